What follows belongs to an exercise in optimizing a design on an open flow for a short achievable clock period and few clock cycles; a production flow would make more cautious choices.
In this exercise RTL edits were held to simulation tests only and were not proved equivalent to the original.
The runs stand in the order in which they began. Some may have run side by side, so a run need not build on the results above it, and the first need not be the original design.
The series may have gaps, and a smaller design here may also do less where the tests do not look.
Power figures rest on the tool's default switching activity, not on a simulated workload.

### design/flow/run.sh
#!/bin/bash
# synth_recipe.tcl (not shown) runs the flow's synth.tcl, then flattens the netlist and writes it again
# the make line also repeats each setting of config.mk as NAME=value (left out here)
make -C /OpenROAD-flow-scripts/flow DESIGN_CONFIG=/design/flow/config.mk WORK_HOME=/design/flow/orfs CLKGATE_MAP_FILE= SYNTH_SCRIPT=/design/flow/synth_recipe.tcl finish
### design/flow/config.mk
export PLATFORM = sky130hd
export DESIGN_NAME = e20_core
export DESIGN_NICKNAME = e20_core
export VERILOG_FILES = /design/flow/design.v
export SDC_FILE = /design/flow/constraint.sdc
export NUM_CORES = 4
export LEC_CHECK = 0
export CAP_MARGIN = 20
export CORE_MARGIN = 2
export CORE_UTILIZATION = 40
export PLACE_DENSITY = 0.6
export SLEW_MARGIN = 20
### design/flow/constraint.sdc
create_clock -name core_clock -period 8.0 [get_ports {clk}]
set_input_delay 1.6000 -clock core_clock [delete_from_list [all_inputs] [get_ports {clk}]]
set_output_delay 1.6000 -clock core_clock [all_outputs]
set_load 0.01 [all_outputs]
### design/flow/design.v
module e20_core (
    input  wire        clk,
    input  wire        rst,          
    output wire        mem_req,
    output wire        mem_we,
    output wire [12:0] mem_addr,
    output wire [15:0] mem_wdata,
    input  wire        mem_gnt,
    input  wire        mem_rvalid,
    input  wire [15:0] mem_rdata,
    output wire        halted
);
    localparam [2:0] OP_RRR  = 3'b000, OP_ADDI = 3'b001, OP_J   = 3'b010,
                     OP_JAL  = 3'b011, OP_LW   = 3'b100, OP_SW  = 3'b101,
                     OP_JEQ  = 3'b110, OP_SLTI = 3'b111;
    localparam integer QN = 4;    
    localparam integer FN = 8;    
    reg        data_req;          
    reg        data_we;
    reg [12:0] daddr;
    reg [15:0] dwdata;
    reg [2:0]  dldst;             
    reg        fetch_req;         
    reg [12:0] fpc;               
    reg        halt_r;
    reg        st_new;            
    reg [12:0] st_npc;            
    assign mem_req   = data_req | fetch_req;
    assign mem_we    = data_req & data_we;
    assign mem_addr  = data_req ? daddr : fpc;
    assign mem_wdata = dwdata;
    assign halted    = halt_r;
    wire rd_acc    = mem_gnt & (data_req ? ~data_we : fetch_req);
    wire fetch_acc = mem_gnt & ~data_req & fetch_req;
    wire port_busy = data_req & ~mem_gnt;
    reg [3:0]  nf;
    reg [FN-1:0] f_ld;        
    reg [FN-1:0] f_ok;        
    reg [13*FN-1:0] f_pc;    
    reg [3*FN-1:0]  f_dst;    
    reg [2:0]  nq;
    reg [16*QN-1:0] q_ins;
    reg [13*QN-1:0] q_pc;
    reg [13*QN-1:0] q_alt;   
    reg [QN-1:0] q_pred;     
    reg [15:0] regs [1:7];
    reg [7:1]  pmask;             
    reg [12:0] ras;               
    wire        arr       = mem_rvalid & (nf != 4'd0);
    wire        arr_load  = arr & f_ld[0];
    wire        arr_fetch = arr & ~f_ld[0] & f_ok[0];
    wire [12:0] arr_pc    = f_pc[(0)*13 +: 13];
    wire [15:0] w         = mem_rdata;
    wire [2:0]  w_op      = w[15:13];
    wire [12:0] w_npc     = arr_pc + 13'd1;
    wire [12:0] w_btgt    = w_npc + {{6{w[6]}}, w[6:0]};
    wire        w_isjr    = (w_op == OP_RRR) && (w[3:0] == 4'b1000);
    wire        w_jeqb    = (w_op == OP_JEQ) && w[6];
    wire        w_jr7     = w_isjr && (w[12:10] == 3'd7);
    wire        w_jump    = (w_op == OP_J) || (w_op == OP_JAL);
    wire        w_red     = w_jump || w_jeqb || w_jr7;
    reg  [12:0] w_tgt;
    always @(*) begin
        if (w_jump)      w_tgt = w[12:0];
        else if (w_jeqb) w_tgt = w_btgt;
        else             w_tgt = ras;
    end
    wire [12:0] w_alt = (w_op == OP_JEQ) ? (w_jeqb ? w_npc : w_btgt) : ras;
    wire        x_valid = (nq != 3'd0);
    wire [15:0] ir      = q_ins[(0)*16 +: 16];
    wire [12:0] xpc     = q_pc[(0)*13 +: 13];
    wire [2:0]  op      = ir[15:13];
    wire [2:0]  ra      = ir[12:10];
    wire [2:0]  rb      = ir[9:7];
    wire [2:0]  rd_rrr  = ir[6:4];
    wire [3:0]  func    = ir[3:0];
    wire [15:0] simm    = {{9{ir[6]}}, ir[6:0]};
    wire [12:0] xnpc    = xpc + 13'd1;
    wire [15:0] va = (ra == 3'd0) ? 16'd0 : regs[ra];
    wire [15:0] vb = (rb == 3'd0) ? 16'd0 : regs[rb];
    wire [15:0] sum = va + ((op == OP_RRR) ? vb : simm);
    wire [15:0] dif = va - vb;
    reg [15:0] result;
    reg [2:0]  dst;
    reg        wen, uses_a, uses_b;
    always @(*) begin
        result = sum;
        dst    = rb;
        wen    = 1'b0;
        uses_a = 1'b1;
        uses_b = 1'b0;
        case (op)
            OP_RRR: begin
                dst    = rd_rrr;
                uses_b = 1'b1;
                case (func)
                    4'b0000: begin result = sum; wen = 1'b1; end
                    4'b0001: begin result = dif; wen = 1'b1; end
                    4'b0010: begin result = va | vb; wen = 1'b1; end
                    4'b0011: begin result = va & vb; wen = 1'b1; end
                    4'b0100: begin result = {15'd0, va < vb}; wen = 1'b1; end
                    default: ;
                endcase
            end
            OP_ADDI: begin result = sum; wen = 1'b1; end
            OP_SLTI: begin result = {15'd0, va < simm}; wen = 1'b1; end
            OP_JAL:  begin result = {3'd0, xnpc}; dst = 3'd7; wen = 1'b1; uses_a = 1'b0; end
            OP_J:    uses_a = 1'b0;
            OP_LW:   begin dst = rb; end
            OP_SW:   uses_b = 1'b1;
            OP_JEQ:  uses_b = 1'b1;
            default: ;
        endcase
    end
    wire is_lw   = (op == OP_LW);
    wire is_sw   = (op == OP_SW);
    wire is_mem  = is_lw | is_sw;
    wire is_halt = (op == OP_J) && (ir[12:0] == xpc);
    wire is_jr   = (op == OP_RRR) && (func == 4'b1000);
    wire is_jeq  = (op == OP_JEQ);
    wire lw_dst  = is_lw | wen;    
    wire hazard = (uses_a & (ra != 3'd0) & pmask[ra]) |
                  (uses_b & (rb != 3'd0) & pmask[rb]) |
                  (lw_dst & (dst != 3'd0) & pmask[dst]);
    reg smc_hit;
    integer k;
    always @(*) begin
        smc_hit = 1'b0;
        for (k = 0; k < QN; k = k + 1)
            if (k < nq && q_pc[(k)*13 +: 13] == daddr) smc_hit = 1'b1;
        for (k = 0; k < FN; k = k + 1)
            if (k < nf && !f_ld[k] && f_pc[(k)*13 +: 13] == daddr) smc_hit = 1'b1;
        smc_hit = smc_hit & st_new;
    end
    wire x_fire = x_valid & ~halt_r & ~smc_hit & ~hazard &
                  ~((is_mem | is_halt) & port_busy) &
                  ~(is_lw & (nf > 4'd4));
    wire taken  = (va == vb);
    wire jeq_mp = is_jeq & (taken != q_pred[0]) & (ir[6:0] != 7'd0);
    wire jr_mp  = is_jr & ~(q_pred[0] & (va[12:0] == q_alt[(0)*13 +: 13]));
    wire x_red  = x_fire & (jeq_mp | jr_mp);
    wire [12:0] x_tgt = is_jr ? va[12:0] : q_alt[(0)*13 +: 13];
    wire        flush = x_red | smc_hit;
    wire [12:0] flush_tgt = smc_hit ? st_npc : x_tgt;
    wire d_red  = arr_fetch & ~flush & w_red;
    wire q_push = arr_fetch & ~flush;
    wire q_pop  = x_fire;
    wire do_halt = x_fire & is_halt;
    wire [3:0] nf_next = nf + {3'd0, rd_acc} - {3'd0, arr};
    wire [3:0] commit  = (flush ? 4'd0 : {1'b0, nq}) + nf + {3'd0, rd_acc};
    integer i;
    always @(posedge clk) begin
        if (rst) begin
            data_req  <= 1'b0;
            data_we   <= 1'b0;
            fetch_req <= 1'b1;
            fpc       <= 13'd0;
            halt_r    <= 1'b0;
            st_new    <= 1'b0;
            nf        <= 4'd0;
            nq        <= 3'd0;
            pmask     <= 7'd0;
            ras       <= 13'd0;
            for (i = 1; i < 8; i = i + 1)
                regs[i] <= 16'd0;
        end else begin
            st_new <= x_fire & is_sw;
            if (x_fire & is_mem) begin
                data_req <= 1'b1;
                data_we  <= is_sw;
                daddr    <= sum[12:0];
                dwdata   <= vb;
                dldst    <= rb;
                st_npc   <= xnpc;
            end else if (mem_gnt) begin
                data_req <= 1'b0;
            end
            if (flush)          fpc <= flush_tgt;
            else if (d_red)     fpc <= w_tgt;
            else if (fetch_acc) fpc <= fpc + 13'd1;
            fetch_req <= ~(halt_r | do_halt) & (commit <= 4'd3);
            if (do_halt) halt_r <= 1'b1;
            if (d_red && w_op == OP_JAL) ras <= w_npc;
            nf <= nf_next;
            for (i = 0; i < FN; i = i + 1) begin
                if (arr) begin
                    if (i + 1 < FN && i + 1 < nf) begin
                        f_ld[i]  <= f_ld[i+1];
                        f_ok[i]  <= f_ok[i+1] & ~(flush | d_red);
                        f_pc[(i)*13 +: 13]  <= f_pc[(i+1)*13 +: 13];
                        f_dst[(i)*3 +: 3] <= f_dst[(i+1)*3 +: 3];
                    end else if (rd_acc && i + 1 == nf) begin
                        f_ld[i]  <= data_req;
                        f_ok[i]  <= ~(flush | d_red);
                        f_pc[(i)*13 +: 13]  <= fpc;
                        f_dst[(i)*3 +: 3] <= dldst;
                    end
                end else begin
                    if (i < nf) begin
                        f_ok[i] <= f_ok[i] & ~(flush | d_red);
                    end else if (rd_acc && i == nf) begin
                        f_ld[i]  <= data_req;
                        f_ok[i]  <= ~(flush | d_red);
                        f_pc[(i)*13 +: 13]  <= fpc;
                        f_dst[(i)*3 +: 3] <= dldst;
                    end
                end
            end
            if (flush) begin
                nq <= 3'd0;
            end else begin
                nq <= nq + {2'd0, q_push} - {2'd0, q_pop};
                for (i = 0; i < QN; i = i + 1) begin
                    if (q_pop) begin
                        if (i + 1 < QN && i + 1 < nq) begin
                            q_ins[(i)*16 +: 16]  <= q_ins[(i+1)*16 +: 16];
                            q_pc[(i)*13 +: 13]   <= q_pc[(i+1)*13 +: 13];
                            q_alt[(i)*13 +: 13]  <= q_alt[(i+1)*13 +: 13];
                            q_pred[i] <= q_pred[i+1];
                        end else if (q_push && i + 1 == nq) begin
                            q_ins[(i)*16 +: 16]  <= w;
                            q_pc[(i)*13 +: 13]   <= arr_pc;
                            q_alt[(i)*13 +: 13]  <= w_alt;
                            q_pred[i] <= w_red;
                        end
                    end else if (q_push && i == nq) begin
                        q_ins[(i)*16 +: 16]  <= w;
                        q_pc[(i)*13 +: 13]   <= arr_pc;
                        q_alt[(i)*13 +: 13]  <= w_alt;
                        q_pred[i] <= w_red;
                    end
                end
            end
            if (x_fire & wen & (dst != 3'd0))
                regs[dst] <= result;
            if (arr_load && f_dst[(0)*3 +: 3] != 3'd0)
                regs[f_dst[(0)*3 +: 3]] <= mem_rdata;
            pmask <= (pmask & ~((arr_load && f_dst[(0)*3 +: 3] != 3'd0) ? (7'd1 << (f_dst[(0)*3 +: 3] - 3'd1)) : 7'd0))
                           | ((x_fire & is_lw & (rb != 3'd0)) ? (7'd1 << (rb - 3'd1)) : 7'd0);
        end
    end
endmodule
==> impl_results.md, run 1 <==
- Slew Viols, Final: 0
- Setup-failing EPs final: 0
- Remaining antenna violation count: 0
- Worst vdd ir: between 200 and 250 µV
- Clock Skews: roughly 43 ps
- Switching Fraction: a little over two fifths
- Synth top area cells: edfxtp_1, mux2_2, ha_1
- Prevailing post-synth register cell: edfxtp_1
- Critical path capture point type: flip-flop
- CP startpoint kind: flip-flop
- Sequential share of the synthesized area: between 40% and 50%
- Wire per inst: ~29 µm
- Highest net fanout along the worst path: 17
- Routed vias/inst: 6.20
- CTS Buf Count: 61
- Number of synthesized flops with an enable pin: 489
- Post-DP Area: 0.0337 mm²
- Worst Path Required: between 8000 and 9000 ps
- Count leader, synth: edfxtp_1
- Power Internal: approximately 8 mW
- CORE AREA: ~0.08 mm²
- RePlAce Congestion: about 0.98
- Slew HR: ~14%
- PwrDens: between 300 and 400 mW/mm²
- Global-route total usage across every layer: a little over a quarter
- Post-Synthesis Cells: 2,737
- Commonest cells post-synth: edfxtp_1, mux2_2, nand2_1
- Ys async rst share: 0%
- Tmin final: ~6800 ps
- Net Sw Power: ~5.8 mW
- H-tree depth: 2
- Post-CTS sizing: 0
- CTS sink cnt: 540
- Area share of the largest cell type after synthesis: a little under half
- Largest net degree at the start of global routing: 50
- Clock tree buffer depth: 3
- Avg Inst Size Synth: ~12 µm²
- Max Cap Viol: 0
- Die height: approximately 290 µm
- Global-route wire length before repair: ~160 mm
- Synthesized area: between 0.03 and 0.04 mm²
- IO Port Bufs: slightly above 50
- Hold path start: ras[2]
- Hold-fix buffer count after cts: 0
- First-pass iteration count of the detailed router: 6
- Share of layout cells above drive strength 1: 19.5%
- DP HPWL: ~78 mm
- Distinct cells, synth: slightly below 90
- Mux cell area share after synthesis: between 10% and 20%
- WL final: between 100 and 150 mm
- Vias in the first global route: approximately 23,000
- DRC viols: 0
- Reg2reg setup slack: approximately 1200 ps
- Drt initial violations: around 3,000
- Post-route cell area: 0.0360 mm²
- RSZ-0062 raised after global routing: false
- Leakage: ~13 nW
- Vias: 23,800
- Top-Level Pins: 52
- Synth Register Bits: 540
- Skew-Pair Late Insertion Delay: roughly 660 ps
- Endpoints failing hold: 0
- Initial antenna violation count: 1
- NumNets Final: between 2,000 and 3,000
- Reg clk slew, reported paths: 60 ps
- Final Core Density: between 40% and 50%
- Seq pwr share: roughly a third
- Adder-cell share of the synthesized area: approximately 5.0%
- Hold Crit Class: flip-flop to flip-flop
- Logic pwr share: 45.5%
- Largest family of logic cells by synthesized area: multiplexers
- Critical path type: flip-flop to flip-flop
- # Post-CTS Setup Buffers: 0
- Die Area: between 0.08 and 0.09 mm²
- Worst Tran Pin Value: 1250 ps
- # rows: 104
- Chip Width: between 200 and 300 µm
- Crit. Startpoint: q_ins[13]
- TritonCTS clock tree: built
- Reg2Reg Launch Point: q_ins[13]
- XOR/XNOR share of the synthesized area: 6.88%
- Root buf cell: clkbuf_16
- Outcome: timing/DRC/antenna clean
- Simple-Gate Fraction of Synth Area: 9.73%
- Initial Utilization: roughly 40%
- Area leader, netlist: edfxtp_1
- Hold WS: between 400 and 500 ps
- Clock power frac: 22.4%
- Final Cycle Share: a little over four fifths
- Worst Path Arrival: 7030 ps
- Aggregate negative setup slack: 0 ps
- YS warnings: 9
- Area grow syn2layout: 11.8%
- Fmax: 147 MHz
- Compound-Gate Fraction of Synth Area: a little under an eighth
- Grt total ovfl: 0
- Syn_nets: about 2,900
per-stage QoR:
| stage | total power, mW | instances | setup slack [ps] |
|---|---|---|---|
| 5_1_grt | 14.4 | 3839 | 938 |
| 3_3_place_gp | 10.5 | 3723 | 1480 |
| 4_1_cts | 13.7 | 3838 | 1380 |
| 3_5_place_dp | 10.5 | 3723 | 1430 |
| 6_report | 13.8 | 3840 | 1210 |
| 2_1_floorplan | 8.40 | 2737 | 311 |
power by group through the flow:
stage,clock network (mW),registers [mW],logic [mW]
6_report,3.09,4.42,6.27
5_1_grt,3.23,4.46,6.69
4_1_cts,3.12,4.40,6.14
3_5_place_dp,0,4.46,6.08
3_3_place_gp,0,4.45,6.03
2_1_floorplan,0,4.06,4.35
cells in the final DEF, fill, tap and decap left out, types with 9 or more instances in the layout:
| master | n |
|---|---|
| nand4_1 | 33 |
| nor4_1 | 37 |
| o22ai_1 | 12 |
| mux2i_1 | 24 |
| clkinv_2 | 9 |
| buf_4 | 62 |
| or3_1 | 9 |
| and2_1 | 11 |
| nor3_1 | 38 |
| nand3b_1 | 10 |
| nor2_1 | 116 |
| nand2b_1 | 11 |
| clkdlybuf4s50_1 | 50 |
| inv_1 | 92 |
| a21oi_1 | 98 |
| xnor2_1 | 121 |
| a21o_1 | 23 |
| a22oi_1 | 15 |
| xor2_1 | 132 |
| a211oi_1 | 14 |
| clkinv_1 | 10 |
| nand2_1 | 243 |
| o31ai_1 | 17 |
| bufinv_16 | 10 |
| edfxtp_1 | 489 |
| a31oi_1 | 12 |
| clkbuf_16 | 63 |
| o21bai_1 | 13 |
| nor2b_1 | 12 |
| and3_1 | 17 |
| a211o_1 | 9 |
| mux4_2 | 67 |
| nand3_1 | 58 |
| mux2_2 | 251 |
| dfxtp_1 | 49 |
| a22o_1 | 78 |
| o21ai_0 | 140 |
| o211ai_1 | 13 |
| ha_1 | 121 |
worst max-delay path, cell delays in order (launching register included):
cell and delay, ps:
edfxtp_1 710, nor2_1 440, a22oi_1 120, o22ai_1 890, ha_1 290, ha_1 260
mux2_2 280, a21oi_1 140, a21oi_1 50, o21ai_0 240, or3b_1 780, nor4_2 500
buf_4 300, nand2_1 400, nand3_1 930
per-layer routing:
layer / wire, µm / GRT usage (%)
met2: 49900 / 41.6
met3: 9330 / 4.26
met5: 0 / 0
met4: 4800 / 10.5
met1: 46900 / 36.9
path summary, 6_finish.rpt:
check / endpoint / cells past startpoint
hold / removal: ras[2] / 2
hold reg to reg: ras[2] / 2
setup reg to reg: regs[1][6] / 14
setup / recovery: regs[1][6] / 14
cell type report:
type,count,area (µm²)
fillers,7348,44200
flip-flops and latches,540,15700
multi-input cells,1910,15400
clock buffers,77,1710
well taps,1060,1330
repair buffers,114,982
clock inverters,38,505
inverters,100,375
diodes,1,2.50
flip-flops by register name, indices dropped and copies added (netlist names), 13 cells and up, named ones only:
register / count
ras: 13
dwdata: 16
st_npc: 13
f_dst: 24
f_pc: 104
q_pc: 52
regs: 128
q_alt: 52
daddr: 13
fpc: 13
q_ins: 64
kinds of logic (layout without fill, tap and decap cells):
group,Yosys count,in the layout
adders and majority gates,126,126
buffers and inverters,287,329
and+or+nand+nor,645,645
xor gates and xnor gates,253,253
DFF,540,540
other,0,1
muxes,342,342
AOI/OAI and AO/OA,544,544
Testbench counts, summed over its fixed seeds: cycles 293,465.
==> inputs of run 2 (changes only) <==
--- a/design/flow/config.mk
+++ b/design/flow/config.mk
@@ -5,8 +5,10 @@
 export SDC_FILE = /design/flow/constraint.sdc
 export NUM_CORES = 4
 export LEC_CHECK = 0
+export ABC_CLOCK_PERIOD_IN_PS = 3000
 export CAP_MARGIN = 20
 export CORE_MARGIN = 2
 export CORE_UTILIZATION = 40
 export PLACE_DENSITY = 0.6
+export SETUP_SLACK_MARGIN = 4.5
 export SLEW_MARGIN = 20
==> impl_results.md, run 2 <==
- Outcome: timing/DRC/antenna clean
- Distinct cells, synth: 89
- CTS Buf Count: 58
- Fillcell total: between 6,000 and 7,000
- Critical path type: flip-flop to flip-flop
- Reg clk slew, reported paths: 60 ps
- Setup-failing EPs final: 0
- Largest net degree at the start of global routing: between 50 and 60
- Register Area: ~0.016 mm²
- Count leader, synth: edfxtp_1
- Aggregate negative setup slack: 0 ps
- Vias in the first global route: ~26,000
- Area share of the largest cell type after synthesis: a little under half
- Final Core Density: 54.6%
- NumNets Final: 3,280
- Global-route total usage across every layer: about 31%
- Chip Width: roughly 290 µm
- Prevailing post-synth register cell: edfxtp_1
- Area of the multi-input gates: between 0.015 and 0.02 mm²
- Post-Synthesis Cells: 2,737
- WL final: between 100 and 150 mm
- # rows: approximately 100
- Clock Skews: approximately 35 ps
- Grt total ovfl: 0
- DP HPWL: roughly 80 mm
- Die Area: 0.0828 mm²
- Sequential share of the synthesized area: 48.8%
- Tmin final: about 5000 ps
- Wire per inst: 30.9 µm
- Max Cap Viol: 0
- Initial antenna violation count: 5
- Highest net fanout along the worst path: 5
- Area grow syn2layout: 35.8%
- Pre-CTS WS: about 1700 ps
- Drt initial violations: around 3,500
- YS warnings: 9
- First-pass iteration count of the detailed router: 6
- Hold Crit Class: flip-flop to flip-flop
- Hold WS: approximately 480 ps
- Synthesized area: approximately 0.032 mm²
- Slew Viols, Final: 0
- RePlAce Congestion: between 1 and 1.5
- Root buf cell: clkbuf_16
- Number of synthesized flops with an enable pin: ~490
- H-tree depth: 2
- Initial Utilization: ~40%
- Largest register by flop count: regs
- Ys async rst share: 0%
- Biggest regs: regs (128), f_pc (104), q_ins (64)
- Clock tree buffer depth: 3
- Worst Path Arrival: 5480 ps
- DRC viols: 0
- Commonest non-fill, non-tap cells in the layout: edfxtp_1, nand2_1, buf_4
- Diodes inserted: 0
- Commonest cells post-synth: edfxtp_1, mux2_2, nand2_1
- Leakage: ~16 nW
- Area leader, netlist: edfxtp_1
- Remaining antenna violation count: 0
- Worst vdd ir: roughly 210 µV
- PwrDens: between 300 and 400 mW/mm²
- TritonCTS clock tree: built
- Avg Inst Size Synth: 11.8 µm²
- CORE AREA: 0.0802 mm²
- Syn_nets: between 2,000 and 3,000
- Synth top area cells: edfxtp_1, mux2_2, ha_1
- Worst Path Required: 8340 ps
- Die height: about 290 µm
- Vias: around 27,000
- Max reg flops: 128
- Final worst slack: 2860 ps
- Top-Level Pins: between 50 and 60
- Critical path capture point type: flip-flop
- Commonest non-fill, non-tap cell in the layout: edfxtp_1
- Global-route wire length before repair: between 150 and 200 mm
- Routed vias/inst: between 6 and 7
- Worst Tran Pin Value: between 1000 and 1500 ps
- Final Cycle Share: between 60% and 70%
- IO Port Bufs: between 50 and 60
- CTS sink cnt: 540
- Post-route cell area: approximately 0.044 mm²
- Skew-Pair Late Insertion Delay: roughly 650 ps
- Fmax: ~200 MHz
- Post-DP Area: ~0.034 mm²
- Endpoints failing hold: 0
- RSZ-0062 raised after global routing: true
- Synth Register Bits: 540
- Share of layout cells above drive strength 1: about two fifths
- Slew HR: between 20% and 30%
- CP startpoint kind: flip-flop
run 2: cell types whose count changed in the layout (fill, tap and decap cells not counted), moves of 27 or more:
| cell | previous run | this run |
|---|---|---|
| buf_16 | 0 | 33 |
| nand2_1 | 243 | 216 |
| mux2_4 | 0 | 91 |
| o21ai_0 | 140 | 82 |
| o21ai_1 | 8 | 37 |
| clkdlybuf4s50_1 | 50 | 23 |
| buf_6 | 1 | 116 |
| buf_4 | 62 | 211 |
| ha_1 | 121 | 91 |
| buf_12 | 0 | 71 |
| mux2_2 | 251 | 160 |
| nor2_1 | 116 | 89 |
| a21oi_1 | 98 | 66 |
run 2: logic make-up (layout without fill, tap and decap cells):
| logic type | Yosys count | in the layout | synth area share [%] |
|---|---|---|---|
| DFF | 540 | 540 | 48.8 |
| xor gates and xnor gates | 253 | 253 | 6.88 |
| AOI/OAI and AO/OA | 544 | 547 | 11.6 |
| and+or+nand+nor | 645 | 654 | 9.73 |
| buffers and inverters | 287 | 719 | 3.76 |
| adders and majority gates | 126 | 126 | 5.01 |
| muxes | 342 | 342 | 14.2 |
run 2: power by group:
| group | switching [mW] | total (mW) | internal (mW) |
|---|---|---|---|
| sequential | 0.503 | 4.33 | 3.83 |
| combinational | 5.46 | 10.2 | 4.79 |
| clock | 1.19 | 2.89 | 1.70 |
run 2: path summary, 6_finish.rpt:
kind | from | end | slack [ps] | depth (start not counted)
hold / removal | fpc[6] | f_pc[97] | 480 | 0
setup reg to reg | flip-flop | q_ins[5] | 2860 | 23
setup / recovery | flip-flop | q_ins[5] | 2860 | 23
hold reg to reg | fpc[6] | f_pc[97] | 480 | 0
run 2: metal layers:
layer / up-vias / wire, µm / GRT usage (%)
met2: 1799 / 58200 / 47.0
met3: 458 / 14400 / 6.90
met4: 8 / 8600 / 16.6
met1: 13400 / 50000 / 40.6
li1: 11100 / - / -
met5: - / 50 / 0
run 2: what timing repair did:
| action | CTS | global route |
|---|---|---|
| setup buffers | 278 | 80 |
| cloned | 51 | 5 |
| resized for setup | 579 | 185 |
| hold endpoints to repair | 0 | 0 |
| pin swaps | 130 | 93 |
| endpoints found under the setup margin | 859 | 785 |
| hold buffers | 0 | 0 |
run 2: cell type report:
type	instances	share of cell area [%]
Clock buffer	78	3.77
Tap cell	1060	3.03
Timing Repair Buffer	505	14.1
Timing Repair inverter	7	0.120
Sequential cell	540	36.0
Multi-Input combinational cell	1922	41.3
Inverter	100	0.995
Clock inverter	29	0.807
run 2: through the flow:
step                      power, mW  cells
after global routing           18.0   4241
after detailed placement       10.9   3720
after CTS                      16.4   4156
final                          17.5   4241
after global placement         10.9   3720
after floorplan                8.90   2737
run 2: critical path, cell delays in order, from the launching register on:
cell and delay, ps:
dfxtp_4 440, buf_6 120, buf_6 110, mux4_2 500
mux2_4 280, and2_4 160, ha_4 260, or4bb_4 520
nor2_4 140, nand4_1 240, buf_4 220, xor2_1 140
o21ai_2 180, o41ai_4 100, buf_6 150, buf_6 110
o21a_4 230, buf_6 120, buf_6 100, buf_8 120
o311ai_4 120, buf_12 160, buf_16 140, clkinvlp_4 190
==> inputs of run 3 (changes only) <==
==> design/flow/design.v (replaced) <==
module e20_core (
    input  wire        clk,
    input  wire        rst,          
    output reg         mem_req,
    output reg         mem_we,
    output reg  [12:0] mem_addr,
    output reg  [15:0] mem_wdata,
    input  wire        mem_gnt,
    input  wire        mem_rvalid,
    input  wire [15:0] mem_rdata,
    output reg         halted
);
    localparam [2:0] OP_RRR  = 3'b000, OP_ADDI = 3'b001, OP_J   = 3'b010,
                     OP_JAL  = 3'b011, OP_LW   = 3'b100, OP_SW  = 3'b101,
                     OP_JEQ  = 3'b110, OP_SLTI = 3'b111;
    localparam integer QN = 4;    
    localparam integer FN = 8;    
    reg        m_data;            
    reg [2:0]  m_ldst;            
    reg [12:0] fpc;               
    reg        st_new;            
    reg [12:0] st_npc;            
    wire port_busy = mem_req & m_data & ~mem_gnt;
    wire rd_acc    = mem_req & mem_gnt & ~mem_we;
    wire fetch_acc = mem_req & mem_gnt & ~m_data;
    reg [3:0]       nf;
    reg [FN-1:0]    f_ld;         
    reg [FN-1:0]    f_ok;         
    reg [13*FN-1:0] f_pc;         
    reg [3*FN-1:0]  f_dst;        
    reg [2:0]       nq;
    reg [16*QN-1:0] q_ins;
    reg [13*QN-1:0] q_pc;
    reg [13*QN-1:0] q_alt;        
    reg [QN-1:0]    q_pred;       
    reg [16*8-1:0]  rf;           
    reg [7:1]       pmask;        
    reg [12:0]      ras;          
    function [15:0] rf_rd(input [2:0] r, input [16*8-1:0] f);
        case (r)
            3'd1: rf_rd = f[1*16 +: 16];
            3'd2: rf_rd = f[2*16 +: 16];
            3'd3: rf_rd = f[3*16 +: 16];
            3'd4: rf_rd = f[4*16 +: 16];
            3'd5: rf_rd = f[5*16 +: 16];
            3'd6: rf_rd = f[6*16 +: 16];
            3'd7: rf_rd = f[7*16 +: 16];
            default: rf_rd = 16'd0;
        endcase
    endfunction
    wire        arr       = mem_rvalid & (nf != 4'd0);
    wire        arr_load  = arr & f_ld[0];
    wire        arr_fetch = arr & ~f_ld[0] & f_ok[0];
    wire [12:0] arr_pc    = f_pc[12:0];
    wire [2:0]  arr_dst   = f_dst[2:0];
    wire [15:0] w         = mem_rdata;
    wire [2:0]  w_op      = w[15:13];
    wire [12:0] w_npc     = arr_pc + 13'd1;
    wire [12:0] w_btgt    = w_npc + {{6{w[6]}}, w[6:0]};
    wire        w_jeqb    = (w_op == OP_JEQ) && w[6];
    wire        w_jr7     = (w_op == OP_RRR) && (w[3:0] == 4'b1000) && (w[12:10] == 3'd7);
    wire        w_jump    = (w_op == OP_J) || (w_op == OP_JAL);
    wire        w_red     = w_jump || w_jeqb || w_jr7;
    reg  [12:0] w_tgt;
    always @(*) begin
        if (w_jump)      w_tgt = w[12:0];
        else if (w_jeqb) w_tgt = w_btgt;
        else             w_tgt = ras;
    end
    wire [12:0] w_alt = (w_op == OP_JEQ) ? (w_jeqb ? w_npc : w_btgt) : ras;
    reg        x_valid;
    reg [15:0] x_ins;
    reg [12:0] x_pc;
    reg [12:0] x_alt;
    reg        x_pred;
    reg [15:0] xa, xb;            
    wire [2:0]  x_op   = x_ins[15:13];
    wire [3:0]  x_func = x_ins[3:0];
    wire [15:0] x_simm = {{9{x_ins[6]}}, x_ins[6:0]};
    wire [12:0] x_npc  = x_pc + 13'd1;
    wire        x_rrr  = (x_op == OP_RRR);
    wire [15:0] x_sum = xa + (x_rrr ? xb : x_simm);
    wire [15:0] x_dif = xa - xb;
    wire        x_lt  = xa < (x_rrr ? xb : x_simm);
    reg [15:0] x_res;
    reg [2:0]  x_dst;
    reg        x_wen;
    always @(*) begin
        x_res = x_sum;
        x_dst = x_ins[9:7];
        x_wen = 1'b0;
        case (x_op)
            OP_RRR: begin
                x_dst = x_ins[6:4];
                case (x_func)
                    4'b0000: begin x_res = x_sum;   x_wen = 1'b1; end
                    4'b0001: begin x_res = x_dif;   x_wen = 1'b1; end
                    4'b0010: begin x_res = xa | xb; x_wen = 1'b1; end
                    4'b0011: begin x_res = xa & xb; x_wen = 1'b1; end
                    4'b0100: begin x_res = {15'd0, x_lt}; x_wen = 1'b1; end
                    default: ;
                endcase
            end
            OP_ADDI: x_wen = 1'b1;
            OP_SLTI: begin x_res = {15'd0, x_lt}; x_wen = 1'b1; end
            OP_JAL:  begin x_res = {3'd0, x_npc}; x_dst = 3'd7; x_wen = 1'b1; end
            default: ;
        endcase
    end
    wire x_wr = x_valid & x_wen & (x_dst != 3'd0);    
    wire x_lw   = (x_op == OP_LW);
    wire x_sw   = (x_op == OP_SW);
    wire x_mem  = x_lw | x_sw;
    wire x_halt = (x_op == OP_J) && (x_ins[12:0] == x_pc);
    wire x_jr   = x_rrr && (x_func == 4'b1000);
    wire x_jeq  = (x_op == OP_JEQ);
    reg smc_hit;
    integer k;
    always @(*) begin
        smc_hit = x_valid && (x_pc == mem_addr);
        for (k = 0; k < QN; k = k + 1)
            if (k < nq && q_pc[k*13 +: 13] == mem_addr) smc_hit = 1'b1;
        for (k = 0; k < FN; k = k + 1)
            if (k < nf && !f_ld[k] && f_pc[k*13 +: 13] == mem_addr) smc_hit = 1'b1;
        smc_hit = smc_hit & st_new;
    end
    wire x_stall = x_valid & (((x_mem | x_halt) & port_busy) | (x_lw & (nf > 4'd4)));
    wire x_go    = x_valid & ~x_stall & ~smc_hit & ~halted;
    wire x_we    = x_wr & ~smc_hit;
    wire x_taken = (xa == xb);
    wire jeq_mp  = x_jeq & (x_taken != x_pred) & (x_ins[6:0] != 7'd0);
    wire jr_mp   = x_jr & ~(x_pred & (xa[12:0] == x_alt));
    wire x_red   = x_go & (jeq_mp | jr_mp);
    wire [12:0] x_tgt = x_jr ? xa[12:0] : x_alt;
    wire        flush     = x_red | smc_hit;
    wire [12:0] flush_tgt = smc_hit ? st_npc : x_tgt;
    wire        do_halt   = x_go & x_halt;
    wire        r_valid = (nq != 3'd0);
    wire [15:0] r_ins   = q_ins[15:0];
    wire [2:0]  r_op    = r_ins[15:13];
    wire [2:0]  r_a     = r_ins[12:10];
    wire [2:0]  r_b     = r_ins[9:7];
    wire        r_rrr   = (r_op == OP_RRR);
    wire        r_usea  = (r_op != OP_J) && (r_op != OP_JAL);
    wire        r_useb  = r_rrr || (r_op == OP_SW) || (r_op == OP_JEQ);
    wire [2:0]  r_dst   = r_rrr ? r_ins[6:4] : (r_op == OP_JAL) ? 3'd7 : r_b;
    wire        r_wr    = r_rrr ? (r_ins[3:0] <= 4'd4) :
                          (r_op != OP_J) && (r_op != OP_SW) && (r_op != OP_JEQ);
    wire [7:0] arr_bit  = arr_load ? (8'd1 << arr_dst) : 8'd0;
    wire [7:0] xlw_bit  = (x_valid & x_lw) ? (8'd1 << x_ins[9:7]) : 8'd0;
    wire [7:0] pend     = (({pmask, 1'b0}) & ~arr_bit) | xlw_bit;
    wire       r_haz    = (r_usea & (r_a != 3'd0) & pend[r_a]) |
                          (r_useb & (r_b != 3'd0) & pend[r_b]) |
                          (r_wr   & (r_dst != 3'd0) & pend[r_dst]);
    wire r_go = r_valid & ~r_haz & ~x_stall & ~flush & ~halted;
    wire [15:0] ra_v = (x_wr && x_dst == r_a) ? x_res :
                       (arr_load && arr_dst == r_a && r_a != 3'd0) ? mem_rdata : rf_rd(r_a, rf);
    wire [15:0] rb_v = (x_wr && x_dst == r_b) ? x_res :
                       (arr_load && arr_dst == r_b && r_b != 3'd0) ? mem_rdata : rf_rd(r_b, rf);
    wire d_red  = arr_fetch & ~flush & w_red;
    wire q_push = arr_fetch & ~flush;
    wire q_pop  = r_go;
    wire [3:0] commit = (flush ? 4'd0 : {1'b0, nq}) + nf + {3'd0, rd_acc};
    wire want_fetch   = ~halted & ~do_halt & (commit <= 4'd3);
    reg [12:0] fpc_n;
    always @(*) begin
        if (flush)          fpc_n = flush_tgt;
        else if (d_red)     fpc_n = w_tgt;
        else if (fetch_acc) fpc_n = fpc + 13'd1;
        else                fpc_n = fpc;
    end
    integer i;
    always @(posedge clk) begin
        if (rst) begin
            mem_req  <= 1'b1;
            mem_we   <= 1'b0;
            mem_addr <= 13'd0;
            m_data   <= 1'b0;
            fpc      <= 13'd0;
            halted   <= 1'b0;
            st_new   <= 1'b0;
            nf       <= 4'd0;
            nq       <= 3'd0;
            x_valid  <= 1'b0;
            pmask    <= 7'd0;
            ras      <= 13'd0;
            rf       <= {16*8{1'b0}};
        end else begin
            st_new <= x_go & x_sw;
            if (x_go & x_mem) begin
                mem_req   <= 1'b1;
                mem_we    <= x_sw;
                mem_addr  <= x_sum[12:0];
                mem_wdata <= xb;
                m_data    <= 1'b1;
                m_ldst    <= x_ins[9:7];
                st_npc    <= x_npc;
            end else if (!port_busy) begin
                mem_req   <= want_fetch;
                mem_we    <= 1'b0;
                mem_addr  <= fpc_n;
                m_data    <= 1'b0;
            end
            fpc <= fpc_n;
            if (do_halt) halted <= 1'b1;
            if (d_red && w_op == OP_JAL) ras <= w_npc;
            nf <= nf + {3'd0, rd_acc} - {3'd0, arr};
            for (i = 0; i < FN; i = i + 1) begin
                if (arr) begin
                    if (i + 1 < FN && i + 1 < nf) begin
                        f_ld[i]            <= f_ld[i+1];
                        f_ok[i]            <= f_ok[i+1] & ~(flush | d_red);
                        f_pc[i*13 +: 13]   <= f_pc[(i+1)*13 +: 13];
                        f_dst[i*3 +: 3]    <= f_dst[(i+1)*3 +: 3];
                    end else if (rd_acc && i + 1 == nf) begin
                        f_ld[i]            <= m_data;
                        f_ok[i]            <= ~(flush | d_red);
                        f_pc[i*13 +: 13]   <= mem_addr;
                        f_dst[i*3 +: 3]    <= m_ldst;
                    end
                end else begin
                    if (i < nf) begin
                        f_ok[i]            <= f_ok[i] & ~(flush | d_red);
                    end else if (rd_acc && i == nf) begin
                        f_ld[i]            <= m_data;
                        f_ok[i]            <= ~(flush | d_red);
                        f_pc[i*13 +: 13]   <= mem_addr;
                        f_dst[i*3 +: 3]    <= m_ldst;
                    end
                end
            end
            if (flush) begin
                nq <= 3'd0;
            end else begin
                nq <= nq + {2'd0, q_push} - {2'd0, q_pop};
                for (i = 0; i < QN; i = i + 1) begin
                    if (q_pop) begin
                        if (i + 1 < QN && i + 1 < nq) begin
                            q_ins[i*16 +: 16] <= q_ins[(i+1)*16 +: 16];
                            q_pc[i*13 +: 13]  <= q_pc[(i+1)*13 +: 13];
                            q_alt[i*13 +: 13] <= q_alt[(i+1)*13 +: 13];
                            q_pred[i]         <= q_pred[i+1];
                        end else if (q_push && i + 1 == nq) begin
                            q_ins[i*16 +: 16] <= w;
                            q_pc[i*13 +: 13]  <= arr_pc;
                            q_alt[i*13 +: 13] <= w_alt;
                            q_pred[i]         <= w_red;
                        end
                    end else if (q_push && i == nq) begin
                        q_ins[i*16 +: 16] <= w;
                        q_pc[i*13 +: 13]  <= arr_pc;
                        q_alt[i*13 +: 13] <= w_alt;
                        q_pred[i]         <= w_red;
                    end
                end
            end
            if (!x_stall) begin
                x_valid <= r_go;
                x_ins   <= r_ins;
                x_pc    <= q_pc[12:0];
                x_alt   <= q_alt[12:0];
                x_pred  <= q_pred[0];
                xa      <= ra_v;
                xb      <= rb_v;
            end
            if (smc_hit) x_valid <= 1'b0;
            if (x_we)
                rf[x_dst*16 +: 16] <= x_res;
            if (arr_load && arr_dst != 3'd0)
                rf[arr_dst*16 +: 16] <= mem_rdata;
            pmask <= (pmask & ~arr_bit[7:1]) |
                     ((x_go & x_lw & (x_ins[9:7] != 3'd0)) ? xlw_bit[7:1] : 7'd0);
        end
    end
endmodule
--- a/design/flow/config.mk
+++ b/design/flow/config.mk
@@ -10,5 +10,5 @@
 export CORE_MARGIN = 2
 export CORE_UTILIZATION = 40
 export PLACE_DENSITY = 0.6
-export SETUP_SLACK_MARGIN = 4.5
+export SETUP_SLACK_MARGIN = 4.8
 export SLEW_MARGIN = 20
==> impl_results.md, run 3 <==
- Outcome: timing/DRC/antenna clean
- DR top layer: met5
- Global-route wire length before repair: roughly 210 mm
- Global-route total usage across every layer: between 30% and 40%
- Hold WS: 418 ps
- Die height: between 300 and 400 µm
- IO Port Bufs: slightly above 50
- Synthesized area: 0.0352 mm²
- Crit path capture: q_alt[48]
- Routed vias/inst: about 6.5
- Slew HR: 20.5%
- Skew-Pair Late Insertion Delay: 650 ps
- Synth top area cells: edfxtp_1, dfxtp_1, mux2_2
- Hold Crit Class: flip-flop to flip-flop
- Simple-Gate Fraction of Synth Area: a little under an eighth
- YS warnings: 9
- Drt initial violations: slightly below 5,000
- Root buf cell: clkbuf_16
- Worst r2r dst: q_alt[48]
- Worst Tran Pin Value: about 1200 ps
- Clock tree buffer depth: 3
- Number of synthesized flops with an enable pin: roughly 420
- Biggest regs: rf (112), f_pc (104), q_ins (64)
- Sequential share of the synthesized area: roughly 46%
- NumNets Final: a little under 4,000
- Met2 WL post-DR: approximately 63 mm
- TritonCTS clock tree: built
- Clock power frac: between 20% and 30%
- Vias in the first global route: ~30,000
- Max reg flops: between 100 and 150
- Syn_nets: 3,463
- Reg2reg setup slack: around 4000 ps
- Mux cell area share after synthesis: about an eighth
- Reg2Reg Launch Point: f_dst[0]
- Max Cap Viol: 0
- Seq pwr share: 31.2%
- Fillcell total: ~7,000
- Setup-failing EPs final: 0
- Metal-1 WL: a little under 60 mm
- DRC viols: 0
- Reg clk slew, reported paths: roughly 70 ps
- Worst Path Required: between 8000 and 9000 ps
- RePlAce Congestion: between 0.9 and 1
- Commonest cells post-synth: edfxtp_1, mux2_2, nand2_1
- Endpoints failing hold: 0
- Switching Fraction: a little under two fifths
- Largest net degree at the start of global routing: 76
- DP HPWL: just under 90 mm
- Worst vdd ir: about 170 µV
- Hold-fix buffer count after cts: 0
- Commonest non-fill, non-tap cells in the layout: edfxtp_1, buf_4, mux2_2
- Post-Synthesis Cells: ~3,300
- Top-Level Pins: 52
- Highest net fanout along the worst path: 11
- WL final: 151 mm
- Die Area: about 0.090 mm²
- Tmin final: around 4100 ps
- # rows: about 110
- Final Cycle Share: 51.3%
- Power Internal: 8.50 mW
- Prevailing post-synth register cell: edfxtp_1
- Critical path type: primary input to flip-flop
- Fmax: ~240 MHz
- Net Sw Power: 5.05 mW
- Logic pwr share: about 45%
- Critical path capture point type: flip-flop
- Synth Register Bits: slightly below 600
- Area grow syn2layout: 39.4%
- RSZ-0062 raised after global routing: true
- Chip Width: about 300 µm
- Adder-cell share of the synthesized area: ~4.6%
- CTS Buf Count: 68
- Slew Viols, Final: 0
- Wire per inst: around 30 µm
- CP startpoint kind: primary input
- H-tree depth: 3
- Clock Skews: roughly 37 ps
- Initial Utilization: between 40% and 50%
- First-pass iteration count of the detailed router: 8
- Largest register by flop count: rf
- Leakage: 18.2 nW
- Initial antenna violation count: 4
- Commonest non-fill, non-tap cell in the layout: edfxtp_1
- Met3 wire length: between 20 and 25 mm
- Ys async rst share: 0%
- Area share of the largest cell type after synthesis: a little over a third
- Grt total ovfl: 0
- Vias: roughly 33,000
- CTS sink cnt: 594
- XOR/XNOR share of the synthesized area: 6.74%
- Avg Inst Size Synth: about 11 µm²
- Area leader, netlist: edfxtp_1
- Count leader, synth: edfxtp_1
- Aggregate negative setup slack: 0 ps
- Crit. Startpoint: mem_rvalid
- Register-to-Register Path Depth: 16
- Largest family of logic cells by synthesized area: compound AO/OA/AOI/OAI gates
- Share of layout cells above drive strength 1: roughly two fifths
- Remaining antenna violation count: 0
- Worst Path Arrival: approximately 4500 ps
- Compound-Gate Fraction of Synth Area: between 15 and 20%
- CORE AREA: between 0.08 and 0.09 mm²
- Distinct cells, synth: 92
- PwrDens: approximately 280 mW/mm²
-- run 3: cell types whose count changed in the layout (fill, tap and decap cells not counted), sizes merged, moves of 29 or more --
| cell | delta |
|---|---|
| mux4 | -44 |
| a21oi | +44 |
| nand3 | +34 |
| a32oi | +40 |
| a22o | -66 |
| a22oi | +75 |
| o22ai | +51 |
| edfxtp | -66 |
| dfxtp | +120 |
| buf | +119 |
| nor2 | +78 |
| a221oi | +29 |
-- run 3: layout make-up --
cell class	instances	area [µm²]	share of cell area, %
antenna	1	2.50	0.00510
clock buffer	93	1910	3.88
clock inverter	29	357	0.726
inverter	114	477	0.971
multi-input combinational	2395	21300	43.4
sequential	594	16200	33.0
tap	1155	1450	2.94
timing repair buffer	636	7420	15.1
-- run 3: critical path, stage by stage --
cell and delay (ps):
buf_12 110, nand2_8 120, buf_6 150, o31ai_4 70
o31a_1 160, mux4_2 490, a211oi_2 190, a21oi_1 60
nor4b_4 150, buf_4 150, buf_6 130, or4_4 420
a211oi_4 290, buf_6 200, buf_16 160
-- run 3: worst min-delay path by stage --
stage	start	to	depth (start not counted)
global placement	q_alt[2]	x_alt[2]	0
floorplan	q_alt[0]	x_alt[0]	0
CTS	q_alt[9]	x_alt[9]	0
global route	q_alt[9]	x_alt[9]	0
finish	q_pred[0]	x_pred	0
detailed placement	q_pred[0]	x_pred	0
-- run 3: per-layer routing --
metal  GRT usage, %  up-vias
li1               -    13600
met1           43.7    15900
met2           45.8     2516
met3           10.9      540
met4           14.0        8
met5          0.317        -
-- run 3: timing repair --
item                       in CTS  in global routing
gates resized for setup       687                270
setup buffers                 353                104
pin swaps                     174                106
setup endpoints to repair     888                607
cloned                         51                 13
-- run 3: power by group through the flow --
stage	combinational [mW]	sequential, mW	clock, mW
floorplan	2.74	4.07	0
global placement	3.61	4.32	0
detailed placement	3.64	4.31	0
CTS	5.25	4.20	3.26
global route	6.29	4.24	3.38
finish	6.07	4.23	3.25
-- run 3: kinds of logic after synthesis --
| family | count (synthesis) |
|---|---|
| fa+ha+maj | 127 |
| flops | 594 |
| xor+xnor | 271 |
| simple gates | 845 |
| compound gates | 788 |
| mux | 349 |
| buf+inv | 344 |
-- run 3: per-stage QoR --
stage / std cells / area [µm²] / utilization, % / setup slack [ps] / power (mW)
6_report: 5017 / 49100 / 56.4 / 3890 / 13.6
2_1_floorplan: 3318 / 36300 / - / 2430 / 6.80
3_3_place_gp: 4372 / 37600 / 43.3 / 2110 / 7.93
3_5_place_dp: 4373 / 37700 / 43.3 / 2050 / 7.95
5_1_grt: 5016 / 49100 / 56.4 / 3830 / 13.9
4_1_cts: 4899 / 46900 / 53.9 / 3940 / 12.7
Testbench counts for the RTL of run 3, summed over its fixed seeds: cycles 300,369.
==> inputs of run 4 (changes only) <==
==> design/flow/config.mk (replaced) <==
export PLATFORM = sky130hd
export DESIGN_NAME = e20_core
export DESIGN_NICKNAME = e20_core
export VERILOG_FILES = /design/flow/design.v
export SDC_FILE = /design/flow/constraint.sdc
export NUM_CORES = 4
export LEC_CHECK = 0
export ABC_CLOCK_PERIOD_IN_PS = 2500
export CAP_MARGIN = 20
export CORE_MARGIN = 2
export CORE_UTILIZATION = 40
export PLACE_DENSITY = 0.6
export SETUP_SLACK_MARGIN = 5
export SLEW_MARGIN = 20
==> impl_results.md, run 4 <==
- Critical path type: flip-flop to flip-flop
- Die Area: 0.0904 mm²
- Area grow syn2layout: 37.3%
- Final Core Density: between 50% and 60%
- Tmin final: about 4300 ps
- CTS sink cnt: slightly below 600
- Biggest regs: rf (112), f_pc (104), q_ins (64)
- DR top layer: met4
- Met3 wire length: 18.7 mm
- Clock Skews: between 30 and 40 ps
- Commonest non-fill, non-tap cells in the layout: edfxtp_1, buf_4, mux2_2
- Post-DP Area: 0.0377 mm²
- Setup-failing EPs final: 0
- Reg2Reg Launch Point: f_dst[0]
- Prevailing post-synth register cell: edfxtp_1
- Pre-CTS WS: approximately 1700 ps
- Register-to-Register Path Depth: 16
- Ys async rst share: 0%
- # rows: 108
- CTS Buf Count: 69
- Hold path start: q_alt[8]
- Area share of the largest cell type after synthesis: between 30 and 40%
- Synthesized area: between 0.03 and 0.04 mm²
- Diodes inserted: 0
- Wire per inst: just under 30 µm
- Reg2reg setup slack: 3680 ps
- Fillcell total: ~7,000
- WL final: 145 mm
- Max Cap Viol: 0
- Commonest cells post-synth: edfxtp_1, mux2_2, nand2_1
- Root buf cell: clkbuf_16
- Share of layout cells above drive strength 1: 37.6%
- Largest net degree at the start of global routing: slightly above 60
- Outcome: timing/DRC/antenna clean
- Post-Synthesis Cells: ~3,300
- Die height: between 300 and 400 µm
- Reg clk slew, reported paths: around 60 ps
- Drt initial violations: 5,053
- Max reg flops: ~110
- Final Cycle Share: between 50% and 60%
- Final worst slack: around 3700 ps
- IO Port Bufs: 51
- CP startpoint kind: flip-flop
- Distinct cells, synth: ~90
- Critical path capture point type: flip-flop
- RePlAce Congestion: ~0.94
- Fmax: 231 MHz
- Global-route total usage across every layer: between 30% and 40%
- Slew HR: 27.1%
- WHS Path Cells: 0
- Met2 WL post-DR: approximately 60 mm
- RSZ-0062 raised after global routing: true
- Logic pwr share: between 40% and 50%
- Commonest non-fill, non-tap cell in the layout: edfxtp_1
- DP HPWL: 86.9 mm
- Skew-Pair Late Insertion Delay: roughly 650 ps
- Synth top area cells: edfxtp_1, dfxtp_1, mux2_2
- Count leader, synth: edfxtp_1
- Chip Width: 301 µm
- Largest register by flop count: rf
- Top-Level Pins: 52
- Worst Tran Pin Value: 1090 ps
- CORE AREA: ~0.087 mm²
- TritonCTS clock tree: built
- Aggregate negative setup slack: 0 ps
- Remaining antenna violation count: 0
- Metal-1 WL: roughly 58 mm
- Avg Inst Size Synth: 10.6 µm²
- Clock power frac: 24.4%
- H-tree depth: 3
- Synth Register Bits: 594
- Highest net fanout along the worst path: 18
- Post-route cell area: between 0.04 and 0.05 mm²
- Grt total ovfl: 0
- Number of synthesized flops with an enable pin: roughly 420
- Leakage: between 15 and 20 nW
- Global-route wire length before repair: ~200 mm
- YS warnings: 9
- Vias in the first global route: roughly 29,000
- Worst r2r dst: q_alt[4]
- DRC viols: 0
- Seq pwr share: between 30 and 40%
- Clock tree buffer depth: 3
- First-pass iteration count of the detailed router: 6
- NumNets Final: between 3,000 and 4,000
- Slew Viols, Final: 0
- Endpoints failing hold: 0
- Hold Crit Class: flip-flop to flip-flop
- PwrDens: 273 mW/mm²
- Net Sw Power: 4.91 mW
- Initial antenna violation count: 1
- Power Internal: slightly above 8 mW
- Area leader, netlist: edfxtp_1
- Worst vdd ir: roughly 170 µV
- Routed vias/inst: around 6.4
- Switching Fraction: between 30 and 40%
- Initial Utilization: around 40%
- Worst Path Required: roughly 8400 ps
- Vias: roughly 32,000
- Sequential share of the synthesized area: 45.8%
- Sink of the worst hold path: x_alt[8]
- Syn_nets: roughly 3,500
- Worst Path Arrival: around 4700 ps
[run 4: cell counts after synthesis]
Identical to the previous run, type by type.
[run 4: final cells by class]
class | count | area (µm²) | share of cell area (%)
clock buffers | 93 | 1890 | 3.90
clock inverters | 30 | 338 | 0.699
inverters | 114 | 475 | 0.983
multi-input cells | 2390 | 21000 | 43.4
flip-flops and latches | 594 | 16200 | 33.5
well taps | 1155 | 1450 | 2.99
repair buffers | 597 | 7020 | 14.5
[run 4: how the worst max path moves through the flow]
stage               start         to  depth (start not counted)  slack (ps)
2_1_floorplan  mem_rvalid  q_alt[26]                         10        2430
3_3_place_gp   mem_rvalid   q_ins[9]                         10        1750
3_5_place_dp   mem_rvalid   q_ins[1]                         10        1700
4_1_cts        mem_rvalid  q_alt[10]                         11        3800
5_1_grt          f_dst[0]   q_alt[4]                         16        3620
6_report         f_dst[0]   q_alt[4]                         16        3680
[run 4: worst max-delay path, cell delays in order (launching register included)]
cell and delay, ps:
edfxtp_1 400, buf_6 200, clkinvlp_4 160, ha_1 220, ha_1 160, inv_1 80
o31ai_4 300, o31a_1 270, mux4_2 290, a211oi_2 60, a21oi_1 160, nor4b_4 570
buf_4 270, buf_4 120, buf_6 90, and2b_4 290, mux2_2 390
[run 4: logic make-up after synthesis]
| family | after synthesis | share of synthesized area, % |
|---|---|---|
| buf+inv | 344 | 4.20 |
| compound gates | 788 | 15.3 |
| flops | 594 | 45.8 |
| simple gates | 845 | 11.7 |
| mux | 349 | 11.7 |
| xor+xnor | 271 | 6.74 |
| fa+ha+maj | 127 | 4.60 |
[run 4: power groups by stage]
stage / registers [mW] / clock network (mW) / logic [mW]
floorplan: 4.07 / 0 / 2.78
global placement: 4.34 / 0 / 3.61
detailed placement: 4.33 / 0 / 3.64
CTS: 4.21 / 3.23 / 5.05
global route: 4.24 / 3.34 / 5.98
finish: 4.23 / 3.21 / 5.75
[run 4: what timing repair did]
action / in CTS / in global routing
setup buffers: 314 / 113
gates cloned: 42 / 14
hold buffers: 0 / 0
pin swaps: 129 / 88
endpoints found under the setup margin: 926 / 628
gates resized for setup: 629 / 250
[run 4: per-layer routing]
metal	up-vias	global-route usage (%)
li1	13500	-
met1	15700	43.9
met2	2304	43.5
met3	469	7.87
met4	0	12.0
met5	-	0
[run 4: stage by stage]
| step | power (mW) | cells | hold slack (ps) |
|---|---|---|---|
| after floorplan | 6.85 | 3318 | 400 |
| after global placement | 7.95 | 4367 | 406 |
| after detailed placement | 7.97 | 4367 | 409 |
| after CTS | 12.5 | 4846 | 424 |
| after global routing | 13.6 | 4973 | 425 |
| final | 13.2 | 4973 | 425 |
==> inputs of run 5 (changes only) <==
--- a/design/flow/design.v
+++ b/design/flow/design.v
@@ -13,8 +13,9 @@
     localparam [2:0] OP_RRR  = 3'b000, OP_ADDI = 3'b001, OP_J   = 3'b010,
                      OP_JAL  = 3'b011, OP_LW   = 3'b100, OP_SW  = 3'b101,
                      OP_JEQ  = 3'b110, OP_SLTI = 3'b111;
-    localparam integer QN = 4;    
-    localparam integer FN = 8;    
+    localparam integer QN = 8;    
+    localparam integer CL = 6;    
+    localparam integer FN = 8;     
     reg        m_data;            
     reg [2:0]  m_ldst;            
     reg [12:0] fpc;               
@@ -23,12 +24,23 @@
     wire port_busy = mem_req & m_data & ~mem_gnt;
     wire rd_acc    = mem_req & mem_gnt & ~mem_we;
     wire fetch_acc = mem_req & mem_gnt & ~m_data;
-    reg [3:0]       nf;
+    reg [4:0]       nf;
     reg [FN-1:0]    f_ld;         
     reg [FN-1:0]    f_ok;         
     reg [13*FN-1:0] f_pc;         
     reg [3*FN-1:0]  f_dst;        
-    reg [2:0]       nq;
+    reg [FN-1:0]    f_bp;         
+    reg [13*FN-1:0] f_bt;         
+    localparam integer BN = 16;
+    reg [BN-1:0]    b_v;
+    reg [13*BN-1:0] b_pc;
+    reg [13*BN-1:0] b_tgt;
+    reg [BN-1:0]    b_ret;        
+    reg [BN-1:0]    b_call;       
+    reg [3:0]       b_ptr;        
+    reg [3:0]       nq;
+    reg [2:0]       qh;           
+    reg [QN-1:0]    q_v;          
     reg [16*QN-1:0] q_ins;
     reg [13*QN-1:0] q_pc;
     reg [13*QN-1:0] q_alt;        
@@ -48,11 +60,13 @@
             default: rf_rd = 16'd0;
         endcase
     endfunction
-    wire        arr       = mem_rvalid & (nf != 4'd0);
+    wire        arr       = mem_rvalid & (nf != 5'd0);
     wire        arr_load  = arr & f_ld[0];
     wire        arr_fetch = arr & ~f_ld[0] & f_ok[0];
     wire [12:0] arr_pc    = f_pc[12:0];
     wire [2:0]  arr_dst   = f_dst[2:0];
+    wire        arr_bp    = f_bp[0];
+    wire [12:0] arr_bt    = f_bt[12:0];
     wire [15:0] w         = mem_rdata;
     wire [2:0]  w_op      = w[15:13];
     wire [12:0] w_npc     = arr_pc + 13'd1;
@@ -67,7 +81,8 @@
         else if (w_jeqb) w_tgt = w_btgt;
         else             w_tgt = ras;
     end
-    wire [12:0] w_alt = (w_op == OP_JEQ) ? (w_jeqb ? w_npc : w_btgt) : ras;
+    wire [12:0] w_alt = (w_op == OP_JEQ) ? (w_jeqb ? w_npc : w_btgt) :
+                        (arr_bp ? arr_bt : ras);
     reg        x_valid;
     reg [15:0] x_ins;
     reg [12:0] x_pc;
@@ -119,12 +134,12 @@
     always @(*) begin
         smc_hit = x_valid && (x_pc == mem_addr);
         for (k = 0; k < QN; k = k + 1)
-            if (k < nq && q_pc[k*13 +: 13] == mem_addr) smc_hit = 1'b1;
+            if (q_v[k] && q_pc[k*13 +: 13] == mem_addr) smc_hit = 1'b1;
         for (k = 0; k < FN; k = k + 1)
             if (k < nf && !f_ld[k] && f_pc[k*13 +: 13] == mem_addr) smc_hit = 1'b1;
         smc_hit = smc_hit & st_new;
     end
-    wire x_stall = x_valid & (((x_mem | x_halt) & port_busy) | (x_lw & (nf > 4'd4)));
+    wire x_stall = x_valid & (((x_mem | x_halt) & port_busy) | (x_lw & (nf > FN - 3)));
     wire x_go    = x_valid & ~x_stall & ~smc_hit & ~halted;
     wire x_we    = x_wr & ~smc_hit;
     wire x_taken = (xa == xb);
@@ -135,8 +150,8 @@
     wire        flush     = x_red | smc_hit;
     wire [12:0] flush_tgt = smc_hit ? st_npc : x_tgt;
     wire        do_halt   = x_go & x_halt;
-    wire        r_valid = (nq != 3'd0);
-    wire [15:0] r_ins   = q_ins[15:0];
+    wire        r_valid = (nq != 4'd0);
+    wire [15:0] r_ins   = q_ins[qh*16 +: 16];
     wire [2:0]  r_op    = r_ins[15:13];
     wire [2:0]  r_a     = r_ins[12:10];
     wire [2:0]  r_b     = r_ins[9:7];
@@ -157,15 +172,34 @@
                        (arr_load && arr_dst == r_a && r_a != 3'd0) ? mem_rdata : rf_rd(r_a, rf);
     wire [15:0] rb_v = (x_wr && x_dst == r_b) ? x_res :
                        (arr_load && arr_dst == r_b && r_b != 3'd0) ? mem_rdata : rf_rd(r_b, rf);
-    wire d_red  = arr_fetch & ~flush & w_red;
+    wire d_red  = arr_fetch & ~flush & (arr_bp ? ~w_red : w_red);
+    wire d_lrn  = arr_fetch & ~flush & ~arr_bp & w_red;
+    wire [12:0] d_tgt = arr_bp ? w_npc : w_tgt;
+    reg        bt_hit, bt_retk, bt_callk;
+    integer    kb;
+    reg [12:0] bt_tgt;
+    always @(*) begin
+        bt_hit = 1'b0; bt_retk = 1'b0; bt_callk = 1'b0; bt_tgt = 13'd0;
+        for (kb = 0; kb < BN; kb = kb + 1)
+            if (b_v[kb] && b_pc[kb*13 +: 13] == mem_addr) begin
+                bt_hit   = 1'b1;
+                bt_retk  = b_ret[kb];
+                bt_callk = b_call[kb];
+                bt_tgt   = b_tgt[kb*13 +: 13];
+            end
+        if (bt_retk) bt_tgt = ras;
+    end
+    wire bt_use = fetch_acc & bt_hit;
     wire q_push = arr_fetch & ~flush;
     wire q_pop  = r_go;
-    wire [3:0] commit = (flush ? 4'd0 : {1'b0, nq}) + nf + {3'd0, rd_acc};
-    wire want_fetch   = ~halted & ~do_halt & (commit <= 4'd3);
+    wire [2:0] q_tl = qh + nq[2:0];
+    wire [4:0] commit = (flush ? 5'd0 : {1'b0, nq}) + {1'b0, nf} + {4'd0, rd_acc};
+    wire want_fetch   = ~halted & ~do_halt & (commit <= CL - 1);
     reg [12:0] fpc_n;
     always @(*) begin
         if (flush)          fpc_n = flush_tgt;
-        else if (d_red)     fpc_n = w_tgt;
+        else if (d_red)     fpc_n = d_tgt;
+        else if (bt_use)    fpc_n = bt_tgt;
         else if (fetch_acc) fpc_n = fpc + 13'd1;
         else                fpc_n = fpc;
     end
@@ -179,11 +213,15 @@
             fpc      <= 13'd0;
             halted   <= 1'b0;
             st_new   <= 1'b0;
-            nf       <= 4'd0;
-            nq       <= 3'd0;
+            nf       <= 5'd0;
+            nq       <= 4'd0;
+            qh       <= 3'd0;
+            q_v      <= {QN{1'b0}};
             x_valid  <= 1'b0;
             pmask    <= 7'd0;
             ras      <= 13'd0;
+            b_v      <= {BN{1'b0}};
+            b_ptr    <= 4'd0;
             rf       <= {16*8{1'b0}};
         end else begin
             st_new <= x_go & x_sw;
@@ -203,8 +241,19 @@
             end
             fpc <= fpc_n;
             if (do_halt) halted <= 1'b1;
-            if (d_red && w_op == OP_JAL) ras <= w_npc;
-            nf <= nf + {3'd0, rd_acc} - {3'd0, arr};
+            if (bt_use & bt_callk)           ras <= mem_addr + 13'd1;
+            else if (d_lrn && w_op == OP_JAL) ras <= w_npc;
+            for (i = 0; i < BN; i = i + 1)
+                if (st_new && b_pc[i*13 +: 13] == mem_addr) b_v[i] <= 1'b0;
+            if (d_lrn) begin
+                b_v[b_ptr]            <= 1'b1;
+                b_pc[b_ptr*13 +: 13]  <= arr_pc;
+                b_tgt[b_ptr*13 +: 13] <= w_tgt;
+                b_ret[b_ptr]          <= w_jr7;
+                b_call[b_ptr]         <= (w_op == OP_JAL);
+                b_ptr                 <= b_ptr + 4'd1;
+            end
+            nf <= nf + {4'd0, rd_acc} - {4'd0, arr};
             for (i = 0; i < FN; i = i + 1) begin
                 if (arr) begin
                     if (i + 1 < FN && i + 1 < nf) begin
@@ -212,11 +261,15 @@
                         f_ok[i]            <= f_ok[i+1] & ~(flush | d_red);
                         f_pc[i*13 +: 13]   <= f_pc[(i+1)*13 +: 13];
                         f_dst[i*3 +: 3]    <= f_dst[(i+1)*3 +: 3];
+                        f_bp[i]            <= f_bp[i+1];
+                        f_bt[i*13 +: 13]   <= f_bt[(i+1)*13 +: 13];
                     end else if (rd_acc && i + 1 == nf) begin
                         f_ld[i]            <= m_data;
                         f_ok[i]            <= ~(flush | d_red);
                         f_pc[i*13 +: 13]   <= mem_addr;
                         f_dst[i*3 +: 3]    <= m_ldst;
+                        f_bp[i]            <= bt_use;
+                        f_bt[i*13 +: 13]   <= bt_tgt;
                     end
                 end else begin
                     if (i < nf) begin
@@ -226,40 +279,34 @@
                         f_ok[i]            <= ~(flush | d_red);
                         f_pc[i*13 +: 13]   <= mem_addr;
                         f_dst[i*3 +: 3]    <= m_ldst;
+                        f_bp[i]            <= bt_use;
+                        f_bt[i*13 +: 13]   <= bt_tgt;
                     end
                 end
             end
             if (flush) begin
-                nq <= 3'd0;
+                nq  <= 4'd0;
+                q_v <= {QN{1'b0}};
             end else begin
-                nq <= nq + {2'd0, q_push} - {2'd0, q_pop};
-                for (i = 0; i < QN; i = i + 1) begin
-                    if (q_pop) begin
-                        if (i + 1 < QN && i + 1 < nq) begin
-                            q_ins[i*16 +: 16] <= q_ins[(i+1)*16 +: 16];
-                            q_pc[i*13 +: 13]  <= q_pc[(i+1)*13 +: 13];
-                            q_alt[i*13 +: 13] <= q_alt[(i+1)*13 +: 13];
-                            q_pred[i]         <= q_pred[i+1];
-                        end else if (q_push && i + 1 == nq) begin
-                            q_ins[i*16 +: 16] <= w;
-                            q_pc[i*13 +: 13]  <= arr_pc;
-                            q_alt[i*13 +: 13] <= w_alt;
-                            q_pred[i]         <= w_red;
-                        end
-                    end else if (q_push && i == nq) begin
-                        q_ins[i*16 +: 16] <= w;
-                        q_pc[i*13 +: 13]  <= arr_pc;
-                        q_alt[i*13 +: 13] <= w_alt;
-                        q_pred[i]         <= w_red;
-                    end
+                nq <= nq + {3'd0, q_push} - {3'd0, q_pop};
+                if (q_pop) begin
+                    qh      <= qh + 3'd1;
+                    q_v[qh] <= 1'b0;
+                end
+                if (q_push) begin
+                    q_v[q_tl]            <= 1'b1;
+                    q_ins[q_tl*16 +: 16] <= w;
+                    q_pc[q_tl*13 +: 13]  <= arr_pc;
+                    q_alt[q_tl*13 +: 13] <= w_alt;
+                    q_pred[q_tl]         <= w_red;
                 end
             end
             if (!x_stall) begin
                 x_valid <= r_go;
                 x_ins   <= r_ins;
-                x_pc    <= q_pc[12:0];
-                x_alt   <= q_alt[12:0];
-                x_pred  <= q_pred[0];
+                x_pc    <= q_pc[qh*13 +: 13];
+                x_alt   <= q_alt[qh*13 +: 13];
+                x_pred  <= q_pred[qh];
                 xa      <= ra_v;
                 xb      <= rb_v;
             end
==> design/flow/config.mk (replaced) <==
export PLATFORM = sky130hd
export DESIGN_NAME = e20_core
export DESIGN_NICKNAME = e20_core
export VERILOG_FILES = /design/flow/design.v
export SDC_FILE = /design/flow/constraint.sdc
export NUM_CORES = 4
export LEC_CHECK = 0
export ABC_CLOCK_PERIOD_IN_PS = 3000
export CAP_MARGIN = 20
export CORE_MARGIN = 2
export CORE_UTILIZATION = 40
export PLACE_DENSITY = 0.6
export SETUP_SLACK_MARGIN = 4.8
export SLEW_MARGIN = 20
==> impl_results.md, run 5 <==
- YS warnings: 7
- Number of synthesized flops with an enable pin: around 1,200
- Power Internal: between 20 and 25 mW
- Die Area: approximately 0.2 mm²
- DRC viols: 0
- Remaining antenna violation count: 0
- Seq pwr share: 26.4%
- Synthesized area: 0.0799 mm²
- Endpoints failing hold: 0
- Initial antenna violation count: 22
- Tmin final: approximately 4400 ps
- Critical path capture point type: flip-flop
- Reg2reg setup slack: about 3600 ps
- Drt initial violations: 13,300
- PwrDens: 315 mW/mm²
- Highest net fanout along the worst path: 6
- Reg2Reg Launch Point: qh[1]
- Logic pwr share: around 52%
- Hold path start: rf[65]
- Chip Width: between 400 and 500 µm
- CTS Buf Count: approximately 160
- TritonCTS clock tree: built
- Area leader, netlist: edfxtp_1
- Clock tree buffer depth: 3
- Commonest cells post-synth: nand2_1, edfxtp_1, o21ai_0
- Hold Crit Class: flip-flop to flip-flop
- Max Cap Viol: 0
- Area grow syn2layout: 44.2%
- Switching Fraction: between 40% and 50%
- Sink of the worst hold path: rf[65]
- Post-Place Cells: just over 10,000
- Crit. Startpoint: mem_rvalid
- Commonest non-fill, non-tap cells in the layout: nand2_1, edfxtp_1, buf_4
- RSZ-0062 raised after global routing: true
- Post-Synthesis Cells: roughly 8,000
- Routed vias/inst: about 7
- Worst vdd ir: approximately 370 µV
- Grt total ovfl: 0
- Top-Level Pins: 52
- Commonest non-fill, non-tap cell in the layout: nand2_1
- Metal-1 WL: between 100 and 150 mm
- CP startpoint kind: primary input
- Die height: approximately 450 µm
- Critical path type: primary input to flip-flop
- Leakage: around 43 nW
- Final Cycle Share: a little under three fifths
- Reg clk slew, reported paths: around 60 ps
- CTS sink cnt: ~1,400
- Area share of the largest cell type after synthesis: 43.4%
- RePlAce Congestion: between 1 and 1.5
- Net Sw Power: around 15 mW
- Vias: between 80,000 and 90,000
- Met2 WL post-DR: around 180 mm
- # rows: 164
- Synth Register Bits: between 1,000 and 1,500
- First-pass iteration count of the detailed router: 10
- WL final: around 420 mm
- Setup-failing EPs final: 0
- H-tree depth: 4
- Sequential share of the synthesized area: 48.5%
- Initial Utilization: around 40%
- WHS Path Cells: 2
- Biggest regs: b_pc (208), b_tgt (208), q_ins (128)
- Met3 wire length: just under 60 mm
- Root buf cell: clkbuf_16
- Ys async rst share: 0%
- Final Core Density: between 50% and 60%
- Worst Path Required: slightly below 9000 ps
- DP HPWL: ~230 mm
- Skew-Pair Late Insertion Delay: a little under 900 ps
- Worst r2r dst: nq[1]
- Syn_nets: about 8,000
- Worst Tran Pin Value: between 1000 and 1500 ps
- Clock Skews: around 61 ps
- Slew Viols, Final: 0
- DR top layer: met5
- Worst Path Arrival: around 5200 ps
- Slew HR: under 10%
- Global-route total usage across every layer: between 30% and 40%
- Clock power frac: about a fifth
- IO Port Bufs: 51
- Global-route wire length before repair: ~560 mm
- Share of layout cells above drive strength 1: around a third
- Wire per inst: 35.5 µm
- Synth top area cells: edfxtp_1, nand2_1, dfxtp_1
- Fillcell total: ~16,000
- CORE AREA: 0.199 mm²
- Outcome: timing/DRC/antenna clean
- Largest net degree at the start of global routing: just under 60
- Avg Inst Size Synth: between 10 and 15 µm²
- Hold-fix buffer count after cts: 0
- Prevailing post-synth register cell: edfxtp_1
- Distinct cells, synth: between 100 and 150
- Fmax: between 200 and 250 MHz
- Post-Layout Cell Count: about 12,000
- NumNets Final: 9,184
- Vias in the first global route: approximately 74,000
- Count leader, synth: nand2_1
- Register-to-Register Path Depth: 14
run 5: worst max-delay path by stage:
stage / end / slack, ps / depth (start not counted)
6_report: nq[1] / 3560 / 14
3_5_place_dp: q_alt[90] / 1820 / 13
5_1_grt: nq[3] / 3560 / 15
4_1_cts: rf[127] / 3930 / 17
2_1_floorplan: b_call[0] / -5840 / 4
3_3_place_gp: q_alt[90] / 1880 / 13
run 5: cell families (layout without fill, tap and decap cells):
logic type,Yosys count,after routing,synth area share (%)
buf+inv,777,1990,4.10
mux,320,320,5.65
compound gates,2082,2089,18.0
other cells,0,11,0
fa+ha+maj,149,149,2.41
flops,1359,1359,48.5
xor+xnor,556,556,6.16
simple gates,2669,2685,15.2
run 5: power groups by stage:
stage | sequential, mW | clock [mW] | combinational (mW)
after detailed placement | 9.98 | 0 | 10.2
after CTS | 9.51 | 7.64 | 15.5
after floorplan | 9.41 | 0 | 6.58
after global placement | 9.96 | 0 | 10.1
after global routing | 9.59 | 7.91 | 19.3
final | 9.57 | 7.68 | 19.0
run 5: per-stage QoR:
step / worst slack (ps) / hold slack, ps / total power [mW] / TNS, ps / cell area, µm²
floorplan: -5840 / 424 / 16.0 / -2751370 / 79900
global placement: 1880 / 454 / 20.1 / 0 / 83600
detailed placement: 1820 / 448 / 20.2 / 0 / 83700
CTS: 3930 / 459 / 32.6 / 0 / 108000
global route: 3560 / 481 / 36.8 / 0 / 115000
finish: 3560 / 465 / 36.2 / 0 / 115000
run 5: what timing repair did:
| action | in CTS | in global routing |
|---|---|---|
| gates cloned | 172 | 35 |
| setup endpoints to repair | 2237 | 1824 |
| setup buffers | 746 | 288 |
| hold endpoints to repair | 0 | 0 |
| pin swaps | 328 | 363 |
| resized for setup | 1886 | 900 |
run 5: layout make-up:
cell class	count	area, µm²	share of cell area [%]
Timing Repair Buffer	1517	19800	17.2
Inverter	178	734	0.638
Clock buffer	205	4230	3.68
Multi-Input combinational cell	5799	47100	40.9
Antenna cell	11	27.5	0.0239
Timing Repair inverter	1	7.51	0.00652
Clock inverter	89	1050	0.913
Sequential cell	1359	38900	33.7
Tap cell	2656	3320	2.89
run 5: worst max-delay path: stages:
cell	delay, ps
clkdlybuf4s15_2	310
inv_1	150
o41ai_2	440
o31a_1	330
a22oi_1	100
o211ai_1	530
nand4_1	420
nor2_4	280
ha_4	230
inv_2	70
ha_4	130
inv_2	40
fa_2	510
nor2_1	40
run 5: layer usage:
layer  vias to the layer above  global-route usage [%]
met5                         -                       0
met4                        14                    29.1
met3                      2122                    10.8
met2                      7072                    57.0
met1                     39200                    46.8
li1                      32000                       -
Testbench counts for the RTL of run 5, summed over its fixed seeds: cycles 271,198.
==> inputs of run 6 (changes only) <==
--- a/design/flow/config.mk
+++ b/design/flow/config.mk
@@ -8,7 +8,7 @@
 export ABC_CLOCK_PERIOD_IN_PS = 3000
 export CAP_MARGIN = 20
 export CORE_MARGIN = 2
-export CORE_UTILIZATION = 40
-export PLACE_DENSITY = 0.6
+export CORE_UTILIZATION = 30
+export PLACE_DENSITY = 0.5
 export SETUP_SLACK_MARGIN = 4.8
 export SLEW_MARGIN = 20
==> impl_results.md, run 6 <==
- Post-Place Cells: 11,200
- Die height: approximately 520 µm
- Worst Tran Pin Value: about 1300 ps
- RSZ-0062 raised after global routing: true
- DRC viols: 0
- CTS sink cnt: roughly 1,400
- Endpoints failing hold: 0
- Outcome: timing/DRC/antenna clean
- Chip Width: between 500 and 600 µm
- Critical path capture point type: flip-flop
- CTS Buf Count: 168
- Hold Crit Class: flip-flop to flip-flop
- Leakage: between 40 and 50 nW
- Share of layout cells above drive strength 1: 36.0%
- RePlAce Congestion: 0.967
- Number of synthesized flops with an enable pin: approximately 1,200
- Skew-Pair Late Insertion Delay: roughly 890 ps
- Syn_nets: 8,081
- Biggest regs: b_pc (208), b_tgt (208), q_ins (128)
- Clock tree buffer depth: 4
- Die Area: between 0.2 and 0.3 mm²
- Highest net fanout along the worst path: 7
- Synth Register Bits: 1,359
- Hold WS: approximately 460 ps
- Slew HR: between 10% and 20%
- Synth top area cells: edfxtp_1, nand2_1, dfxtp_1
- Synthesized area: between 0.07 and 0.08 mm²
- Vias: just under 80,000
- Initial Utilization: 30.1%
- Reg clk slew, reported paths: 60 ps
- Final worst slack: slightly below 4000 ps
- H-tree depth: 4
- Routed vias/inst: 6.10
- # rows: about 190
- CORE AREA: about 0.27 mm²
- YS warnings: 7
- Worst Path Required: just under 9000 ps
- Sequential share of the synthesized area: a little under 50%
- Fmax: ~250 MHz
- Final Core Density: between 40% and 50%
- Critical path type: flip-flop to flip-flop
- IO Port Bufs: slightly above 50
- Commonest non-fill, non-tap cells in the layout: nand2_1, edfxtp_1, buf_4
- Initial antenna violation count: 19
- DP HPWL: around 240 mm
- Final Cycle Share: approximately half
- Root buf cell: clkbuf_16
- Worst Path Arrival: a little under 5000 ps
- Slew Viols, Final: 0
- Prevailing post-synth register cell: edfxtp_1
- Area grow syn2layout: 44.6%
- Tmin final: 4080 ps
- Grt total ovfl: 0
- Post-Synthesis Cells: slightly below 8,000
- Post-Layout Cell Count: about 13,000
- Area share of the largest cell type after synthesis: 43.4%
- Top-Level Pins: 52
- Wire per inst: 32.7 µm
- First-pass iteration count of the detailed router: 6
- Global-route wire length before repair: roughly 560 mm
- Max Cap Viol: 0
- NumNets Final: just over 9,000
- CP startpoint kind: flip-flop
- Remaining antenna violation count: 0
- Setup-failing EPs final: 0
- Power, Total: approximately 35 mW
- PwrDens: about 300 mW/mm²
- Vias in the first global route: around 70,000
- Commonest cells post-synth: nand2_1, edfxtp_1, o21ai_0
- TritonCTS clock tree: built
- Area leader, netlist: edfxtp_1
- Largest net degree at the start of global routing: 76
- Distinct cells, synth: between 100 and 150
- Worst vdd ir: 386 µV
- Commonest non-fill, non-tap cell in the layout: nand2_1
- Pre-CTS WS: between 1000 and 1500 ps
- Avg Inst Size Synth: slightly above 10 µm²
- Drt initial violations: around 11,000
- Ys async rst share: 0%
- WL final: roughly 410 mm
- Global-route total usage across every layer: about 29%
- Count leader, synth: nand2_1
- Clock Skews: around 64 ps
==> run 6: cell types whose count changed in the layout (fill, tap and decap cells not counted), moves of 21 or more <==
cell       previous run  this run
buf_16              156        96
buf_4               686       747
buf_6               295       234
clkbuf_16           180       222
nand2_1            1313      1336
xnor2_1             309       288
==> run 6: where the power goes <==
group	internal, mW	switching [mW]
registers	8.90	0.624
clock network	4.40	3.32
logic	6.90	10.5
==> run 6: cell type report <==
class	instances	area [µm²]
antenna	10	25.0
clock buffer	220	4530
clock inverter	70	738
fill	24400	150000
inverter	178	749
multi-input combinational	5795	47300
sequential	1359	38900
tap	3533	4420
timing repair buffer	1492	18900
timing repair inverter	1	7.51
==> run 6: path summary, 6_finish.rpt <==
check                start        to  slack, ps  cells past startpoint
hold / removal    pmask[5]  pmask[5]        460                      2
setup reg to reg     qh[1]     nq[3]       3920                     18
setup / recovery     qh[1]     nq[3]       3920                     18
hold reg to reg   pmask[5]  pmask[5]        460                      2
==> run 6: repair_timing <==
item | in CTS | in global routing
setup endpoints to repair | 2249 | 1646
pin swaps | 321 | 350
resized for setup | 1950 | 795
setup buffers | 747 | 263
hold buffers | 0 | 0
cloned | 114 | 73
==> run 6: kinds of logic after synthesis <==
| family | after synthesis | synth area share (%) |
|---|---|---|
| and+or+nand+nor | 2669 | 15.2 |
| AOI/OAI and AO/OA | 2082 | 18.0 |
| DFF | 1359 | 48.5 |
| buffers and inverters | 777 | 4.10 |
| xor gates and xnor gates | 556 | 6.16 |
| muxes | 320 | 5.65 |
| adders and majority gates | 149 | 2.41 |
==> run 6: per-stage QoR <==
stage | TNS (ps) | cell area, µm²
3_5_place_dp | 0 | 84900
4_1_cts | 0 | 108000
6_report | 0 | 116000
5_1_grt | 0 | 115000
2_1_floorplan | -2751370 | 79900
3_3_place_gp | 0 | 84800
==> run 6: metal layers <==
| metal | part of all wire, % | vias to the layer above | GRT usage, % |
|---|---|---|---|
| met1 | 38 | 38700 | 37.0 |
| met3 | 11 | 1338 | 6.74 |
| met4 | 7.9 | 10 | 17.5 |
| li1 | - | 31900 | - |
| met5 | 0.021 | - | 0 |
| met2 | 43 | 5239 | 42.8 |
==> run 6: worst max-delay path, stage by stage, from the launching register on <==
cell and delay (ps):
dfxtp_4 370, buf_12 150, mux4_2 560, mux2i_4 280, clkinv_4 150, nor4_4 300, a211o_1 210, mux2i_1 250
a211oi_2 120, a211oi_4 350, nor2_2 90, ha_1 310, inv_2 50, ha_4 150, buf_4 120, a21o_1 160
a21oi_2 150, xnor2_1 130, nor2_1 60
==> inputs of run 7 (changes only) <==
==> design/flow/design.v (replaced) <==
module e20_core (
    input  wire        clk,
    input  wire        rst,          
    output reg         mem_req,
    output reg         mem_we,
    output reg  [12:0] mem_addr,
    output reg  [15:0] mem_wdata,
    input  wire        mem_gnt,
    input  wire        mem_rvalid,
    input  wire [15:0] mem_rdata,
    output reg         halted
);
    localparam [2:0] OP_RRR  = 3'b000, OP_ADDI = 3'b001, OP_J   = 3'b010,
                     OP_JAL  = 3'b011, OP_LW   = 3'b100, OP_SW  = 3'b101,
                     OP_JEQ  = 3'b110, OP_SLTI = 3'b111;
    localparam integer QN = 8;    
    localparam integer FN = 8;    
    localparam integer BN = 8;    
    reg        m_data;            
    reg [2:0]  m_ldst;            
    reg [12:0] fpc;               
    reg        smc_hit;           
    reg [12:0] st_npc;            
    wire port_busy = mem_req & m_data & ~mem_gnt;
    wire rd_acc    = mem_req & mem_gnt & ~mem_we;
    wire fetch_acc = mem_req & mem_gnt & ~m_data;
    reg [3:0]       nf;
    reg [FN-1:0]    f_ld;         
    reg [FN-1:0]    f_ok;         
    reg [13*FN-1:0] f_pc;         
    reg [3*FN-1:0]  f_dst;        
    reg [FN-1:0]    f_bp;         
    reg [13*FN-1:0] f_bt;         
    reg [BN-1:0]    b_v;
    reg [13*BN-1:0] b_pc;
    reg [13*BN-1:0] b_tgt;
    reg [BN-1:0]    b_ret;        
    reg [BN-1:0]    b_call;       
    reg [2:0]       b_ptr;        
    reg [3:0]       nq;
    reg [2:0]       qh, qtl;      
    reg [QN-1:0]    q_v;
    reg [16*QN-1:0] q_ins;
    reg [13*QN-1:0] q_pc;
    reg [13*QN-1:0] q_alt;        
    reg [QN-1:0]    q_pred;       
    reg [7*QN-1:0]  q_hm;         
    reg [16*8-1:0]  rf;           
    reg [7:1]       pmask;        
    reg [12:0]      ras;          
    function [15:0] rf_rd(input [2:0] r, input [16*8-1:0] f);
        case (r)
            3'd1: rf_rd = f[1*16 +: 16];
            3'd2: rf_rd = f[2*16 +: 16];
            3'd3: rf_rd = f[3*16 +: 16];
            3'd4: rf_rd = f[4*16 +: 16];
            3'd5: rf_rd = f[5*16 +: 16];
            3'd6: rf_rd = f[6*16 +: 16];
            3'd7: rf_rd = f[7*16 +: 16];
            default: rf_rd = 16'd0;
        endcase
    endfunction
    function [7:1] rbit(input [2:0] r);
        rbit = (8'd1 << r) >> 1;
    endfunction
    wire        arr       = mem_rvalid & (nf != 4'd0);
    wire        arr_load  = arr & f_ld[0];
    wire        arr_fetch = arr & ~f_ld[0] & f_ok[0];
    wire [12:0] arr_pc    = f_pc[12:0];
    wire [2:0]  arr_dst   = f_dst[2:0];
    wire        arr_bp    = f_bp[0];
    wire [12:0] arr_bt    = f_bt[12:0];
    wire [15:0] w         = mem_rdata;
    wire [2:0]  w_op      = w[15:13];
    wire [12:0] w_npc     = arr_pc + 13'd1;
    wire [12:0] w_btgt    = w_npc + {{6{w[6]}}, w[6:0]};
    wire        w_rrr     = (w_op == OP_RRR);
    wire        w_jeqb    = (w_op == OP_JEQ) && w[6];
    wire        w_jr7     = w_rrr && (w[3:0] == 4'b1000) && (w[12:10] == 3'd7);
    wire        w_jump    = (w_op == OP_J) || (w_op == OP_JAL);
    wire        w_red     = w_jump || w_jeqb || w_jr7;
    reg  [12:0] w_tgt;
    always @(*) begin
        if (w_jump)      w_tgt = w[12:0];
        else if (w_jeqb) w_tgt = w_btgt;
        else             w_tgt = ras;
    end
    wire [12:0] w_alt = (w_op == OP_JEQ) ? (w_jeqb ? w_npc : w_btgt) :
                        (arr_bp ? arr_bt : ras);
    wire        w_usea = ~w_jump;
    wire        w_useb = w_rrr || (w_op == OP_SW) || (w_op == OP_JEQ);
    wire        w_wr   = w_rrr ? (w[3:0] <= 4'd4) :
                         (w_op != OP_J) && (w_op != OP_SW) && (w_op != OP_JEQ);
    wire [2:0]  w_dst  = w_rrr ? w[6:4] : (w_op == OP_JAL) ? 3'd7 : w[9:7];
    wire [7:1]  w_hm   = (w_usea ? rbit(w[12:10]) : 7'd0) |
                         (w_useb ? rbit(w[9:7])   : 7'd0) |
                         (w_wr   ? rbit(w_dst)    : 7'd0);
    reg        x_valid;
    reg [12:0] x_pc, x_npc, x_alt;
    reg        x_pred;
    reg [15:0] xa, xb, xo;        
    reg        x_wr;              
    reg [2:0]  x_dst;
    reg [7:1]  x_lwb;             
    reg        s_sum, s_dif, s_or, s_and, s_lt, s_npc;
    reg        x_lw, x_sw, x_halt, x_jr, x_jeq;
    wire [15:0] x_sum = xa + xo;
    wire [15:0] x_dif = xa - xb;
    wire        x_lt  = xa < xo;
    wire [15:0] x_res = ({16{s_sum}} & x_sum) | ({16{s_dif}} & x_dif) |
                        ({16{s_or}} & (xa | xb)) | ({16{s_and}} & (xa & xb)) |
                        {15'd0, s_lt & x_lt} | ({16{s_npc}} & {3'd0, x_npc});
    wire        x_mem = x_lw | x_sw;
    wire x_stall = x_valid & (((x_mem | x_halt) & port_busy) | (x_lw & (nf > 4'd5)));
    wire x_go    = x_valid & ~x_stall & ~smc_hit & ~halted;
    wire x_we    = x_valid & x_wr & ~smc_hit;
    wire x_taken = (xa == xb);
    wire jeq_mp  = x_jeq & (x_taken != x_pred);
    wire jr_mp   = x_jr & ~(x_pred & (xa[12:0] == x_alt));
    wire x_red   = x_go & (jeq_mp | jr_mp);
    wire [12:0] x_tgt = x_jr ? xa[12:0] : x_alt;
    wire        flush     = x_red | smc_hit;
    wire [12:0] flush_tgt = smc_hit ? st_npc : x_tgt;
    wire        do_halt   = x_go & x_halt;
    reg smc_m;
    integer k;
    always @(*) begin
        smc_m = fetch_acc && (mem_addr == x_sum[12:0]);
        for (k = 0; k < QN; k = k + 1)
            if (q_v[k] && q_pc[k*13 +: 13] == x_sum[12:0]) smc_m = 1'b1;
        for (k = 0; k < FN; k = k + 1)
            if (k < nf && !f_ld[k] && f_pc[k*13 +: 13] == x_sum[12:0]) smc_m = 1'b1;
    end
    wire        r_valid = q_v[qh];
    wire [15:0] r_ins   = q_ins[qh*16 +: 16];
    wire [12:0] r_pc    = q_pc[qh*13 +: 13];
    wire [2:0]  r_op    = r_ins[15:13];
    wire [2:0]  r_a     = r_ins[12:10];
    wire [2:0]  r_b     = r_ins[9:7];
    wire [3:0]  r_func  = r_ins[3:0];
    wire        r_rrr   = (r_op == OP_RRR);
    wire [15:0] r_simm  = {{9{r_ins[6]}}, r_ins[6:0]};
    wire [2:0]  r_dst   = r_rrr ? r_ins[6:4] : (r_op == OP_JAL) ? 3'd7 : r_b;
    wire        r_wr    = r_rrr ? (r_func <= 4'd4) :
                          (r_op == OP_ADDI) || (r_op == OP_SLTI) || (r_op == OP_JAL);
    wire [7:1] arr_bit = arr_load ? rbit(arr_dst) : 7'd0;
    wire [7:1] pend    = (pmask & ~arr_bit) | (x_valid ? x_lwb : 7'd0);
    wire       r_haz   = |(q_hm[qh*7 +: 7] & pend);
    wire r_go = r_valid & ~r_haz & ~x_stall & ~flush & ~halted;
    wire [15:0] ra_v = (x_wr && x_valid && x_dst == r_a) ? x_res :
                       (arr_load && arr_dst == r_a && r_a != 3'd0) ? mem_rdata : rf_rd(r_a, rf);
    wire [15:0] rb_v = (x_wr && x_valid && x_dst == r_b) ? x_res :
                       (arr_load && arr_dst == r_b && r_b != 3'd0) ? mem_rdata : rf_rd(r_b, rf);
    wire d_red  = arr_fetch & ~flush & (arr_bp ? ~w_red : w_red);
    wire d_lrn  = arr_fetch & ~smc_hit & ~arr_bp & w_red;
    wire [12:0] d_tgt = arr_bp ? w_npc : w_tgt;
    reg [BN-1:0] bt_m;
    reg [12:0]   bt_t;
    reg          bt_retk, bt_callk;
    integer      kb;
    always @(*) begin
        bt_t = 13'd0; bt_retk = 1'b0; bt_callk = 1'b0;
        for (kb = 0; kb < BN; kb = kb + 1) begin
            bt_m[kb] = b_v[kb] && (b_pc[kb*13 +: 13] == mem_addr);
            bt_t     = bt_t | ({13{bt_m[kb]}} & b_tgt[kb*13 +: 13]);
            bt_retk  = bt_retk | (bt_m[kb] & b_ret[kb]);
            bt_callk = bt_callk | (bt_m[kb] & b_call[kb]);
        end
    end
    wire        bt_hit = |bt_m;
    wire [12:0] bt_tgt = bt_retk ? ras : bt_t;
    wire        bt_use = fetch_acc & bt_hit;
    wire q_push = arr_fetch & ~flush;
    wire q_pop  = r_go;
    wire want_fetch = ~halted & ~(x_valid & x_halt) &
                      (nq <= 4'd3) &
                      ((nf <= 4'd1) | ((nf == 4'd2) & ~rd_acc));
    reg [12:0] fpc_n;
    always @(*) begin
        if (flush)          fpc_n = flush_tgt;
        else if (d_red)     fpc_n = d_tgt;
        else if (bt_use)    fpc_n = bt_tgt;
        else if (fetch_acc) fpc_n = fpc + 13'd1;
        else                fpc_n = fpc;
    end
    wire [3:0] nq_p1 = nq + 4'd1;
    wire [3:0] nq_m1 = nq - 4'd1;
    integer i;
    always @(posedge clk) begin
        if (rst) begin
            mem_req  <= 1'b1;
            mem_we   <= 1'b0;
            mem_addr <= 13'd0;
            m_data   <= 1'b0;
            fpc      <= 13'd0;
            halted   <= 1'b0;
            smc_hit  <= 1'b0;
            nf       <= 4'd0;
            nq       <= 4'd0;
            qh       <= 3'd0;
            qtl      <= 3'd0;
            q_v      <= {QN{1'b0}};
            x_valid  <= 1'b0;
            pmask    <= 7'd0;
            ras      <= 13'd0;
            b_v      <= {BN{1'b0}};
            b_ptr    <= 3'd0;
            rf       <= {16*8{1'b0}};
        end else begin
            smc_hit <= x_go & x_sw & smc_m;
            if (x_go & x_mem) begin
                mem_req   <= 1'b1;
                mem_we    <= x_sw;
                mem_addr  <= x_sum[12:0];
                mem_wdata <= xb;
                m_data    <= 1'b1;
                m_ldst    <= x_dst;
                st_npc    <= x_npc;
            end else if (!port_busy) begin
                mem_req   <= want_fetch;
                mem_we    <= 1'b0;
                mem_addr  <= fpc_n;
                m_data    <= 1'b0;
            end
            fpc <= fpc_n;
            if (do_halt) halted <= 1'b1;
            if (bt_use & bt_callk)             ras <= mem_addr + 13'd1;
            else if (d_lrn && w_op == OP_JAL)   ras <= w_npc;
            if (mem_req & m_data & mem_we)
                for (i = 0; i < BN; i = i + 1)
                    if (b_pc[i*13 +: 13] == mem_addr) b_v[i] <= 1'b0;
            if (d_lrn) begin
                b_v[b_ptr]            <= 1'b1;
                b_pc[b_ptr*13 +: 13]  <= arr_pc;
                b_tgt[b_ptr*13 +: 13] <= w_tgt;
                b_ret[b_ptr]          <= w_jr7;
                b_call[b_ptr]         <= (w_op == OP_JAL);
                b_ptr                 <= b_ptr + 3'd1;
            end
            nf <= nf + {3'd0, rd_acc} - {3'd0, arr};
            for (i = 0; i < FN; i = i + 1) begin
                if (arr) begin
                    if (i + 1 < FN && i + 1 < nf) begin
                        f_ld[i]            <= f_ld[i+1];
                        f_ok[i]            <= f_ok[i+1] & ~(flush | d_red);
                        f_pc[i*13 +: 13]   <= f_pc[(i+1)*13 +: 13];
                        f_dst[i*3 +: 3]    <= f_dst[(i+1)*3 +: 3];
                        f_bp[i]            <= f_bp[i+1];
                        f_bt[i*13 +: 13]   <= f_bt[(i+1)*13 +: 13];
                    end else if (rd_acc && i + 1 == nf) begin
                        f_ld[i]            <= m_data;
                        f_ok[i]            <= ~(flush | d_red);
                        f_pc[i*13 +: 13]   <= mem_addr;
                        f_dst[i*3 +: 3]    <= m_ldst;
                        f_bp[i]            <= bt_use;
                        f_bt[i*13 +: 13]   <= bt_tgt;
                    end
                end else begin
                    if (i < nf) begin
                        f_ok[i]            <= f_ok[i] & ~(flush | d_red);
                    end else if (rd_acc && i == nf) begin
                        f_ld[i]            <= m_data;
                        f_ok[i]            <= ~(flush | d_red);
                        f_pc[i*13 +: 13]   <= mem_addr;
                        f_dst[i*3 +: 3]    <= m_ldst;
                        f_bp[i]            <= bt_use;
                        f_bt[i*13 +: 13]   <= bt_tgt;
                    end
                end
            end
            if (flush) begin
                nq  <= 4'd0;
                qtl <= qh;
                q_v <= {QN{1'b0}};
            end else begin
                nq <= q_pop ? (q_push ? nq : nq_m1) : (q_push ? nq_p1 : nq);
                if (q_pop) begin
                    qh      <= qh + 3'd1;
                    q_v[qh] <= 1'b0;
                end
                if (q_push) begin
                    qtl                   <= qtl + 3'd1;
                    q_v[qtl]              <= 1'b1;
                    q_ins[qtl*16 +: 16]   <= w;
                    q_pc[qtl*13 +: 13]    <= arr_pc;
                    q_alt[qtl*13 +: 13]   <= w_alt;
                    q_pred[qtl]           <= w_red;
                    q_hm[qtl*7 +: 7]      <= w_hm;
                end
            end
            if (!x_stall) begin
                x_valid <= r_go;
                x_pc    <= r_pc;
                x_npc   <= r_pc + 13'd1;
                x_alt   <= q_alt[qh*13 +: 13];
                x_pred  <= q_pred[qh];
                xa      <= ra_v;
                xb      <= rb_v;
                xo      <= r_rrr ? rb_v : r_simm;
                x_wr    <= r_wr & (r_dst != 3'd0);
                x_dst   <= r_dst;
                x_lwb   <= (r_op == OP_LW) ? rbit(r_b) : 7'd0;
                s_sum   <= (r_rrr & (r_func == 4'b0000)) | (r_op == OP_ADDI);
                s_dif   <= r_rrr & (r_func == 4'b0001);
                s_or    <= r_rrr & (r_func == 4'b0010);
                s_and   <= r_rrr & (r_func == 4'b0011);
                s_lt    <= (r_rrr & (r_func == 4'b0100)) | (r_op == OP_SLTI);
                s_npc   <= (r_op == OP_JAL);
                x_lw    <= (r_op == OP_LW);
                x_sw    <= (r_op == OP_SW);
                x_halt  <= (r_op == OP_J) && (r_ins[12:0] == r_pc);
                x_jr    <= r_rrr & (r_func == 4'b1000);
                x_jeq   <= (r_op == OP_JEQ) && (r_ins[6:0] != 7'd0);
            end
            if (smc_hit) x_valid <= 1'b0;
            if (x_we)
                rf[x_dst*16 +: 16] <= x_res;
            if (arr_load && arr_dst != 3'd0)
                rf[arr_dst*16 +: 16] <= mem_rdata;
            pmask <= (pmask & ~arr_bit) | ((x_go & x_lw) ? x_lwb : 7'd0);
        end
    end
endmodule
==> impl_results.md, run 7 <==
- DRC viols: 0
- Seq pwr share: between 30 and 40%
- Area grow syn2layout: 34.3%
- Outcome: timing/DRC/antenna clean
- Met3 wire length: roughly 29 mm
- Wire per inst: around 29 µm
- Largest register by flop count: q_ins
- NumNets Final: roughly 7,000
- Synth top area cells: edfxtp_1, nand2_1, dfxtp_1
- RSZ-0062 raised after global routing: true
- Hold Crit Class: flip-flop to flip-flop
- Biggest regs: q_ins (128), rf (112)
- Routed vias/inst: 5.78
- Clock tree buffer depth: 3
- Chip Width: between 400 and 500 µm
- Ys async rst share: 0%
- Largest net degree at the start of global routing: 116
- Reg clk slew, reported paths: ~60 ps
- Commonest non-fill, non-tap cells in the layout: nand2_1, edfxtp_1, buf_4
- Worst-path cell chain: ha_2 -> inv_2 -> fa_2 -> or2_4 -> a21o_4 -> xnor2_4 -> buf_8 -> xnor2_1 -> or4_4 -> nor4_4 -> nand4_1 -> o22ai_2 -> a211oi_1 -> a22o_1 -> a21oi_2
- Avg Inst Size Synth: about 11 µm²
- Worst vdd ir: around 320 µV
- Number of synthesized flops with an enable pin: 1,009
- Setup-failing EPs final: 0
- Switching Fraction: a little under two fifths
- H-tree depth: 4
- Skew-Pair Late Insertion Delay: around 840 ps
- Slew Viols, Final: 0
- Synth Register Bits: 1,206
- PwrDens: between 200 and 300 mW/mm²
- Distinct cells, synth: roughly 120
- Slew HR: a little over a quarter
- Max reg flops: roughly 130
- TritonCTS clock tree: built
- Max stage delay on crit path: 580 ps
- Area leader, netlist: edfxtp_1
- First-pass iteration count of the detailed router: 6
- Max Cap Viol: 0
- Highest net fanout along the worst path: 6
- Sequential share of the synthesized area: about half
- Hold WS: approximately 470 ps
- Vias: 58,600
- Area share of the largest cell type after synthesis: ~45%
- Syn_nets: 6,559
- WL final: 290 mm
- Critical path capture point type: flip-flop
- # rows: approximately 170
- DR top layer: met5
- WP buf/inv: 2
- Worst Path Arrival: 4720 ps
- Grt total ovfl: 0
- Synthesized area: 0.0674 mm²
- Global-route wire length before repair: 408 mm
- Share of layout cells above drive strength 1: just under 30%
- CTS Buf Count: ~150
- Critical path's slowest cell: or4_4
- Fmax: approximately 250 MHz
- Logic pwr share: a little over two fifths
- Power, Total: between 20 and 30 mW
- Initial Utilization: a little under a third
- CP startpoint kind: flip-flop
- Drt initial violations: about 7,900
- Clock power frac: between 20% and 30%
- Aggregate negative setup slack: 0 ps
- Top-Level Pins: 52
- IO Port Bufs: 51
- DP HPWL: 171 mm
- Root buf cell: clkbuf_16
- Commonest cells post-synth: nand2_1, edfxtp_1, o21ai_0
- Metal-1 WL: 118 mm
- Power Internal: 16.4 mW
- Met2 WL post-DR: 128 mm
- YS warnings: 7
- Critical path type: flip-flop to flip-flop
- Leakage: between 30 and 40 nW
- Die Area: between 0.2 and 0.25 mm²
- Commonest non-fill, non-tap cell in the layout: nand2_1
- Remaining antenna violation count: 0
- Hold-fix buffer count after cts: 0
- Post-Place Cells: between 9,000 and 10,000
- CORE AREA: 0.224 mm²
- Crit path max-delay family: simple AND/OR/NAND/NOR gates
- Post-Layout Cell Count: 10,100
- Worst Path Required: 8770 ps
- Clock Skews: 41.5 ps
- Worst Tran Pin Value: roughly 1100 ps
- RePlAce Congestion: between 0.9 and 1
- Final Cycle Share: about half
- Endpoints failing hold: 0
- Prevailing post-synth register cell: edfxtp_1
- Vias in the first global route: between 50,000 and 60,000
- Initial antenna violation count: 10
- Die height: roughly 480 µm
- Tmin final: 3950 ps
- Count leader, synth: nand2_1
- Global-route total usage across every layer: about a quarter
- Post-Synthesis Cells: approximately 6,400
- Net Sw Power: approximately 10 mW
- CTS sink cnt: ~1,200
-- run 7: final timing paths --
kind / slack, ps / start / cells past startpoint / endpoint
worst max register to register: 4050 / xa[0] / 15 / smc_hit
worst min-delay path: 470 / x_npc[8] / 0 / st_npc[8]
worst min register to register: 470 / x_npc[8] / 0 / st_npc[8]
worst max-delay path: 4050 / xa[0] / 15 / smc_hit
-- run 7: cell type report --
cell class | instances | area, µm²
inverter | 183 | 717
antenna | 2 | 5.00
timing repair buffer | 911 | 11700
tap | 2992 | 3740
fill | 21100 | 133000
sequential | 1206 | 34300
clock inverter | 70 | 712
multi-input combinational | 4561 | 35300
clock buffer | 201 | 4060
-- run 7: cell families (layout without fill, tap and decap cells) --
group,Yosys count,count (layout),synth area share (%)
compound gates,1639,1641,16.2
xor+xnor,435,435,6.14
fa+ha+maj,140,140,2.65
buf+inv,643,1365,3.87
flops,1206,1206,50.8
mux,335,337,7.26
other cells,0,2,0
simple gates,2003,2008,13.1
-- run 7: what timing repair did --
action                     in CTS  in global routing
setup endpoints to repair    1950               1431
gates resized for setup      1203                502
hold endpoints to repair        0                  0
gates cloned                  104                  8
setup buffers                 417                155
pin swaps                     225                252
-- run 7: power by group through the flow --
stage | Combinational [mW] | Sequential [mW] | Clock (mW)
2_1_floorplan | 4.95 | 8.21 | 0
3_3_place_gp | 7.51 | 8.47 | 0
3_5_place_dp | 7.57 | 8.48 | 0
4_1_cts | 10.2 | 8.28 | 6.84
5_1_grt | 11.9 | 8.34 | 7.05
6_report | 11.4 | 8.29 | 6.77
-- run 7: metal layers --
metal	up-vias	global-route usage [%]
li1	25000	-
met2	3426	37.0
met4	14	10.3
met5	-	0
met1	29400	33.1
met3	716	5.37
-- run 7: through the flow --
| step | utilization [%] | instance area (µm²) | worst slack (ps) |
|---|---|---|---|
| after global placement | 31.9 | 71500 | 1480 |
| after CTS | 38.9 | 87100 | 4070 |
| after floorplan | - | 67500 | -1010 |
| final | 40.4 | 90600 | 4050 |
| after global routing | 40.4 | 90600 | 3950 |
| after detailed placement | 31.9 | 71500 | 1520 |
Testbench counts for the RTL of run 7, summed over its fixed seeds: cycles 271,528.
==> inputs of run 8 (changes only) <==
--- a/design/flow/config.mk
+++ b/design/flow/config.mk
@@ -10,5 +10,5 @@
 export CORE_MARGIN = 2
 export CORE_UTILIZATION = 30
 export PLACE_DENSITY = 0.5
-export SETUP_SLACK_MARGIN = 4.8
+export SETUP_SLACK_MARGIN = 5
 export SLEW_MARGIN = 20
==> impl_results.md, run 8 <==
- Remaining antenna violation count: 0
- WHS Path Cells: 0
- Avg Inst Size Synth: 10.5 µm²
- Aggregate negative setup slack: 0 ps
- CTS Buf Count: roughly 150
- Number of synthesized flops with an enable pin: 1,009
- Fmax: 255 MHz
- Skew-Pair Late Insertion Delay: 840 ps
- Pre-CTS WS: around 1500 ps
- Commonest non-fill, non-tap cell in the layout: nand2_1
- Slew Viols, Final: 0
- Biggest regs: q_ins (128), rf (112)
- Reg2reg setup slack: a little over 4000 ps
- Top-Level Pins: 52
- Prevailing post-synth register cell: edfxtp_1
- Clock tree buffer depth: 3
- Reg2Reg Launch Point: xa[1]
- Crit path max-delay family: simple AND/OR/NAND/NOR gates
- Ys async rst share: 0%
- Post-route cell area: roughly 0.096 mm²
- Worst Path Required: between 8000 and 9000 ps
- Max stage delay on crit path: between 600 and 700 ps
- Power, Total: approximately 27 mW
- Initial antenna violation count: 6
- Critical path capture point type: flip-flop
- Sequential share of the synthesized area: 50.8%
- NumNets Final: between 7,000 and 8,000
- Register-to-Register Path Depth: 13
- Outcome: timing/DRC/antenna clean
- Critical path's slowest cell: fa_2
- RePlAce Congestion: just over 0.9
- Endpoints failing hold: 0
- Count leader, synth: nand2_1
- CP startpoint kind: flip-flop
- DRC viols: 0
- IO Port Bufs: 51
- WP buf/inv: 2
- WL final: around 300 mm
- Highest net fanout along the worst path: 4
- Commonest non-fill, non-tap cells in the layout: nand2_1, edfxtp_1, buf_4
- Area grow syn2layout: 41.9%
- RSZ-0062 raised after global routing: true
- Initial Utilization: 30.1%
- Post-DP Area: 0.0715 mm²
- Sink of the worst hold path: st_npc[8]
- Grt total ovfl: 0
- Drt initial violations: approximately 8,200
- Commonest cells post-synth: nand2_1, edfxtp_1, o21ai_0
- Syn_nets: approximately 6,600
- Worst r2r dst: smc_hit
- Synth Register Bits: roughly 1,200
- Vias: roughly 60,000
- Worst Path Arrival: 4690 ps
- YS warnings: 7
- H-tree depth: 4
- Slew HR: 27.6%
- First-pass iteration count of the detailed router: 7
- Setup-failing EPs final: 0
- Distinct cells, synth: about 120
- Critical path type: flip-flop to flip-flop
- Max reg flops: around 130
- Area share of the largest cell type after synthesis: 44.9%
- Worst-path cell chain: inv_2 -> fa_2 -> buf_12 -> xor2_1 -> nand3_1 -> a311o_1 -> or3_1 -> or4_4 -> nor4_4 -> a221o_1 -> nor4_2 -> a22o_1 -> a21oi_2
- Final Cycle Share: roughly half
- Synth top area cells: edfxtp_1, nand2_1, dfxtp_1
- CTS sink cnt: 1,206
- Largest net degree at the start of global routing: ~120
- Synthesized area: just under 0.07 mm²
- Global-route total usage across every layer: between 20 and 25%
- Area leader, netlist: edfxtp_1
- Routed vias/inst: slightly below 6
- Root buf cell: clkbuf_16
- Reg clk slew, reported paths: ~70 ps
- Leakage: ~35 nW
- Global-route wire length before repair: about 420 mm
- Chip Width: ~480 µm
- Post-Synthesis Cells: 6,401
- Final worst slack: 4080 ps
- Max Cap Viol: 0
- Die height: 478 µm
- # rows: about 170
- Vias in the first global route: about 57,000
- Hold path start: x_npc[8]
- Largest register by flop count: q_ins
- Share of layout cells above drive strength 1: between 30% and 40%
- Hold Crit Class: flip-flop to flip-flop
- Worst Tran Pin Value: 1080 ps
- Worst vdd ir: ~320 µV
- Tmin final: around 3900 ps
- Die Area: around 0.23 mm²
- PwrDens: about 290 mW/mm²
- TritonCTS clock tree: built
- CORE AREA: 0.224 mm²
- Clock Skews: roughly 47 ps
- Fillcell total: 20,500
- Wire per inst: between 20 and 30 µm
- DP HPWL: approximately 170 mm
[run 8: cell counts after synthesis]
No cell type changed its count.
[run 8: power breakdown]
group / internal [mW] / switching, mW
Sequential: 7.78 / 0.518
Clock: 3.84 / 2.94
Combinational: 5.35 / 6.99
Total: 17.0 / 10.4
[run 8: final cells by class]
type / instances / area (µm²) / area share, %
tap: 2992 / 3740 / 3.91
clock inverter: 70 / 712 / 0.744
timing repair buffer: 1168 / 15900 / 16.7
antenna: 6 / 15.0 / 0.0157
inverter: 183 / 734 / 0.767
clock buffer: 201 / 4060 / 4.24
multi-input combinational: 4563 / 36200 / 37.8
sequential: 1206 / 34300 / 35.9
[run 8: kinds of logic after synthesis]
family | after synthesis | synth area share (%)
and+or+nand+nor | 2003 | 13.1
adders and majority gates | 140 | 2.65
DFF | 1206 | 50.8
buffers and inverters | 643 | 3.87
AOI/OAI and AO/OA | 1639 | 16.2
xor gates and xnor gates | 435 | 6.14
muxes | 335 | 7.26
[run 8: timing repair]
action,4_1_cts,5_1_grt
hold buffers,0,0
endpoints found under the hold margin,0,0
pin swaps,253,313
cloned,152,12
setup buffers,561,218
gates resized for setup,1563,696
setup endpoints to repair,2061,1641
[run 8: metal layers]
metal / share of wire [%] / vias up / GRT usage, %
met4: 5.2 / 6 / 11.2
met5: 0.012 / - / 0
met1: 40 / 30200 / 33.5
met2: 45 / 3713 / 38.2
li1: - / 25500 / -
met3: 10 / 747 / 5.70
[run 8: worst register-to-register path, delay by kind of cell, from the launching register on]
family / cells / cell delay [ps]
flops: 1 / 540
buf+inv: 2 / 300
simple gates: 5 / 1320
fa+ha+maj: 1 / 640
compound gates: 4 / 920
xor+xnor: 1 / 150
[run 8: per-stage QoR]
step	cells	hold slack, ps	util, %
2_1_floorplan	6401	424	-
3_3_place_gp	9167	442	31.9
3_5_place_dp	9169	448	31.9
4_1_cts	10200	464	40.6
5_1_grt	10400	469	42.7
6_report	10400	461	42.7
[run 8: how the worst max path moves through the flow]
stage	start	to	slack [ps]	cells after the start
CTS	xa[0]	smc_hit	4070	15
floorplan	mem_gnt	q_alt[0]	-1010	10
global route	xb[4]	nq[3]	3970	18
detailed placement	mem_rvalid	nq[3]	1520	18
finish	xa[1]	smc_hit	4080	13
global placement	mem_rvalid	nq[3]	1480	18
==> inputs of run 9 (changes only) <==
--- a/design/flow/design.v
+++ b/design/flow/design.v
@@ -19,7 +19,8 @@
     reg        m_data;            
     reg [2:0]  m_ldst;            
     reg [12:0] fpc;               
-    reg        smc_hit;           
+    reg        st_new;            
+    reg        smc_q;             
     reg [12:0] st_npc;            
     wire port_busy = mem_req & m_data & ~mem_gnt;
     wire rd_acc    = mem_req & mem_gnt & ~mem_we;
@@ -104,6 +105,8 @@
     reg [7:1]  x_lwb;             
     reg        s_sum, s_dif, s_or, s_and, s_lt, s_npc;
     reg        x_lw, x_sw, x_halt, x_jr, x_jeq;
+    reg        x_eq;              
+    reg        x_jrok;            
     wire [15:0] x_sum = xa + xo;
     wire [15:0] x_dif = xa - xb;
     wire        x_lt  = xa < xo;
@@ -112,24 +115,35 @@
                         {15'd0, s_lt & x_lt} | ({16{s_npc}} & {3'd0, x_npc});
     wire        x_mem = x_lw | x_sw;
     wire x_stall = x_valid & (((x_mem | x_halt) & port_busy) | (x_lw & (nf > 4'd5)));
+    wire smc_x   = st_new & x_valid & (x_pc == mem_addr);
+    wire smc_hit = smc_x | smc_q;
     wire x_go    = x_valid & ~x_stall & ~smc_hit & ~halted;
     wire x_we    = x_valid & x_wr & ~smc_hit;
-    wire x_taken = (xa == xb);
-    wire jeq_mp  = x_jeq & (x_taken != x_pred);
-    wire jr_mp   = x_jr & ~(x_pred & (xa[12:0] == x_alt));
+    wire jeq_mp  = x_jeq & (x_eq != x_pred);
+    wire jr_mp   = x_jr & ~(x_pred & x_jrok);
     wire x_red   = x_go & (jeq_mp | jr_mp);
     wire [12:0] x_tgt = x_jr ? xa[12:0] : x_alt;
     wire        flush     = x_red | smc_hit;
-    wire [12:0] flush_tgt = smc_hit ? st_npc : x_tgt;
+    wire [12:0] flush_tgt = smc_x ? st_npc : smc_q ? smc_tgt : x_tgt;
     wire        do_halt   = x_go & x_halt;
     reg smc_m;
+    reg [12:0] smc_tgt, f_old;
+    reg f_any;
     integer k;
     always @(*) begin
-        smc_m = fetch_acc && (mem_addr == x_sum[12:0]);
+        f_old = fpc;
+        f_any = 1'b0;
+        for (k = 0; k < FN; k = k + 1)
+            if (!f_any && k < nf && !f_ld[k] && f_ok[k]) begin
+                f_old = f_pc[k*13 +: 13];
+                f_any = 1'b1;
+            end
+        smc_tgt = x_valid ? x_pc : q_v[qh] ? q_pc[qh*13 +: 13] : f_old;
+        smc_m = 1'b0;
         for (k = 0; k < QN; k = k + 1)
-            if (q_v[k] && q_pc[k*13 +: 13] == x_sum[12:0]) smc_m = 1'b1;
+            if (q_v[k] && q_pc[k*13 +: 13] == mem_addr) smc_m = 1'b1;
         for (k = 0; k < FN; k = k + 1)
-            if (k < nf && !f_ld[k] && f_pc[k*13 +: 13] == x_sum[12:0]) smc_m = 1'b1;
+            if (k < nf && !f_ld[k] && f_pc[k*13 +: 13] == mem_addr) smc_m = 1'b1;
     end
     wire        r_valid = q_v[qh];
     wire [15:0] r_ins   = q_ins[qh*16 +: 16];
@@ -152,7 +166,8 @@
     wire [15:0] rb_v = (x_wr && x_valid && x_dst == r_b) ? x_res :
                        (arr_load && arr_dst == r_b && r_b != 3'd0) ? mem_rdata : rf_rd(r_b, rf);
     wire d_red  = arr_fetch & ~flush & (arr_bp ? ~w_red : w_red);
-    wire d_lrn  = arr_fetch & ~smc_hit & ~arr_bp & w_red;
+    wire d_lrn  = arr_fetch & ~smc_hit & ~arr_bp & w_red &
+                  ~(mem_req & mem_we & (arr_pc == mem_addr));
     wire [12:0] d_tgt = arr_bp ? w_npc : w_tgt;
     reg [BN-1:0] bt_m;
     reg [12:0]   bt_t;
@@ -194,7 +209,8 @@
             m_data   <= 1'b0;
             fpc      <= 13'd0;
             halted   <= 1'b0;
-            smc_hit  <= 1'b0;
+            st_new   <= 1'b0;
+            smc_q    <= 1'b0;
             nf       <= 4'd0;
             nq       <= 4'd0;
             qh       <= 3'd0;
@@ -207,7 +223,8 @@
             b_ptr    <= 3'd0;
             rf       <= {16*8{1'b0}};
         end else begin
-            smc_hit <= x_go & x_sw & smc_m;
+            st_new <= x_go & x_sw;
+            smc_q  <= st_new & ~smc_x & smc_m;
             if (x_go & x_mem) begin
                 mem_req   <= 1'b1;
                 mem_we    <= x_sw;
@@ -311,6 +328,8 @@
                 x_halt  <= (r_op == OP_J) && (r_ins[12:0] == r_pc);
                 x_jr    <= r_rrr & (r_func == 4'b1000);
                 x_jeq   <= (r_op == OP_JEQ) && (r_ins[6:0] != 7'd0);
+                x_eq    <= (ra_v == rb_v);
+                x_jrok  <= (ra_v[12:0] == q_alt[qh*13 +: 13]);
             end
             if (smc_hit) x_valid <= 1'b0;
             if (x_we)
==> impl_results.md, run 9 <==
- Outcome: timing/DRC/antenna clean
- Hold Crit Class: flip-flop to flip-flop
- Synthesized area: about 0.069 mm²
- Vias in the first global route: 56,500
- Metal-1 WL: approximately 120 mm
- Avg Inst Size Synth: about 10 µm²
- Power, Total: between 20 and 30 mW
- CP startpoint kind: flip-flop
- Initial Utilization: between 30% and 40%
- YS warnings: 7
- Slew HR: a little over a fifth
- IO Port Bufs: just over 50
- Max Cap Viol: 0
- CTS Buf Count: between 100 and 150
- DRC viols: 0
- Clock Skews: approximately 44 ps
- Post-Layout Cell Count: 10,500
- Wire per inst: slightly below 30 µm
- Global-route total usage across every layer: about a quarter
- Met3 wire length: just over 30 mm
- Worst-path cell chain: buf_12 -> mux2_4 -> mux4_2 -> buf_6 -> nor3_4 -> buf_6 -> a41oi_4 -> a21boi_4 -> buf_4 -> buf_6 -> buf_6 -> a21oi_1 -> o21ai_2 -> a21boi_4 -> nor3_1 -> a221o_1 -> nand4b_1 -> nor4_2
- DP HPWL: 178 mm
- Crit path capture: x_eq
- Reg clk slew, reported paths: approximately 60 ps
- Prevailing post-synth register cell: edfxtp_1
- RePlAce Congestion: 0.927
- Biggest regs: q_ins (128), rf (112)
- Distinct cells, synth: 111
- Synth top area cells: edfxtp_1, nand2_1, dfxtp_1
- Highest net fanout along the worst path: 5
- Share of layout cells above drive strength 1: approximately a third
- Drt initial violations: 8,190
- H-tree depth: 4
- Synth Register Bits: between 1,000 and 1,500
- TritonCTS clock tree: built
- Tmin final: 3940 ps
- Number of synthesized flops with an enable pin: between 1,000 and 1,500
- Root buf cell: clkbuf_16
- Pre-CTS WS: slightly above 2000 ps
- Max stage delay on crit path: about 600 ps
- Worst Tran Pin Value: about 1200 ps
- Syn_nets: 6,775
- Max reg flops: 128
- Most used cell, CP: buf_6
- Largest register by flop count: q_ins
- Remaining antenna violation count: 0
- Setup-failing EPs final: 0
- Critical path capture point type: flip-flop
- Crit. Startpoint: qh[2]
- Post-route cell area: approximately 0.095 mm²
- Post-DP Area: 0.0729 mm²
- Die height: slightly below 500 µm
- Met2 WL post-DR: around 130 mm
- Register Area: between 0.03 and 0.04 mm²
- Commonest cells post-synth: nand2_1, edfxtp_1, o21ai_0
- Ys async rst share: 0%
- WL final: 306 mm
- Area leader, netlist: edfxtp_1
- # rows: about 180
- Vias: approximately 61,000
- Area grow syn2layout: 39.0%
- Top-Level Pins: 52
- Post-Synthesis Cells: about 6,600
- Slew Viols, Final: 0
- Endpoints failing hold: 0
- PwrDens: ~280 mW/mm²
- Register-to-Register Path Depth: 18
- RSZ-0062 raised after global routing: true
- Fillcell total: around 21,000
- Final worst slack: 4060 ps
- Final Cycle Share: between 40% and 50%
- Worst Path Required: about 8700 ps
- Chip Width: 483 µm
- Aggregate negative setup slack: 0 ps
- Critical path's slowest cell: mux4_2
- Leakage: around 35 nW
- Reg2Reg Launch Point: qh[2]
- Critical path type: flip-flop to flip-flop
- Sequential share of the synthesized area: a little over 50%
- Clock tree buffer depth: 3
- Post-Place Cells: ~9,400
- Die Area: between 0.2 and 0.25 mm²
- Area of the multi-input gates: around 0.038 mm²
- Largest net degree at the start of global routing: 67
- Fmax: roughly 250 MHz
- Initial antenna violation count: 9
- Global-route wire length before repair: about 420 mm
- Commonest non-fill, non-tap cells in the layout: nand2_1, edfxtp_1, buf_4
- Worst r2r dst: x_eq
- CORE AREA: 0.227 mm²
- First-pass iteration count of the detailed router: 8
- Grt total ovfl: 0
- Worst vdd ir: 279 µV
- Reg2reg setup slack: roughly 4100 ps
- Worst Path Arrival: 4590 ps
- Hold-fix buffer count after cts: 0
- NumNets Final: around 7,600
- Routed vias/inst: around 5.8
- CTS sink cnt: roughly 1,200
- DR top layer: met5
- Area share of the largest cell type after synthesis: between 40% and 50%
- Count leader, synth: nand2_1
- Skew-Pair Late Insertion Delay: between 800 and 900 ps
- Commonest non-fill, non-tap cell in the layout: nand2_1
==> run 9: cell types whose count changed in the layout (fill, tap and decap cells not counted), moves of 25 or more <==
cell	change
buf_12	-58
xor2_1	+38
buf_16	-89
a32oi_1	-25
a21oi_1	-60
a22oi_1	+84
nor2_1	+30
a22o_1	-57
mux2i_1	+42
buf_4	+73
o21ai_2	+54
nand2_1	+34
==> run 9: critical path: cells and delay by family (launching register included) <==
| kind | cells | cell delay [ps] |
|---|---|---|
| AND/OR/NAND/NOR | 4 | 580 |
| multiplexers | 2 | 890 |
| AO/OA/AOI/OAI | 6 | 1080 |
| buffers and inverters | 6 | 800 |
| flip-flops | 1 | 400 |
==> run 9: per-layer routing <==
layer  GRT usage (%)  vias up
met1            34.1    30700
met5               0        -
met2            36.6     3556
met3            5.35      742
met4            13.8        6
li1                -    26100
==> run 9: area by class of cell <==
type / instances / share of cell area, %
inverters: 173 / 0.773
repair buffers: 1106 / 14.1
well taps: 3009 / 3.94
diodes: 5 / 0.0131
clock inverters: 82 / 0.794
flip-flops and latches: 1222 / 36.4
multi-input cells: 4763 / 39.9
clock buffers: 182 / 4.03
==> run 9: worst min-delay path by stage <==
stage	start	cells after the start	slack, ps	endpoint
after floorplan	m_data	0	410	f_ld[7]
after global placement	x_npc[0]	0	440	st_npc[0]
after detailed placement	st_new	2	450	smc_q
after CTS	x_npc[0]	0	440	st_npc[0]
after global routing	x_npc[0]	0	470	st_npc[0]
final	x_npc[0]	0	450	st_npc[0]
==> run 9: report_power, final <==
group	leakage (nW)	switching [mW]	internal, mW
sequential	11.1	0.581	7.88
combinational	21.7	6.90	4.86
clock	2.25	2.89	3.75
==> run 9: cells by family (layout without fill, tap and decap cells) <==
logic type | Yosys count | count (layout) | share of synthesized area (%)
other | 0 | 5 | 0
muxes | 388 | 390 | 7.75
adders and majority gates | 137 | 137 | 2.55
AOI/OAI and AO/OA | 1638 | 1639 | 15.9
and+or+nand+nor | 2104 | 2120 | 13.4
DFF | 1222 | 1222 | 50.5
buffers and inverters | 652 | 1543 | 3.84
xor gates and xnor gates | 477 | 477 | 6.11
==> run 9: what timing repair did <==
item | CTS | global route
setup buffers | 560 | 219
pin swaps | 306 | 376
setup endpoints to repair | 2099 | 1522
hold endpoints to repair | 0 | 0
gates cloned | 72 | 46
gates resized for setup | 1601 | 774
==> run 9: through the flow <==
step / hold slack (ps) / util, %
final: 452 / 42.0
after global routing: 473 / 42.0
after CTS: 444 / 39.4
after global placement: 439 / 32.0
after detailed placement: 448 / 32.0
after floorplan: 406 / -
Testbench counts for the RTL of run 9, summed over its fixed seeds: cycles 271,636.
==> inputs of run 10 (changes only) <==
--- a/design/flow/design.v
+++ b/design/flow/design.v
@@ -38,6 +38,11 @@
     reg [BN-1:0]    b_ret;        
     reg [BN-1:0]    b_call;       
     reg [2:0]       b_ptr;        
+    reg             rv;
+    reg [15:0]      ri;
+    reg [12:0]      rp, ralt;
+    reg             rpred;
+    reg [7:1]       rhm;
     reg [3:0]       nq;
     reg [2:0]       qh, qtl;      
     reg [QN-1:0]    q_v;
@@ -138,16 +143,16 @@
                 f_old = f_pc[k*13 +: 13];
                 f_any = 1'b1;
             end
-        smc_tgt = x_valid ? x_pc : q_v[qh] ? q_pc[qh*13 +: 13] : f_old;
-        smc_m = 1'b0;
+        smc_tgt = x_valid ? x_pc : rv ? rp : f_old;
+        smc_m = rv && (rp == mem_addr);
         for (k = 0; k < QN; k = k + 1)
             if (q_v[k] && q_pc[k*13 +: 13] == mem_addr) smc_m = 1'b1;
         for (k = 0; k < FN; k = k + 1)
             if (k < nf && !f_ld[k] && f_pc[k*13 +: 13] == mem_addr) smc_m = 1'b1;
     end
-    wire        r_valid = q_v[qh];
-    wire [15:0] r_ins   = q_ins[qh*16 +: 16];
-    wire [12:0] r_pc    = q_pc[qh*13 +: 13];
+    wire        r_valid = rv;
+    wire [15:0] r_ins   = ri;
+    wire [12:0] r_pc    = rp;
     wire [2:0]  r_op    = r_ins[15:13];
     wire [2:0]  r_a     = r_ins[12:10];
     wire [2:0]  r_b     = r_ins[9:7];
@@ -159,7 +164,7 @@
                           (r_op == OP_ADDI) || (r_op == OP_SLTI) || (r_op == OP_JAL);
     wire [7:1] arr_bit = arr_load ? rbit(arr_dst) : 7'd0;
     wire [7:1] pend    = (pmask & ~arr_bit) | (x_valid ? x_lwb : 7'd0);
-    wire       r_haz   = |(q_hm[qh*7 +: 7] & pend);
+    wire       r_haz   = |(rhm & pend);
     wire r_go = r_valid & ~r_haz & ~x_stall & ~flush & ~halted;
     wire [15:0] ra_v = (x_wr && x_valid && x_dst == r_a) ? x_res :
                        (arr_load && arr_dst == r_a && r_a != 3'd0) ? mem_rdata : rf_rd(r_a, rf);
@@ -186,9 +191,11 @@
     wire [12:0] bt_tgt = bt_retk ? ras : bt_t;
     wire        bt_use = fetch_acc & bt_hit;
     wire q_push = arr_fetch & ~flush;
-    wire q_pop  = r_go;
+    wire r_free = r_go | ~rv;                 
+    wire b_pop  = r_free & q_v[qh];           
+    wire b_push = q_push & ~(r_free & ~q_v[qh]);   
     wire want_fetch = ~halted & ~(x_valid & x_halt) &
-                      (nq <= 4'd3) &
+                      (nq <= 4'd2) &
                       ((nf <= 4'd1) | ((nf == 4'd2) & ~rd_acc));
     reg [12:0] fpc_n;
     always @(*) begin
@@ -215,6 +222,7 @@
             nq       <= 4'd0;
             qh       <= 3'd0;
             qtl      <= 3'd0;
+            rv       <= 1'b0;
             q_v      <= {QN{1'b0}};
             x_valid  <= 1'b0;
             pmask    <= 7'd0;
@@ -286,16 +294,25 @@
                 end
             end
             if (flush) begin
+                rv  <= 1'b0;
                 nq  <= 4'd0;
                 qtl <= qh;
                 q_v <= {QN{1'b0}};
             end else begin
-                nq <= q_pop ? (q_push ? nq : nq_m1) : (q_push ? nq_p1 : nq);
-                if (q_pop) begin
+                if (r_free) begin
+                    rv    <= q_v[qh] | q_push;
+                    ri    <= q_v[qh] ? q_ins[qh*16 +: 16] : w;
+                    rp    <= q_v[qh] ? q_pc[qh*13 +: 13]  : arr_pc;
+                    ralt  <= q_v[qh] ? q_alt[qh*13 +: 13] : w_alt;
+                    rpred <= q_v[qh] ? q_pred[qh]         : w_red;
+                    rhm   <= q_v[qh] ? q_hm[qh*7 +: 7]    : w_hm;
+                end
+                nq <= b_pop ? (b_push ? nq : nq_m1) : (b_push ? nq_p1 : nq);
+                if (b_pop) begin
                     qh      <= qh + 3'd1;
                     q_v[qh] <= 1'b0;
                 end
-                if (q_push) begin
+                if (b_push) begin
                     qtl                   <= qtl + 3'd1;
                     q_v[qtl]              <= 1'b1;
                     q_ins[qtl*16 +: 16]   <= w;
@@ -309,8 +326,8 @@
                 x_valid <= r_go;
                 x_pc    <= r_pc;
                 x_npc   <= r_pc + 13'd1;
-                x_alt   <= q_alt[qh*13 +: 13];
-                x_pred  <= q_pred[qh];
+                x_alt   <= ralt;
+                x_pred  <= rpred;
                 xa      <= ra_v;
                 xb      <= rb_v;
                 xo      <= r_rrr ? rb_v : r_simm;
@@ -329,7 +346,7 @@
                 x_jr    <= r_rrr & (r_func == 4'b1000);
                 x_jeq   <= (r_op == OP_JEQ) && (r_ins[6:0] != 7'd0);
                 x_eq    <= (ra_v == rb_v);
-                x_jrok  <= (ra_v[12:0] == q_alt[qh*13 +: 13]);
+                x_jrok  <= (ra_v[12:0] == ralt);
             end
             if (smc_hit) x_valid <= 1'b0;
             if (x_we)
==> impl_results.md, run 10 <==
- Largest family of logic cells by synthesized area: compound AO/OA/AOI/OAI gates
- Ys async rst share: 0%
- Initial antenna violation count: 15
- Worst Tran Pin Value: between 1000 and 1500 ps
- Skew-Pair Late Insertion Delay: 850 ps
- Mux cell area share after synthesis: between 8 and 9%
- Die height: about 490 µm
- Crit. Startpoint: f_pc[1]
- Compound-Gate Fraction of Synth Area: between 15 and 20%
- Crit path capture: b_tgt[64]
- Met3 wire length: between 30 and 40 mm
- Share of layout cells above drive strength 1: between 30% and 40%
- Critical path type: flip-flop to flip-flop
- Die Area: ~0.24 mm²
- Drt initial violations: around 7,700
- Final Cycle Share: between 40% and 50%
- NumNets Final: 7,631
- Tmin final: about 3700 ps
- RSZ-0062 raised after global routing: true
- Fmax: about 270 MHz
- Fillcell total: 22,300
- Reg clk slew, reported paths: about 60 ps
- Critical path capture point type: flip-flop
- Commonest non-fill, non-tap cell in the layout: edfxtp_1
- Synth Register Bits: roughly 1,300
- Max Cap Viol: 0
- CP startpoint kind: flip-flop
- Reg2Reg Launch Point: f_pc[1]
- Synth top area cells: edfxtp_1, dfxtp_1, nand2_1
- Worst r2r dst: b_tgt[64]
- Synthesized area: around 0.07 mm²
- Routed vias/inst: approximately 5.9
- Simple-Gate Fraction of Synth Area: 12.8%
- Chip Width: ~490 µm
- Commonest cells post-synth: edfxtp_1, nand2_1, o21ai_0
- Register-to-Register Path Depth: 14
- First-pass iteration count of the detailed router: 8
- Post-Synthesis Cells: about 6,800
- TritonCTS clock tree: built
- Post-Layout Cell Count: between 10,000 and 15,000
- Power, Total: 24.1 mW
- Initial Utilization: between 30% and 40%
- Outcome: timing/DRC/antenna clean
- Number of synthesized flops with an enable pin: 1,074
- PwrDens: roughly 250 mW/mm²
- Clock Skews: between 40 and 50 ps
- Global-route total usage across every layer: around 25%
- Top-Level Pins: 52
- Area grow syn2layout: 35.6%
- Count leader, synth: edfxtp_1
- Avg Inst Size Synth: between 10 and 15 µm²
- Area share of the largest cell type after synthesis: between 40 and 50%
- Clock tree buffer depth: 3
- Endpoints failing hold: 0
- Leakage: 35.0 nW
- Reg2reg setup slack: roughly 4300 ps
- WL final: about 310 mm
- IO Port Bufs: between 50 and 60
- Met2 WL post-DR: approximately 140 mm
- Biggest regs: q_ins (128), rf (112)
- YS warnings: 7
- # rows: 179
- Largest register by flop count: q_ins
- Wire per inst: 29.1 µm
- Highest net fanout along the worst path: 8
- Vias in the first global route: 59,000
- DR top layer: met5
- Hold WS: about 430 ps
- DP HPWL: 192 mm
- Worst Path Arrival: about 4300 ps
- CTS Buf Count: 145
- DRC viols: 0
- Distinct cells, synth: between 90 and 100
- Sequential share of the synthesized area: between 50% and 60%
- Hold-fix buffer count after cts: 0
- H-tree depth: 4
- Max reg flops: about 130
- CTS sink cnt: around 1,300
- CORE AREA: 0.238 mm²
- Area leader, netlist: edfxtp_1
- Metal-1 WL: 126 mm
- Commonest non-fill, non-tap cells in the layout: edfxtp_1, nand2_1, buf_4
- Remaining antenna violation count: 0
- Post-Place Cells: approximately 9,700
- Worst vdd ir: 258 µV
- Worst Path Required: between 8000 and 9000 ps
- Grt total ovfl: 0
- Root buf cell: clkbuf_16
- Final Core Density: just over 40%
- Register Area: about 0.036 mm²
- Largest net degree at the start of global routing: 102
- Area of the multi-input gates: 0.0384 mm²
- Adder-cell share of the synthesized area: between 2 and 3%
- Vias: about 63,000
- Slew Viols, Final: 0
- RePlAce Congestion: between 0.9 and 1
- Slew HR: slightly above 20%
- Global-route wire length before repair: about 440 mm
- XOR/XNOR share of the synthesized area: 5.72%
- Hold Crit Class: flip-flop to flip-flop
- Setup-failing EPs final: 0
- Syn_nets: approximately 6,900
- Prevailing post-synth register cell: edfxtp_1
run 10: power by group:
part / internal (mW) / leakage, nW / switching (mW)
clock network: 4.04 / 2.39 / 3.03
registers: 7.90 / 11.5 / 0.605
logic: 3.40 / 21.0 / 5.14
run 10: timing repair:
| action | CTS | global route |
|---|---|---|
| cloned | 102 | 19 |
| pin swaps | 264 | 276 |
| setup buffers | 468 | 197 |
| resized for setup | 1404 | 567 |
| endpoints found under the setup margin | 2174 | 1537 |
run 10: cells by family (layout without fill, tap and decap cells):
group,after synthesis,count (layout)
AND/OR/NAND/NOR,2038,2052
buffers and inverters,682,1470
flip-flops,1273,1273
XOR/XNOR,468,468
multiplexers,405,405
other,0,11
AO/OA/AOI/OAI,1780,1781
adder cells (fa/ha/maj),142,142
run 10: worst min-delay path by stage:
stage	startpoint	end	slack [ps]	cells after the start
4_1_cts	rpred	x_pred	420	0
6_report	rpred	x_pred	430	0
3_3_place_gp	rpred	x_pred	410	0
5_1_grt	rpred	x_pred	450	0
2_1_floorplan	rpred	x_pred	400	0
3_5_place_dp	rpred	x_pred	420	0
run 10: area by class of cell:
| cell class | count | area share, % |
|---|---|---|
| diodes | 11 | 0.0283 |
| clock buffers | 176 | 3.92 |
| clock inverters | 91 | 1.15 |
| inverters | 178 | 0.734 |
| multi-input cells | 4848 | 39.5 |
| flip-flops and latches | 1273 | 37.4 |
| well taps | 3167 | 4.08 |
| repair buffers | 1025 | 13.2 |
run 10: worst max-delay path, cell delays in order (launching register included):
cell and delay (ps):
edfxtp_1 530, ha_4 240, and3_4 230, nand3_4 100, xnor2_4 260, ha_4 260, a21o_1 170, and2_1 150
a311o_1 360, a221o_1 380, buf_6 150, xor2_4 140, a21oi_4 80, buf_12 150, mux2_2 250
run 10: metrics by stage:
| stage | TNS, ps | instance area, µm² | worst slack, ps |
|---|---|---|---|
| floorplan | -946110 | 71700 | -1580 |
| global placement | 0 | 76000 | 1580 |
| detailed placement | 0 | 76100 | 1520 |
| CTS | 0 | 92700 | 4320 |
| global route | 0 | 97100 | 4220 |
| finish | 0 | 97100 | 4270 |
run 10: metal layers:
| metal | global-route usage (%) | vias up |
|---|---|---|
| met5 | 0 | - |
| met4 | 11.7 | 6 |
| met3 | 4.80 | 761 |
| met2 | 37.7 | 3614 |
| met1 | 33.5 | 31900 |
| li1 | - | 26800 |
Testbench counts for the RTL of run 10, summed over its fixed seeds: cycles 271,636.
==> inputs of run 11 (changes only) <==
--- a/design/flow/design.v
+++ b/design/flow/design.v
@@ -26,6 +26,7 @@
     wire rd_acc    = mem_req & mem_gnt & ~mem_we;
     wire fetch_acc = mem_req & mem_gnt & ~m_data;
     reg [3:0]       nf;
+    reg             nf_hi;        
     reg [FN-1:0]    f_ld;         
     reg [FN-1:0]    f_ok;         
     reg [13*FN-1:0] f_pc;         
@@ -105,28 +106,29 @@
     reg [12:0] x_pc, x_npc, x_alt;
     reg        x_pred;
     reg [15:0] xa, xb, xo;        
+    reg        xci;               
     reg        x_wr;              
     reg [2:0]  x_dst;
     reg [7:1]  x_lwb;             
-    reg        s_sum, s_dif, s_or, s_and, s_lt, s_npc;
+    reg        s_sum, s_or, s_and, s_lt, s_npc;
     reg        x_lw, x_sw, x_halt, x_jr, x_jeq;
     reg        x_eq;              
     reg        x_jrok;            
-    wire [15:0] x_sum = xa + xo;
-    wire [15:0] x_dif = xa - xb;
-    wire        x_lt  = xa < xo;
-    wire [15:0] x_res = ({16{s_sum}} & x_sum) | ({16{s_dif}} & x_dif) |
+    wire [16:0] x_add = {1'b0, xa} + {1'b0, xo} + {16'd0, xci};
+    wire [15:0] x_sum = x_add[15:0];
+    wire        x_lt  = ~x_add[16];
+    wire [15:0] x_res = ({16{s_sum}} & x_sum) |
                         ({16{s_or}} & (xa | xb)) | ({16{s_and}} & (xa & xb)) |
                         {15'd0, s_lt & x_lt} | ({16{s_npc}} & {3'd0, x_npc});
     wire        x_mem = x_lw | x_sw;
-    wire x_stall = x_valid & (((x_mem | x_halt) & port_busy) | (x_lw & (nf > 4'd5)));
+    wire x_stall = x_valid & (((x_mem | x_halt) & port_busy) | (x_lw & nf_hi));
     wire smc_x   = st_new & x_valid & (x_pc == mem_addr);
     wire smc_hit = smc_x | smc_q;
     wire x_go    = x_valid & ~x_stall & ~smc_hit & ~halted;
     wire x_we    = x_valid & x_wr & ~smc_hit;
     wire jeq_mp  = x_jeq & (x_eq != x_pred);
     wire jr_mp   = x_jr & ~(x_pred & x_jrok);
-    wire x_red   = x_go & (jeq_mp | jr_mp);
+    wire x_red   = x_valid & ~smc_hit & ~halted & (jeq_mp | jr_mp);
     wire [12:0] x_tgt = x_jr ? xa[12:0] : x_alt;
     wire        flush     = x_red | smc_hit;
     wire [12:0] flush_tgt = smc_x ? st_npc : smc_q ? smc_tgt : x_tgt;
@@ -158,6 +160,8 @@
     wire [2:0]  r_b     = r_ins[9:7];
     wire [3:0]  r_func  = r_ins[3:0];
     wire        r_rrr   = (r_op == OP_RRR);
+    wire        r_sub   = (r_rrr & ((r_func == 4'b0001) | (r_func == 4'b0100))) |
+                          (r_op == OP_SLTI);
     wire [15:0] r_simm  = {{9{r_ins[6]}}, r_ins[6:0]};
     wire [2:0]  r_dst   = r_rrr ? r_ins[6:4] : (r_op == OP_JAL) ? 3'd7 : r_b;
     wire        r_wr    = r_rrr ? (r_func <= 4'd4) :
@@ -205,6 +209,7 @@
         else if (fetch_acc) fpc_n = fpc + 13'd1;
         else                fpc_n = fpc;
     end
+    wire [3:0] nf_n  = nf + {3'd0, rd_acc} - {3'd0, arr};
     wire [3:0] nq_p1 = nq + 4'd1;
     wire [3:0] nq_m1 = nq - 4'd1;
     integer i;
@@ -219,6 +224,7 @@
             st_new   <= 1'b0;
             smc_q    <= 1'b0;
             nf       <= 4'd0;
+            nf_hi    <= 1'b0;
             nq       <= 4'd0;
             qh       <= 3'd0;
             qtl      <= 3'd0;
@@ -262,7 +268,8 @@
                 b_call[b_ptr]         <= (w_op == OP_JAL);
                 b_ptr                 <= b_ptr + 3'd1;
             end
-            nf <= nf + {3'd0, rd_acc} - {3'd0, arr};
+            nf    <= nf_n;
+            nf_hi <= (nf_n > 4'd4);
             for (i = 0; i < FN; i = i + 1) begin
                 if (arr) begin
                     if (i + 1 < FN && i + 1 < nf) begin
@@ -330,12 +337,12 @@
                 x_pred  <= rpred;
                 xa      <= ra_v;
                 xb      <= rb_v;
-                xo      <= r_rrr ? rb_v : r_simm;
+                xo      <= (r_rrr ? rb_v : r_simm) ^ {16{r_sub}};
+                xci     <= r_sub;
                 x_wr    <= r_wr & (r_dst != 3'd0);
                 x_dst   <= r_dst;
                 x_lwb   <= (r_op == OP_LW) ? rbit(r_b) : 7'd0;
-                s_sum   <= (r_rrr & (r_func == 4'b0000)) | (r_op == OP_ADDI);
-                s_dif   <= r_rrr & (r_func == 4'b0001);
+                s_sum   <= (r_rrr & (r_func <= 4'b0001)) | (r_op == OP_ADDI);
                 s_or    <= r_rrr & (r_func == 4'b0010);
                 s_and   <= r_rrr & (r_func == 4'b0011);
                 s_lt    <= (r_rrr & (r_func == 4'b0100)) | (r_op == OP_SLTI);
==> impl_results.md, run 11 <==
- Outcome: timing/DRC/antenna clean
- Reg2Reg Launch Point: nf[2]
- Worst r2r dst: q_ins[122]
- H-tree depth: 4
- Chip Width: roughly 490 µm
- CP startpoint kind: primary input
- Commonest cells post-synth: edfxtp_1, nand2_1, o21ai_0
- Drt initial violations: approximately 8,100
- Die height: 488 µm
- Post-DP Area: between 0.07 and 0.08 mm²
- Max Cap Viol: 0
- WL final: roughly 310 mm
- Max reg flops: 128
- Crit path capture: q_ins[122]
- WP buf/inv: 8
- Hold Crit Class: flip-flop to flip-flop
- Crit. Startpoint: mem_rvalid
- Final Core Density: around 40%
- Clock Skews: ~55 ps
- CORE AREA: ~0.23 mm²
- Worst Path Arrival: ~4200 ps
- Ys async rst share: 0%
- Setup-failing EPs final: 0
- Reg2reg setup slack: 4400 ps
- Hold WS: 431 ps
- Crit path max-delay family: buffers and inverters
- Largest net degree at the start of global routing: about 90
- Avg Inst Size Synth: 10.7 µm²
- NumNets Final: ~7,200
- CTS Buf Count: between 100 and 150
- Top-Level Pins: 52
- Synth Register Bits: 1,274
- Highest net fanout along the worst path: 19
- Sequential share of the synthesized area: ~52%
- Reg clk slew, reported paths: approximately 60 ps
- Worst Path Required: ~8600 ps
- Synthesized area: 0.0703 mm²
- Skew-Pair Late Insertion Delay: roughly 860 ps
- YS warnings: 7
- Remaining antenna violation count: 0
- Wire per inst: 30.1 µm
- Vias: approximately 61,000
- Critical path capture point type: flip-flop
- Global-route wire length before repair: between 400 and 500 mm
- Syn_nets: between 6,000 and 7,000
- Hold path start: rpred
- Worst-path cell chain: buf_12 -> buf_8 -> and2_4 -> a31oi_2 -> o21ai_0 -> nand4b_1 -> o41ai_4 -> buf_4 -> a21o_4 -> nor2_4 -> buf_6 -> buf_8 -> buf_16 -> buf_12 -> buf_16
- DRC viols: 0
- Worst Tran Pin Value: 1250 ps
- CP Depth: 15
- Tmin final: around 3600 ps
- Clock tree buffer depth: 3
- Count leader, synth: edfxtp_1
- Leakage: 34.5 nW
- PwrDens: 244 mW/mm²
- Largest register by flop count: q_ins
- Fmax: 275 MHz
- Distinct cells, synth: 100
- Initial Utilization: between 30% and 40%
- RePlAce Congestion: 0.929
- Number of synthesized flops with an enable pin: approximately 1,100
- TritonCTS clock tree: built
- Routed vias/inst: between 5 and 6
- Grt total ovfl: 0
- Slew HR: approximately 16%
- Register-to-Register Path Depth: 16
- Critical path type: primary input to flip-flop
- Post-Synthesis Cells: around 6,500
- RSZ-0062 raised after global routing: true
- Biggest regs: q_ins (128), rf (112)
- DP HPWL: approximately 190 mm
- Area leader, netlist: edfxtp_1
- Share of layout cells above drive strength 1: 31.8%
- Prevailing post-synth register cell: edfxtp_1
- Critical path's slowest cell: o41ai_4
- First-pass iteration count of the detailed router: 9
- Area grow syn2layout: 35.8%
- Die Area: about 0.24 mm²
- Initial antenna violation count: 13
- Commonest non-fill, non-tap cells in the layout: edfxtp_1, nand2_1, buf_4
- Global-route total usage across every layer: 25.4%
- Commonest non-fill, non-tap cell in the layout: edfxtp_1
- Final Cycle Share: a little under half
- Post-route cell area: 0.0954 mm²
- Synth top area cells: edfxtp_1, dfxtp_1, nand2_1
- Vias in the first global route: ~59,000
- Root buf cell: clkbuf_16
- Endpoints failing hold: 0
- Worst vdd ir: 253 µV
- Area share of the largest cell type after synthesis: 45.9%
- Max stage delay on crit path: roughly 450 ps
- IO Port Bufs: 51
- CTS sink cnt: 1,274
- Slew Viols, Final: 0
- # rows: 177
-- run 11: changes by cell type after synthesis, moves of 28 or more --
cell / change
xnor2_1: -34
a21oi_1: -92
a22oi_1: +47
ha_1: -65
nand2_1: -36
mux2_2: -28
o21ai_0: -42
a22o_1: +66
xor2_1: +48
inv_1: -36
-- run 11: cell type report --
| cell class | instances | area [µm²] |
|---|---|---|
| diodes | 2 | 5.00 |
| clock buffers | 198 | 4070 |
| clock inverters | 73 | 782 |
| fillers | 21700 | 137000 |
| inverters | 140 | 592 |
| multi-input cells | 4628 | 37200 |
| flip-flops and latches | 1274 | 36300 |
| well taps | 3132 | 3920 |
| repair buffers | 946 | 12600 |
-- run 11: kinds of logic (layout without fill, tap and decap cells) --
logic type      count (synthesis)  count (layout)  synth area share, %
other cells                     0               2                    0
buf+inv                       667            1357                 3.70
flops                        1274            1274                 51.6
mux                           371             373                 7.76
fa+ha+maj                      77              77                 1.42
compound gates               1763            1764                 17.3
simple gates                 1914            1931                 12.2
xor+xnor                      483             483                 6.03
-- run 11: stage by stage --
| stage | power, mW | worst slack [ps] | TNS, ps | instances |
|---|---|---|---|---|
| after floorplan | 11.6 | -1170 | -472760 | 6549 |
| after global placement | 13.7 | 1800 | 0 | 9384 |
| after detailed placement | 13.8 | 1740 | 0 | 9386 |
| after CTS | 22.5 | 4390 | 0 | 10200 |
| after global routing | 23.9 | 4330 | 0 | 10400 |
| final | 23.3 | 4370 | 0 | 10400 |
-- run 11: what timing repair did --
item,in CTS,in global routing
endpoints found under the setup margin,2117,1616
resized for setup,1471,569
setup buffers,461,133
gates cloned,130,8
hold buffers,0,0
pin swaps,315,282
-- run 11: worst reg2reg max path: stages (launching register included) --
cell	delay [ps]
dfxtp_2	350
inv_4	50
ha_4	160
buf_12	120
nor3b_4	190
o41a_1	420
a21o_1	160
a2111o_1	480
o41ai_4	300
buf_4	200
a21o_4	140
nor2_4	50
buf_6	150
buf_8	130
buf_16	150
buf_12	130
buf_16	140
-- run 11: worst min path at each step --
| stage | endpoint | slack, ps | cells after the start |
|---|---|---|---|
| after global routing | x_pred | 450 | 0 |
| final | x_pred | 430 | 0 |
| after CTS | mem_wdata[14] | 440 | 0 |
| after floorplan | x_pred | 400 | 0 |
| after detailed placement | x_pred | 420 | 0 |
| after global placement | x_pred | 440 | 0 |
-- run 11: power by group --
part           internal, mW  switching (mW)
combinational          3.12            4.71
sequential             7.90           0.565
clock                  3.95            3.05
total                  15.0            8.32
-- run 11: per-layer routing --
| metal | track usage, % | vias up | part of all wire [%] |
|---|---|---|---|
| met5 | 0 | - | 0.023 |
| met4 | 13.5 | 12 | 6.0 |
| met3 | 5.09 | 762 | 9.3 |
| met2 | 38.2 | 3412 | 44 |
| met1 | 34.3 | 31100 | 41 |
| li1 | - | 25900 | - |
Testbench counts for the RTL of run 11, summed over its fixed seeds: cycles 271,636.
==> inputs of run 12 (changes only) <==
--- a/design/flow/design.v
+++ b/design/flow/design.v
@@ -30,6 +30,8 @@
     reg [FN-1:0]    f_ld;         
     reg [FN-1:0]    f_ok;         
     reg [13*FN-1:0] f_pc;         
+    reg [13*FN-1:0] f_npc;        
+    reg             nf_nz;        
     reg [3*FN-1:0]  f_dst;        
     reg [FN-1:0]    f_bp;         
     reg [13*FN-1:0] f_bt;         
@@ -70,7 +72,7 @@
     function [7:1] rbit(input [2:0] r);
         rbit = (8'd1 << r) >> 1;
     endfunction
-    wire        arr       = mem_rvalid & (nf != 4'd0);
+    wire        arr       = mem_rvalid & nf_nz;
     wire        arr_load  = arr & f_ld[0];
     wire        arr_fetch = arr & ~f_ld[0] & f_ok[0];
     wire [12:0] arr_pc    = f_pc[12:0];
@@ -79,7 +81,7 @@
     wire [12:0] arr_bt    = f_bt[12:0];
     wire [15:0] w         = mem_rdata;
     wire [2:0]  w_op      = w[15:13];
-    wire [12:0] w_npc     = arr_pc + 13'd1;
+    wire [12:0] w_npc     = f_npc[12:0];
     wire [12:0] w_btgt    = w_npc + {{6{w[6]}}, w[6:0]};
     wire        w_rrr     = (w_op == OP_RRR);
     wire        w_jeqb    = (w_op == OP_JEQ) && w[6];
@@ -225,6 +227,7 @@
             smc_q    <= 1'b0;
             nf       <= 4'd0;
             nf_hi    <= 1'b0;
+            nf_nz    <= 1'b0;
             nq       <= 4'd0;
             qh       <= 3'd0;
             qtl      <= 3'd0;
@@ -270,12 +273,14 @@
             end
             nf    <= nf_n;
             nf_hi <= (nf_n > 4'd4);
+            nf_nz <= (nf_n != 4'd0);
             for (i = 0; i < FN; i = i + 1) begin
                 if (arr) begin
                     if (i + 1 < FN && i + 1 < nf) begin
                         f_ld[i]            <= f_ld[i+1];
                         f_ok[i]            <= f_ok[i+1] & ~(flush | d_red);
                         f_pc[i*13 +: 13]   <= f_pc[(i+1)*13 +: 13];
+                        f_npc[i*13 +: 13]  <= f_npc[(i+1)*13 +: 13];
                         f_dst[i*3 +: 3]    <= f_dst[(i+1)*3 +: 3];
                         f_bp[i]            <= f_bp[i+1];
                         f_bt[i*13 +: 13]   <= f_bt[(i+1)*13 +: 13];
@@ -283,6 +288,7 @@
                         f_ld[i]            <= m_data;
                         f_ok[i]            <= ~(flush | d_red);
                         f_pc[i*13 +: 13]   <= mem_addr;
+                        f_npc[i*13 +: 13]  <= mem_addr + 13'd1;
                         f_dst[i*3 +: 3]    <= m_ldst;
                         f_bp[i]            <= bt_use;
                         f_bt[i*13 +: 13]   <= bt_tgt;
@@ -294,6 +300,7 @@
                         f_ld[i]            <= m_data;
                         f_ok[i]            <= ~(flush | d_red);
                         f_pc[i*13 +: 13]   <= mem_addr;
+                        f_npc[i*13 +: 13]  <= mem_addr + 13'd1;
                         f_dst[i*3 +: 3]    <= m_ldst;
                         f_bp[i]            <= bt_use;
                         f_bt[i*13 +: 13]   <= bt_tgt;
==> impl_results.md, run 12 <==
- Outcome: timing/DRC/antenna clean
- Remaining antenna violation count: 0
- DP HPWL: roughly 200 mm
- Hold Crit Class: flip-flop to flip-flop
- Top-Level Pins: between 50 and 60
- Tmin final: around 3700 ps
- Highest net fanout along the worst path: 11
- DRC viols: 0
- Biggest regs: q_ins (128), rf (112)
- Worst Path Arrival: between 4000 and 5000 ps
- Drt initial violations: 9,026
- Final Cycle Share: a little under half
- H-tree depth: 4
- Largest register by flop count: q_ins
- Adder-cell share of the synthesized area: around 1.4%
- Fillcell total: between 20,000 and 25,000
- CTS sink cnt: between 1,000 and 1,500
- Compound-Gate Fraction of Synth Area: between 15 and 20%
- Synth top area cells: edfxtp_1, nand2_1, dfxtp_1
- Synthesized area: ~0.074 mm²
- First-pass iteration count of the detailed router: 8
- Worst Tran Pin Value: 1370 ps
- CORE AREA: 0.245 mm²
- # rows: ~180
- Initial antenna violation count: 10
- Vias in the first global route: roughly 60,000
- YS warnings: 8
- Commonest cells post-synth: nand2_1, edfxtp_1, o21ai_0
- Setup-failing EPs final: 0
- Hold WS: 433 ps
- Global-route total usage across every layer: about 25%
- XOR/XNOR share of the synthesized area: 5.64%
- Distinct cells, synth: just over 100
- CP startpoint kind: primary input
- Critical path type: primary input to flip-flop
- Endpoints failing hold: 0
- Area grow syn2layout: 34.0%
- RePlAce Congestion: about 0.94
- Synth Register Bits: between 1,000 and 1,500
- Sequential share of the synthesized area: 53.3%
- Chip Width: between 500 and 600 µm
- Slew Viols, Final: 0
- Max stage delay on crit path: roughly 580 ps
- Count leader, synth: nand2_1
- Register-to-Register Path Depth: 12
- Largest net degree at the start of global routing: approximately 110
- Skew-Pair Late Insertion Delay: ~850 ps
- WL final: approximately 330 mm
- Simple-Gate Fraction of Synth Area: between 10 and 15%
- Routed vias/inst: a little under 6
- Area leader, netlist: edfxtp_1
- Avg Inst Size Synth: roughly 10 µm²
- Share of layout cells above drive strength 1: between 20 and 30%
- Die Area: between 0.2 and 0.3 mm²
- Worst-path cell chain: buf_8 -> nand3_2 -> o41a_1 -> a2bb2oi_4 -> a221oi_1 -> a21oi_1 -> xor2_1 -> nand4_1 -> nor4_2 -> nand4_1 -> nor4_2
- Max reg flops: ~130
- Commonest non-fill, non-tap cell in the layout: nand2_1
- Grt total ovfl: 0
- CTS Buf Count: 158
- Max Cap Viol: 0
- Global-route wire length before repair: approximately 460 mm
- Post-Synthesis Cells: 7,042
- Final Core Density: around 40%
- Post-DP Area: 0.0783 mm²
- Mux cell area share after synthesis: between 5 and 6%
- Number of synthesized flops with an enable pin: 1,178
- NumNets Final: 7,769
- Die height: roughly 500 µm
- Reg clk slew, reported paths: about 60 ps
- WHS Path Cells: 0
- Critical path capture point type: flip-flop
- PwrDens: around 230 mW/mm²
- Vias: approximately 65,000
- Power, Total: between 20 and 25 mW
- Worst Path Required: about 8700 ps
- TritonCTS clock tree: built
- Post-route cell area: 0.0990 mm²
- IO Port Bufs: 51
- Root buf cell: clkbuf_16
- Largest family of logic cells by synthesized area: compound AO/OA/AOI/OAI gates
- Critical path's slowest cell: o41a_1
- Area share of the largest cell type after synthesis: between 40% and 50%
- Initial Utilization: a little under a third
- Ys async rst share: 0%
- Hold-fix buffer count after cts: 0
- Wire per inst: 30.0 µm
- Syn_nets: between 7,000 and 8,000
- Worst vdd ir: between 150 and 200 µV
- Prevailing post-synth register cell: edfxtp_1
- Commonest non-fill, non-tap cells in the layout: nand2_1, edfxtp_1, buf_4
- Clock Skews: ~45 ps
- Leakage: 36.2 nW
- Slew HR: about 6.3%
- Clock tree buffer depth: 3
- Fmax: 267 MHz
- RSZ-0062 raised after global routing: true
## run 12: cell types whose count changed in the layout (fill, tap and decap cells not counted), moves of 18 or more
| cell | change |
|---|---|
| edfxtp_1 | +104 |
| buf_4 | +22 |
| a21oi_1 | +100 |
| nand2_1 | +406 |
| buf_6 | +29 |
| mux2_2 | -93 |
| a22oi_1 | -38 |
| nor2_1 | +108 |
| a221oi_1 | +18 |
| o21ai_0 | -57 |
| a22o_1 | -30 |
| a32oi_1 | +30 |
## run 12: critical path, delay by kind of cell
kind,cells,cell delay (ps)
AOI/OAI and AO/OA,4,1310
xor gates and xnor gates,1,200
buffers and inverters,1,120
and+or+nand+nor,5,1130
## run 12: cell families (layout without fill, tap and decap cells)
| logic type | after synthesis | after routing |
|---|---|---|
| buffers and inverters | 677 | 1420 |
| adder cells (fa/ha/maj) | 79 | 79 |
| flip-flops | 1379 | 1379 |
| multiplexers | 278 | 279 |
| XOR/XNOR | 476 | 476 |
| AND/OR/NAND/NOR | 2402 | 2414 |
| other | 0 | 5 |
| AO/OA/AOI/OAI | 1751 | 1759 |
## run 12: repair_timing
item | 4_1_cts | 5_1_grt
cloned | 109 | 24
pin swaps | 201 | 290
setup buffers | 456 | 178
gates resized for setup | 1201 | 771
setup endpoints to repair | 2354 | 1673
## run 12: power breakdown
group          internal, mW  switching [mW]
clock network          4.13            3.23
logic                  2.48            4.20
registers              8.46           0.510
total                  15.1            7.94
## run 12: worst paths after layout
| kind | end | slack, ps | start |
|---|---|---|---|
| max | x_eq | 4250 | mem_rvalid |
| min | x_pred | 430 | rpred |
| max reg2reg | x_eq | 4250 | ri[9] |
| min reg2reg | x_pred | 430 | rpred |
## run 12: through the flow
step	setup WS, ps	cells	setup TNS, ps
after CTS	4450	10800	0
final	4250	11000	0
after global placement	2080	9960	0
after global routing	4180	11000	0
after detailed placement	1970	9963	0
after floorplan	-1350	7042	-546150
## run 12: layer usage
layer  part of all wire [%]  track usage [%]  vias to the layer above
met5                 0.0042           0.0193                        -
met4                    5.6             10.8                        2
met3                     11             4.80                      797
met2                     44             37.8                     4124
met1                     40             34.5                    32800
li1                       -                -                    27400
## run 12: final cells by class
cell class | instances | area [µm²] | share of cell area [%]
well taps | 3220 | 4030 | 4.07
inverters | 125 | 527 | 0.532
multi-input cells | 5007 | 36900 | 37.2
flip-flops and latches | 1379 | 39500 | 39.9
diodes | 5 | 12.5 | 0.0126
repair inverters | 1 | 5.00 | 0.00506
clock inverters | 70 | 659 | 0.666
clock buffers | 225 | 4390 | 4.43
repair buffers | 999 | 13000 | 13.2
Testbench counts for the RTL of run 12, summed over its fixed seeds: cycles 271,636.
==> inputs of run 13 (changes only) <==
--- a/design/flow/design.v
+++ b/design/flow/design.v
@@ -41,6 +41,9 @@
     reg [BN-1:0]    b_ret;        
     reg [BN-1:0]    b_call;       
     reg [2:0]       b_ptr;        
+    reg             l_v;          
+    reg [12:0]      l_pc, l_npc, l_tgt;
+    reg             l_ret, l_call;
     reg             rv;
     reg [15:0]      ri;
     reg [12:0]      rp, ralt;
@@ -84,7 +87,7 @@
     wire [12:0] w_npc     = f_npc[12:0];
     wire [12:0] w_btgt    = w_npc + {{6{w[6]}}, w[6:0]};
     wire        w_rrr     = (w_op == OP_RRR);
-    wire        w_jeqb    = (w_op == OP_JEQ) && w[6];
+    wire        w_jeqb    = (w_op == OP_JEQ) && (w[6] || ((w[12:10] == w[9:7]) && (w[5:0] != 6'd0)));
     wire        w_jr7     = w_rrr && (w[3:0] == 4'b1000) && (w[12:10] == 3'd7);
     wire        w_jump    = (w_op == OP_J) || (w_op == OP_JAL);
     wire        w_red     = w_jump || w_jeqb || w_jr7;
@@ -169,8 +172,10 @@
     wire        r_wr    = r_rrr ? (r_func <= 4'd4) :
                           (r_op == OP_ADDI) || (r_op == OP_SLTI) || (r_op == OP_JAL);
     wire [7:1] arr_bit = arr_load ? rbit(arr_dst) : 7'd0;
-    wire [7:1] pend    = (pmask & ~arr_bit) | (x_valid ? x_lwb : 7'd0);
-    wire       r_haz   = |(rhm & pend);
+    wire       h_x     = x_valid & |(rhm & x_lwb);
+    wire       h_all   = |(rhm & pmask);
+    wire       h_ex    = |(rhm & pmask & ~rbit(arr_dst));
+    wire       r_haz   = h_x | (arr_load ? h_ex : h_all);
     wire r_go = r_valid & ~r_haz & ~x_stall & ~flush & ~halted;
     wire [15:0] ra_v = (x_wr && x_valid && x_dst == r_a) ? x_res :
                        (arr_load && arr_dst == r_a && r_a != 3'd0) ? mem_rdata : rf_rd(r_a, rf);
@@ -180,6 +185,7 @@
     wire d_lrn  = arr_fetch & ~smc_hit & ~arr_bp & w_red &
                   ~(mem_req & mem_we & (arr_pc == mem_addr));
     wire [12:0] d_tgt = arr_bp ? w_npc : w_tgt;
+    wire l_wr = l_v & ~smc_hit & ~(mem_req & m_data & mem_we & (l_pc == mem_addr));
     reg [BN-1:0] bt_m;
     reg [12:0]   bt_t;
     reg          bt_retk, bt_callk;
@@ -238,6 +244,7 @@
             ras      <= 13'd0;
             b_v      <= {BN{1'b0}};
             b_ptr    <= 3'd0;
+            l_v      <= 1'b0;
             rf       <= {16*8{1'b0}};
         end else begin
             st_new <= x_go & x_sw;
@@ -258,17 +265,23 @@
             end
             fpc <= fpc_n;
             if (do_halt) halted <= 1'b1;
-            if (bt_use & bt_callk)             ras <= mem_addr + 13'd1;
-            else if (d_lrn && w_op == OP_JAL)   ras <= w_npc;
+            if (bt_use & bt_callk)   ras <= mem_addr + 13'd1;
+            else if (l_wr & l_call)  ras <= l_npc;
+            l_v    <= d_lrn;
+            l_pc   <= arr_pc;
+            l_npc  <= w_npc;
+            l_tgt  <= w_tgt;
+            l_ret  <= w_jr7;
+            l_call <= (w_op == OP_JAL);
             if (mem_req & m_data & mem_we)
                 for (i = 0; i < BN; i = i + 1)
                     if (b_pc[i*13 +: 13] == mem_addr) b_v[i] <= 1'b0;
-            if (d_lrn) begin
+            if (l_wr) begin
                 b_v[b_ptr]            <= 1'b1;
-                b_pc[b_ptr*13 +: 13]  <= arr_pc;
-                b_tgt[b_ptr*13 +: 13] <= w_tgt;
-                b_ret[b_ptr]          <= w_jr7;
-                b_call[b_ptr]         <= (w_op == OP_JAL);
+                b_pc[b_ptr*13 +: 13]  <= l_pc;
+                b_tgt[b_ptr*13 +: 13] <= l_tgt;
+                b_ret[b_ptr]          <= l_ret;
+                b_call[b_ptr]         <= l_call;
                 b_ptr                 <= b_ptr + 3'd1;
             end
             nf    <= nf_n;
@@ -329,12 +342,12 @@
                 if (b_push) begin
                     qtl                   <= qtl + 3'd1;
                     q_v[qtl]              <= 1'b1;
-                    q_ins[qtl*16 +: 16]   <= w;
-                    q_pc[qtl*13 +: 13]    <= arr_pc;
-                    q_alt[qtl*13 +: 13]   <= w_alt;
-                    q_pred[qtl]           <= w_red;
-                    q_hm[qtl*7 +: 7]      <= w_hm;
                 end
+                q_ins[qtl*16 +: 16]   <= w;
+                q_pc[qtl*13 +: 13]    <= arr_pc;
+                q_alt[qtl*13 +: 13]   <= w_alt;
+                q_pred[qtl]           <= w_red;
+                q_hm[qtl*7 +: 7]      <= w_hm;
             end
             if (!x_stall) begin
                 x_valid <= r_go;
==> impl_results.md, run 13 <==
- Vias in the first global route: approximately 59,000
- Hold Crit Class: flip-flop to flip-flop
- Largest register by flop count: q_ins
- Count leader, synth: edfxtp_1
- Worst r2r dst: mem_addr[12]
- Number of synthesized flops with an enable pin: between 1,000 and 1,500
- CTS sink cnt: 1,421
- Post-Layout Cell Count: between 10,000 and 15,000
- Chip Width: roughly 500 µm
- Hold-fix buffer count after cts: 0
- Area share of the largest cell type after synthesis: about half
- CP startpoint kind: primary input
- Initial antenna violation count: 8
- Root buf cell: clkbuf_16
- Net Sw Power: a little over 8 mW
- Routed vias/inst: just under 6
- Worst Path Required: just under 9000 ps
- Synthesized area: between 0.07 and 0.08 mm²
- Top-Level Pins: between 50 and 60
- RePlAce Congestion: approximately 0.97
- Most used cell, CP: buf_12
- Area leader, netlist: edfxtp_1
- Final worst slack: around 4400 ps
- NumNets Final: between 7,000 and 8,000
- Logic pwr share: 27.7%
- DP HPWL: 192 mm
- Skew-Pair Late Insertion Delay: approximately 880 ps
- Synth Register Bits: 1,421
- Grt total ovfl: 0
- Reg clk slew, reported paths: ~60 ps
- Max reg flops: ~130
- Drt initial violations: approximately 8,000
- Commonest non-fill, non-tap cells in the layout: edfxtp_1, nand2_1, a22o_1
- Leakage: ~35 nW
- WL final: 318 mm
- Largest net degree at the start of global routing: 105
- Post-Synthesis Cells: 6,764
- Power Internal: 15.9 mW
- Ys async rst share: 0%
- YS warnings: 8
- RSZ-0062 raised after global routing: true
- Worst Path Arrival: ~4400 ps
- Vias: roughly 63,000
- Avg Inst Size Synth: 11.1 µm²
- Slew Viols, Final: 0
- Share of layout cells above drive strength 1: roughly 27%
- Final Cycle Share: 45.4%
- DRC viols: 0
- First-pass iteration count of the detailed router: 9
- Commonest cells post-synth: edfxtp_1, nand2_1, a22o_1
- Slew HR: between 20% and 30%
- Reg2Reg Launch Point: mem_addr[1]
- Initial Utilization: between 30 and 40%
- Worst Tran Pin Value: between 1000 and 1500 ps
- H-tree depth: 4
- TritonCTS clock tree: built
- Critical path type: primary input to flip-flop
- Clock power frac: approximately a third
- Sink of the worst hold path: x_pred
- Clock Skews: 39.3 ps
- Wire per inst: around 30 µm
- Global-route total usage across every layer: a little under a quarter
- Max stage delay on crit path: 410 ps
- PwrDens: around 250 mW/mm²
- Hold path start: rpred
- Post-Place Cells: about 9,800
- Worst vdd ir: around 280 µV
- Register-to-Register Path Depth: 15
- # rows: between 150 and 200
- CTS Buf Count: approximately 160
- Fillcell total: about 24,000
- Syn_nets: between 6,000 and 7,000
- Global-route wire length before repair: between 400 and 500 mm
- Clock tree buffer depth: 3
- Reg2reg setup slack: roughly 4400 ps
- Endpoints failing hold: 0
- Switching Fraction: 33.8%
- IO Port Bufs: between 50 and 60
- Fmax: 275 MHz
- WHS Path Cells: 0
- Pre-CTS WS: around 1700 ps
- Seq pwr share: between 40% and 50%
- Die Area: 0.254 mm²
- Setup-failing EPs final: 0
- CORE AREA: 0.249 mm²
- Final Core Density: 39.2%
- Area grow syn2layout: 30.0%
- Synth top area cells: edfxtp_1, a22o_1, dfxtp_1
- Sequential share of the synthesized area: 54.1%
- Remaining antenna violation count: 0
- Worst-path cell chain: buf_12 -> buf_12 -> or3_4 -> o2111ai_4 -> buf_12 -> a21oi_2 -> buf_6 -> o31a_1 -> or3_4 -> buf_12 -> buf_12 -> nor3_4 -> a311oi_4 -> o32ai_1
- Distinct cells, synth: approximately 100
- Biggest regs: q_ins (128), rf (112)
- Max Cap Viol: 0
- Critical path's slowest cell: or3_4
- Tmin final: about 3600 ps
- Commonest non-fill, non-tap cell in the layout: edfxtp_1
- Highest net fanout along the worst path: 7
- Outcome: timing/DRC/antenna clean
- Critical path capture point type: flip-flop
- Prevailing post-synth register cell: edfxtp_1
- Die height: about 500 µm
## run 13: critical path, delay by kind of cell
kind	cells	cell delay [ps]
AND/OR/NAND/NOR	3	1030
AO/OA/AOI/OAI	5	880
buffers and inverters	6	840
## run 13: routing by layer
| metal | GRT usage (%) | part of all wire [%] |
|---|---|---|
| met5 | 0 | 0.011 |
| met4 | 11.9 | 5.8 |
| met3 | 4.28 | 9.3 |
| met2 | 35.3 | 44 |
| met1 | 32.9 | 41 |
## run 13: timing repair
item,4_1_cts,5_1_grt
setup buffers,351,159
pin swaps,205,265
setup endpoints to repair,2128,1517
gates resized for setup,1125,571
cloned,85,25
## run 13: metrics by stage
step | hold WS (ps) | instance area [µm²] | power (mW) | TNS, ps
floorplan | 400 | 75200 | 12.6 | -159250
global placement | 404 | 79300 | 14.5 | 0
detailed placement | 415 | 79400 | 14.6 | 0
CTS | 430 | 93700 | 23.5 | 0
global route | 425 | 97600 | 24.8 | 0
finish | 428 | 97600 | 24.1 | 0
## run 13: how the worst max path moves through the flow
stage / startpoint / end / slack, ps / depth (start not counted)
3_5_place_dp: mem_rdata[0] / mem_addr[4] / 1680 / 12
6_report: mem_rdata[2] / mem_addr[12] / 4370 / 14
4_1_cts: mem_rdata[5] / mem_addr[4] / 4380 / 13
5_1_grt: xci / x_eq / 4300 / 13
3_3_place_gp: mem_rdata[0] / mem_addr[4] / 1690 / 12
2_1_floorplan: rst / q_alt[0] / -400 / 5
## run 13: cell families after synthesis
group / share of synthesized area, %
XOR/XNOR: 5.64
multiplexers: 7.12
buffers and inverters: 3.38
adder cells (fa/ha/maj): 1.33
AO/OA/AOI/OAI: 16.4
AND/OR/NAND/NOR: 12.0
flip-flops: 54.1
## run 13: cell type report
cell class	instances	area [µm²]	share of cell area, %
Timing Repair inverter	1	7.51	0.00769
Antenna cell	4	10.0	0.0103
Tap cell	3330	4170	4.27
Timing Repair Buffer	828	10600	10.9
Multi-Input combinational cell	4712	36300	37.2
Inverter	106	452	0.463
Sequential cell	1421	40700	41.7
Clock buffer	215	4390	4.50
Clock inverter	83	893	0.915
## run 13: power groups by stage
stage / sequential (mW) / clock, mW / combinational (mW)
floorplan: 9.43 / 0 / 3.15
global placement: 9.95 / 0 / 4.59
detailed placement: 9.95 / 0 / 4.64
CTS: 9.73 / 7.72 / 6.01
global route: 9.81 / 7.98 / 6.99
finish: 9.78 / 7.62 / 6.67
Testbench counts for the RTL of run 13, summed over its fixed seeds: cycles 269,996.
==> inputs of run 14 (changes only) <==
--- a/design/flow/design.v
+++ b/design/flow/design.v
@@ -97,8 +97,7 @@
         else if (w_jeqb) w_tgt = w_btgt;
         else             w_tgt = ras;
     end
-    wire [12:0] w_alt = (w_op == OP_JEQ) ? (w_jeqb ? w_npc : w_btgt) :
-                        (arr_bp ? arr_bt : ras);
+    wire [12:0] w_alt = w[15] ? w_btgt : (arr_bp ? arr_bt : ras);
     wire        w_usea = ~w_jump;
     wire        w_useb = w_rrr || (w_op == OP_SW) || (w_op == OP_JEQ);
     wire        w_wr   = w_rrr ? (w[3:0] <= 4'd4) :
@@ -108,7 +107,7 @@
                          (w_useb ? rbit(w[9:7])   : 7'd0) |
                          (w_wr   ? rbit(w_dst)    : 7'd0);
     reg        x_valid;
-    reg [12:0] x_pc, x_npc, x_alt;
+    reg [12:0] x_pc, x_npc, x_alt;    
     reg        x_pred;
     reg [15:0] xa, xb, xo;        
     reg        xci;               
@@ -117,8 +116,6 @@
     reg [7:1]  x_lwb;             
     reg        s_sum, s_or, s_and, s_lt, s_npc;
     reg        x_lw, x_sw, x_halt, x_jr, x_jeq;
-    reg        x_eq;              
-    reg        x_jrok;            
     wire [16:0] x_add = {1'b0, xa} + {1'b0, xo} + {16'd0, xci};
     wire [15:0] x_sum = x_add[15:0];
     wire        x_lt  = ~x_add[16];
@@ -131,10 +128,12 @@
     wire smc_hit = smc_x | smc_q;
     wire x_go    = x_valid & ~x_stall & ~smc_hit & ~halted;
     wire x_we    = x_valid & x_wr & ~smc_hit;
+    wire x_eq    = (xa == xb);
+    wire x_jrok  = (xa[12:0] == x_alt);
     wire jeq_mp  = x_jeq & (x_eq != x_pred);
     wire jr_mp   = x_jr & ~(x_pred & x_jrok);
     wire x_red   = x_valid & ~smc_hit & ~halted & (jeq_mp | jr_mp);
-    wire [12:0] x_tgt = x_jr ? xa[12:0] : x_alt;
+    wire [12:0] x_tgt = x_jr ? xa[12:0] : x_pred ? x_npc : x_alt;
     wire        flush     = x_red | smc_hit;
     wire [12:0] flush_tgt = smc_x ? st_npc : smc_q ? smc_tgt : x_tgt;
     wire        do_halt   = x_go & x_halt;
@@ -176,7 +175,8 @@
     wire       h_all   = |(rhm & pmask);
     wire       h_ex    = |(rhm & pmask & ~rbit(arr_dst));
     wire       r_haz   = h_x | (arr_load ? h_ex : h_all);
-    wire r_go = r_valid & ~r_haz & ~x_stall & ~flush & ~halted;
+    wire r_gon = r_valid & ~r_haz & ~x_stall & ~halted;    
+    wire r_go  = r_gon & ~flush;
     wire [15:0] ra_v = (x_wr && x_valid && x_dst == r_a) ? x_res :
                        (arr_load && arr_dst == r_a && r_a != 3'd0) ? mem_rdata : rf_rd(r_a, rf);
     wire [15:0] rb_v = (x_wr && x_valid && x_dst == r_b) ? x_res :
@@ -203,7 +203,7 @@
     wire [12:0] bt_tgt = bt_retk ? ras : bt_t;
     wire        bt_use = fetch_acc & bt_hit;
     wire q_push = arr_fetch & ~flush;
-    wire r_free = r_go | ~rv;                 
+    wire r_free = r_gon | ~rv;                
     wire b_pop  = r_free & q_v[qh];           
     wire b_push = q_push & ~(r_free & ~q_v[qh]);   
     wire want_fetch = ~halted & ~(x_valid & x_halt) &
@@ -320,20 +320,21 @@
                     end
                 end
             end
+            if (r_free) begin
+                ri    <= q_v[qh] ? q_ins[qh*16 +: 16] : w;
+                rp    <= q_v[qh] ? q_pc[qh*13 +: 13]  : arr_pc;
+                ralt  <= q_v[qh] ? q_alt[qh*13 +: 13] : w_alt;
+                rpred <= q_v[qh] ? q_pred[qh]         : w_red;
+                rhm   <= q_v[qh] ? q_hm[qh*7 +: 7]    : w_hm;
+            end
             if (flush) begin
                 rv  <= 1'b0;
                 nq  <= 4'd0;
                 qtl <= qh;
                 q_v <= {QN{1'b0}};
             end else begin
-                if (r_free) begin
+                if (r_free)
                     rv    <= q_v[qh] | q_push;
-                    ri    <= q_v[qh] ? q_ins[qh*16 +: 16] : w;
-                    rp    <= q_v[qh] ? q_pc[qh*13 +: 13]  : arr_pc;
-                    ralt  <= q_v[qh] ? q_alt[qh*13 +: 13] : w_alt;
-                    rpred <= q_v[qh] ? q_pred[qh]         : w_red;
-                    rhm   <= q_v[qh] ? q_hm[qh*7 +: 7]    : w_hm;
-                end
                 nq <= b_pop ? (b_push ? nq : nq_m1) : (b_push ? nq_p1 : nq);
                 if (b_pop) begin
                     qh      <= qh + 3'd1;
@@ -372,8 +373,6 @@
                 x_halt  <= (r_op == OP_J) && (r_ins[12:0] == r_pc);
                 x_jr    <= r_rrr & (r_func == 4'b1000);
                 x_jeq   <= (r_op == OP_JEQ) && (r_ins[6:0] != 7'd0);
-                x_eq    <= (ra_v == rb_v);
-                x_jrok  <= (ra_v[12:0] == ralt);
             end
             if (smc_hit) x_valid <= 1'b0;
             if (x_we)
==> impl_results.md, run 14 <==
- Outcome: timing/DRC/antenna clean
- Routed vias/inst: between 6 and 7
- Count leader, synth: edfxtp_1
- Aggregate negative setup slack: 0 ps
- Worst Path Arrival: a little under 4000 ps
- Biggest regs: q_ins (128), rf (112)
- Reg clk slew, reported paths: around 60 ps
- Max reg flops: between 100 and 150
- CP startpoint kind: primary input
- First-pass iteration count of the detailed router: 9
- YS warnings: 8
- Grt total ovfl: 0
- Worst vdd ir: approximately 250 µV
- Worst Path Required: roughly 8600 ps
- Die height: between 500 and 600 µm
- Commonest non-fill, non-tap cell in the layout: edfxtp_1
- Hold Crit Class: flip-flop to flip-flop
- Sequential share of the synthesized area: 52.9%
- TritonCTS clock tree: built
- Synthesized area: roughly 0.077 mm²
- Global-route total usage across every layer: between 20% and 30%
- CORE AREA: 0.254 mm²
- Highest net fanout along the worst path: 8
- Critical path capture point type: flip-flop
- Drt initial violations: a little under 10,000
- Share of layout cells above drive strength 1: 30.1%
- Vias in the first global route: about 63,000
- Setup-failing EPs final: 0
- Die Area: approximately 0.26 mm²
- Wire per inst: 31.7 µm
- Top-Level Pins: between 50 and 60
- CTS sink cnt: about 1,400
- DP HPWL: ~210 mm
- Number of synthesized flops with an enable pin: 1,217
- WL final: 356 mm
- Final Core Density: a little over 40%
- Ys async rst share: 0%
- Critical path's slowest cell: fa_2
- # rows: between 150 and 200
- Hold path start: rpred
- Endpoints failing hold: 0
- Distinct cells, synth: 96
- DRC viols: 0
- Worst Tran Pin Value: between 1000 and 1500 ps
- CTS Buf Count: 167
- Critical path type: primary input to flip-flop
- Commonest non-fill, non-tap cells in the layout: edfxtp_1, nand2_1, buf_4
- Global-route wire length before repair: roughly 490 mm
- Syn_nets: approximately 7,300
- Slew Viols, Final: 0
- Max stage delay on crit path: ~390 ps
- Area share of the largest cell type after synthesis: roughly 48%
- IO Port Bufs: 51
- H-tree depth: 4
- Vias: just under 70,000
- Final Cycle Share: a little over two fifths
- Chip Width: slightly above 500 µm
- Reg2Reg Launch Point: xa[12]
- PwrDens: about 230 mW/mm²
- Post-Synthesis Cells: slightly above 7,000
- Initial antenna violation count: 27
- Avg Inst Size Synth: between 10 and 15 µm²
- Area grow syn2layout: 33.3%
- Clock Skews: a little under 50 ps
- Largest register by flop count: q_ins
- Synth Register Bits: between 1,000 and 1,500
- Tmin final: about 3400 ps
- Slew HR: between 20% and 30%
- RSZ-0062 raised after global routing: true
- Worst-path cell chain: buf_6 -> buf_12 -> ha_4 -> fa_2 -> a211oi_4 -> o21ai_2 -> a41oi_2 -> o21bai_1 -> a21oi_2 -> xnor2_4 -> a21oi_4 -> o21ai_1
- Fillcell total: ~24,000
- Synth top area cells: edfxtp_1, dfxtp_1, nand2_1
- WHS Path Cells: 0
- Leakage: roughly 37 nW
- Fmax: approximately 290 MHz
- Commonest cells post-synth: edfxtp_1, nand2_1, o21ai_0
- Area leader, netlist: edfxtp_1
- NumNets Final: between 7,000 and 8,000
- Remaining antenna violation count: 0
- Skew-Pair Late Insertion Delay: 870 ps
- Pre-CTS WS: about 2100 ps
- Root buf cell: clkbuf_16
- Largest net degree at the start of global routing: 80
- Max Cap Viol: 0
- Prevailing post-synth register cell: edfxtp_1
- Register-to-Register Path Depth: 13
- Initial Utilization: between 30% and 40%
- RePlAce Congestion: roughly 0.98
- Final worst slack: 4590 ps
- Crit. Startpoint: mem_rdata[0]
- Clock tree buffer depth: 3
==> run 14: changes by cell type after synthesis, sizes merged, moves of 18 or more <==
cell   delta
and4     +18
nand4    +79
a22o    -152
a32oi    -38
nor2     -41
inv      +43
o22ai    +60
mux2i    -25
nand2    +72
xor2     +19
a21oi    +51
o21ai   +135
ha       +33
xnor2    -39
==> run 14: report_power, final <==
| group | leakage, nW | switching (mW) | internal [mW] |
|---|---|---|---|
| Combinational | 21.1 | 3.77 | 2.43 |
| Clock | 2.72 | 3.46 | 4.51 |
| Sequential | 13.2 | 0.664 | 8.81 |
| Total | 37.1 | 7.90 | 15.8 |
==> run 14: critical path: cells and delay by family <==
kind	cells	cell delay, ps
compound gates	7	1420
xor+xnor	1	160
fa+ha+maj	2	550
buf+inv	2	220
==> run 14: cell families after synthesis <==
logic type	count (synthesis)	synth area share, %
mux	354	6.73
simple gates	2213	13.1
xor+xnor	463	5.29
flops	1419	52.9
compound gates	1887	16.6
fa+ha+maj	110	1.84
buf+inv	700	3.52
==> run 14: worst paths after layout <==
check                                     to  slack (ps)
worst min-delay path                  x_pred         420
worst max-delay path               q_alt[38]        4590
worst max register to register  mem_addr[12]        4650
worst min register to register        x_pred         420
==> run 14: area by class of cell <==
cell class,instances,area [µm²],area share [%]
clock inverter,87,1040,1.01
tap,3366,4210,4.12
timing repair buffer,937,11500,11.2
inverter,149,639,0.625
timing repair inverter,17,339,0.332
antenna,12,30.0,0.0294
clock buffer,224,4530,4.43
multi-input combinational,5042,39300,38.5
sequential,1419,40700,39.8
==> run 14: stage by stage <==
step / cell area [µm²] / std cells / hold WS, ps / power [mW]
after floorplan: 77000 / 7146 / 400 / 11.9
after global placement: 81200 / 10200 / 407 / 13.6
after detailed placement: 81200 / 10200 / 405 / 13.7
after CTS: 97700 / 11000 / 419 / 22.9
after global routing: 102000 / 11200 / 429 / 24.2
final: 102000 / 11300 / 416 / 23.6
==> run 14: what timing repair did <==
| action | in CTS | in global routing |
|---|---|---|
| setup buffers | 435 | 187 |
| gates resized for setup | 1300 | 685 |
| gates cloned | 92 | 18 |
| hold endpoints to repair | 0 | 0 |
| pin swaps | 254 | 320 |
| endpoints found under the setup margin | 2198 | 1514 |
| hold buffers | 0 | 0 |
==> run 14: metal layers <==
| layer | track usage [%] | share of wire (%) | vias up | wire (µm) |
|---|---|---|---|---|
| met5 | 0 | 0.020 | - | 73 |
| met2 | 38.6 | 43 | 4425 | 153000 |
| li1 | - | - | 28200 | - |
| met3 | 6.77 | 11 | 972 | 40800 |
| met4 | 12.1 | 5.5 | 12 | 19800 |
| met1 | 35.6 | 40 | 34600 | 143000 |
Testbench counts for the RTL of run 14, summed over its fixed seeds: cycles 269,996.
==> inputs of run 15 (changes only) <==
--- a/design/flow/design.v
+++ b/design/flow/design.v
@@ -13,8 +13,9 @@
     localparam [2:0] OP_RRR  = 3'b000, OP_ADDI = 3'b001, OP_J   = 3'b010,
                      OP_JAL  = 3'b011, OP_LW   = 3'b100, OP_SW  = 3'b101,
                      OP_JEQ  = 3'b110, OP_SLTI = 3'b111;
-    localparam integer QN = 8;    
-    localparam integer FN = 8;    
+    localparam integer QB = 2;         
+    localparam integer QN = 1 << QB;   
+    localparam integer FN = 4;         
     localparam integer BN = 8;    
     reg        m_data;            
     reg [2:0]  m_ldst;            
@@ -50,7 +51,7 @@
     reg             rpred;
     reg [7:1]       rhm;
     reg [3:0]       nq;
-    reg [2:0]       qh, qtl;      
+    reg [QB-1:0]    qh, qtl;      
     reg [QN-1:0]    q_v;
     reg [16*QN-1:0] q_ins;
     reg [13*QN-1:0] q_pc;
@@ -207,7 +208,7 @@
     wire b_pop  = r_free & q_v[qh];           
     wire b_push = q_push & ~(r_free & ~q_v[qh]);   
     wire want_fetch = ~halted & ~(x_valid & x_halt) &
-                      (nq <= 4'd2) &
+                      (nq <= 4'd1) &
                       ((nf <= 4'd1) | ((nf == 4'd2) & ~rd_acc));
     reg [12:0] fpc_n;
     always @(*) begin
@@ -235,8 +236,8 @@
             nf_hi    <= 1'b0;
             nf_nz    <= 1'b0;
             nq       <= 4'd0;
-            qh       <= 3'd0;
-            qtl      <= 3'd0;
+            qh       <= {QB{1'b0}};
+            qtl      <= {QB{1'b0}};
             rv       <= 1'b0;
             q_v      <= {QN{1'b0}};
             x_valid  <= 1'b0;
@@ -285,7 +286,7 @@
                 b_ptr                 <= b_ptr + 3'd1;
             end
             nf    <= nf_n;
-            nf_hi <= (nf_n > 4'd4);
+            nf_hi <= (nf_n > 4'd2);
             nf_nz <= (nf_n != 4'd0);
             for (i = 0; i < FN; i = i + 1) begin
                 if (arr) begin
@@ -337,11 +338,11 @@
                     rv    <= q_v[qh] | q_push;
                 nq <= b_pop ? (b_push ? nq : nq_m1) : (b_push ? nq_p1 : nq);
                 if (b_pop) begin
-                    qh      <= qh + 3'd1;
+                    qh      <= qh + 1'b1;
                     q_v[qh] <= 1'b0;
                 end
                 if (b_push) begin
-                    qtl                   <= qtl + 3'd1;
+                    qtl                   <= qtl + 1'b1;
                     q_v[qtl]              <= 1'b1;
                 end
                 q_ins[qtl*16 +: 16]   <= w;
==> impl_results.md, run 15 <==
- Drt initial violations: approximately 6,400
- Worst Tran Pin Value: 1070 ps
- Largest register by flop count: rf
- DRC viols: 0
- Synth top area cells: edfxtp_1, dfxtp_1, nand2_1
- Count leader, synth: edfxtp_1
- XOR/XNOR share of the synthesized area: ~5.6%
- Area share of the largest cell type after synthesis: 43.9%
- Critical path capture point type: flip-flop
- Prevailing post-synth register cell: edfxtp_1
- Die Area: around 0.2 mm²
- Ys async rst share: 0%
- Aggregate negative setup slack: 0 ps
- Skew-Pair Late Insertion Delay: ~810 ps
- Clock power frac: 33.1%
- WL final: 243 mm
- DP HPWL: 150 mm
- CTS Buf Count: approximately 120
- Syn_nets: roughly 5,500
- Worst vdd ir: just under 200 µV
- Critical path's slowest cell: or4_4
- Outcome: timing/DRC/antenna clean
- Logic pwr share: a little over a quarter
- CTS sink cnt: ~1,000
- Pre-CTS WS: 2450 ps
- Final worst slack: about 4400 ps
- CORE AREA: between 0.15 and 0.2 mm²
- Post-Layout Cell Count: slightly above 8,000
- Post-DP Area: ~0.061 mm²
- Synth Register Bits: approximately 1,000
- Commonest non-fill, non-tap cell in the layout: edfxtp_1
- First-pass iteration count of the detailed router: 8
- Die height: about 440 µm
- Hold WS: ~420 ps
- Max reg flops: about 110
- Largest family of logic cells by synthesized area: compound AO/OA/AOI/OAI gates
- Global-route total usage across every layer: between 20% and 30%
- NumNets Final: 5,801
- Grt total ovfl: 0
- Chip Width: about 440 µm
- RePlAce Congestion: a little over 0.9
- Worst Path Arrival: 4230 ps
- WHS Path Cells: 0
- Seq pwr share: 40.9%
- Fmax: about 280 MHz
- Worst Path Required: around 8600 ps
- Sink of the worst hold path: x_alt[0]
- H-tree depth: 3
- YS warnings: 8
- Final Cycle Share: 45.2%
- Mux cell area share after synthesis: 7.83%
- CP startpoint kind: primary input
- PwrDens: ~230 mW/mm²
- Post-route cell area: roughly 0.074 mm²
- Slew Viols, Final: 0
- Distinct cells, synth: 100
- Area leader, netlist: edfxtp_1
- Post-Synthesis Cells: between 5,000 and 6,000
- Remaining antenna violation count: 0
- Crit path max-delay family: simple AND/OR/NAND/NOR gates
- RSZ-0062 raised after global routing: true
- Max Cap Viol: 0
- Hold-fix buffer count after cts: 0
- Global-route wire length before repair: roughly 340 mm
- Register-to-Register Path Depth: 12
- Synthesized area: between 0.05 and 0.06 mm²
- Routed vias/inst: ~5.9
- Highest net fanout along the worst path: 5
- Max stage delay on crit path: roughly 580 ps
- Worst-path cell chain: buf_6 -> buf_12 -> or4_4 -> o21a_4 -> a211oi_4 -> xor2_4 -> buf_12 -> or4_4 -> a31oi_4 -> o31a_1 -> a211oi_2
- WP buf/inv: 3
- Initial Utilization: between 30 and 40%
- Reg2reg setup slack: around 4600 ps
- Sequential share of the synthesized area: 50.8%
- Compound-Gate Fraction of Synth Area: 16.7%
- Slew HR: 28.6%
- Hold Crit Class: flip-flop to flip-flop
- Vias in the first global route: ~45,000
- Worst r2r dst: xo[14]
- Largest net degree at the start of global routing: 96
- IO Port Bufs: 51
- Biggest regs: rf (112), b_pc (104), b_tgt (104)
- Power, Total: approximately 17 mW
- Clock Skews: 88.6 ps
- Adder-cell share of the synthesized area: under 10%
- Top-Level Pins: 52
- Area grow syn2layout: 28.6%
- Number of synthesized flops with an enable pin: 837
- Commonest non-fill, non-tap cells in the layout: edfxtp_1, nand2_1, buf_4
- Tmin final: between 3000 and 4000 ps
- Avg Inst Size Synth: approximately 11 µm²
- Wire per inst: approximately 29 µm
- Endpoints failing hold: 0
- Reg clk slew, reported paths: about 60 ps
- Power Internal: approximately 11 mW
- Initial antenna violation count: 9
- Root buf cell: clkbuf_16
- # rows: 160
- Net Sw Power: about 5.7 mW
- Critical path type: primary input to flip-flop
- Share of layout cells above drive strength 1: about 28%
- Setup-failing EPs final: 0
- Final Core Density: between 30% and 40%
- Leakage: about 27 nW
- Hold path start: ralt[0]
- Simple-Gate Fraction of Synth Area: between 10% and 20%
- Switching Fraction: roughly a third
- Post-Place Cells: ~7,700
- Clock tree buffer depth: 3
- TritonCTS clock tree: built
- Vias: 48,600
- Reg2Reg Launch Point: xa[0]
- Commonest cells post-synth: edfxtp_1, nand2_1, nor2_1
run 15: cell count changes in the layout (fill, tap and decap cells not counted), sizes merged, moves of 45 or more:
cell / delta
buf: -362
nand4: -78
a21oi: -79
clkbuf: -48
edfxtp: -380
mux2: +67
a22o: -159
xnor2: -127
mux4: -45
nand2: -440
o21ai: -254
inv: +112
nor2: -123
run 15: worst reg2reg max path, delay by kind of cell (launching register included):
kind,cells,cell delay [ps]
buffers and inverters,1,70
XOR/XNOR,1,140
AO/OA/AOI/OAI,7,1820
AND/OR/NAND/NOR,1,50
adder cells (fa/ha/maj),2,610
flip-flops,1,500
run 15: cells by family after synthesis:
family | after synthesis
buffers and inverters | 695
adders and majority gates | 98
DFF | 1033
and+or+nand+nor | 1480
AOI/OAI and AO/OA | 1372
xor gates and xnor gates | 368
muxes | 334
run 15: layout make-up:
type / count / area [µm²]
diodes: 2 / 5.00
clock inverters: 53 / 674
clock buffers: 172 / 3280
flip-flops and latches: 1033 / 29100
inverters: 272 / 1060
fillers: 18200 / 116000
repair buffers: 595 / 6960
well taps: 2511 / 3140
multi-input cells: 3663 / 29400
run 15: power groups by stage:
| stage | clock network, mW | registers, mW | logic [mW] |
|---|---|---|---|
| 3_3_place_gp | 0 | 7.11 | 3.12 |
| 2_1_floorplan | 0 | 6.72 | 2.16 |
| 4_1_cts | 5.69 | 6.94 | 3.98 |
| 6_report | 5.64 | 6.97 | 4.44 |
| 5_1_grt | 5.88 | 6.99 | 4.67 |
| 3_5_place_dp | 0 | 7.10 | 3.13 |
run 15: how the worst max path moves through the flow:
stage | startpoint | endpoint | slack, ps | cells past startpoint
floorplan | xa[7] | q_alt[0] | 2560 | 11
global placement | mem_rvalid | ri[12] | 2520 | 8
detailed placement | mem_rvalid | ri[12] | 2450 | 8
CTS | mem_rdata[15] | mem_addr[11] | 4410 | 11
global route | mem_rdata[3] | fpc[11] | 4360 | 11
finish | mem_rdata[3] | fpc[11] | 4390 | 11
run 15: repair_timing:
item                                    4_1_cts  5_1_grt
endpoints found under the hold margin         0        0
pin swaps                                   161      177
resized for setup                           852      370
setup buffers                               246      114
endpoints found under the setup margin     1347      898
gates cloned                                 35       26
run 15: routing by layer:
layer	vias to the layer above	GRT usage (%)	share of wire, %
met1	24600	32.5	41
met5	-	0	0.011
met4	6	9.91	4.9
met2	2698	37.2	45
met3	528	4.51	9.2
li1	20800	-	-
Testbench counts for the RTL of run 15, summed over its fixed seeds: cycles 271,839.
==> inputs of run 16 (changes only) <==
--- a/design/flow/design.v
+++ b/design/flow/design.v
@@ -13,9 +13,8 @@
     localparam [2:0] OP_RRR  = 3'b000, OP_ADDI = 3'b001, OP_J   = 3'b010,
                      OP_JAL  = 3'b011, OP_LW   = 3'b100, OP_SW  = 3'b101,
                      OP_JEQ  = 3'b110, OP_SLTI = 3'b111;
-    localparam integer QB = 2;         
-    localparam integer QN = 1 << QB;   
-    localparam integer FN = 4;         
+    localparam integer QN = 8;    
+    localparam integer FN = 8;    
     localparam integer BN = 8;    
     reg        m_data;            
     reg [2:0]  m_ldst;            
@@ -51,7 +50,7 @@
     reg             rpred;
     reg [7:1]       rhm;
     reg [3:0]       nq;
-    reg [QB-1:0]    qh, qtl;      
+    reg [2:0]       qh, qtl;      
     reg [QN-1:0]    q_v;
     reg [16*QN-1:0] q_ins;
     reg [13*QN-1:0] q_pc;
@@ -86,7 +85,12 @@
     wire [15:0] w         = mem_rdata;
     wire [2:0]  w_op      = w[15:13];
     wire [12:0] w_npc     = f_npc[12:0];
-    wire [12:0] w_btgt    = w_npc + {{6{w[6]}}, w[6:0]};
+    wire [7:0]  w_blo     = {1'b0, w_npc[6:0]} + {1'b0, w[6:0]};
+    wire [5:0]  w_nhp     = w_npc[12:7] + 6'd1;
+    wire [5:0]  w_nhm     = w_npc[12:7] - 6'd1;
+    wire [5:0]  w_bhi     = w[6] ? (w_blo[7] ? w_npc[12:7] : w_nhm)
+                                 : (w_blo[7] ? w_nhp : w_npc[12:7]);
+    wire [12:0] w_btgt    = {w_bhi, w_blo[6:0]};
     wire        w_rrr     = (w_op == OP_RRR);
     wire        w_jeqb    = (w_op == OP_JEQ) && (w[6] || ((w[12:10] == w[9:7]) && (w[5:0] != 6'd0)));
     wire        w_jr7     = w_rrr && (w[3:0] == 4'b1000) && (w[12:10] == 3'd7);
@@ -208,7 +212,7 @@
     wire b_pop  = r_free & q_v[qh];           
     wire b_push = q_push & ~(r_free & ~q_v[qh]);   
     wire want_fetch = ~halted & ~(x_valid & x_halt) &
-                      (nq <= 4'd1) &
+                      (nq <= 4'd2) &
                       ((nf <= 4'd1) | ((nf == 4'd2) & ~rd_acc));
     reg [12:0] fpc_n;
     always @(*) begin
@@ -236,8 +240,8 @@
             nf_hi    <= 1'b0;
             nf_nz    <= 1'b0;
             nq       <= 4'd0;
-            qh       <= {QB{1'b0}};
-            qtl      <= {QB{1'b0}};
+            qh       <= 3'd0;
+            qtl      <= 3'd0;
             rv       <= 1'b0;
             q_v      <= {QN{1'b0}};
             x_valid  <= 1'b0;
@@ -286,7 +290,7 @@
                 b_ptr                 <= b_ptr + 3'd1;
             end
             nf    <= nf_n;
-            nf_hi <= (nf_n > 4'd2);
+            nf_hi <= (nf_n > 4'd4);
             nf_nz <= (nf_n != 4'd0);
             for (i = 0; i < FN; i = i + 1) begin
                 if (arr) begin
@@ -338,19 +342,19 @@
                     rv    <= q_v[qh] | q_push;
                 nq <= b_pop ? (b_push ? nq : nq_m1) : (b_push ? nq_p1 : nq);
                 if (b_pop) begin
-                    qh      <= qh + 1'b1;
+                    qh      <= qh + 3'd1;
                     q_v[qh] <= 1'b0;
                 end
                 if (b_push) begin
-                    qtl                   <= qtl + 1'b1;
+                    qtl                   <= qtl + 3'd1;
                     q_v[qtl]              <= 1'b1;
                 end
-                q_ins[qtl*16 +: 16]   <= w;
-                q_pc[qtl*13 +: 13]    <= arr_pc;
-                q_alt[qtl*13 +: 13]   <= w_alt;
-                q_pred[qtl]           <= w_red;
-                q_hm[qtl*7 +: 7]      <= w_hm;
             end
+            q_ins[qtl*16 +: 16]   <= w;
+            q_pc[qtl*13 +: 13]    <= arr_pc;
+            q_alt[qtl*13 +: 13]   <= w_alt;
+            q_pred[qtl]           <= w_red;
+            q_hm[qtl*7 +: 7]      <= w_hm;
             if (!x_stall) begin
                 x_valid <= r_go;
                 x_pc    <= r_pc;
==> impl_results.md, run 16 <==
- Outcome: timing/DRC/antenna clean
- PwrDens: 246 mW/mm²
- Synth Register Bits: approximately 1,400
- CP startpoint kind: primary input
- Power Internal: 16.0 mW
- Clock Skews: 60.9 ps
- Fmax: approximately 290 MHz
- Aggregate negative setup slack: 0 ps
- Synthesized area: between 0.07 and 0.08 mm²
- Vias in the first global route: roughly 62,000
- Switching Fraction: between 30 and 40%
- Post-Synthesis Cells: between 7,000 and 8,000
- IO Port Bufs: just over 50
- Worst Path Required: between 8000 and 9000 ps
- Reg2Reg Launch Point: nf[3]
- Die height: just over 500 µm
- Leakage: approximately 35 nW
- Synth top area cells: edfxtp_1, nand2_1, dfxtp_1
- Global-route wire length before repair: 471 mm
- Slew Viols, Final: 0
- TritonCTS clock tree: built
- Number of synthesized flops with an enable pin: 1,217
- Register Area: 0.0407 mm²
- Endpoints failing hold: 0
- Ys async rst share: 0%
- Prevailing post-synth register cell: edfxtp_1
- Worst vdd ir: ~180 µV
- Drt initial violations: 8,840
- Worst Tran Pin Value: ~1200 ps
- Power, Total: roughly 24 mW
- Vias: between 60,000 and 70,000
- Area share of the largest cell type after synthesis: 47.3%
- Global-route total usage across every layer: approximately a quarter
- Skew-Pair Late Insertion Delay: 860 ps
- DRC viols: 0
- Avg Inst Size Synth: around 11 µm²
- Largest register by flop count: q_ins
- Commonest cells post-synth: edfxtp_1, nand2_1, o21ai_0
- Final Cycle Share: approximately 43%
- RePlAce Congestion: roughly 0.94
- Syn_nets: 7,298
- Commonest non-fill, non-tap cell in the layout: edfxtp_1
- Critical path type: primary input to flip-flop
- Area grow syn2layout: 27.2%
- Area leader, netlist: edfxtp_1
- Initial antenna violation count: 18
- Die Area: roughly 0.26 mm²
- Wire per inst: between 30 and 40 µm
- Critical path capture point type: flip-flop
- Setup-failing EPs final: 0
- Fillcell total: between 20,000 and 25,000
- Post-route cell area: 0.0983 mm²
- Highest net fanout along the worst path: 4
- Chip Width: 512 µm
- Clock tree buffer depth: 3
- Max reg flops: between 100 and 150
- Remaining antenna violation count: 0
- Reg clk slew, reported paths: 60 ps
- Post-Layout Cell Count: roughly 11,000
- Max stage delay on crit path: 570 ps
- Critical path's slowest cell: or4_4
- Worst Path Arrival: roughly 4000 ps
- Crit. Startpoint: mem_rdata[0]
- DP HPWL: 210 mm
- Distinct cells, synth: 112
- Count leader, synth: edfxtp_1
- Seq pwr share: 39.8%
- CTS sink cnt: ~1,400
- CTS Buf Count: ~160
- Top-Level Pins: 52
- Commonest non-fill, non-tap cells in the layout: edfxtp_1, nand2_1, buf_4
- Post-DP Area: 0.0817 mm²
- Biggest regs: q_ins (128), rf (112)
- Routed vias/inst: 5.96
- Hold-fix buffer count after cts: 0
- Root buf cell: clkbuf_16
- Initial Utilization: a little under a third
- Net Sw Power: 8.15 mW
- Hold Crit Class: flip-flop to flip-flop
- Area of the multi-input gates: 0.0388 mm²
- Worst-path cell chain: buf_6 -> buf_12 -> buf_8 -> ha_4 -> a21oi_4 -> o21ai_4 -> or4_4 -> nand2_4 -> mux2i_4 -> xnor2_2 -> a21oi_4 -> buf_12 -> buf_16 -> o21ai_1
- WP buf/inv: 5
- H-tree depth: 4
- YS warnings: 8
- Clock power frac: between 30% and 40%
- First-pass iteration count of the detailed router: 8
- Logic pwr share: 27.0%
- WL final: 340 mm
- Sequential share of the synthesized area: 52.5%
- Slew HR: between 10% and 20%
- Hold path start: ralt[12]
- Grt total ovfl: 0
- # rows: between 150 and 200
- NumNets Final: approximately 7,700
- Crit path max-delay family: simple AND/OR/NAND/NOR gates
- Post-Place Cells: about 10,000
- RSZ-0062 raised after global routing: true
- Tmin final: ~3400 ps
- Share of layout cells above drive strength 1: a little over a quarter
- Largest net degree at the start of global routing: around 90
- Max Cap Viol: 0
- CORE AREA: roughly 0.26 mm²
[run 16: cell types whose count changed after synthesis, moves of 68 or more]
cell and change:
nand3_1 +68, nor2_1 +112, inv_1 -129, clkbuf_1 +119, nand2_1 +466, edfxtp_1 +380
xor2_1 -74, a22o_1 +163, xnor2_1 +171, nand4_1 +97, o21ai_0 +199
[run 16: worst paths after layout]
| check | to | slack [ps] | cells past startpoint |
|---|---|---|---|
| worst max-delay path | q_alt[90] | 4550 | 14 |
| worst min-delay path | x_alt[12] | 420 | 0 |
| worst max register to register | fpc[9] | 4670 | 11 |
| worst min register to register | x_alt[12] | 420 | 0 |
[run 16: routing by layer]
metal / track usage (%) / up-vias / wire length (µm)
li1: - / 27800 / -
met1: 34.1 / 33600 / 141000
met2: 37.3 / 3897 / 149000
met3: 4.17 / 808 / 31800
met4: 11.3 / 2 / 18100
met5: 0 / - / 17
[run 16: stage by stage]
stage          hold slack, ps  utilization, %  worst slack (ps)
5_1_grt                   436            38.3              4550
4_1_cts                   417            36.7              4620
3_3_place_gp              406            31.8              2510
3_5_place_dp              405            31.9              2480
6_report                  417            38.3              4550
2_1_floorplan             400               -              2870
[run 16: timing repair]
| item | CTS | global route |
|---|---|---|
| setup endpoints to repair | 1791 | 1080 |
| pin swaps | 185 | 288 |
| resized for setup | 1039 | 582 |
| gates cloned | 27 | 14 |
| setup buffers | 342 | 171 |
[run 16: cell families after synthesis]
group / Yosys count / share of synthesized area (%)
adder cells (fa/ha/maj): 105 / 1.74
AO/OA/AOI/OAI: 1787 / 15.9
AND/OR/NAND/NOR: 2292 / 13.6
buffers and inverters: 723 / 3.81
XOR/XNOR: 466 / 5.30
multiplexers: 382 / 7.16
flip-flops: 1419 / 52.5
[run 16: layout make-up]
cell class	instances	share of cell area [%]
Multi-Input combinational cell	5047	39.5
Timing Repair Buffer	782	8.50
Antenna cell	11	0.0280
Inverter	145	0.632
Sequential cell	1419	41.4
Tap cell	3384	4.31
Clock inverter	84	1.19
Clock buffer	217	4.52
[run 16: power groups by stage]
stage	sequential [mW]	combinational (mW)	clock, mW
6_report	9.62	6.54	8.04
5_1_grt	9.65	6.83	8.40
4_1_cts	9.59	5.82	8.12
3_5_place_dp	9.81	4.68	0
3_3_place_gp	9.81	4.66	0
2_1_floorplan	9.29	3.15	0
Testbench counts for the RTL of run 16, summed over its fixed seeds: cycles 269,996.
==> inputs of run 17 (changes only) <==
--- a/design/flow/design.v
+++ b/design/flow/design.v
@@ -85,12 +85,7 @@
     wire [15:0] w         = mem_rdata;
     wire [2:0]  w_op      = w[15:13];
     wire [12:0] w_npc     = f_npc[12:0];
-    wire [7:0]  w_blo     = {1'b0, w_npc[6:0]} + {1'b0, w[6:0]};
-    wire [5:0]  w_nhp     = w_npc[12:7] + 6'd1;
-    wire [5:0]  w_nhm     = w_npc[12:7] - 6'd1;
-    wire [5:0]  w_bhi     = w[6] ? (w_blo[7] ? w_npc[12:7] : w_nhm)
-                                 : (w_blo[7] ? w_nhp : w_npc[12:7]);
-    wire [12:0] w_btgt    = {w_bhi, w_blo[6:0]};
+    wire [12:0] w_btgt    = w_npc + {{6{w[6]}}, w[6:0]};
     wire        w_rrr     = (w_op == OP_RRR);
     wire        w_jeqb    = (w_op == OP_JEQ) && (w[6] || ((w[12:10] == w[9:7]) && (w[5:0] != 6'd0)));
     wire        w_jr7     = w_rrr && (w[3:0] == 4'b1000) && (w[12:10] == 3'd7);
@@ -349,12 +344,12 @@
                     qtl                   <= qtl + 3'd1;
                     q_v[qtl]              <= 1'b1;
                 end
+                q_ins[qtl*16 +: 16]   <= w;
+                q_pc[qtl*13 +: 13]    <= arr_pc;
+                q_alt[qtl*13 +: 13]   <= w_alt;
+                q_pred[qtl]           <= w_red;
+                q_hm[qtl*7 +: 7]      <= w_hm;
             end
-            q_ins[qtl*16 +: 16]   <= w;
-            q_pc[qtl*13 +: 13]    <= arr_pc;
-            q_alt[qtl*13 +: 13]   <= w_alt;
-            q_pred[qtl]           <= w_red;
-            q_hm[qtl*7 +: 7]      <= w_hm;
             if (!x_stall) begin
                 x_valid <= r_go;
                 x_pc    <= r_pc;
--- a/design/flow/config.mk
+++ b/design/flow/config.mk
@@ -8,7 +8,7 @@
 export ABC_CLOCK_PERIOD_IN_PS = 3000
 export CAP_MARGIN = 20
 export CORE_MARGIN = 2
-export CORE_UTILIZATION = 30
-export PLACE_DENSITY = 0.5
+export CORE_UTILIZATION = 45
+export PLACE_DENSITY = 0.65
 export SETUP_SLACK_MARGIN = 5
 export SLEW_MARGIN = 20
==> impl_results.md, run 17 <==
- RePlAce Congestion: 1.01
- Area share of the largest cell type after synthesis: 47.6%
- Chip Width: between 400 and 500 µm
- CP startpoint kind: primary input
- Sequential share of the synthesized area: 52.9%
- Reg clk slew, reported paths: 60 ps
- Post-Place Cells: around 9,000
- Violated checks: max-capacitance violations, max-slew violations
- First-pass iteration count of the detailed router: 9
- Synth top area cells: edfxtp_1, dfxtp_1, nand2_1
- Largest register by flop count: q_ins
- Leakage: 35.9 nW
- Area leader, netlist: edfxtp_1
- Commonest non-fill, non-tap cell in the layout: edfxtp_1
- Die Area: around 0.17 mm²
- Biggest regs: q_ins (128), rf (112)
- Clock Skews: around 46 ps
- Fmax: around 290 MHz
- NumNets Final: around 7,700
- WL final: about 330 mm
- Initial Utilization: between 40% and 50%
- Highest net fanout along the worst path: 5
- Outcome: complete, but fails checks
- Worst vdd ir: 192 µV
- Syn_nets: 7,275
- Area grow syn2layout: 27.8%
- Skew-Pair Late Insertion Delay: 860 ps
- TritonCTS clock tree: built
- Power, Total: ~23 mW
- Post-Synthesis Cells: 7,146
- Aggregate negative setup slack: 0 ps
- Ys async rst share: 0%
- Number of synthesized flops with an enable pin: ~1,200
- CTS Buf Count: between 150 and 200
- Routed vias/inst: between 6 and 7
- Worst Tran Pin Value: 1570 ps
- RSZ-0062 raised after global routing: true
- Register-to-Register Path Depth: 14
- Remaining antenna violation count: 0
- Max reg flops: between 100 and 150
- Slew Viols, Final: 3
- Clock tree buffer depth: 3
- Initial antenna violation count: 25
- Synth Register Bits: roughly 1,400
- Drt initial violations: 11,800
- YS warnings: 8
- Root buf cell: clkbuf_16
- Worst Path Required: just under 9000 ps
- Commonest cells post-synth: edfxtp_1, nand2_1, o21ai_0
- Wire per inst: between 30 and 40 µm
- Global-route wire length before repair: approximately 460 mm
- CTS sink cnt: between 1,000 and 1,500
- IO Port Bufs: about 50
- Synthesized area: ~0.077 mm²
- Slew HR: -5.78%
- Endpoints failing hold: 0
- Final Core Density: 57.9%
- Largest net degree at the start of global routing: 73
- Vias in the first global route: 62,300
- Post-DP Area: around 0.080 mm²
- Avg Inst Size Synth: between 10 and 15 µm²
- Commonest non-fill, non-tap cells in the layout: edfxtp_1, nand2_1, buf_4
- Reg2reg setup slack: between 4000 and 5000 ps
- Post-Layout Cell Count: roughly 10,000
- Critical path capture point type: flip-flop
- Worst Path Arrival: between 4000 and 5000 ps
- Global-route total usage across every layer: between 30 and 40%
- Hold Crit Class: flip-flop to flip-flop
- Distinct cells, synth: between 90 and 100
- Post-route cell area: 0.0981 mm²
- Final Cycle Share: between 40% and 50%
- CORE AREA: about 0.17 mm²
- Grt total ovfl: 0
- PwrDens: about 240 mW/mm²
- Critical path type: primary input to flip-flop
- Die height: roughly 420 µm
- Prevailing post-synth register cell: edfxtp_1
- Vias: between 60,000 and 70,000
- Setup-failing EPs final: 0
- Max Cap Viol: 1
- DP HPWL: about 200 mm
- Top-Level Pins: between 50 and 60
- WHS Path Cells: 0
- # rows: approximately 150
- Share of layout cells above drive strength 1: 27.7%
- Tmin final: about 3500 ps
- Count leader, synth: edfxtp_1
- H-tree depth: 4
- Hold-fix buffer count after cts: 0
- DRC viols: 0
-- run 17: cell types whose count changed after synthesis, moves of 14 or more --
cell	delta
nand3_1	-36
buf_2	-14
nand2_1	-25
nand4_1	-19
xnor2_1	-44
xor2_1	+43
a32oi_1	-30
o21ai_0	+61
a22oi_1	+23
mux2_2	-29
-- run 17: per-layer routing --
metal,vias up,routed length [µm],part of all wire [%],track usage (%)
met3,1316,46700,14,9.69
li1,28000,-,-,-
met5,-,106,0.032,0
met2,5924,140000,42,52.5
met4,16,25500,7.6,21.6
met1,33600,122000,36,48.6
-- run 17: path summary, 6_finish.rpt --
check / startpoint / to
worst max-delay path: mem_rdata[0] / mem_addr[12]
worst min-delay path: ralt[0] / x_alt[0]
worst max register to register: nf[2] / mem_addr[5]
worst min register to register: ralt[0] / x_alt[0]
-- run 17: critical path, cell delays in order --
cell and delay, ps:
buf_6 100, buf_12 120, buf_4 130, buf_8 120
nor3_4 210, a21oi_2 100, a221o_2 410, or4_4 560
nand2_4 120, nand2_8 80, a311oi_4 310, nor2_1 90
a41o_1 230
-- run 17: what timing repair did --
action,in CTS,in global routing
setup buffers,356,182
setup endpoints to repair,2162,1455
resized for setup,1097,663
gates cloned,42,48
pin swaps,188,252
endpoints found under the hold margin,0,0
-- run 17: kinds of logic after synthesis --
family          synth area share, %
simple gates                   13.1
compound gates                 16.6
flops                          52.9
buf+inv                        3.52
xor+xnor                       5.29
mux                            6.73
fa+ha+maj                      1.84
-- run 17: area by class of cell --
cell class	count	area (µm²)
fill	13600	71400
sequential	1419	40700
multi-input combinational	5043	38700
timing repair buffer	823	9260
clock buffer	206	4290
tap	2218	2780
clock inverter	97	1310
inverter	149	657
timing repair inverter	17	343
antenna	19	47.5
-- run 17: where the power goes --
part	leakage [nW]	switching (mW)	internal (mW)	total (mW)
Clock	2.69	3.37	4.56	7.93
Sequential	13.2	0.697	8.81	9.51
Combinational	20.0	3.68	2.27	5.96
Total	35.9	7.75	15.6	23.4
-- run 17: per-stage QoR --
| stage | hold slack, ps | setup slack [ps] |
|---|---|---|
| final | 400 | 4550 |
| after global routing | 425 | 4530 |
| after CTS | 416 | 4670 |
| after detailed placement | 405 | 1940 |
| after global placement | 403 | 1970 |
| after floorplan | 400 | 3470 |
Testbench counts for the RTL of run 17, summed over its fixed seeds: cycles 269,996.
==> inputs of run 18 (changes only) <==
--- a/design/flow/design.v
+++ b/design/flow/design.v
@@ -85,7 +85,12 @@
     wire [15:0] w         = mem_rdata;
     wire [2:0]  w_op      = w[15:13];
     wire [12:0] w_npc     = f_npc[12:0];
-    wire [12:0] w_btgt    = w_npc + {{6{w[6]}}, w[6:0]};
+    wire [7:0]  w_blo     = {1'b0, w_npc[6:0]} + {1'b0, w[6:0]};
+    wire [5:0]  w_nhp     = w_npc[12:7] + 6'd1;
+    wire [5:0]  w_nhm     = w_npc[12:7] - 6'd1;
+    wire [5:0]  w_bhi     = w[6] ? (w_blo[7] ? w_npc[12:7] : w_nhm)
+                                 : (w_blo[7] ? w_nhp : w_npc[12:7]);
+    wire [12:0] w_btgt    = {w_bhi, w_blo[6:0]};
     wire        w_rrr     = (w_op == OP_RRR);
     wire        w_jeqb    = (w_op == OP_JEQ) && (w[6] || ((w[12:10] == w[9:7]) && (w[5:0] != 6'd0)));
     wire        w_jr7     = w_rrr && (w[3:0] == 4'b1000) && (w[12:10] == 3'd7);
@@ -97,7 +102,7 @@
         else if (w_jeqb) w_tgt = w_btgt;
         else             w_tgt = ras;
     end
-    wire [12:0] w_alt = w[15] ? w_btgt : (arr_bp ? arr_bt : ras);
+    wire [12:0] w_alt = arr_bp ? arr_bt : ras;
     wire        w_usea = ~w_jump;
     wire        w_useb = w_rrr || (w_op == OP_SW) || (w_op == OP_JEQ);
     wire        w_wr   = w_rrr ? (w[3:0] <= 4'd4) :
@@ -344,17 +349,17 @@
                     qtl                   <= qtl + 3'd1;
                     q_v[qtl]              <= 1'b1;
                 end
-                q_ins[qtl*16 +: 16]   <= w;
-                q_pc[qtl*13 +: 13]    <= arr_pc;
-                q_alt[qtl*13 +: 13]   <= w_alt;
-                q_pred[qtl]           <= w_red;
-                q_hm[qtl*7 +: 7]      <= w_hm;
             end
+            q_ins[qtl*16 +: 16]   <= w;
+            q_pc[qtl*13 +: 13]    <= arr_pc;
+            q_alt[qtl*13 +: 13]   <= w_alt;
+            q_pred[qtl]           <= w_red;
+            q_hm[qtl*7 +: 7]      <= w_hm;
             if (!x_stall) begin
                 x_valid <= r_go;
                 x_pc    <= r_pc;
                 x_npc   <= r_pc + 13'd1;
-                x_alt   <= ralt;
+                x_alt   <= (r_op == OP_JEQ) ? r_pc + 13'd1 + r_simm[12:0] : ralt;
                 x_pred  <= rpred;
                 xa      <= ra_v;
                 xb      <= rb_v;
--- a/design/flow/config.mk
+++ b/design/flow/config.mk
@@ -8,7 +8,7 @@
 export ABC_CLOCK_PERIOD_IN_PS = 3000
 export CAP_MARGIN = 20
 export CORE_MARGIN = 2
-export CORE_UTILIZATION = 45
-export PLACE_DENSITY = 0.65
+export CORE_UTILIZATION = 30
+export PLACE_DENSITY = 0.5
 export SETUP_SLACK_MARGIN = 5
 export SLEW_MARGIN = 20
==> impl_results.md, run 18 <==
- Outcome: timing/DRC/antenna clean
- YS warnings: 8
- Synth Register Bits: around 1,400
- DP HPWL: roughly 210 mm
- Avg Inst Size Synth: 10.8 µm²
- Clock Skews: about 32 ps
- Leakage: ~35 nW
- Top-Level Pins: 52
- Critical path's slowest cell: or3_4
- IO Port Bufs: about 50
- Prevailing post-synth register cell: edfxtp_1
- Synth top area cells: edfxtp_1, dfxtp_1, nand2_1
- Register Area: 0.0407 mm²
- Worst r2r dst: mem_addr[12]
- Grt total ovfl: 0
- Biggest regs: q_ins (128), rf (112)
- Root buf cell: clkbuf_16
- Critical path type: primary input to flip-flop
- Aggregate negative setup slack: 0 ps
- Tmin final: 3410 ps
- Power, Total: between 20 and 25 mW
- Routed vias/inst: 5.94
- RSZ-0062 raised after global routing: true
- Skew-Pair Late Insertion Delay: around 860 ps
- Highest net fanout along the worst path: 8
- Critical path capture point type: flip-flop
- Global-route total usage across every layer: roughly a quarter
- H-tree depth: 4
- RePlAce Congestion: roughly 0.98
- CTS Buf Count: 161
- Endpoints failing hold: 0
- Worst Path Arrival: approximately 4100 ps
- Net Sw Power: a little over 8 mW
- Reg2Reg Launch Point: nf[2]
- Switching Fraction: 34.3%
- WP buf/inv: 3
- Power Internal: approximately 15 mW
- Remaining antenna violation count: 0
- Ys async rst share: 0%
- Slew Viols, Final: 0
- Crit. Startpoint: mem_rdata[2]
- Register-to-Register Path Depth: 13
- Clock tree buffer depth: 3
- Vias: ~65,000
- WL final: between 300 and 400 mm
- Max Cap Viol: 0
- Crit path max-delay family: simple AND/OR/NAND/NOR gates
- Reg2reg setup slack: approximately 4700 ps
- Clock power frac: a little under a third
- Hold Crit Class: flip-flop to flip-flop
- Area of the multi-input gates: about 0.038 mm²
- Commonest non-fill, non-tap cells in the layout: edfxtp_1, nand2_1, buf_4
- Share of layout cells above drive strength 1: between 20% and 30%
- Drt initial violations: 8,942
- Global-route wire length before repair: 466 mm
- TritonCTS clock tree: built
- Post-Synthesis Cells: around 7,100
- Sink of the worst hold path: x_pred
- Reg clk slew, reported paths: around 60 ps
- DRC viols: 0
- Count leader, synth: edfxtp_1
- Chip Width: a little over 500 µm
- Syn_nets: 7,211
- # rows: 185
- Final Cycle Share: between 40 and 50%
- Largest net degree at the start of global routing: approximately 170
- CORE AREA: 0.254 mm²
- Max reg flops: roughly 130
- Slew HR: about 22%
- Area share of the largest cell type after synthesis: 47.7%
- Fillcell total: 24,400
- Initial Utilization: about 30%
- WHS Path Cells: 0
- Hold path start: rpred
- Sequential share of the synthesized area: a little over half
- Die height: slightly above 500 µm
- Worst-path cell chain: buf_6 -> buf_12 -> or3_4 -> o2111a_2 -> o211a_4 -> or3_4 -> o21a_4 -> nor2_4 -> buf_6 -> a21oi_4 -> nand3_2 -> o22ai_1
- First-pass iteration count of the detailed router: 9
- Vias in the first global route: roughly 61,000
- Die Area: approximately 0.26 mm²
- Area grow syn2layout: 26.7%
- NumNets Final: 7,598
- CTS sink cnt: approximately 1,400
- Area leader, netlist: edfxtp_1
- Commonest cells post-synth: edfxtp_1, nand2_1, o21ai_0
- Number of synthesized flops with an enable pin: between 1,000 and 1,500
- Worst Path Required: 8710 ps
- Fmax: between 200 and 300 MHz
- Worst vdd ir: about 260 µV
- Logic pwr share: between 20 and 30%
- Hold-fix buffer count after cts: 0
- Max stage delay on crit path: between 300 and 400 ps
- Largest register by flop count: q_ins
- Synthesized area: between 0.07 and 0.08 mm²
- PwrDens: ~240 mW/mm²
- CP startpoint kind: primary input
- Worst Tran Pin Value: between 1000 and 1500 ps
- Setup-failing EPs final: 0
- Distinct cells, synth: between 100 and 150
- Wire per inst: approximately 31 µm
- Seq pwr share: between 40% and 50%
- Initial antenna violation count: 11
- Commonest non-fill, non-tap cell in the layout: edfxtp_1
[run 18: cell types whose count changed after synthesis, sizes merged, moves of 22 or more]
cell,previous run,this run
nand4,166,103
a32oi,45,23
o22ai,91,55
o21ai,535,497
a31oi,36,61
nand2,1060,1018
[run 18: worst reg2reg max path, stage by stage (launching register included)]
cell,delay (ps)
dfxtp_2,360
inv_2,120
ha_4,180
buf_12,150
a21boi_4,230
nor3_1,70
buf_4,180
nor3_1,480
o211ai_1,160
nor4b_2,190
a211oi_1,560
o31ai_2,220
nand3_1,200
o32ai_1,120
[run 18: power by group through the flow]
stage / sequential, mW / clock, mW / combinational, mW
2_1_floorplan: 9.31 / 0 / 3.11
3_3_place_gp: 9.85 / 0 / 4.60
3_5_place_dp: 9.86 / 0 / 4.65
4_1_cts: 9.57 / 7.54 / 5.85
5_1_grt: 9.63 / 7.82 / 6.72
6_report: 9.61 / 7.46 / 6.43
[run 18: final cells by class]
class | count | area share, %
antenna | 7 | 0.0180
clock buffer | 212 | 4.46
clock inverter | 81 | 0.819
inverter | 148 | 0.654
multi-input combinational | 4967 | 39.1
sequential | 1419 | 41.9
tap | 3366 | 4.34
timing repair buffer | 764 | 8.69
timing repair inverter | 1 | 0.0116
[run 18: worst max-delay path by stage]
stage / to / slack [ps] / depth (start not counted)
after floorplan: b_call[0] / 2860 / 4
after global placement: nq[3] / 2030 / 13
after detailed placement: nq[3] / 2140 / 13
after CTS: nq[3] / 4700 / 14
after global routing: mem_addr[4] / 4550 / 12
final: mem_addr[4] / 4590 / 12
[run 18: per-stage QoR]
stage                     utilization, %  instance area, µm²  hold WS (ps)  worst slack, ps  instances
after floorplan                        -               76700           400             2860       7075
after global placement              32.0               81200           417             2030      10200
after detailed placement            32.0               81300           412             2140      10200
after CTS                           36.8               93400           424             4700      10800
after global routing                38.2               97100           440             4550      11000
final                               38.2               97100           424             4590      11000
[run 18: cell families after synthesis]
kind of cell / after synthesis / share of synthesized area [%]
AO/OA/AOI/OAI: 1881 / 16.8
adder cells (fa/ha/maj): 117 / 1.97
buffers and inverters: 698 / 3.58
XOR/XNOR: 470 / 5.37
AND/OR/NAND/NOR: 2129 / 12.4
flip-flops: 1419 / 53.0
multiplexers: 361 / 6.91
[run 18: repair_timing]
item,in CTS,in global routing
hold endpoints to repair,0,0
pin swaps,193,279
resized for setup,1014,547
gates cloned,27,13
setup buffers,336,136
endpoints found under the setup margin,1692,1012
[run 18: routing by layer]
metal	track usage [%]	wire, µm	vias up	share of wire, %
met5	0	27	-	0.0080
met4	13.7	21700	4	6.4
met3	5.26	33800	872	10
met2	37.6	148000	3906	44
met1	32.9	134000	32900	40
li1	-	-	27500	-
Testbench counts for the RTL of run 18, summed over its fixed seeds: cycles 269,996.
==> inputs of run 19 (changes only) <==
--- a/design/flow/design.v
+++ b/design/flow/design.v
@@ -214,14 +214,14 @@
     wire want_fetch = ~halted & ~(x_valid & x_halt) &
                       (nq <= 4'd2) &
                       ((nf <= 4'd1) | ((nf == 4'd2) & ~rd_acc));
-    reg [12:0] fpc_n;
+    reg [12:0] fpc_o;
     always @(*) begin
-        if (flush)          fpc_n = flush_tgt;
-        else if (d_red)     fpc_n = d_tgt;
-        else if (bt_use)    fpc_n = bt_tgt;
-        else if (fetch_acc) fpc_n = fpc + 13'd1;
-        else                fpc_n = fpc;
+        if (flush)          fpc_o = flush_tgt;
+        else if (bt_use)    fpc_o = bt_tgt;
+        else if (fetch_acc) fpc_o = fpc + 13'd1;
+        else                fpc_o = fpc;
     end
+    wire [12:0] fpc_n = d_red ? d_tgt : fpc_o;
     wire [3:0] nf_n  = nf + {3'd0, rd_acc} - {3'd0, arr};
     wire [3:0] nq_p1 = nq + 4'd1;
     wire [3:0] nq_m1 = nq - 4'd1;
==> impl_results.md, run 19 <==
- WP buf/inv: 2
- Logic pwr share: 27.6%
- Ys async rst share: 0%
- Slew Viols, Final: 0
- Seq pwr share: 39.9%
- WL final: approximately 340 mm
- CTS sink cnt: 1,419
- Biggest regs: q_ins (128), rf (112)
- Prevailing post-synth register cell: edfxtp_1
- Tmin final: about 3600 ps
- CTS Buf Count: around 170
- Setup-failing EPs final: 0
- Max Cap Viol: 0
- Max stage delay on crit path: ~350 ps
- Synth top area cells: edfxtp_1, dfxtp_1, nand2_1
- Grt total ovfl: 0
- Distinct cells, synth: 105
- CORE AREA: 0.257 mm²
- TritonCTS clock tree: built
- Outcome: timing/DRC/antenna clean
- Initial antenna violation count: 14
- Power Internal: ~16 mW
- Clock tree buffer depth: 3
- Hold-fix buffer count after cts: 0
- Endpoints failing hold: 0
- Hold Crit Class: flip-flop to flip-flop
- First-pass iteration count of the detailed router: 8
- CP startpoint kind: primary input
- Clock power frac: around a third
- Synth Register Bits: ~1,400
- Share of layout cells above drive strength 1: a little over a quarter
- Leakage: about 36 nW
- Fmax: between 200 and 300 MHz
- Number of synthesized flops with an enable pin: 1,217
- Routed vias/inst: a little under 6
- Top-Level Pins: 52
- Worst Path Required: between 8000 and 9000 ps
- Max reg flops: between 100 and 150
- Area grow syn2layout: 27.9%
- Area of the multi-input gates: a little under 0.04 mm²
- Avg Inst Size Synth: 10.8 µm²
- Synthesized area: about 0.077 mm²
- Initial Utilization: a little under a third
- Critical path type: primary input to flip-flop
- Commonest cells post-synth: edfxtp_1, nand2_1, o21ai_0
- Crit. Startpoint: mem_rvalid
- Chip Width: between 500 and 600 µm
- Remaining antenna violation count: 0
- Critical path's slowest cell: a2111o_1
- Worst Path Arrival: between 4000 and 5000 ps
- Post-Synthesis Cells: a little over 7,000
- Crit path max-delay family: compound AO/OA/AOI/OAI gates
- H-tree depth: 4
- Die height: 512 µm
- Die Area: ~0.26 mm²
- IO Port Bufs: 51
- Vias in the first global route: roughly 62,000
- RSZ-0062 raised after global routing: true
- YS warnings: 8
- Sequential share of the synthesized area: 52.5%
- Drt initial violations: between 8,000 and 9,000
- Final Cycle Share: around 44%
- Fillcell total: 24,700
- DRC viols: 0
- Reg clk slew, reported paths: approximately 70 ps
- Global-route total usage across every layer: around a quarter
- Root buf cell: clkbuf_16
- Slew HR: ~27%
- Largest net degree at the start of global routing: 116
- Hold path start: pmask[7]
- Reg2Reg Launch Point: f_dst[1]
- Net Sw Power: 8.36 mW
- Power, Total: 24.3 mW
- RePlAce Congestion: roughly 1
- # rows: between 150 and 200
- Count leader, synth: edfxtp_1
- Highest net fanout along the worst path: 3
- Commonest non-fill, non-tap cell in the layout: edfxtp_1
- Critical path capture point type: flip-flop
- Skew-Pair Late Insertion Delay: approximately 870 ps
- NumNets Final: approximately 7,700
- Area share of the largest cell type after synthesis: about 47%
- Largest register by flop count: q_ins
- Worst-path cell chain: buf_12 -> and3_4 -> o221ai_2 -> o31a_1 -> a2111o_1 -> and2_4 -> or2_4 -> inv_4 -> ha_4 -> a21o_1 -> a21oi_2 -> o21ai_1 -> o22ai_1 -> xnor2_1 -> nor2_1
- Syn_nets: between 7,000 and 8,000
- Vias: 65,800
- Register Area: 0.0407 mm²
- Switching Fraction: 34.4%
- DP HPWL: about 220 mm
- Global-route wire length before repair: 478 mm
- Area leader, netlist: edfxtp_1
- PwrDens: 245 mW/mm²
- Aggregate negative setup slack: 0 ps
- Worst Tran Pin Value: 1060 ps
- Clock Skews: about 53 ps
- Wire per inst: a little over 30 µm
- Worst vdd ir: about 200 µV
- Commonest non-fill, non-tap cells in the layout: edfxtp_1, nand2_1, buf_4
## run 19: changes by cell type in the layout (fill, tap and decap cells not counted), sizes merged, moves of 24 or more
cell / before / now
and4: 2 / 27
o21ai: 497 / 523
xnor2: 300 / 325
a31oi: 61 / 32
nor2: 446 / 407
nand4: 103 / 138
a22o: 347 / 382
nand3: 152 / 128
## run 19: per-stage QoR
| stage | hold slack [ps] | instance area, µm² | utilization [%] | setup WS [ps] | cells |
|---|---|---|---|---|---|
| 4_1_cts | 455 | 95400 | 37.1 | 4510 | 10900 |
| 3_3_place_gp | 466 | 81800 | 31.9 | 1890 | 10200 |
| 3_5_place_dp | 446 | 81900 | 31.9 | 2020 | 10200 |
| 5_1_grt | 495 | 99000 | 38.6 | 4420 | 11100 |
| 6_report | 476 | 99000 | 38.6 | 4450 | 11100 |
| 2_1_floorplan | 400 | 77700 | - | 2850 | 7167 |
## run 19: final cells by class
cell class | instances | share of cell area, %
Multi-Input combinational cell | 5042 | 39.5
Tap cell | 3384 | 4.28
Inverter | 150 | 0.669
Antenna cell | 4 | 0.0101
Sequential cell | 1419 | 41.1
Timing Repair inverter | 1 | 0.0114
Clock inverter | 103 | 1.10
Timing Repair Buffer | 780 | 8.92
Clock buffer | 204 | 4.44
## run 19: cell families after synthesis
logic type,count (synthesis),synth area share (%)
adder cells (fa/ha/maj),119,1.98
XOR/XNOR,480,5.43
flip-flops,1419,52.5
AO/OA/AOI/OAI,1900,16.8
AND/OR/NAND/NOR,2163,12.8
buffers and inverters,713,3.66
multiplexers,373,6.92
## run 19: routing by layer
layer	global-route usage [%]	part of all wire, %	wire, µm
met2	38.6	44	152000
met3	4.89	9.4	32100
met5	0	0.027	93
met1	32.8	40	137000
met4	13.7	6.4	21900
## run 19: repair_timing
item / CTS / global route
endpoints found under the setup margin: 1964 / 1321
setup buffers: 381 / 146
cloned: 25 / 13
pin swaps: 244 / 281
resized for setup: 1172 / 536
## run 19: path summary, 6_finish.rpt
check	endpoint	slack, ps	cells past startpoint
worst max-delay path	nq[3]	4450	15
worst min-delay path	pmask[7]	480	2
worst max register to register	nq[3]	4520	17
worst min register to register	pmask[7]	480	2
## run 19: power by group through the flow
stage               sequential, mW  clock, mW  combinational (mW)
global route                  9.70       8.23                7.01
floorplan                     9.34          0                3.21
finish                        9.68       7.89                6.71
global placement              9.92          0                4.77
CTS                           9.64       7.97                6.14
detailed placement            9.92          0                4.80
## run 19: tightest hold or removal path: stages (launching register included)
cell	delay [ps]
dfxtp_1	320
nand2_1	60
a21oi_1	50
Testbench counts for the RTL of run 19, summed over its fixed seeds: cycles 269,996.

## separate check: timing with driven ports
The flow's constraints put no driver on any port. The routed layouts listed below were extracted and timed again, unchanged, in two steps.
Step 1 (the two cells are an assumption about what drives the block):
set clk [get_ports {clk}]
set_driving_cell -lib_cell sky130_fd_sc_hd__clkbuf_16 $clk
set_driving_cell -lib_cell sky130_fd_sc_hd__buf_2 [delete_from_list [all_inputs] $clk]
Step 2 also shifts input and output timing later by t, the mid clock arrival at the registers, as if the neighbouring blocks saw the same clock.
a / b / c = ideal ports / drivers / drivers and shift; a / b = the first two.
| run | shift t [ns] | setup WS [ns] | worst hold slack (ns) | clock arrival spread, ns |
|---|---|---|---|---|
| run 1 | 0.707 | 1.209 / 1.209 / 1.209 | 0.482 / 0.482 / 0.482 | 0.044 / 0.044 |
| run 2 | 0.706 | 2.859 / 2.859 / 2.706 | 0.476 / 0.476 / 0.476 | 0.035 / 0.035 |
| run 3 | 0.708 | 3.894 / 3.909 / 3.210 | 0.418 / 0.418 / 0.418 | 0.037 / 0.037 |
| run 4 | 0.697 | 3.676 / 3.654 / 2.957 | 0.425 / 0.425 / 0.425 | 0.034 / 0.034 |
| run 5 | 0.946 | 3.556 / 3.481 / 2.535 | 0.465 / 0.465 / 0.465 | 0.061 / 0.061 |
| run 6 | 0.957 | 3.924 / 3.924 / 3.205 | 0.460 / 0.460 / 0.460 | 0.074 / 0.074 |
| run 7 | 0.914 | 4.054 / 4.054 / 3.318 | 0.470 / 0.470 / 0.470 | 0.042 / 0.042 |
| run 8 | 0.908 | 4.085 / 4.085 / 3.319 | 0.461 / 0.461 / 0.461 | 0.047 / 0.048 |
| run 9 | 0.915 | 4.061 / 4.061 / 3.463 | 0.452 / 0.452 / 0.452 | 0.044 / 0.045 |
| run 10 | 0.941 | 4.270 / 4.270 / 3.362 | 0.434 / 0.434 / 0.434 | 0.046 / 0.045 |
| run 11 | 0.918 | 4.366 / 4.393 / 3.475 | 0.431 / 0.431 / 0.431 | 0.055 / 0.055 |
| run 12 | 0.924 | 4.252 / 4.122 / 3.197 | 0.433 / 0.433 / 0.433 | 0.048 / 0.047 |
| run 13 | 0.946 | 4.368 / 4.322 / 3.376 | 0.428 / 0.428 / 0.428 | 0.040 / 0.040 |
| run 14 | 0.952 | 4.593 / 4.611 / 3.660 | 0.416 / 0.416 / 0.416 | 0.056 / 0.057 |
| run 15 | 0.856 | 4.387 / 4.441 / 3.585 | 0.419 / 0.419 / 0.419 | 0.089 / 0.089 |
| run 16 | 0.923 | 4.555 / 4.570 / 3.646 | 0.417 / 0.417 / 0.417 | 0.065 / 0.065 |
| run 17 | 0.921 | 4.548 / 4.501 / 3.580 | 0.400 / 0.400 / 0.400 | 0.049 / 0.049 |
| run 18 | 0.944 | 4.595 / 4.635 / 3.691 | 0.424 / 0.424 / 0.424 | 0.040 / 0.040 |
| run 19 | 0.935 | 4.449 / 4.478 / 3.543 | 0.476 / 0.476 / 0.476 | 0.055 / 0.054 |
For run 12, which loses most, drivers alone change the setup slack by -0.130 ns; drivers and shift together by -1.055 ns.
